Background: an optimization exercise with open tools, aiming at small area, a short achievable clock period and few clock cycles per item. Do not read the settings as production practice. Where RTL was checked, it was by simulation tests only, not by an equivalence proof against the original. The runs stand in the order in which they began. Some may have run side by side, so a run need not build on the results above it, and the first need not be the original design. Not every run is shown, and edits may drop behaviour that the tests do not exercise. Only the layout flow was run in runs 2 to 7 and 9; the RTL was not checked for function there.

### design/flow/run.sh
#!/bin/bash
# synth_recipe.tcl (not shown) runs the flow's synth.tcl, then flattens the netlist and writes it again
# the make line also repeats each setting of config.mk as NAME=value (left out here)
make -C /OpenROAD-flow-scripts/flow DESIGN_CONFIG=/design/flow/config.mk WORK_HOME=/design/flow/orfs CLKGATE_MAP_FILE= SYNTH_SCRIPT=/design/flow/synth_recipe.tcl finish
### design/flow/constraint.sdc
create_clock -name core_clock -period 8.0 [get_ports {clk}]
set_input_delay 1.6000 -clock core_clock [delete_from_list [all_inputs] [get_ports {clk}]]
set_output_delay 1.6000 -clock core_clock [all_outputs]
set_load 0.01 [all_outputs]
### design/flow/design.v
module aes_sbox (
    input  wire [7:0] a,
    output wire [7:0] y
);
    wire U0 = a[7], U1 = a[6], U2 = a[5], U3 = a[4], U4 = a[3], U5 = a[2], U6 = a[1], U7 = a[0];
    wire T1, T2, T3, T4, T5, T6, T7, T8, T9, T10, T11, T12, T13, T14, T15, T16, T17, T18, T19, T20, T21, T22, T23, T24, T25, T26, T27, M1, M2, M3, M4, M5, M6, M7, M8, M9, M10, M11, M12, M13, M14, M15, M16, M17, M18, M19, M20, M21, M22, M23, M24, M25, M26, M27, M28, M29, M30, M31, M32, M33, M34, M35, M36, M37, M38, M39, M40, M41, M42, M43, M44, M45, M46, M47, M48, M49, M50, M51, M52, M53, M54, M55, M56, M57, M58, M59, M60, M61, M62, M63, L0, L1, L2, L3, L4, L5, L6, L7, L8, L9, L10, L11, L12, L13, L14, L15, L16, L17, L18, L19, L20, L21, L22, L23, L24, L25, L26, L27, L28, L29;
    wire S0, S1, S2, S3, S4, S5, S6, S7;
    assign T1 = U0 ^ U3;
    assign T2 = U0 ^ U5;
    assign T3 = U0 ^ U6;
    assign T4 = U3 ^ U5;
    assign T5 = U4 ^ U6;
    assign T6 = T1 ^ T5;
    assign T7 = U1 ^ U2;
    assign T8 = U7 ^ T6;
    assign T9 = U7 ^ T7;
    assign T10 = T6 ^ T7;
    assign T11 = U1 ^ U5;
    assign T12 = U2 ^ U5;
    assign T13 = T3 ^ T4;
    assign T14 = T6 ^ T11;
    assign T15 = T5 ^ T11;
    assign T16 = T5 ^ T12;
    assign T17 = T9 ^ T16;
    assign T18 = U3 ^ U7;
    assign T19 = T7 ^ T18;
    assign T20 = T1 ^ T19;
    assign T21 = U6 ^ U7;
    assign T22 = T7 ^ T21;
    assign T23 = T2 ^ T22;
    assign T24 = T2 ^ T10;
    assign T25 = T20 ^ T17;
    assign T26 = T3 ^ T16;
    assign T27 = T1 ^ T12;
    assign M1 = T13 & T6;
    assign M2 = T23 & T8;
    assign M3 = T14 ^ M1;
    assign M4 = T19 & U7;
    assign M5 = M4 ^ M1;
    assign M6 = T3 & T16;
    assign M7 = T22 & T9;
    assign M8 = T26 ^ M6;
    assign M9 = T20 & T17;
    assign M10 = M9 ^ M6;
    assign M11 = T1 & T15;
    assign M12 = T4 & T27;
    assign M13 = M12 ^ M11;
    assign M14 = T2 & T10;
    assign M15 = M14 ^ M11;
    assign M16 = M3 ^ M2;
    assign M17 = M5 ^ T24;
    assign M18 = M8 ^ M7;
    assign M19 = M10 ^ M15;
    assign M20 = M16 ^ M13;
    assign M21 = M17 ^ M15;
    assign M22 = M18 ^ M13;
    assign M23 = M19 ^ T25;
    assign M24 = M22 ^ M23;
    assign M25 = M22 & M20;
    assign M26 = M21 ^ M25;
    assign M27 = M20 ^ M21;
    assign M28 = M23 ^ M25;
    assign M29 = M28 & M27;
    assign M30 = M26 & M24;
    assign M31 = M20 & M23;
    assign M32 = M27 & M31;
    assign M33 = M27 ^ M25;
    assign M34 = M21 & M22;
    assign M35 = M24 & M34;
    assign M36 = M24 ^ M25;
    assign M37 = M21 ^ M29;
    assign M38 = M32 ^ M33;
    assign M39 = M23 ^ M30;
    assign M40 = M35 ^ M36;
    assign M41 = M38 ^ M40;
    assign M42 = M37 ^ M39;
    assign M43 = M37 ^ M38;
    assign M44 = M39 ^ M40;
    assign M45 = M42 ^ M41;
    assign M46 = M44 & T6;
    assign M47 = M40 & T8;
    assign M48 = M39 & U7;
    assign M49 = M43 & T16;
    assign M50 = M38 & T9;
    assign M51 = M37 & T17;
    assign M52 = M42 & T15;
    assign M53 = M45 & T27;
    assign M54 = M41 & T10;
    assign M55 = M44 & T13;
    assign M56 = M40 & T23;
    assign M57 = M39 & T19;
    assign M58 = M43 & T3;
    assign M59 = M38 & T22;
    assign M60 = M37 & T20;
    assign M61 = M42 & T1;
    assign M62 = M45 & T4;
    assign M63 = M41 & T2;
    assign L0 = M61 ^ M62;
    assign L1 = M50 ^ M56;
    assign L2 = M46 ^ M48;
    assign L3 = M47 ^ M55;
    assign L4 = M54 ^ M58;
    assign L5 = M49 ^ M61;
    assign L6 = M62 ^ L5;
    assign L7 = M46 ^ L3;
    assign L8 = M51 ^ M59;
    assign L9 = M52 ^ M53;
    assign L10 = M53 ^ L4;
    assign L11 = M60 ^ L2;
    assign L12 = M48 ^ M51;
    assign L13 = M50 ^ L0;
    assign L14 = M52 ^ M61;
    assign L15 = M55 ^ L1;
    assign L16 = M56 ^ L0;
    assign L17 = M57 ^ L1;
    assign L18 = M58 ^ L8;
    assign L19 = M63 ^ L4;
    assign L20 = L0 ^ L1;
    assign L21 = L1 ^ L7;
    assign L22 = L3 ^ L12;
    assign L23 = L18 ^ L2;
    assign L24 = L15 ^ L9;
    assign L25 = L6 ^ L10;
    assign L26 = L7 ^ L9;
    assign L27 = L8 ^ L10;
    assign L28 = L11 ^ L14;
    assign L29 = L11 ^ L17;
    assign S0 = L6 ^ L24;
    assign S1 = ~(L16 ^ L26);
    assign S2 = ~(L19 ^ L28);
    assign S3 = L6 ^ L21;
    assign S4 = L20 ^ L22;
    assign S5 = L25 ^ L29;
    assign S6 = ~(L13 ^ L27);
    assign S7 = ~(L6 ^ L23);
    assign y = {S0, S1, S2, S3, S4, S5, S6, S7};
endmodule
module aes_round (
    input  wire [127:0] state_in,
    output wire [127:0] shifted,
    output wire [127:0] mixed
);
    wire [127:0] sub;
    genvar i, r, c;
    generate
        for (i = 0; i < 16; i = i + 1) begin : g_sub
            aes_sbox u_sbox (.a(state_in[127-8*i -: 8]), .y(sub[127-8*i -: 8]));
        end
        for (r = 0; r < 4; r = r + 1) begin : g_row
            for (c = 0; c < 4; c = c + 1) begin : g_col
                assign shifted[127-8*(r+4*c) -: 8] = sub[127-8*(r+4*((c+r)%4)) -: 8];
            end
        end
        for (c = 0; c < 4; c = c + 1) begin : g_mix
            wire [7:0] a0 = shifted[127-8*(4*c+0) -: 8];
            wire [7:0] a1 = shifted[127-8*(4*c+1) -: 8];
            wire [7:0] a2 = shifted[127-8*(4*c+2) -: 8];
            wire [7:0] a3 = shifted[127-8*(4*c+3) -: 8];
            wire [7:0] x0 = {a0[6:0], 1'b0} ^ (a0[7] ? 8'h1b : 8'h00);
            wire [7:0] x1 = {a1[6:0], 1'b0} ^ (a1[7] ? 8'h1b : 8'h00);
            wire [7:0] x2 = {a2[6:0], 1'b0} ^ (a2[7] ? 8'h1b : 8'h00);
            wire [7:0] x3 = {a3[6:0], 1'b0} ^ (a3[7] ? 8'h1b : 8'h00);
            assign mixed[127-8*(4*c+0) -: 8] = x0 ^ (x1 ^ a1) ^ a2 ^ a3;
            assign mixed[127-8*(4*c+1) -: 8] = a0 ^ x1 ^ (x2 ^ a2) ^ a3;
            assign mixed[127-8*(4*c+2) -: 8] = a0 ^ a1 ^ x2 ^ (x3 ^ a3);
            assign mixed[127-8*(4*c+3) -: 8] = (x0 ^ a0) ^ a1 ^ a2 ^ x3;
        end
    endgenerate
endmodule
module aes_key_step (
    input  wire [127:0] key_in,
    input  wire [7:0]   rcon,
    output wire [127:0] key_out
);
    wire [31:0] w0 = key_in[127:96];
    wire [31:0] w1 = key_in[95:64];
    wire [31:0] w2 = key_in[63:32];
    wire [31:0] w3 = key_in[31:0];
    wire [31:0] rot = {w3[23:0], w3[31:24]};
    wire [31:0] subw;
    aes_sbox u_s0 (.a(rot[31:24]), .y(subw[31:24]));
    aes_sbox u_s1 (.a(rot[23:16]), .y(subw[23:16]));
    aes_sbox u_s2 (.a(rot[15:8]),  .y(subw[15:8]));
    aes_sbox u_s3 (.a(rot[7:0]),   .y(subw[7:0]));
    wire [31:0] t  = subw ^ {rcon, 24'h000000};
    wire [31:0] n0 = w0 ^ t;
    wire [31:0] n1 = w1 ^ n0;
    wire [31:0] n2 = w2 ^ n1;
    wire [31:0] n3 = w3 ^ n2;
    assign key_out = {n0, n1, n2, n3};
endmodule
module crc_word (
    input  wire [15:0] crc_in,
    input  wire [15:0] data,
    input  wire [1:0]  n,
    output wire [15:0] crc_out
);
    function [15:0] crc_byte(input [15:0] c, input [7:0] d);
        integer b;
        begin
            crc_byte = c ^ {d, 8'h00};
            for (b = 0; b < 8; b = b + 1)
                crc_byte = {crc_byte[14:0], 1'b0} ^ (crc_byte[15] ? 16'h3d65 : 16'h0000);
        end
    endfunction
    wire [15:0] one = crc_byte(crc_in, data[15:8]);
    wire [15:0] two = crc_byte(one, data[7:0]);
    assign crc_out = n[1] ? two : (n[0] ? one : crc_in);
endmodule
module wmbus_ctr_decrypt (
    input  wire         clk,
    input  wire         rst,
    input  wire         start,
    input  wire [127:0] key,
    input  wire [111:0] iv,
    input  wire [7:0]   len,
    output wire         idle,
    input  wire         in_valid,
    input  wire [127:0] in_data,
    output wire         in_ready,
    output reg          out_valid,
    output reg  [127:0] out_data,
    output reg          done,
    output wire         crc_ok,
    output wire [15:0]  crc_calc,
    output reg  [15:0]  crc_exp
);
    reg         act;         
    reg         pre;         
    reg         run;         
    reg [3:0]   round;       
    reg [3:0]   blk;         
    reg         v9;          
    reg [7:0]   sb_in;       
    reg [7:0]   len_r;
    reg [127:0] state;
    reg [127:0] rk;          
    reg [127:0] k1;          
    reg [127:0] c1;          
    reg [15:0]  crc_r;
    reg [7:0]   rem;         
    reg [3:0]   ccnt;        
    reg         first;       
    wire start_ok = start & idle;
    wire last_rnd = (round == 4'd10);
    wire take     = run & last_rnd & v9;
    assign idle     = ~act | done;
    assign in_ready = take;
    reg [7:0] rcon;
    always @(*) begin
        case (round)
            4'd1:    rcon = 8'h01;
            4'd2:    rcon = 8'h02;
            4'd3:    rcon = 8'h04;
            4'd4:    rcon = 8'h08;
            4'd5:    rcon = 8'h10;
            4'd6:    rcon = 8'h20;
            4'd7:    rcon = 8'h40;
            4'd8:    rcon = 8'h80;
            4'd9:    rcon = 8'h1b;
            4'd10:   rcon = 8'h36;
            default: rcon = 8'h00;
        endcase
    end
    wire [127:0] next_key;
    aes_key_step u_key (
        .key_in  (rk),
        .rcon    (rcon),
        .key_out (next_key)
    );
    wire [127:0] shifted, mixed;
    aes_round u_round (
        .state_in (state),
        .shifted  (shifted),
        .mixed    (mixed)
    );
    wire [127:0] round_out = mixed ^ next_key;
    wire [7:0] s15;
    aes_sbox u_s15 (.a(sb_in), .y(s15));
    wire [7:0] s15x2 = {s15[6:0], 1'b0} ^ (s15[7] ? 8'h1b : 8'h00);
    wire [31:0] inj  = {s15, s15, s15x2 ^ s15, s15x2};
    wire [7:0] k0_15 = k1[7:0] ^ k1[39:32];
    wire [3:0] last_blk = len_r[7:4] - {3'b000, (len_r[3:0] == 4'd0)};
    wire [127:0] pt_raw = shifted ^ next_key ^ in_data;
    wire [127:0] pt;
    genvar j;
    generate
        for (j = 0; j < 16; j = j + 1) begin : g_mask
            wire keep = (blk != last_blk) || (len_r[3:0] == 4'd0) || (len_r[3:0] > j);
            assign pt[127-8*j -: 8] = keep ? pt_raw[127-8*j -: 8] : 8'h00;
        end
    endgenerate
    wire        crc_on = (ccnt != 4'd0);
    wire [1:0]  crc_n  = (!crc_on || first) ? 2'd0 :
                         (rem >= 8'd2) ? 2'd2 : {1'b0, rem[0]};
    wire [15:0] crc_next;
    crc_word u_crc (
        .crc_in  (crc_r),
        .data    (out_data[127:112]),
        .n       (crc_n),
        .crc_out (crc_next)
    );
    wire [7:0] rem_dec  = (rem >= 8'd2) ? rem - 8'd2 : 8'd0;
    wire [7:0] rem_next = crc_on ? rem_dec : rem;
    assign crc_calc = ~crc_r;
    assign crc_ok   = (len_r[7:1] != 7'd0) && (crc_calc == crc_exp);
    always @(posedge clk) begin
        if (start_ok) begin
            state <= {iv, 16'h0000} ^ key;
            rk    <= key;
            round <= 4'd1;
        end else if (last_rnd) begin
            state <= {c1[127:96] ^ inj, c1[95:0]};
            rk    <= k1;
            round <= 4'd2;
        end else begin
            state <= round_out;
            rk    <= next_key;
            round <= round + 4'd1;
        end
        if (pre) begin
            k1 <= next_key;
            c1 <= {round_out[127:96] ^ inj, round_out[95:0]};
        end
        if (start_ok)
            sb_in <= key[7:0];
        else if (round == 4'd9)
            sb_in <= k0_15 ^ {4'h0, in_valid ? blk + 4'd1 : blk};
        if (round == 4'd9)
            v9 <= in_valid;
        if (take) begin
            out_data <= pt;
            blk      <= blk + 4'd1;
        end else begin
            out_data <= {out_data[111:0], 16'h0000};
        end
        if (start_ok)
            blk <= 4'd0;
        if (crc_on) begin
            crc_r <= crc_next;
            ccnt  <= ccnt - 4'd1;
            rem   <= rem_dec;
            if (first)
                crc_exp <= {out_data[119:112], out_data[127:120]};
            first <= 1'b0;
        end
        if (take)
            ccnt <= 4'd8;
        if (start_ok)
            ccnt <= 4'd0;
        if (rst) begin
            act       <= 1'b0;
            pre       <= 1'b0;
            run       <= 1'b0;
            ccnt      <= 4'd0;
            out_valid <= 1'b0;
            done      <= 1'b0;
        end else begin
            out_valid <= take;
            pre       <= start_ok;
            done      <= act & ~done & ~start_ok & ~pre & ~run & (rem_next == 8'd0);
            if (start_ok) begin
                act     <= 1'b1;
                run     <= (len != 8'd0);
                len_r   <= len;
                rem     <= len;
                first   <= 1'b1;
                crc_r   <= 16'h0000;
                crc_exp <= 16'h0000;
            end else begin
                if (done)
                    act <= 1'b0;
                if (take && blk == last_blk)
                    run <= 1'b0;
            end
        end
    end
endmodule
### design/flow/config.mk
export PLATFORM = sky130hd
export DESIGN_NAME = wmbus_ctr_decrypt
export DESIGN_NICKNAME = wmbus_ctr_decrypt
export VERILOG_FILES = /design/flow/design.v
export SDC_FILE = /design/flow/constraint.sdc
export NUM_CORES = 4
export LEC_CHECK = 0
export CAP_MARGIN = 20
export CORE_MARGIN = 2
export CORE_UTILIZATION = 25
export PLACE_DENSITY = 0.5
export SLEW_MARGIN = 20
==> results.py, run 1 <==
metrics = {
    "clock_tree": {
        "holdBufCountCts": 0,
        "cts-root-buf": "clkbuf_16",
        "clk-insertion-delay-late_ns": 0.77,
        "clkTransAtPathRegs_ns": 0.06,
        "cts_tree": "built",
        "cts_buffers": 87,
        "cts_sinks": 715,
        "clock_path_buffers": 3,
        "h-tree-depth": 3,
    },
    "job": {
        "maxCapViolations": 0,
    },
    "detailed_routing": {
        "final_antenna_net_count": 0,
        "via_per_inst": 5.36,
        "avgRoutedWirePerCell_um": 28.3,
        "wirelength_um": 382000,
        "first_pass_iters": 7,
        "vias": 72300,
        "drc": 0,
        "drt_iter0_markers": 8368,
    },
    "global_route": {
        "global_route.overflow_total": 0,
        "grt_pass1_wl_um": 528000,
        "grt_max_degree": 126,
        "grt_pass1_vias": 67900,
        "track_usage": 0.235,
        "antenna_found_initial": 40,
    },
    "placement": {
        "gp_congestion": 0.967,
        "placed_cell_area_um2": 88000,
        "pre_cts_ws_ns": -0.0592,
        "hpwlAfterDp_um": 308000,
        "io_buffers": 544,
    },
    "logic_synthesis": {
        "ys_seq_elements": 715,
        "synthMuxAreaShare": 0.0215,
        "synth_compound_area_frac": 0.197,
        "yosysWarnings": 2,
        "synth_flop_cell": "dfxtp_1",
        "synth_edf_count": 273,
        "async_flop_share": 0,
        "syn_area_um2": 76900,
        "synth_fa_ha_area_frac": 0.0122,
        "syn_nets": 9315,
        "synthCells": 8882,
        "postSynthAreaPerCell_um2": 8.66,
        "synth_seq_area_share": 0.222,
        "synth-xor-area-share": 0.378,
        "yosysUniqueCellTypes": 117,
        "synth_comb_area_leader": "XOR/XNOR gates",
        "synthSimpleGateAreaFrac": 0.128,
    },
    "timing": {
        "finalHoldViolations": 0,
        "slew_headroom": 0.132,
        "worst_pin_slew_ns": 1.29,
        "skew_ns": 0.0688,
        "finalCritPeriodShare": 0.968,
        "setup_ws_ns": 0.260,
        "report.final.slew_viol_count": 0,
        "setup_viol": 0,
        "post-route-min-period_ns": 7.74,
        "grt_setup_unrepaired": "false",
        "timing.fmax_mhz": 129,
    },
    "worst_hold_path": {
        "worstHoldStart": "c1[89]$_DFFE_PP_",
        "hp-class": "reg2reg",
    },
    "finish": {
        "n_fill_cell": 32500,
        "areaGrowthSynthToFinish_pct": 18.4,
        "regArea_um2": 17100,
        "multi_input_area_um2": 56800,
        "drive_above_1_share": 0.0935,
        "finalNetCount": 9747,
        "design_area_um2": 91000,
    },
    "run_status": {
        "status": "timing/DRC/antenna clean",
    },
    "setup_path": {
        "cp_max_fo": 14,
        "cp-start-kind": "flip-flop",
        "cp.required_ns": 8.53,
        "crit_chain": "xnor2_1 -> xnor2_1 -> nand2_1 -> nand2_1 -> ha_1 -> xnor2_1 -> xnor2_2 -> xnor2_2 -> xnor2_1 -> o2111a_1 -> a211oi_2 -> xnor2_1 -> xnor3_2 -> xor2_4 -> xor2_4 -> xnor2_1 -> xnor2_1 -> nor2_1 -> nor2_1",
        "critical_path_buf_inv_count": 0,
        "path_delay_family": "XOR/XNOR gates",
        "end_kind": "flip-flop",
        "worstPathArrival_ns": 8.27,
        "crit_top_cell": "xnor2_1",
        "max_stage_delay_ns": 0.78,
        "startpoint": "rk[7]$_DFF_P_",
        "reg2reg_from": "rk[7]$_DFF_P_",
        "crit_type": "reg2reg",
        "slowest_stage": "dfxtp_1",
    },
    "die": {
        "ioPinCount": 545,
        "die_area_um2": 312000,
        "dieWidth_um": 559,
        "num_rows": 203,
        "start_util": 0.251,
        "core_area_um2": 306000,
        "fp.dieH_um": 559,
    },
}
## through the flow
stage	hold slack [ns]	instances	TNS, ns	utilization
6_report	0.471	13500	0	0.298
5_1_grt	0.488	13500	0	0.298
4_1_cts	0.474	13500	0	0.297
3_5_place_dp	0.459	13300	-0.0592	0.288
3_3_place_gp	0.463	13300	-0.147	0.288
2_1_floorplan	0.431	8882	0	-
## layout by cell type (no fill, tap or decap), drive strengths merged, types with 25 or more instances in the layout
cell and n:
a31oi 121, o21ai 516, nand3 179, a221oi 55, o31ai 33, xor2 729
nand2 762, and3 32, inv 194, o22ai 137, o211ai 97, and2 48
ha 53, nor3 170, clkdlybuf4s50 544, a22o 84, a211oi 104, edfxtp 273
a2111oi 31, nor4 48, or3 45, xnor2 1688, maj3 27, nor2b 54
o32ai 29, o21a 37, a21oi 605, o221ai 55, nor2 672, or2 25
buf 380, a22oi 81, mux2i 137, xnor3 236, xor3 42, clkbuf 120
nand4 51, nand2b 39, dfxtp 442
## synth_stat cells (all sizes together), types with 42 or more instances
cell    instances  area [um2]
buf           238        1250
xnor2        1688       15900
a221oi         55         513
a22o           84         736
o22ai         137         863
nor2b          54         338
o211ai         97         728
nor3          170         866
inv           181         679
clkbuf        343        1290
ha             53         663
nor2          672        2570
a211oi        104         836
nand3         179         896
o221ai         55         482
xnor3         236        5340
mux2i         137        1380
nor4           48         409
o21ai         516        2590
edfxtp        273        8200
xor2          729        6850
or3            45         282
dfxtp         442        8850
a22oi          81         608
xor3           42        1000
a21oi         605        3040
nand2         762        2860
and2           48         300
nand4          51         325
a31oi         121         757
## final cells by class
class | count | share of cell area
flip-flops and latches | 715 | 0.187
repair buffers | 924 | 0.0921
well taps | 4100 | 0.0563
diodes | 18 | 0.000495
clock buffers | 120 | 0.0269
clock inverters | 41 | 0.00541
multi-input cells | 7404 | 0.624
inverters | 182 | 0.00750
## worst reg2reg max path, stage by stage (launching register included)
cell      delay [ns]
dfxtp_1         0.78
xnor2_1         0.30
xnor2_1         0.57
nand2_1         0.15
nand2_1         0.23
ha_1            0.28
xnor2_1         0.33
xnor2_2         0.20
xnor2_2         0.53
xnor2_1         0.29
o2111a_1        0.30
a211oi_2        0.39
xnor2_1         0.17
xnor3_2         0.61
xor2_4          0.67
xor2_4          0.54
xnor2_1         0.17
xnor2_1         0.30
nor2_1          0.07
nor2_1          0.62
## cell families after synthesis
kind of cell | Yosys count
adders and majority gates | 80
DFF | 715
buffers and inverters | 763
xor gates and xnor gates | 2695
muxes | 160
AOI/OAI and AO/OA | 2298
and+or+nand+nor | 2171
## worst paths after layout
path,slack [ns],cells past startpoint,end
min reg2reg,0.47,1,state[89]$_DFF_P_
max,0.26,19,state[45]$_DFF_P_
min,0.47,1,state[89]$_DFF_P_
max reg2reg,0.26,19,state[45]$_DFF_P_
## metal layers
layer	global-route usage	share of wire	vias to the layer above	routed length, um
li1	-	-	32300	-
met1	0.316	0.43	35900	163000
met2	0.369	0.44	3572	170000
met3	0.0380	0.081	487	30800
met4	0.102	0.049	20	18700
met5	0	0.00033	-	126
## sequential cells by signal (all words and copies together), names as in the netlist, 16 cells and up
| register | flops |
|---|---|
| crc_exp | 16 |
| out_data | 128 |
| rk | 128 |
| c1 | 128 |
| crc_r | 16 |
| state | 128 |
| k1 | 128 |
## timing repair
item | CTS | global route
endpoints found under the setup margin | 2 | 8
gates resized for setup | 1 | 5
hold endpoints to repair | 0 | 0
setup buffers | 0 | 0
Testbench counts, summed over its fixed seeds: cycles 25,269, blocks 2,579.
Power of run 1 is left out: the tool's default activity adds up to more than one toggle a clock period on the data nets, which glitch-free logic cannot reach.
==> inputs of run 2 (changes only) <==
--- a/design/flow/design.v
+++ b/design/flow/design.v
@@ -182,12 +182,11 @@
     aes_sbox u_s1 (.a(rot[23:16]), .y(subw[23:16]));
     aes_sbox u_s2 (.a(rot[15:8]),  .y(subw[15:8]));
     aes_sbox u_s3 (.a(rot[7:0]),   .y(subw[7:0]));
-    wire [31:0] t  = subw ^ {rcon, 24'h000000};
-    wire [31:0] n0 = w0 ^ t;
-    wire [31:0] n1 = w1 ^ n0;
-    wire [31:0] n2 = w2 ^ n1;
-    wire [31:0] n3 = w3 ^ n2;
-    assign key_out = {n0, n1, n2, n3};
+    wire [31:0] t   = subw ^ {rcon, 24'h000000};
+    wire [31:0] p1  = w0 ^ w1;
+    wire [31:0] p2  = p1 ^ w2;
+    wire [31:0] p3  = p2 ^ w3;
+    assign key_out = {w0 ^ t, p1 ^ t, p2 ^ t, p3 ^ t};
 endmodule
 module crc_word (
     input  wire [15:0] crc_in,
@@ -226,6 +225,7 @@
     output reg  [15:0]  crc_exp
 );
     reg         act;         
+    reg         p0;          
     reg         pre;         
     reg         run;         
     reg [3:0]   round;       
@@ -235,7 +235,7 @@
     reg [7:0]   len_r;
     reg [127:0] state;
     reg [127:0] rk;          
-    reg [127:0] k1;          
+    reg [127:0] k2;          
     reg [127:0] c1;          
     reg [15:0]  crc_r;
     reg [7:0]   rem;         
@@ -249,16 +249,16 @@
     reg [7:0] rcon;
     always @(*) begin
         case (round)
-            4'd1:    rcon = 8'h01;
-            4'd2:    rcon = 8'h02;
-            4'd3:    rcon = 8'h04;
-            4'd4:    rcon = 8'h08;
-            4'd5:    rcon = 8'h10;
-            4'd6:    rcon = 8'h20;
-            4'd7:    rcon = 8'h40;
-            4'd8:    rcon = 8'h80;
-            4'd9:    rcon = 8'h1b;
-            4'd10:   rcon = 8'h36;
+            4'd0:    rcon = 8'h01;
+            4'd1:    rcon = 8'h02;
+            4'd2:    rcon = 8'h04;
+            4'd3:    rcon = 8'h08;
+            4'd4:    rcon = 8'h10;
+            4'd5:    rcon = 8'h20;
+            4'd6:    rcon = 8'h40;
+            4'd7:    rcon = 8'h80;
+            4'd8:    rcon = 8'h1b;
+            4'd9:    rcon = 8'h36;
             default: rcon = 8'h00;
         endcase
     end
@@ -274,14 +274,14 @@
         .shifted  (shifted),
         .mixed    (mixed)
     );
-    wire [127:0] round_out = mixed ^ next_key;
+    wire [127:0] round_out = mixed ^ rk;
     wire [7:0] s15;
     aes_sbox u_s15 (.a(sb_in), .y(s15));
     wire [7:0] s15x2 = {s15[6:0], 1'b0} ^ (s15[7] ? 8'h1b : 8'h00);
-    wire [31:0] inj  = {s15, s15, s15x2 ^ s15, s15x2};
-    wire [7:0] k0_15 = k1[7:0] ^ k1[39:32];
+    wire [31:0] inj  = p0 ? 32'h0 : {s15, s15, s15x2 ^ s15, s15x2};
+    wire [7:0] k0_15 = k2[7:0] ^ k2[71:64];
     wire [3:0] last_blk = len_r[7:4] - {3'b000, (len_r[3:0] == 4'd0)};
-    wire [127:0] pt_raw = shifted ^ next_key ^ in_data;
+    wire [127:0] pt_raw = shifted ^ rk ^ in_data;
     wire [127:0] pt;
     genvar j;
     generate
@@ -305,23 +305,26 @@
     assign crc_calc = ~crc_r;
     assign crc_ok   = (len_r[7:1] != 7'd0) && (crc_calc == crc_exp);
     always @(posedge clk) begin
+        if (last_rnd || p0)
+            state <= {c1[127:96] ^ inj, c1[95:0]};
+        else
+            state <= round_out;
         if (start_ok) begin
-            state <= {iv, 16'h0000} ^ key;
             rk    <= key;
-            round <= 4'd1;
+            round <= 4'd0;
         end else if (last_rnd) begin
-            state <= {c1[127:96] ^ inj, c1[95:0]};
-            rk    <= k1;
+            rk    <= k2;
             round <= 4'd2;
         end else begin
-            state <= round_out;
             rk    <= next_key;
             round <= round + 4'd1;
         end
-        if (pre) begin
-            k1 <= next_key;
+        if (start_ok)
+            c1 <= {iv, 16'h0000} ^ key;
+        else if (pre)
             c1 <= {round_out[127:96] ^ inj, round_out[95:0]};
-        end
+        if (pre)
+            k2 <= next_key;
         if (start_ok)
             sb_in <= key[7:0];
         else if (round == 4'd9)
@@ -350,6 +353,7 @@
             ccnt <= 4'd0;
         if (rst) begin
             act       <= 1'b0;
+            p0        <= 1'b0;
             pre       <= 1'b0;
             run       <= 1'b0;
             ccnt      <= 4'd0;
@@ -357,8 +361,9 @@
             done      <= 1'b0;
         end else begin
             out_valid <= take;
-            pre       <= start_ok;
-            done      <= act & ~done & ~start_ok & ~pre & ~run & (rem_next == 8'd0);
+            p0        <= start_ok;
+            pre       <= p0;
+            done      <= act & ~done & ~start_ok & ~p0 & ~pre & ~run & (rem_next == 8'd0);
             if (start_ok) begin
                 act     <= 1'b1;
                 run     <= (len != 8'd0);
==> design/flow/flow/run.sh (new file) <==
#!/bin/bash
# Layout flow: the standard ORFS flow, except that synthesis maps the
# logic with flow/abc.script (ABC area-oriented mapping, no up-sizing or
# buffering at synthesis) instead of ORFS's abc_speed.script. Everything
# else (the synthesis passes, flattening, renaming, floorplan, placement,
# CTS, routing) is standard.sh unchanged.
set -euo pipefail
W=$(pwd)
{
  echo 'proc abc {args} {'
  echo '  set i [lsearch -exact $args -script]'
  echo "  if {\$i >= 0} { lset args [expr {\$i + 1}] $W/flow/abc.script }"
  echo '  yosys abc {*}$args'
  echo '}'
  cat "$W/synth_recipe.tcl"
} > "$W/own_synth.tcl"
sed "s#SYNTH_SCRIPT=[^ ]*#SYNTH_SCRIPT=$W/own_synth.tcl#" "$W/standard.sh" > "$W/own_standard.sh"
grep -q "SYNTH_SCRIPT=$W/own_synth.tcl" "$W/own_standard.sh"
bash "$W/own_standard.sh" > "$W/orfs_make.log" 2>&1
==> design/flow/flow/abc.script (new file) <==
strash
&get -n
&st
&dch
&nf -R 1000
&put
==> design/flow/standard.sh (new file) <==
#!/bin/bash
# synth_recipe.tcl (not shown) runs the flow's synth.tcl, then flattens the netlist and writes it again
# the make line also repeats each setting of config.mk as NAME=value (left out here)
make -C /OpenROAD-flow-scripts/flow DESIGN_CONFIG=/design/flow/config.mk WORK_HOME=/design/flow/orfs CLKGATE_MAP_FILE= SYNTH_SCRIPT=/design/flow/synth_recipe.tcl "${@:-finish}"
--- a/design/flow/config.mk
+++ b/design/flow/config.mk
@@ -7,6 +7,6 @@
 export LEC_CHECK = 0
 export CAP_MARGIN = 20
 export CORE_MARGIN = 2
-export CORE_UTILIZATION = 25
-export PLACE_DENSITY = 0.5
+export CORE_UTILIZATION = 50
+export PLACE_DENSITY = 0.65
 export SLEW_MARGIN = 20
removed: design/flow/run.sh
==> run 2 against run 1 <==
Fmax grew 6.2%. Critical endpoint is now rk[24]$_DFF_P_. Wire length shrank 43%. Synthesized cell count shrank 31%. Critical path type unchanged. Clock-buffer cell count shrank 9.
==> results.py, run 2 <==
metrics = {
    "timing": {
        "setup_viol": 0,
        "finalCritPeriodShare": 0.911,
        "grt_setup_unrepaired": "false",
        "setup_ws_ns": 0.714,
        "report.final.slew_viol_count": 0,
        "finalHoldViolations": 0,
        "slew_headroom": 0.0796,
        "skew_ns": 0.0305,
        "timing.fmax_mhz": 137,
        "post-route-min-period_ns": 7.29,
        "setup_tns_ns": 0,
        "worst_pin_slew_ns": 1.37,
    },
    "logic_synthesis": {
        "syn_area_um2": 54800,
        "ys_top_cells_by_area": "xnor2_1 (32%), dfxtp_1 (16%), edfxtp_1 (15%)",
        "yosysWarnings": 2,
        "postSynthAreaPerCell_um2": 9.00,
        "synth_top_area_frac": 0.320,
        "ys_seq_elements": 716,
        "yosysTopAreaCell": "xnor2_1",
        "yosys-top-cells-count": "xnor2_1 (2003), xor2_1 (929), nor2_1 (715)",
        "synth_edf_count": 273,
        "yosys.cell_count.top_type": "xnor2_1",
        "yosysUniqueCellTypes": 45,
        "synth_seq_area_share": 0.312,
        "async_flop_share": 0,
        "synth_flop_cell": "dfxtp_1",
        "synthCells": 6087,
        "syn_nets": 6520,
    },
    "die": {
        "die_area_um2": 112000,
        "num_rows": 121,
        "dieWidth_um": 335,
        "fp.dieH_um": 335,
        "start_util": 0.504,
        "core_area_um2": 109000,
        "ioPinCount": 545,
    },
    "global_route": {
        "track_usage": 0.381,
        "grt_max_degree": 142,
        "busiest_layer": "met2",
        "grt_pass1_vias": 44400,
        "grt_use_met1": 0.505,
        "grt_pass1_wl_um": 311000,
        "antenna_found_initial": 18,
        "use_met3": 0.0571,
        "grt_use_met2": 0.598,
        "global_route.overflow_total": 0,
    },
    "worst_hold_path": {
        "hp-class": "reg2reg",
    },
    "setup_path": {
        "cp_max_fo": 7,
        "crit_chain": "xnor2_1 -> xnor2_1 -> xor2_1 -> ha_1 -> xnor2_1 -> xnor2_1 -> xor2_1 -> a21oi_1 -> xnor2_1 -> xor2_1 -> xor2_1 -> nand2b_1 -> xnor2_1 -> xnor2_1 -> xnor2_1 -> xor2_1 -> xor2_1 -> xor2_1 -> nor2_1 -> o21ai_0",
        "crit_type": "reg2reg",
        "max_stage_delay_ns": 0.75,
        "crit_top_cell": "xnor2_1",
        "path_delay_family": "XOR/XNOR gates",
        "cp-start-kind": "flip-flop",
        "slowest_stage": "dfxtp_1",
        "worstPathArrival_ns": 7.87,
        "critical_path_buf_inv_count": 0,
        "end_kind": "flip-flop",
        "cp.required_ns": 8.59,
    },
    "detailed_routing": {
        "first_pass_iters": 6,
        "avgRoutedWirePerCell_um": 26.4,
        "via_per_inst": 5.54,
        "drc": 0,
        "final_antenna_net_count": 0,
        "vias": 45900,
        "wirelength_um": 219000,
        "drt_iter0_markers": 4860,
    },
    "clock_tree": {
        "cts_sinks": 716,
        "clock_path_buffers": 3,
        "clk-insertion-delay-late_ns": 0.68,
        "post_cts_buffers": 0,
        "cts-root-buf": "clkbuf_16",
        "cts_tree": "built",
        "clkTransAtPathRegs_ns": 0.06,
        "cts_buffers": 84,
        "h-tree-depth": 3,
        "ctsResizeCount": 0,
        "holdBufCountCts": 0,
    },
    "placement": {
        "hpwlAfterDp_um": 179000,
        "io_buffers": 544,
        "pre_cts_ws_ns": 0.874,
        "gp_congestion": 1.02,
    },
    "run_status": {
        "status": "timing/DRC/antenna clean",
    },
    "finish": {
        "areaGrowthSynthToFinish_pct": 20.0,
        "final_common_cell": "xnor2_1",
        "drive_above_1_share": 0.0340,
        "final_cell_mix": "xnor2_1 (2003), xor2_1 (929), nor2_1 (713)",
        "finalNetCount": 7237,
    },
    "job": {
        "maxCapViolations": 0,
    },
}
-- run 2: changes by cell type after synthesis, moves of 128 or more --
cell / delta
clkbuf_1: -337
a21oi_1: -355
o22ai_1: -128
nand3_1: -168
xor2_1: +250
nand2_1: -278
xnor3_1: -216
nor3_1: -138
mux2i_1: -128
xnor2_1: +444
inv_1: -180
buf_2: -160
-- run 2: cell families after synthesis --
logic type | after synthesis | synth area share
buffers and inverters | 90 | 0.00617
xor gates and xnor gates | 2939 | 0.472
adders and majority gates | 53 | 0.0121
DFF | 716 | 0.312
AOI/OAI and AO/OA | 856 | 0.0872
muxes | 33 | 0.00660
and+or+nand+nor | 1400 | 0.104
-- run 2: path summary, 6_finish.rpt --
| check | startpoint | endpoint | slack [ns] | cells past startpoint |
|---|---|---|---|---|
| setup / recovery | rk[23]$_DFF_P_ | rk[24]$_DFF_P_ | 0.71 | 20 |
| hold / removal | c1[27]$_DFFE_PP_ | state[27]$_DFF_P_ | 0.44 | 1 |
| setup reg to reg | rk[23]$_DFF_P_ | rk[24]$_DFF_P_ | 0.71 | 20 |
| hold reg to reg | c1[27]$_DFFE_PP_ | state[27]$_DFF_P_ | 0.44 | 1 |
-- run 2: layer usage --
| layer | share of wire | up-vias |
|---|---|---|
| met2 | 0.44 | 2071 |
| met4 | 0.064 | 8 |
| li1 | - | 21300 |
| met3 | 0.075 | 431 |
| met1 | 0.42 | 22100 |
| met5 | 0.00023 | - |
-- run 2: through the flow --
step / hold WS [ns] / util / cells / instance area (um2)
after floorplan: 0.425 / - / 6087 / 54800
after global placement: 0.432 / 0.578 / 8132 / 62800
after detailed placement: 0.435 / 0.578 / 8132 / 62800
after CTS: 0.445 / 0.604 / 8289 / 65700
after global routing: 0.462 / 0.604 / 8289 / 65700
final: 0.438 / 0.605 / 8295 / 65700
-- run 2: cell type report --
type / count / area [um2]
antenna: 6 / 15.0
tap: 1414 / 1770
timing repair buffer: 631 / 6160
inverter: 90 / 338
fill: 9780 / 43000
sequential: 716 / 17100
multi-input combinational: 5281 / 37400
clock inverter: 46 / 563
clock buffer: 111 / 2360
Power of run 2 is left out for the same reason.
==> inputs of run 3 (changes only) <==
--- a/design/flow/design.v
+++ b/design/flow/design.v
@@ -172,10 +172,11 @@
     input  wire [7:0]   rcon,
     output wire [127:0] key_out
 );
-    wire [31:0] w0 = key_in[127:96];
-    wire [31:0] w1 = key_in[95:64];
-    wire [31:0] w2 = key_in[63:32];
-    wire [31:0] w3 = key_in[31:0];
+    wire [31:0] p0 = key_in[127:96];
+    wire [31:0] p1 = key_in[95:64];
+    wire [31:0] p2 = key_in[63:32];
+    wire [31:0] p3 = key_in[31:0];
+    wire [31:0] w3  = p2 ^ p3;
     wire [31:0] rot = {w3[23:0], w3[31:24]};
     wire [31:0] subw;
     aes_sbox u_s0 (.a(rot[31:24]), .y(subw[31:24]));
@@ -183,10 +184,9 @@
     aes_sbox u_s2 (.a(rot[15:8]),  .y(subw[15:8]));
     aes_sbox u_s3 (.a(rot[7:0]),   .y(subw[7:0]));
     wire [31:0] t   = subw ^ {rcon, 24'h000000};
-    wire [31:0] p1  = w0 ^ w1;
-    wire [31:0] p2  = p1 ^ w2;
-    wire [31:0] p3  = p2 ^ w3;
-    assign key_out = {w0 ^ t, p1 ^ t, p2 ^ t, p3 ^ t};
+    wire [31:0] q01 = p0 ^ p1;
+    wire [31:0] q23 = p2 ^ p3;
+    assign key_out = {p0 ^ t, q01, (q01 ^ p2) ^ t, q01 ^ q23};
 endmodule
 module crc_word (
     input  wire [15:0] crc_in,
@@ -219,10 +219,10 @@
     output wire         in_ready,
     output reg          out_valid,
     output reg  [127:0] out_data,
-    output reg          done,
+    output wire         done,
     output wire         crc_ok,
     output wire [15:0]  crc_calc,
-    output reg  [15:0]  crc_exp
+    output wire [15:0]  crc_exp
 );
     reg         act;         
     reg         p0;          
@@ -241,6 +241,7 @@
     reg [7:0]   rem;         
     reg [3:0]   ccnt;        
     reg         first;       
+    reg [15:0]  crc_exp_r;
     wire start_ok = start & idle;
     wire last_rnd = (round == 4'd10);
     wire take     = run & last_rnd & v9;
@@ -274,14 +275,16 @@
         .shifted  (shifted),
         .mixed    (mixed)
     );
-    wire [127:0] round_out = mixed ^ rk;
+    wire [127:0] rkw = {rk[127:96], rk[127:96] ^ rk[95:64],
+                        rk[95:64] ^ rk[63:32], rk[63:32] ^ rk[31:0]};
+    wire [127:0] round_out = mixed ^ rkw;
     wire [7:0] s15;
     aes_sbox u_s15 (.a(sb_in), .y(s15));
     wire [7:0] s15x2 = {s15[6:0], 1'b0} ^ (s15[7] ? 8'h1b : 8'h00);
     wire [31:0] inj  = p0 ? 32'h0 : {s15, s15, s15x2 ^ s15, s15x2};
-    wire [7:0] k0_15 = k2[7:0] ^ k2[71:64];
+    wire [7:0] k0_15 = k2[103:96] ^ k2[71:64] ^ k2[39:32] ^ k2[7:0];
     wire [3:0] last_blk = len_r[7:4] - {3'b000, (len_r[3:0] == 4'd0)};
-    wire [127:0] pt_raw = shifted ^ rk ^ in_data;
+    wire [127:0] pt_raw = shifted ^ rkw ^ in_data;
     wire [127:0] pt;
     genvar j;
     generate
@@ -302,7 +305,9 @@
     );
     wire [7:0] rem_dec  = (rem >= 8'd2) ? rem - 8'd2 : 8'd0;
     wire [7:0] rem_next = crc_on ? rem_dec : rem;
-    assign crc_calc = ~crc_r;
+    assign done     = act & ~p0 & ~pre & ~run & (rem_next == 8'd0);
+    assign crc_calc = ~crc_next;
+    assign crc_exp  = (crc_on & first) ? {out_data[119:112], out_data[127:120]} : crc_exp_r;
     assign crc_ok   = (len_r[7:1] != 7'd0) && (crc_calc == crc_exp);
     always @(posedge clk) begin
         if (last_rnd || p0)
@@ -310,7 +315,9 @@
         else
             state <= round_out;
         if (start_ok) begin
-            rk    <= key;
+            rk    <= {key[127:96], key[127:96] ^ key[95:64],
+                      key[127:96] ^ key[95:64] ^ key[63:32],
+                      key[127:96] ^ key[95:64] ^ key[63:32] ^ key[31:0]};
             round <= 4'd0;
         end else if (last_rnd) begin
             rk    <= k2;
@@ -344,7 +351,7 @@
             ccnt  <= ccnt - 4'd1;
             rem   <= rem_dec;
             if (first)
-                crc_exp <= {out_data[119:112], out_data[127:120]};
+                crc_exp_r <= {out_data[119:112], out_data[127:120]};
             first <= 1'b0;
         end
         if (take)
@@ -358,12 +365,10 @@
             run       <= 1'b0;
             ccnt      <= 4'd0;
             out_valid <= 1'b0;
-            done      <= 1'b0;
         end else begin
             out_valid <= take;
             p0        <= start_ok;
             pre       <= p0;
-            done      <= act & ~done & ~start_ok & ~p0 & ~pre & ~run & (rem_next == 8'd0);
             if (start_ok) begin
                 act     <= 1'b1;
                 run     <= (len != 8'd0);
@@ -371,7 +376,7 @@
                 rem     <= len;
                 first   <= 1'b1;
                 crc_r   <= 16'h0000;
-                crc_exp <= 16'h0000;
+                crc_exp_r <= 16'h0000;
             end else begin
                 if (done)
                     act <= 1'b0;
==> design/flow/flow/run.sh (replaced) <==
#!/bin/bash
# Layout flow: the standard ORFS flow (standard.sh) with two changes:
#  - synthesis maps the logic with flow/abc.script (ABC area-oriented
#    mapping, no up-sizing or buffering at synthesis) instead of ORFS's
#    abc_speed.script; the synthesis passes, flattening and renaming are
#    synth_recipe.tcl's, unchanged;
#  - the port buffers that global placement inserts on every input and
#    output are sky130_fd_sc_hd__buf_1 instead of the default cell.
# Floorplan, power grid, placement, CTS and routing are the standard ones.
set -euo pipefail
W=$(pwd)
{
  echo 'proc abc {args} {'
  echo '  set i [lsearch -exact $args -script]'
  echo "  if {\$i >= 0} { lset args [expr {\$i + 1}] $W/flow/abc.script }"
  echo '  yosys abc {*}$args'
  echo '}'
  cat "$W/synth_recipe.tcl"
} > "$W/own_synth.tcl"
sed -e "s#SYNTH_SCRIPT=[^ ]*#SYNTH_SCRIPT=$W/own_synth.tcl 'BUFFER_PORTS_ARGS=-buffer_cell sky130_fd_sc_hd__buf_1'#" \
    "$W/standard.sh" > "$W/own_standard.sh"
grep -q "SYNTH_SCRIPT=$W/own_synth.tcl" "$W/own_standard.sh"
bash "$W/own_standard.sh" > "$W/orfs_make.log" 2>&1
==> design/flow/flow/abc.script (replaced) <==
strash
&get -n
&st
&dch
&nf -R 30
&put
--- a/design/flow/config.mk
+++ b/design/flow/config.mk
@@ -9,4 +9,5 @@
 export CORE_MARGIN = 2
 export CORE_UTILIZATION = 50
 export PLACE_DENSITY = 0.65
+export SETUP_SLACK_MARGIN = 2
 export SLEW_MARGIN = 20
==> run 3 against run 2 <==
Still clean on timing, DRC and antenna. Sequential share of layout area down 1.5 points. Clock skew barely moved. Flip-flop and latch count shrank 1. First-iteration DRC count down 4.1%. Cell count up 4.8%. Wire length increased by 7.2%. Final area up 6.0%. Synthesized cell count rose by 2.2%. Global-route usage up 0.65 points. Via count is 5.5% higher. Die area up 4.4%. Hold slack improved by 0.00055 ns. Highest routed layer unchanged.
==> results.py, run 3 <==
metrics = {
    "timing": {
        "finalCritPeriodShare": 0.822,
        "report.final.slew_viol_count": 0,
        "setup_viol": 0,
        "finalHoldViolations": 0,
        "setup_tns_ns": 0,
        "slew_headroom": 0.197,
        "skew_ns": 0.0304,
        "post-route-min-period_ns": 6.58,
        "timing.fmax_mhz": 152,
        "worst_pin_slew_ns": 1.20,
        "grt_setup_unrepaired": "true",
    },
    "detailed_routing": {
        "drt_iter0_markers": 4661,
        "avgRoutedWirePerCell_um": 27.1,
        "via_per_inst": 5.57,
        "drc": 0,
        "first_pass_iters": 9,
        "final_antenna_net_count": 0,
        "wirelength_um": 235000,
        "vias": 48400,
    },
    "clock_tree": {
        "clock_path_buffers": 3,
        "cts_tree": "built",
        "cts_buffers": 86,
        "h-tree-depth": 3,
        "holdBufCountCts": 0,
        "clkTransAtPathRegs_ns": 0.06,
        "cts-root-buf": "clkbuf_16",
        "clk-insertion-delay-late_ns": 0.69,
        "cts_sinks": 715,
    },
    "global_route": {
        "grt_pass1_vias": 45900,
        "track_usage": 0.388,
        "grt_use_met1": 0.503,
        "busiest_layer": "met2",
        "grt_use_met2": 0.592,
        "grt_pass1_wl_um": 326000,
        "antenna_found_initial": 7,
        "global_route.overflow_total": 0,
        "grt_max_degree": 127,
        "use_met3": 0.0716,
    },
    "setup_path": {
        "startpoint": "crc_r[15]$_DFF_P_",
        "reg2reg_from": "state[17]$_DFF_P_",
        "worstPathArrival_ns": 4.98,
        "end_kind": "output port",
        "cp.required_ns": 6.40,
        "cp-start-kind": "flip-flop",
        "r2r_end": "c1[49]$_DFFE_PP_",
        "crit_type": "reg2out",
        "cp_max_fo": 4,
        "reg2reg_depth": 19,
        "ff2ff_setup_slack_ns": 2.18,
        "cp-endpoint": "crc_ok",
    },
    "run_status": {
        "status": "timing/DRC/antenna clean",
    },
    "placement": {
        "hpwlAfterDp_um": 189000,
        "io_buffers": 544,
        "gp_congestion": 1.01,
    },
    "die": {
        "num_rows": 124,
        "fp.dieH_um": 342,
        "start_util": 0.502,
        "dieWidth_um": 342,
        "ioPinCount": 545,
        "core_area_um2": 114000,
        "die_area_um2": 117000,
    },
    "logic_synthesis": {
        "synth_seq_area_share": 0.298,
        "yosys-top-cells-count": "xnor2_1 (2144), xor2_1 (917), nor2_1 (634)",
        "ys_seq_elements": 715,
        "yosysTopAreaCell": "xnor2_1",
        "yosysWarnings": 2,
        "synth_flop_cell": "dfxtp_1",
        "ys_top_cells_by_area": "xnor2_1 (33%), dfxtp_1 (15%), edfxtp_1 (14%)",
        "async_flop_share": 0,
        "synthCells": 6223,
        "yosysUniqueCellTypes": 50,
        "syn_area_um2": 57200,
        "synth_edf_count": 273,
        "synth_top_area_frac": 0.328,
        "yosys.cell_count.top_type": "xnor2_1",
        "syn_nets": 6656,
        "postSynthAreaPerCell_um2": 9.19,
    },
    "worst_hold_path": {
        "hp-class": "reg2reg",
    },
    "finish": {
        "drive_above_1_share": 0.116,
        "fin_util": 0.611,
        "final_cell_mix": "xnor2_1 (1866), xor2_1 (836), nor2_1 (625)",
        "final_common_cell": "xnor2_1",
        "finalNetCount": 7541,
        "n_fill_cell": 10100,
        "areaGrowthSynthToFinish_pct": 21.8,
    },
    "job": {
        "maxCapViolations": 0,
    },
}
[run 3: changes by cell type after synthesis, sizes merged, moves of 35 or more]
| cell | previous run | this run |
|---|---|---|
| o21ai | 455 | 310 |
| nand2 | 484 | 519 |
| a31oi | 13 | 49 |
| nor2 | 715 | 634 |
| xnor2 | 2003 | 2144 |
| xnor3 | 4 | 49 |
[run 3: per-stage QoR]
step,hold WS [ns],cells,setup WS (ns),area [um2]
after floorplan,0.425,6223,1.88,57500
after global placement,0.429,8407,1.27,62500
after detailed placement,0.437,8407,1.26,62500
after CTS,0.446,8607,1.36,67100
after global routing,0.458,8690,1.16,69600
final,0.439,8691,1.42,69600
[run 3: kinds of logic after synthesis]
logic type,synth area share
adders and majority gates,0.0116
and+or+nand+nor,0.101
buffers and inverters,0.00617
muxes,0.0140
DFF,0.298
AOI/OAI and AO/OA,0.0811
xor gates and xnor gates,0.488
[run 3: worst min-delay path by stage]
| stage | start | end | slack [ns] | cells past startpoint |
|---|---|---|---|---|
| 6_report | c1[49]$_DFFE_PP_ | state[49]$_DFF_P_ | 0.44 | 1 |
| 5_1_grt | c1[49]$_DFFE_PP_ | state[49]$_DFF_P_ | 0.46 | 1 |
| 4_1_cts | c1[49]$_DFFE_PP_ | state[49]$_DFF_P_ | 0.45 | 1 |
| 3_5_place_dp | c1[24]$_DFFE_PP_ | state[24]$_DFF_P_ | 0.44 | 1 |
| 3_3_place_gp | c1[24]$_DFFE_PP_ | state[24]$_DFF_P_ | 0.43 | 1 |
| 2_1_floorplan | c1[16]$_DFFE_PP_ | state[16]$_DFF_P_ | 0.43 | 1 |
[run 3: cell type report]
class	instances	area [um2]	share of cell area
clock buffers	118	2440	0.0350
repair buffers	797	4040	0.0580
flip-flops and latches	715	17100	0.245
clock inverters	40	462	0.00663
well taps	1512	1890	0.0272
diodes	1	2.50	0.0000359
inverters	94	359	0.00516
multi-input cells	5414	43400	0.623
[run 3: what timing repair did]
item / CTS / global route
gates resized for setup: 198 / 261
cloned: 0 / 0
endpoints found under the setup margin: 247 / 275
setup buffers: 42 / 83
pin swaps: 43 / 67
endpoints found under the hold margin: 0 / 0
[run 3: worst max-delay path, stage by stage, from the launching register on]
cell and delay, ns:
dfxtp_2 0.35, xnor2_4 0.27, xor2_4 0.22, xnor2_2 0.14, buf_6 0.15, xnor2_4 0.09
xnor2_4 0.26, xor2_4 0.23, xnor2_2 0.12, xnor2_2 0.27, buf_4 0.20, xnor3_1 0.40
xnor2_1 0.14, xnor2_1 0.14, o21ai_2 0.26, nor2_1 0.09, a31oi_1 0.14, nand4_1 0.13
nor4_2 0.28, nand4_1 0.13, nor4_2 0.13, buf_2 0.16
[run 3: metal layers]
layer	share of wire	wire length, um
met5	0.000055	13
met4	0.082	19300
met3	0.094	22000
met2	0.43	101000
met1	0.39	92400
Power of run 3 is left out for the same reason.
==> inputs of run 4 (changes only) <==
--- a/design/flow/design.v
+++ b/design/flow/design.v
@@ -156,14 +156,19 @@
             wire [7:0] a1 = shifted[127-8*(4*c+1) -: 8];
             wire [7:0] a2 = shifted[127-8*(4*c+2) -: 8];
             wire [7:0] a3 = shifted[127-8*(4*c+3) -: 8];
-            wire [7:0] x0 = {a0[6:0], 1'b0} ^ (a0[7] ? 8'h1b : 8'h00);
-            wire [7:0] x1 = {a1[6:0], 1'b0} ^ (a1[7] ? 8'h1b : 8'h00);
-            wire [7:0] x2 = {a2[6:0], 1'b0} ^ (a2[7] ? 8'h1b : 8'h00);
-            wire [7:0] x3 = {a3[6:0], 1'b0} ^ (a3[7] ? 8'h1b : 8'h00);
-            assign mixed[127-8*(4*c+0) -: 8] = x0 ^ (x1 ^ a1) ^ a2 ^ a3;
-            assign mixed[127-8*(4*c+1) -: 8] = a0 ^ x1 ^ (x2 ^ a2) ^ a3;
-            assign mixed[127-8*(4*c+2) -: 8] = a0 ^ a1 ^ x2 ^ (x3 ^ a3);
-            assign mixed[127-8*(4*c+3) -: 8] = (x0 ^ a0) ^ a1 ^ a2 ^ x3;
+            wire [7:0] d0 = a0 ^ a1;
+            wire [7:0] d1 = a1 ^ a2;
+            wire [7:0] d2 = a2 ^ a3;
+            wire [7:0] d3 = a3 ^ a0;
+            wire [7:0] t  = d0 ^ d2;
+            wire [7:0] x0 = {d0[6:0], 1'b0} ^ (d0[7] ? 8'h1b : 8'h00);
+            wire [7:0] x1 = {d1[6:0], 1'b0} ^ (d1[7] ? 8'h1b : 8'h00);
+            wire [7:0] x2 = {d2[6:0], 1'b0} ^ (d2[7] ? 8'h1b : 8'h00);
+            wire [7:0] x3 = {d3[6:0], 1'b0} ^ (d3[7] ? 8'h1b : 8'h00);
+            assign mixed[127-8*(4*c+0) -: 8] = (a0 ^ t) ^ x0;
+            assign mixed[127-8*(4*c+1) -: 8] = (a1 ^ t) ^ x1;
+            assign mixed[127-8*(4*c+2) -: 8] = (a2 ^ t) ^ x2;
+            assign mixed[127-8*(4*c+3) -: 8] = (a3 ^ t) ^ x3;
         end
     endgenerate
 endmodule
@@ -219,14 +224,15 @@
     output wire         in_ready,
     output reg          out_valid,
     output reg  [127:0] out_data,
-    output wire         done,
+    output reg          done,
     output wire         crc_ok,
     output wire [15:0]  crc_calc,
-    output wire [15:0]  crc_exp
+    output reg  [15:0]  crc_exp
 );
     reg         act;         
     reg         p0;          
     reg         pre;         
+    reg         pst;         
     reg         run;         
     reg [3:0]   round;       
     reg [3:0]   blk;         
@@ -241,7 +247,6 @@
     reg [7:0]   rem;         
     reg [3:0]   ccnt;        
     reg         first;       
-    reg [15:0]  crc_exp_r;
     wire start_ok = start & idle;
     wire last_rnd = (round == 4'd10);
     wire take     = run & last_rnd & v9;
@@ -305,9 +310,7 @@
     );
     wire [7:0] rem_dec  = (rem >= 8'd2) ? rem - 8'd2 : 8'd0;
     wire [7:0] rem_next = crc_on ? rem_dec : rem;
-    assign done     = act & ~p0 & ~pre & ~run & (rem_next == 8'd0);
-    assign crc_calc = ~crc_next;
-    assign crc_exp  = (crc_on & first) ? {out_data[119:112], out_data[127:120]} : crc_exp_r;
+    assign crc_calc = ~crc_r;
     assign crc_ok   = (len_r[7:1] != 7'd0) && (crc_calc == crc_exp);
     always @(posedge clk) begin
         if (last_rnd || p0)
@@ -328,8 +331,8 @@
         end
         if (start_ok)
             c1 <= {iv, 16'h0000} ^ key;
-        else if (pre)
-            c1 <= {round_out[127:96] ^ inj, round_out[95:0]};
+        else if (pst)
+            c1 <= {state[127:96] ^ inj, state[95:0]};
         if (pre)
             k2 <= next_key;
         if (start_ok)
@@ -351,7 +354,7 @@
             ccnt  <= ccnt - 4'd1;
             rem   <= rem_dec;
             if (first)
-                crc_exp_r <= {out_data[119:112], out_data[127:120]};
+                crc_exp <= {out_data[119:112], out_data[127:120]};
             first <= 1'b0;
         end
         if (take)
@@ -362,13 +365,17 @@
             act       <= 1'b0;
             p0        <= 1'b0;
             pre       <= 1'b0;
+            pst       <= 1'b0;
             run       <= 1'b0;
             ccnt      <= 4'd0;
             out_valid <= 1'b0;
+            done      <= 1'b0;
         end else begin
             out_valid <= take;
             p0        <= start_ok;
             pre       <= p0;
+            pst       <= pre;
+            done      <= act & ~done & ~start_ok & ~p0 & ~pre & ~run & (rem_next == 8'd0);
             if (start_ok) begin
                 act     <= 1'b1;
                 run     <= (len != 8'd0);
@@ -376,7 +383,7 @@
                 rem     <= len;
                 first   <= 1'b1;
                 crc_r   <= 16'h0000;
-                crc_exp_r <= 16'h0000;
+                crc_exp <= 16'h0000;
             end else begin
                 if (done)
                     act <= 1'b0;
--- a/design/flow/config.mk
+++ b/design/flow/config.mk
@@ -9,5 +9,5 @@
 export CORE_MARGIN = 2
 export CORE_UTILIZATION = 50
 export PLACE_DENSITY = 0.65
-export SETUP_SLACK_MARGIN = 2
+export SETUP_SLACK_MARGIN = 2.5
 export SLEW_MARGIN = 20
==> run 4 against run 3 <==
Clock skew is 0.011 ns lower. Non-clock buffer count is 177 higher. Critical path type is now reg2reg. Synthesized cell count up 0.87%. Still clean.
==> results.py, run 4 <==
metrics = {
    "global_route": {
        "grt_pass1_vias": 47200,
        "antenna_found_initial": 16,
        "global_route.overflow_total": 0,
        "track_usage": 0.412,
        "grt_max_degree": 170,
        "grt_pass1_wl_um": 342000,
    },
    "logic_synthesis": {
        "yosys.cell_count.top_type": "xnor2_1",
        "yosysTopAreaCell": "xnor2_1",
        "synth_seq_area_share": 0.301,
        "syn_area_um2": 56800,
        "synth_edf_count": 273,
        "ys_top_cells_by_area": "xnor2_1 (34%), dfxtp_1 (16%), edfxtp_1 (14%)",
        "syn_nets": 6710,
        "postSynthAreaPerCell_um2": 9.05,
        "synth_flop_cell": "dfxtp_1",
        "synth_top_area_frac": 0.337,
        "synthCells": 6277,
        "yosysWarnings": 2,
        "ys_seq_elements": 717,
        "yosys-top-cells-count": "xnor2_1 (2187), xor2_1 (844), nor2_1 (627)",
        "yosysUniqueCellTypes": 51,
        "async_flop_share": 0,
    },
    "detailed_routing": {
        "avgRoutedWirePerCell_um": 28.1,
        "drt_iter0_markers": 5666,
        "first_pass_iters": 5,
        "wirelength_um": 251000,
        "via_per_inst": 5.67,
        "vias": 50500,
        "final_antenna_net_count": 0,
        "drc": 0,
    },
    "worst_hold_path": {
        "hp-class": "reg2reg",
    },
    "timing": {
        "report.final.slew_viol_count": 0,
        "skew_ns": 0.0198,
        "setup_viol": 0,
        "slew_headroom": 0.153,
        "worst_pin_slew_ns": 1.26,
        "setup_tns_ns": 0,
        "grt_setup_unrepaired": "true",
        "setup_ws_ns": 2.50,
        "finalHoldViolations": 0,
        "timing.fmax_mhz": 182,
        "post-route-min-period_ns": 5.50,
        "finalCritPeriodShare": 0.687,
    },
    "clock_tree": {
        "clkTransAtPathRegs_ns": 0.06,
        "h-tree-depth": 3,
        "cts_tree": "built",
        "cts_sinks": 717,
        "cts-root-buf": "clkbuf_16",
        "holdBufCountCts": 0,
        "clock_path_buffers": 3,
        "clk-insertion-delay-late_ns": 0.68,
        "cts_buffers": 87,
    },
    "die": {
        "start_util": 0.505,
        "core_area_um2": 112000,
        "die_area_um2": 116000,
        "fp.dieH_um": 341,
        "ioPinCount": 545,
        "num_rows": 123,
        "dieWidth_um": 341,
    },
    "setup_path": {
        "worstPathArrival_ns": 5.86,
        "cp.required_ns": 8.36,
        "cp_max_fo": 13,
        "crit_type": "reg2reg",
        "cp-start-kind": "flip-flop",
        "end_kind": "flip-flop",
    },
    "finish": {
        "areaGrowthSynthToFinish_pct": 30.2,
        "final_common_cell": "xnor2_1",
        "n_fill_cell": 9327,
        "final_cell_mix": "xnor2_1 (1724), xor2_1 (692), nor2_1 (606)",
        "finalNetCount": 7773,
        "drive_above_1_share": 0.182,
    },
    "job": {
        "maxCapViolations": 0,
    },
    "placement": {
        "gp_congestion": 1.02,
        "io_buffers": 544,
        "pre_cts_ws_ns": 0.930,
        "hpwlAfterDp_um": 197000,
    },
    "run_status": {
        "status": "timing/DRC/antenna clean",
    },
}
## run 4: final cells by class
| type | count | area, um2 | share of cell area |
|---|---|---|---|
| multi-input combinational | 5456 | 46000 | 0.622 |
| sequential | 717 | 17200 | 0.233 |
| timing repair buffer | 974 | 5630 | 0.0761 |
| clock buffer | 124 | 2500 | 0.0338 |
| tap | 1500 | 1880 | 0.0254 |
| inverter | 104 | 390 | 0.00528 |
| clock inverter | 33 | 350 | 0.00474 |
| antenna | 3 | 7.51 | 0.000102 |
## run 4: through the flow
step	cells	cell area, um2	utilization	hold WS [ns]
finish	8911	73900	0.657	0.438
detailed placement	8443	62000	0.551	0.433
floorplan	6277	56900	-	0.415
global placement	8443	61900	0.550	0.427
CTS	8693	68900	0.613	0.442
global route	8908	73900	0.657	0.470
## run 4: worst paths after layout
kind	from	end	slack, ns	depth (start not counted)
worst min register to register	c1[34]$_DFFE_PP_	state[34]$_DFF_P_	0.44	2
worst max register to register	len_r[1]$_DFFE_PP_	out_data[87]$_DFF_P_	2.50	10
worst min-delay path	c1[34]$_DFFE_PP_	state[34]$_DFF_P_	0.44	2
worst max-delay path	len_r[1]$_DFFE_PP_	out_data[87]$_DFF_P_	2.50	10
## run 4: logic make-up after synthesis
group,count (synthesis),synth area share
flops,717,0.301
fa+ha+maj,53,0.0117
buf+inv,104,0.00688
simple gates,1462,0.107
xor+xnor,3077,0.486
compound gates,849,0.0847
mux,15,0.00280
## run 4: timing repair
item / in CTS / in global routing
pin swaps: 64 / 179
setup buffers: 93 / 215
gates resized for setup: 461 / 495
setup endpoints to repair: 292 / 241
## run 4: worst max-delay path, stage by stage, from the launching register on
cell      delay (ns)
edfxtp_1        0.61
nor4_1          0.46
ha_1            0.24
ha_1            0.24
xnor2_1         0.13
nor4_1          0.37
nand2b_1        0.30
nand2_1         0.60
nand2_1         0.69
nor2_1          0.93
o21ai_0         0.60
## run 4: metal layers
layer | global-route usage | part of all wire
met2 | 0.632 | 0.44
met5 | 0 | 0.00016
met3 | 0.0686 | 0.098
met1 | 0.550 | 0.39
met4 | 0.236 | 0.073
Power of run 4 is left out for the same reason.
==> inputs of run 5 (changes only) <==
--- a/design/flow/design.v
+++ b/design/flow/design.v
@@ -1,10 +1,9 @@
-module aes_sbox (
-    input  wire [7:0] a,
-    output wire [7:0] y
+module aes_sbox_a (
+    input  wire [7:0]  a,
+    output wire [17:0] m
 );
     wire U0 = a[7], U1 = a[6], U2 = a[5], U3 = a[4], U4 = a[3], U5 = a[2], U6 = a[1], U7 = a[0];
-    wire T1, T2, T3, T4, T5, T6, T7, T8, T9, T10, T11, T12, T13, T14, T15, T16, T17, T18, T19, T20, T21, T22, T23, T24, T25, T26, T27, M1, M2, M3, M4, M5, M6, M7, M8, M9, M10, M11, M12, M13, M14, M15, M16, M17, M18, M19, M20, M21, M22, M23, M24, M25, M26, M27, M28, M29, M30, M31, M32, M33, M34, M35, M36, M37, M38, M39, M40, M41, M42, M43, M44, M45, M46, M47, M48, M49, M50, M51, M52, M53, M54, M55, M56, M57, M58, M59, M60, M61, M62, M63, L0, L1, L2, L3, L4, L5, L6, L7, L8, L9, L10, L11, L12, L13, L14, L15, L16, L17, L18, L19, L20, L21, L22, L23, L24, L25, L26, L27, L28, L29;
-    wire S0, S1, S2, S3, S4, S5, S6, S7;
+    wire T1, T2, T3, T4, T5, T6, T7, T8, T9, T10, T11, T12, T13, T14, T15, T16, T17, T18, T19, T20, T21, T22, T23, T24, T25, T26, T27, M1, M2, M3, M4, M5, M6, M7, M8, M9, M10, M11, M12, M13, M14, M15, M16, M17, M18, M19, M20, M21, M22, M23, M24, M25, M26, M27, M28, M29, M30, M31, M32, M33, M34, M35, M36, M37, M38, M39, M40, M41, M42, M43, M44, M45, M46, M47, M48, M49, M50, M51, M52, M53, M54, M55, M56, M57, M58, M59, M60, M61, M62, M63;
     assign T1 = U0 ^ U3;
     assign T2 = U0 ^ U5;
     assign T3 = U0 ^ U6;
@@ -95,6 +94,15 @@
     assign M61 = M42 & T1;
     assign M62 = M45 & T4;
     assign M63 = M41 & T2;
+    assign m = {M46, M47, M48, M49, M50, M51, M52, M53, M54, M55, M56, M57, M58, M59, M60, M61, M62, M63};
+endmodule
+module aes_sbox_b (
+    input  wire [17:0] m,
+    output wire [7:0]  y
+);
+    wire M46, M47, M48, M49, M50, M51, M52, M53, M54, M55, M56, M57, M58, M59, M60, M61, M62, M63;
+    assign {M46, M47, M48, M49, M50, M51, M52, M53, M54, M55, M56, M57, M58, M59, M60, M61, M62, M63} = m;
+    wire L0, L1, L2, L3, L4, L5, L6, L7, L8, L9, L10, L11, L12, L13, L14, L15, L16, L17, L18, L19, L20, L21, L22, L23, L24, L25, L26, L27, L28, L29, S0, S1, S2, S3, S4, S5, S6, S7;
     assign L0 = M61 ^ M62;
     assign L1 = M50 ^ M56;
     assign L2 = M46 ^ M48;
@@ -135,8 +143,27 @@
     assign S7 = ~(L6 ^ L23);
     assign y = {S0, S1, S2, S3, S4, S5, S6, S7};
 endmodule
-module aes_round (
+module aes_sbox (
+    input  wire [7:0] a,
+    output wire [7:0] y
+);
+    wire [17:0] m;
+    aes_sbox_a u_a (.a(a), .m(m));
+    aes_sbox_b u_b (.m(m), .y(y));
+endmodule
+module aes_round_a (
     input  wire [127:0] state_in,
+    output wire [287:0] m
+);
+    genvar i;
+    generate
+        for (i = 0; i < 16; i = i + 1) begin : g_sub
+            aes_sbox_a u_sa (.a(state_in[127-8*i -: 8]), .m(m[287-18*i -: 18]));
+        end
+    endgenerate
+endmodule
+module aes_round_b (
+    input  wire [287:0] m,
     output wire [127:0] shifted,
     output wire [127:0] mixed
 );
@@ -144,7 +171,7 @@
     genvar i, r, c;
     generate
         for (i = 0; i < 16; i = i + 1) begin : g_sub
-            aes_sbox u_sbox (.a(state_in[127-8*i -: 8]), .y(sub[127-8*i -: 8]));
+            aes_sbox_b u_sb (.m(m[287-18*i -: 18]), .y(sub[127-8*i -: 8]));
         end
         for (r = 0; r < 4; r = r + 1) begin : g_row
             for (c = 0; c < 4; c = c + 1) begin : g_col
@@ -172,8 +199,20 @@
         end
     endgenerate
 endmodule
-module aes_key_step (
+module aes_key_step_a (
+    input  wire [127:0] key_in,
+    output wire [71:0]  km
+);
+    wire [31:0] w3  = key_in[63:32] ^ key_in[31:0];
+    wire [31:0] rot = {w3[23:0], w3[31:24]};
+    aes_sbox_a u_s0 (.a(rot[31:24]), .m(km[71:54]));
+    aes_sbox_a u_s1 (.a(rot[23:16]), .m(km[53:36]));
+    aes_sbox_a u_s2 (.a(rot[15:8]),  .m(km[35:18]));
+    aes_sbox_a u_s3 (.a(rot[7:0]),   .m(km[17:0]));
+endmodule
+module aes_key_step_b (
     input  wire [127:0] key_in,
+    input  wire [71:0]  km,
     input  wire [7:0]   rcon,
     output wire [127:0] key_out
 );
@@ -181,13 +220,11 @@
     wire [31:0] p1 = key_in[95:64];
     wire [31:0] p2 = key_in[63:32];
     wire [31:0] p3 = key_in[31:0];
-    wire [31:0] w3  = p2 ^ p3;
-    wire [31:0] rot = {w3[23:0], w3[31:24]};
     wire [31:0] subw;
-    aes_sbox u_s0 (.a(rot[31:24]), .y(subw[31:24]));
-    aes_sbox u_s1 (.a(rot[23:16]), .y(subw[23:16]));
-    aes_sbox u_s2 (.a(rot[15:8]),  .y(subw[15:8]));
-    aes_sbox u_s3 (.a(rot[7:0]),   .y(subw[7:0]));
+    aes_sbox_b u_s0 (.m(km[71:54]), .y(subw[31:24]));
+    aes_sbox_b u_s1 (.m(km[53:36]), .y(subw[23:16]));
+    aes_sbox_b u_s2 (.m(km[35:18]), .y(subw[15:8]));
+    aes_sbox_b u_s3 (.m(km[17:0]),  .y(subw[7:0]));
     wire [31:0] t   = subw ^ {rcon, 24'h000000};
     wire [31:0] q01 = p0 ^ p1;
     wire [31:0] q23 = p2 ^ p3;
@@ -230,81 +267,101 @@
     output reg  [15:0]  crc_exp
 );
     reg         act;         
-    reg         p0;          
-    reg         pre;         
-    reg         pst;         
+    reg  [1:0]  su;          
+    reg         fp;          
+    reg  [4:0]  j;           
     reg         run;         
-    reg [3:0]   round;       
-    reg [3:0]   blk;         
-    reg         v9;          
-    reg [7:0]   sb_in;       
-    reg [7:0]   len_r;
-    reg [127:0] state;
-    reg [127:0] rk;          
-    reg [127:0] k2;          
-    reg [127:0] c1;          
-    reg [15:0]  crc_r;
-    reg [7:0]   rem;         
-    reg [3:0]   ccnt;        
+    reg  [3:0]  nb;          
+    reg  [3:0]  idx_a;       
+    reg  [3:0]  idx_b;       
+    reg         vb;          
+    reg  [3:0]  base;        
+    reg  [7:0]  len_r;
+    reg  [127:0] st;         
+    reg  [287:0] sm;         
+    reg  [127:0] rk;         
+    reg  [71:0]  km;         
+    reg  [127:0] k2;         
+    reg  [127:0] c1;         
+    reg  [7:0]  sb;          
+    reg  [17:0] im;          
+    reg  [31:0] inj_a;       
+    reg  [31:0] inj_b;       
+    reg  [127:0] crc_buf;
+    reg  [15:0] crc_r;
+    reg  [7:0]  rem;         
     reg         first;       
+    reg         fa;          
+    reg         fb;          
     wire start_ok = start & idle;
-    wire last_rnd = (round == 4'd10);
-    wire take     = run & last_rnd & v9;
+    wire running  = act & (su == 2'd0);
+    wire j0       = (j == 5'd0);
+    wire j17      = (j == 5'd17);
+    wire rdy_a = running & j17 & run & (idx_a == nb);
+    wire rdy_b = running & j0 & ~fp & vb & run & (idx_b == nb);
+    wire take  = (rdy_a | rdy_b) & in_valid;
     assign idle     = ~act | done;
-    assign in_ready = take;
-    reg [7:0] rcon;
+    assign in_ready = rdy_a | rdy_b;
+    wire [3:0] last_blk = len_r[7:4] - {3'b000, (len_r[3:0] == 4'd0)};
+    wire kstep   = (su == 2'd2) | (running & ~j[0] & (~j0 | fp));
+    wire krest   = running & j0 & ~fp;
+    reg  [7:0] rcon;
     always @(*) begin
-        case (round)
-            4'd0:    rcon = 8'h01;
-            4'd1:    rcon = 8'h02;
-            4'd2:    rcon = 8'h04;
-            4'd3:    rcon = 8'h08;
-            4'd4:    rcon = 8'h10;
-            4'd5:    rcon = 8'h20;
-            4'd6:    rcon = 8'h40;
-            4'd7:    rcon = 8'h80;
-            4'd8:    rcon = 8'h1b;
-            4'd9:    rcon = 8'h36;
-            default: rcon = 8'h00;
-        endcase
+        if (su == 2'd2)
+            rcon = 8'h01;
+        else
+            case (j)
+                5'd0:    rcon = 8'h02;
+                5'd2:    rcon = 8'h04;
+                5'd4:    rcon = 8'h08;
+                5'd6:    rcon = 8'h10;
+                5'd8:    rcon = 8'h20;
+                5'd10:   rcon = 8'h40;
+                5'd12:   rcon = 8'h80;
+                5'd14:   rcon = 8'h1b;
+                5'd16:   rcon = 8'h36;
+                default: rcon = 8'h00;
+            endcase
     end
+    wire [71:0]  km_next;
     wire [127:0] next_key;
-    aes_key_step u_key (
-        .key_in  (rk),
-        .rcon    (rcon),
-        .key_out (next_key)
-    );
-    wire [127:0] shifted, mixed;
-    aes_round u_round (
-        .state_in (state),
-        .shifted  (shifted),
-        .mixed    (mixed)
-    );
+    aes_key_step_a u_key_a (.key_in(rk), .km(km_next));
+    aes_key_step_b u_key_b (.key_in(rk), .km(km), .rcon(rcon), .key_out(next_key));
     wire [127:0] rkw = {rk[127:96], rk[127:96] ^ rk[95:64],
                         rk[95:64] ^ rk[63:32], rk[63:32] ^ rk[31:0]};
-    wire [127:0] round_out = mixed ^ rkw;
-    wire [7:0] s15;
-    aes_sbox u_s15 (.a(sb_in), .y(s15));
-    wire [7:0] s15x2 = {s15[6:0], 1'b0} ^ (s15[7] ? 8'h1b : 8'h00);
-    wire [31:0] inj  = p0 ? 32'h0 : {s15, s15, s15x2 ^ s15, s15x2};
     wire [7:0] k0_15 = k2[103:96] ^ k2[71:64] ^ k2[39:32] ^ k2[7:0];
-    wire [3:0] last_blk = len_r[7:4] - {3'b000, (len_r[3:0] == 4'd0)};
+    wire [287:0] sm_next;
+    wire [127:0] shifted, mixed;
+    aes_round_a u_round_a (.state_in(st), .m(sm_next));
+    aes_round_b u_round_b (.m(sm), .shifted(shifted), .mixed(mixed));
+    wire [127:0] round_out = mixed ^ rkw;
+    wire [17:0] im_next;
+    wire [7:0]  s15;
+    aes_sbox_a u_inj_a (.a(sb), .m(im_next));
+    aes_sbox_b u_inj_b (.m(im), .y(s15));
+    wire [7:0]  s15x2    = {s15[6:0], 1'b0} ^ (s15[7] ? 8'h1b : 8'h00);
+    wire [31:0] inj_next = {s15, s15, s15x2 ^ s15, s15x2};
+    wire load_a = running & j17;
+    wire load_b = running & j0;
+    wire load   = load_a | load_b | (su == 2'd1);
+    wire [31:0] inj_sel = load_a ? inj_a : (load_b ? inj_b : 32'h0);
     wire [127:0] pt_raw = shifted ^ rkw ^ in_data;
     wire [127:0] pt;
-    genvar j;
+    genvar g;
     generate
-        for (j = 0; j < 16; j = j + 1) begin : g_mask
-            wire keep = (blk != last_blk) || (len_r[3:0] == 4'd0) || (len_r[3:0] > j);
-            assign pt[127-8*j -: 8] = keep ? pt_raw[127-8*j -: 8] : 8'h00;
+        for (g = 0; g < 16; g = g + 1) begin : g_mask
+            wire keep = (nb != last_blk) || (len_r[3:0] == 4'd0) || (len_r[3:0] > g);
+            assign pt[127-8*g -: 8] = keep ? pt_raw[127-8*g -: 8] : 8'h00;
         end
     endgenerate
-    wire        crc_on = (ccnt != 4'd0);
+    wire        crc_on = running & ((fa & (j >= 5'd1) & (j <= 5'd8)) |
+                                    (fb & (j >= 5'd9) & (j <= 5'd16)));
     wire [1:0]  crc_n  = (!crc_on || first) ? 2'd0 :
                          (rem >= 8'd2) ? 2'd2 : {1'b0, rem[0]};
     wire [15:0] crc_next;
     crc_word u_crc (
         .crc_in  (crc_r),
-        .data    (out_data[127:112]),
+        .data    (crc_buf[127:112]),
         .n       (crc_n),
         .crc_out (crc_next)
     );
@@ -313,82 +370,112 @@
     assign crc_calc = ~crc_r;
     assign crc_ok   = (len_r[7:1] != 7'd0) && (crc_calc == crc_exp);
     always @(posedge clk) begin
-        if (last_rnd || p0)
-            state <= {c1[127:96] ^ inj, c1[95:0]};
+        sm <= sm_next;
+        km <= km_next;
+        im <= im_next;
+        if (load)
+            st <= {c1[127:96] ^ inj_sel, c1[95:0]};
         else
-            state <= round_out;
-        if (start_ok) begin
-            rk    <= {key[127:96], key[127:96] ^ key[95:64],
-                      key[127:96] ^ key[95:64] ^ key[63:32],
-                      key[127:96] ^ key[95:64] ^ key[63:32] ^ key[31:0]};
-            round <= 4'd0;
-        end else if (last_rnd) begin
-            rk    <= k2;
-            round <= 4'd2;
-        end else begin
-            rk    <= next_key;
-            round <= round + 4'd1;
-        end
+            st <= round_out;
         if (start_ok)
-            c1 <= {iv, 16'h0000} ^ key;
-        else if (pst)
-            c1 <= {state[127:96] ^ inj, state[95:0]};
-        if (pre)
+            rk <= {key[127:96], key[127:96] ^ key[95:64],
+                   key[127:96] ^ key[95:64] ^ key[63:32],
+                   key[127:96] ^ key[95:64] ^ key[63:32] ^ key[31:0]};
+        else if (kstep)
+            rk <= next_key;
+        else if (krest)
+            rk <= k2;
+        if (running & j0 & fp)
             k2 <= next_key;
         if (start_ok)
-            sb_in <= key[7:0];
-        else if (round == 4'd9)
-            sb_in <= k0_15 ^ {4'h0, in_valid ? blk + 4'd1 : blk};
-        if (round == 4'd9)
-            v9 <= in_valid;
-        if (take) begin
+            c1 <= {iv, 16'h0000} ^ key;
+        else if (su == 2'd3)
+            c1 <= mixed ^ (rkw ^ {inj_a, 96'h0});
+        if (start_ok)
+            sb <= key[7:0];
+        else if (su == 2'd1)
+            sb <= sb ^ 8'h01;
+        else if (running & (j == 5'd2))
+            sb <= k0_15 ^ {4'h0, (idx_a == nb) ? idx_a + 4'd2 : nb};
+        else if (running & (j == 5'd3))
+            sb <= k0_15 ^ {4'h0, base + 4'd1};
+        if (running & (j == 5'd2))
+            base <= (idx_a == nb) ? idx_a + 4'd2 : nb;
+        if ((su == 2'd2) | (running & (j == 5'd4)))
+            inj_a <= inj_next;
+        if ((su == 2'd3) | (running & (j == 5'd5)))
+            inj_b <= inj_next;
+        if (start_ok)
+            idx_a <= 4'd0;
+        else if (load_a)
+            idx_a <= base;
+        if (load_b)
+            idx_b <= idx_a + 4'd1;
+        if (take)
             out_data <= pt;
-            blk      <= blk + 4'd1;
-        end else begin
+        else
             out_data <= {out_data[111:0], 16'h0000};
-        end
-        if (start_ok)
-            blk <= 4'd0;
+        if (load_b)
+            crc_buf <= out_data;
+        else
+            crc_buf <= {crc_buf[111:0], out_data[127:112]};
         if (crc_on) begin
             crc_r <= crc_next;
-            ccnt  <= ccnt - 4'd1;
             rem   <= rem_dec;
             if (first)
-                crc_exp <= {out_data[119:112], out_data[127:120]};
+                crc_exp <= {crc_buf[119:112], crc_buf[127:120]};
             first <= 1'b0;
         end
-        if (take)
-            ccnt <= 4'd8;
-        if (start_ok)
-            ccnt <= 4'd0;
+        if (start_ok) begin
+            su    <= 2'd1;
+            len_r <= len;
+            rem   <= len;
+            first <= 1'b1;
+            crc_r <= 16'h0000;
+            crc_exp <= 16'h0000;
+            nb    <= 4'd0;
+        end else begin
+            if (su != 2'd0)
+                su <= su + 2'd1;
+            if (take)
+                nb <= nb + 4'd1;
+        end
+        if (su == 2'd3 || j17)
+            j <= 5'd0;
+        else
+            j <= j + 5'd1;
+        if (su == 2'd3)
+            fp <= 1'b1;
+        else if (j0)
+            fp <= 1'b0;
+        if (j17)
+            fa <= take;
+        if (j0)
+            fb <= take;
         if (rst) begin
             act       <= 1'b0;
-            p0        <= 1'b0;
-            pre       <= 1'b0;
-            pst       <= 1'b0;
             run       <= 1'b0;
-            ccnt      <= 4'd0;
+            vb        <= 1'b0;
+            fa        <= 1'b0;
+            fb        <= 1'b0;
             out_valid <= 1'b0;
             done      <= 1'b0;
         end else begin
             out_valid <= take;
-            p0        <= start_ok;
-            pre       <= p0;
-            pst       <= pre;
-            done      <= act & ~done & ~start_ok & ~p0 & ~pre & ~run & (rem_next == 8'd0);
+            done      <= act & ~done & ~start_ok & running & ~run & (rem_next == 8'd0);
             if (start_ok) begin
-                act     <= 1'b1;
-                run     <= (len != 8'd0);
-                len_r   <= len;
-                rem     <= len;
-                first   <= 1'b1;
-                crc_r   <= 16'h0000;
-                crc_exp <= 16'h0000;
+                act <= 1'b1;
+                run <= (len != 8'd0);
+                vb  <= 1'b0;
+                fa  <= 1'b0;
+                fb  <= 1'b0;
             end else begin
                 if (done)
                     act <= 1'b0;
-                if (take && blk == last_blk)
+                if (take && nb == last_blk)
                     run <= 1'b0;
+                if (load_b)
+                    vb <= 1'b1;
             end
         end
     end
--- a/design/flow/config.mk
+++ b/design/flow/config.mk
@@ -9,5 +9,5 @@
 export CORE_MARGIN = 2
 export CORE_UTILIZATION = 50
 export PLACE_DENSITY = 0.65
-export SETUP_SLACK_MARGIN = 2.5
+export SETUP_SLACK_MARGIN = 4
 export SLEW_MARGIN = 20
==> run 5 against run 4 <==
Critical path depth is 1 lower. Wire length increased by 14%. Highest routed layer unchanged. Still clean on timing, DRC and antenna. Hold slack worse by 0.030 ns. Critical endpoint is now st[33]$_DFF_P_. Utilization is 7.1 points lower. Worst setup slack improved by 1.6 ns. Cell count increased by 13%. First-iteration DRC count is 22% higher. Global-route usage decreased by 2.8 points.
==> results.py, run 5 <==
metrics = {
    "setup_path": {
        "worstPathArrival_ns": 4.53,
        "cp-start-kind": "flip-flop",
        "slowest_stage": "xnor2_1",
        "crit_top_cell": "xnor2_1",
        "max_stage_delay_ns": 0.90,
        "crit_chain": "xor2_1 -> xnor2_1 -> xnor2_1 -> xnor2_1 -> xor2_1 -> xnor2_1 -> xnor2_1 -> xnor2_1 -> mux2_1",
        "cp_max_fo": 4,
        "critical_path_buf_inv_count": 0,
        "path_delay_family": "XOR/XNOR gates",
        "end_kind": "flip-flop",
        "cp.required_ns": 8.61,
        "crit_type": "reg2reg",
    },
    "global_route": {
        "antenna_found_initial": 27,
        "global_route.overflow_total": 0,
        "grt_pass1_wl_um": 393000,
        "grt_pass1_vias": 53000,
        "grt_max_degree": 129,
        "track_usage": 0.384,
    },
    "clock_tree": {
        "cts-root-buf": "clkbuf_16",
        "clkTransAtPathRegs_ns": 0.06,
        "clock_path_buffers": 3,
        "clk-insertion-delay-late_ns": 0.79,
        "h-tree-depth": 4,
        "holdBufCountCts": 0,
        "cts_sinks": 1278,
        "cts_tree": "built",
        "cts_buffers": 142,
    },
    "run_status": {
        "status": "timing/DRC/antenna clean",
    },
    "finish": {
        "areaGrowthSynthToFinish_pct": 16.8,
        "largest_register_ff_count": 288,
        "finalNetCount": 8472,
        "final_common_cell": "xnor2_1",
        "top_register": "sm",
        "drive_above_1_share": 0.0708,
        "design_area_um2": 82700,
        "final_cell_mix": "xnor2_1 (2058), xor2_1 (868), nor2_1 (842)",
    },
    "detailed_routing": {
        "drc": 0,
        "avgRoutedWirePerCell_um": 28.5,
        "final_antenna_net_count": 0,
        "drt_iter0_markers": 6913,
        "vias": 56200,
        "first_pass_iters": 6,
        "wirelength_um": 287000,
        "via_per_inst": 5.59,
    },
    "die": {
        "dieWidth_um": 380,
        "core_area_um2": 141000,
        "die_area_um2": 145000,
        "start_util": 0.502,
        "num_rows": 138,
        "ioPinCount": 545,
        "fp.dieH_um": 380,
    },
    "placement": {
        "hpwlAfterDp_um": 229000,
        "placed_cell_area_um2": 76600,
        "gp_congestion": 1.02,
        "io_buffers": 544,
    },
    "timing": {
        "post-route-min-period_ns": 3.92,
        "timing.fmax_mhz": 255,
        "grt_setup_unrepaired": "true",
        "report.final.slew_viol_count": 0,
        "slew_headroom": 0.152,
        "finalHoldViolations": 0,
        "worst_pin_slew_ns": 1.26,
        "setup_tns_ns": 0,
        "setup_viol": 0,
        "finalCritPeriodShare": 0.490,
        "skew_ns": 0.0333,
    },
    "logic_synthesis": {
        "async_flop_share": 0,
        "yosys.cell_count.top_type": "xnor2_1",
        "synth_edf_count": 444,
        "yosysUniqueCellTypes": 49,
        "ys_top_cells_by_area": "xnor2_1 (27%), dfxtp_1 (24%), edfxtp_1 (19%)",
        "ys_seq_elements": 1278,
        "yosysTopAreaCell": "xnor2_1",
        "yosys-top-cells-count": "xnor2_1 (2175), xor2_1 (892), nor2_1 (849)",
        "synth_seq_area_share": 0.424,
        "syn_nets": 7619,
        "syn_area_um2": 70800,
        "synthCells": 7182,
        "synth_top_area_frac": 0.269,
        "synth_flop_cell": "dfxtp_1",
        "yosysWarnings": 2,
        "postSynthAreaPerCell_um2": 9.86,
    },
    "worst_hold_path": {
        "hp-class": "reg2reg",
    },
    "job": {
        "maxCapViolations": 0,
    },
}
run 5: final cells by class:
class / count / area [um2]
timing repair buffer: 708 / 3350
clock buffer: 214 / 4160
multi-input combinational: 5777 / 41900
fill: 12500 / 58300
antenna: 9 / 22.5
sequential: 1278 / 30100
inverter: 128 / 537
clock inverter: 48 / 399
tap: 1890 / 2360
run 5: routing by layer:
| metal | up-vias | global-route usage | share of wire |
|---|---|---|---|
| met5 | - | 0 | 0.00024 |
| met4 | 12 | 0.247 | 0.076 |
| met3 | 631 | 0.0939 | 0.12 |
| met2 | 3363 | 0.572 | 0.43 |
| met1 | 27000 | 0.497 | 0.38 |
| li1 | 25100 | - | - |
run 5: timing repair:
action,CTS,global route
setup buffers,13,22
pin swaps,16,19
gates resized for setup,57,133
endpoints found under the setup margin,102,192
cloned,2,0
run 5: logic make-up (layout without fill, tap and decap cells):
family	count (synthesis)	in the layout	synth area share
xor gates and xnor gates	3072	3072	0.381
and+or+nand+nor	1791	1793	0.101
DFF	1278	1278	0.424
AOI/OAI and AO/OA	763	763	0.0629
buffers and inverters	129	1098	0.00684
muxes	92	92	0.0145
adders and majority gates	57	57	0.0101
other	0	9	0
run 5: tightest hold or removal path, cell delays in order, from the launching register on:
cell,delay (ns)
dfxtp_1,0.30
nand2_1,0.05
nand2_1,0.05
run 5: per-stage QoR:
step | hold slack (ns) | util | instances | worst slack, ns
global route | 0.438 | 0.586 | 10000 | 3.93
detailed placement | 0.407 | 0.543 | 9744 | 3.25
finish | 0.408 | 0.586 | 10100 | 4.08
floorplan | 0.399 | - | 7182 | 2.23
CTS | 0.409 | 0.579 | 10000 | 3.81
global placement | 0.405 | 0.543 | 9744 | 3.35
run 5: final timing paths:
kind                                           from              endpoint  slack (ns)  cells past startpoint
worst min register to register  crc_buf[98]$_DFF_P_  crc_buf[114]$_DFF_P_        0.41                      2
worst max-delay path                 sm[41]$_DFF_P_        st[33]$_DFF_P_        4.08                      9
worst min-delay path            crc_buf[98]$_DFF_P_  crc_buf[114]$_DFF_P_        0.41                      2
worst max register to register       sm[41]$_DFF_P_        st[33]$_DFF_P_        4.08                      9
Power of run 5 is left out for the same reason.
==> inputs of run 6 (changes only) <==
--- a/design/flow/design.v
+++ b/design/flow/design.v
@@ -262,7 +262,7 @@
     output reg          out_valid,
     output reg  [127:0] out_data,
     output reg          done,
-    output wire         crc_ok,
+    output reg          crc_ok,
     output wire [15:0]  crc_calc,
     output reg  [15:0]  crc_exp
 );
@@ -285,23 +285,20 @@
     reg  [127:0] c1;         
     reg  [7:0]  sb;          
     reg  [17:0] im;          
-    reg  [31:0] inj_a;       
-    reg  [31:0] inj_b;       
     reg  [127:0] crc_buf;
     reg  [15:0] crc_r;
     reg  [7:0]  rem;         
     reg         first;       
     reg         fa;          
     reg         fb;          
+    reg         rdy;         
     wire start_ok = start & idle;
     wire running  = act & (su == 2'd0);
     wire j0       = (j == 5'd0);
     wire j17      = (j == 5'd17);
-    wire rdy_a = running & j17 & run & (idx_a == nb);
-    wire rdy_b = running & j0 & ~fp & vb & run & (idx_b == nb);
-    wire take  = (rdy_a | rdy_b) & in_valid;
+    wire take = rdy & in_valid;
     assign idle     = ~act | done;
-    assign in_ready = rdy_a | rdy_b;
+    assign in_ready = rdy;
     wire [3:0] last_blk = len_r[7:4] - {3'b000, (len_r[3:0] == 4'd0)};
     wire kstep   = (su == 2'd2) | (running & ~j[0] & (~j0 | fp));
     wire krest   = running & j0 & ~fp;
@@ -340,11 +337,11 @@
     aes_sbox_a u_inj_a (.a(sb), .m(im_next));
     aes_sbox_b u_inj_b (.m(im), .y(s15));
     wire [7:0]  s15x2    = {s15[6:0], 1'b0} ^ (s15[7] ? 8'h1b : 8'h00);
-    wire [31:0] inj_next = {s15, s15, s15x2 ^ s15, s15x2};
+    wire [31:0] inj      = {s15, s15, s15x2 ^ s15, s15x2};
     wire load_a = running & j17;
     wire load_b = running & j0;
     wire load   = load_a | load_b | (su == 2'd1);
-    wire [31:0] inj_sel = load_a ? inj_a : (load_b ? inj_b : 32'h0);
+    wire [31:0] inj_sel = (load_a | load_b) ? inj : 32'h0;
     wire [127:0] pt_raw = shifted ^ rkw ^ in_data;
     wire [127:0] pt;
     genvar g;
@@ -367,8 +364,8 @@
     );
     wire [7:0] rem_dec  = (rem >= 8'd2) ? rem - 8'd2 : 8'd0;
     wire [7:0] rem_next = crc_on ? rem_dec : rem;
+    wire [15:0] exp_next = (crc_on & first) ? {crc_buf[119:112], crc_buf[127:120]} : crc_exp;
     assign crc_calc = ~crc_r;
-    assign crc_ok   = (len_r[7:1] != 7'd0) && (crc_calc == crc_exp);
     always @(posedge clk) begin
         sm <= sm_next;
         km <= km_next;
@@ -390,21 +387,17 @@
         if (start_ok)
             c1 <= {iv, 16'h0000} ^ key;
         else if (su == 2'd3)
-            c1 <= mixed ^ (rkw ^ {inj_a, 96'h0});
+            c1 <= mixed ^ (rkw ^ {inj, 96'h0});
         if (start_ok)
             sb <= key[7:0];
-        else if (su == 2'd1)
+        else if (su == 2'd2)
             sb <= sb ^ 8'h01;
-        else if (running & (j == 5'd2))
+        else if (running & (j == 5'd15))
             sb <= k0_15 ^ {4'h0, (idx_a == nb) ? idx_a + 4'd2 : nb};
-        else if (running & (j == 5'd3))
+        else if (running & (j == 5'd16))
             sb <= k0_15 ^ {4'h0, base + 4'd1};
-        if (running & (j == 5'd2))
+        if (running & (j == 5'd15))
             base <= (idx_a == nb) ? idx_a + 4'd2 : nb;
-        if ((su == 2'd2) | (running & (j == 5'd4)))
-            inj_a <= inj_next;
-        if ((su == 2'd3) | (running & (j == 5'd5)))
-            inj_b <= inj_next;
         if (start_ok)
             idx_a <= 4'd0;
         else if (load_a)
@@ -422,10 +415,10 @@
         if (crc_on) begin
             crc_r <= crc_next;
             rem   <= rem_dec;
-            if (first)
-                crc_exp <= {crc_buf[119:112], crc_buf[127:120]};
-            first <= 1'b0;
+            crc_exp <= exp_next;
+            first   <= 1'b0;
         end
+        crc_ok <= (len_r[7:1] != 7'd0) && (~crc_next == exp_next);
         if (start_ok) begin
             su    <= 2'd1;
             len_r <= len;
@@ -460,8 +453,18 @@
             fb        <= 1'b0;
             out_valid <= 1'b0;
             done      <= 1'b0;
+            rdy       <= 1'b0;
         end else begin
             out_valid <= take;
+            if (start_ok)
+                rdy <= 1'b0;
+            else if (running & (j == 5'd16))
+                rdy <= run & (idx_a == nb);
+            else if (running & j17)
+                rdy <= vb & run & ~(take & (nb == last_blk)) &
+                       (take ? (idx_b == nb + 4'd1) : (idx_b == nb));
+            else
+                rdy <= 1'b0;
             done      <= act & ~done & ~start_ok & running & ~run & (rem_next == 8'd0);
             if (start_ok) begin
                 act <= 1'b1;
==> run 6 against run 5 <==
Still clean. Non-clock buffer count grew 35. Utilization grew 0.53 points. Hold slack gained 0.015 ns. First-iteration DRC count shrank 5.5%. Final area shrank 0.32%. Cell count grew 0.70%. Wire length shrank 2.8%. Via count shrank 0.41%. Highest routed layer unchanged.
==> results.py, run 6 <==
metrics = {
    "run_status": {
        "status": "timing/DRC/antenna clean",
    },
    "worst_hold_path": {
        "worstHoldStart": "crc_buf[100]$_DFF_P_",
        "hold-path-cell-count": 2,
        "hp-class": "reg2reg",
        "min_to": "crc_buf[116]$_DFF_P_",
    },
    "setup_path": {
        "worstPathArrival_ns": 4.96,
        "startpoint": "crc_r[13]$_SDFFE_PP0N_",
        "ff2ff_setup_slack_ns": 3.73,
        "reg2reg_from": "crc_r[13]$_SDFFE_PP0N_",
        "cp.required_ns": 8.69,
        "r2r_end": "crc_ok$_DFF_P_",
        "end_kind": "flip-flop",
        "crit_type": "reg2reg",
        "reg2reg_depth": 21,
        "cp_max_fo": 5,
        "cp-start-kind": "flip-flop",
    },
    "timing": {
        "skew_ns": 0.0259,
        "post-route-min-period_ns": 4.27,
        "grt_setup_unrepaired": "true",
        "finalCritPeriodShare": 0.533,
        "worst_pin_slew_ns": 1.24,
        "report.final.slew_viol_count": 0,
        "setup_viol": 0,
        "timing.fmax_mhz": 234,
        "finalHoldViolations": 0,
        "slew_headroom": 0.167,
        "setup_tns_ns": 0,
    },
    "logic_synthesis": {
        "postSynthAreaPerCell_um2": 9.68,
        "yosysTopAreaCell": "xnor2_1",
        "syn_area_um2": 70100,
        "yosys-top-cells-count": "xnor2_1 (2150), xor2_1 (907), nand2_1 (863)",
        "synthCells": 7241,
        "syn_nets": 7678,
        "yosysWarnings": 2,
        "synth_seq_area_share": 0.414,
        "synth_edf_count": 408,
        "synth_flop_cell": "dfxtp_1",
        "yosys.cell_count.top_type": "xnor2_1",
        "async_flop_share": 0,
        "synth_top_area_frac": 0.269,
        "ys_seq_elements": 1244,
        "yosysUniqueCellTypes": 47,
        "ys_top_cells_by_area": "xnor2_1 (27%), dfxtp_1 (24%), edfxtp_1 (17%)",
    },
    "detailed_routing": {
        "wirelength_um": 279000,
        "vias": 55900,
        "first_pass_iters": 5,
        "via_per_inst": 5.53,
        "final_antenna_net_count": 0,
        "drt_iter0_markers": 6531,
        "avgRoutedWirePerCell_um": 27.5,
        "drc": 0,
    },
    "global_route": {
        "global_route.overflow_total": 0,
        "grt_pass1_wl_um": 383000,
        "grt_use_met2": 0.567,
        "busiest_layer": "met2",
        "track_usage": 0.380,
        "use_met3": 0.0715,
        "grt_max_degree": 152,
        "antenna_found_initial": 23,
        "grt_pass1_vias": 52900,
        "grt_use_met1": 0.494,
    },
    "die": {
        "dieWidth_um": 378,
        "start_util": 0.503,
        "num_rows": 137,
        "die_area_um2": 143000,
        "ioPinCount": 545,
        "fp.dieH_um": 378,
        "core_area_um2": 139000,
    },
    "clock_tree": {
        "clock_path_buffers": 3,
        "cts_tree": "built",
        "clk-insertion-delay-late_ns": 0.80,
        "cts_buffers": 140,
        "clkTransAtPathRegs_ns": 0.06,
        "h-tree-depth": 4,
        "cts-root-buf": "clkbuf_16",
        "cts_sinks": 1244,
    },
    "finish": {
        "design_area_um2": 82500,
        "areaGrowthSynthToFinish_pct": 17.7,
        "largest_register_ff_count": 288,
        "final_common_cell": "xnor2_1",
        "finalNetCount": 8564,
        "drive_above_1_share": 0.0757,
        "top_register": "sm",
        "n_fill_cell": 12300,
        "final_cell_mix": "xnor2_1 (2035), xor2_1 (875), nand2_1 (858)",
    },
    "job": {
        "maxCapViolations": 0,
    },
    "placement": {
        "io_buffers": 544,
        "gp_congestion": 1.01,
        "placed_cell_area_um2": 75700,
        "hpwlAfterDp_um": 222000,
    },
}
-- run 6: cell count changes after synthesis, moves of 17 or more --
| cell | change |
|---|---|
| a21oi_1 | +27 |
| a22o_1 | +83 |
| nor2b_1 | +77 |
| xnor2_1 | -25 |
| a22oi_1 | -26 |
| nor2_1 | -70 |
| nand2_1 | +91 |
| a31oi_1 | +17 |
| o211ai_1 | +23 |
| mux2_1 | -81 |
| mux2i_1 | +45 |
| edfxtp_1 | -36 |
| o22ai_1 | -29 |
-- run 6: through the flow --
| step | hold slack [ns] | setup WS (ns) | util | cells |
|---|---|---|---|---|
| 6_report | 0.422 | 3.73 | 0.592 | 10100 |
| 5_1_grt | 0.432 | 3.55 | 0.592 | 10100 |
| 4_1_cts | 0.423 | 3.80 | 0.585 | 10100 |
| 3_5_place_dp | 0.408 | 2.61 | 0.543 | 9779 |
| 3_3_place_gp | 0.403 | 2.46 | 0.543 | 9779 |
| 2_1_floorplan | 0.399 | -0.110 | - | 7241 |
-- run 6: worst max-delay path by stage --
stage	endpoint	slack, ns
floorplan	rk[0]$_DFFE_PP_	-0.11
global placement	crc_ok$_DFF_P_	2.46
detailed placement	crc_ok$_DFF_P_	2.61
CTS	crc_ok$_DFF_P_	3.80
global route	crc_ok$_DFF_P_	3.55
finish	crc_ok$_DFF_P_	3.73
-- run 6: area by class of cell --
type | instances | area [um2] | area share
inverter | 117 | 478 | 0.00580
clock buffer | 199 | 4120 | 0.0499
antenna | 1 | 2.50 | 0.0000303
multi-input combinational | 5881 | 42300 | 0.512
timing repair buffer | 743 | 3670 | 0.0445
sequential | 1244 | 29000 | 0.352
clock inverter | 61 | 583 | 0.00707
tap | 1876 | 2350 | 0.0285
-- run 6: layer usage --
metal  vias to the layer above  wire [um]  share of wire
li1                      25400          -              -
met1                     26900     109000           0.39
met2                      3026     118000           0.42
met4                        12      23300          0.083
met5                         -        111        0.00040
met3                       655      27400          0.098
-- run 6: timing repair --
| action | 4_1_cts | 5_1_grt |
|---|---|---|
| setup buffers | 55 | 25 |
| gates cloned | 1 | 1 |
| pin swaps | 44 | 29 |
| resized for setup | 107 | 108 |
| hold buffers | 0 | 0 |
| setup endpoints to repair | 185 | 163 |
-- run 6: cell families after synthesis --
| family | synth area share |
|---|---|
| xor+xnor | 0.385 |
| simple gates | 0.113 |
| flops | 0.414 |
| compound gates | 0.0646 |
| buf+inv | 0.00632 |
| fa+ha+maj | 0.0102 |
| mux | 0.00803 |
-- run 6: worst max-delay path, cell delays in order (launching register included) --
cell and delay, ns:
dfxtp_4 0.37, xnor2_4 0.15, buf_12 0.14, buf_8 0.12
xor2_4 0.19, xnor2_4 0.24, buf_6 0.14, xnor3_2 0.35
xor2_2 0.17, xnor2_2 0.26, xnor2_2 0.11, buf_4 0.16
xor2_4 0.18, buf_6 0.14, xor2_2 0.14, o21ai_2 0.16
nor2_1 0.07, a21oi_1 0.13, o21ai_1 0.09, a2111oi_2 0.39
nand4_1 0.24, nor4_1 0.21
Power of run 6 is left out for the same reason.
==> inputs of run 7 (changes only) <==
--- a/design/flow/config.mk
+++ b/design/flow/config.mk
@@ -8,6 +8,8 @@
 export CAP_MARGIN = 20
 export CORE_MARGIN = 2
 export CORE_UTILIZATION = 50
+export CTS_BUF_LIST = sky130_fd_sc_hd__clkbuf_8
+export CTS_CLUSTER_SIZE = 12
 export PLACE_DENSITY = 0.65
 export SETUP_SLACK_MARGIN = 4
 export SLEW_MARGIN = 20
==> run 7 against run 6 <==
Still clean. Global-route usage is 0.095 points higher. Flip-flop and latch count stayed put. Clock-buffer cell count is 60 higher. Worst setup slack better by 0.0099 ns. Hold slack worse by 0.0013 ns. Die area stayed put. Via count is 0.24% higher. Synthesized cell count stayed put. Cell count is 1.2% higher. Critical path type unchanged. Largest cell class unchanged.
==> results.py, run 7 <==
metrics = {
    "logic_synthesis": {
        "synthCells": 7241,
        "synthMuxAreaShare": 0.00803,
        "synth_fa_ha_area_frac": 0.0102,
        "synth-xor-area-share": 0.385,
        "postSynthAreaPerCell_um2": 9.68,
        "yosysWarnings": 2,
        "syn_area_um2": 70100,
        "ys_top_cells_by_area": "xnor2_1 (27%), dfxtp_1 (24%), edfxtp_1 (17%)",
        "yosysUniqueCellTypes": 47,
        "async_flop_share": 0,
        "yosysTopAreaCell": "xnor2_1",
        "synth_edf_count": 408,
        "synth_flop_cell": "dfxtp_1",
        "syn_nets": 7678,
        "ys_seq_elements": 1244,
        "synth_top_area_frac": 0.269,
        "synth_comb_area_leader": "XOR/XNOR gates",
        "yosys.cell_count.top_type": "xnor2_1",
        "synthSimpleGateAreaFrac": 0.113,
        "synth_compound_area_frac": 0.0646,
        "synth_seq_area_share": 0.414,
        "yosys-top-cells-count": "xnor2_1 (2150), xor2_1 (907), nand2_1 (863)",
    },
    "finish": {
        "finalNetCount": 8615,
        "drive_above_1_share": 0.0832,
        "final_cell_mix": "xnor2_1 (2042), xor2_1 (883), nand2_1 (858)",
        "areaGrowthSynthToFinish_pct": 17.0,
        "largest_register_ff_count": 288,
        "design_area_um2": 82000,
        "final_common_cell": "xnor2_1",
        "top_register": "sm",
    },
    "clock_tree": {
        "h-tree-depth": 4,
        "clk-insertion-delay-late_ns": 0.98,
        "clock_path_buffers": 3,
        "holdBufCountCts": 0,
        "clkTransAtPathRegs_ns": 0.07,
        "cts_sinks": 1244,
        "cts_buffers": 213,
        "cts-root-buf": "clkbuf_8",
        "cts_tree": "built",
    },
    "global_route": {
        "global_route.overflow_total": 0,
        "grt_max_degree": 152,
        "grt_use_met1": 0.490,
        "grt_pass1_vias": 53400,
        "grt_pass1_wl_um": 384000,
        "track_usage": 0.381,
        "grt_use_met2": 0.568,
        "antenna_found_initial": 20,
        "use_met3": 0.0792,
        "busiest_layer": "met2",
    },
    "die": {
        "start_util": 0.503,
        "fp.dieH_um": 378,
        "dieWidth_um": 378,
        "ioPinCount": 545,
        "die_area_um2": 143000,
        "num_rows": 137,
        "core_area_um2": 139000,
    },
    "placement": {
        "io_buffers": 544,
        "gp_congestion": 1.01,
        "pre_cts_ws_ns": 2.61,
        "hpwlAfterDp_um": 222000,
        "placed_cell_area_um2": 75700,
    },
    "detailed_routing": {
        "avgRoutedWirePerCell_um": 27.3,
        "drt_iter0_markers": 6010,
        "drc": 0,
        "via_per_inst": 5.47,
        "final_antenna_net_count": 0,
        "wirelength_um": 280000,
        "vias": 56100,
        "first_pass_iters": 5,
    },
    "timing": {
        "setup_viol": 0,
        "timing.fmax_mhz": 235,
        "post-route-min-period_ns": 4.26,
        "whs_ns": 0.421,
        "grt_setup_unrepaired": "true",
        "finalCritPeriodShare": 0.532,
        "worst_pin_slew_ns": 1.30,
        "finalHoldViolations": 0,
        "slew_headroom": 0.128,
        "setup_ws_ns": 3.74,
        "report.final.slew_viol_count": 0,
        "skew_ns": 0.0430,
        "setup_tns_ns": 0,
    },
    "setup_path": {
        "crit_chain": "xor2_4 -> buf_4 -> xor2_4 -> xnor3_2 -> xnor3_1 -> xor2_1 -> xnor2_2 -> xnor2_2 -> xnor2_1 -> o21ai_1 -> a221oi_1 -> o2111ai_1 -> a2111oi_2 -> nand4_1 -> nor4_1",
        "r2r_end": "crc_ok$_DFF_P_",
        "cp.required_ns": 8.87,
        "max_stage_delay_ns": 0.43,
        "crit_type": "reg2reg",
        "path_delay_family": "XOR/XNOR gates",
        "cp-start-kind": "flip-flop",
        "end_kind": "flip-flop",
        "worstPathArrival_ns": 5.12,
        "cp_max_fo": 3,
        "ff2ff_setup_slack_ns": 3.74,
        "reg2reg_from": "crc_r[15]$_SDFFE_PP0N_",
        "slowest_stage": "xnor3_2",
        "reg2reg_depth": 15,
        "cp.depth": 15,
        "critical_path_buf_inv_count": 1,
    },
    "worst_hold_path": {
        "hold-path-cell-count": 2,
        "hp-class": "reg2reg",
        "worstHoldStart": "crc_buf[100]$_DFF_P_",
        "min_to": "crc_buf[116]$_DFF_P_",
    },
    "job": {
        "maxCapViolations": 0,
    },
    "run_status": {
        "status": "timing/DRC/antenna clean",
    },
}
-- run 7: through the flow --
step                      instances   util
after floorplan                7241      -
after global placement         9779  0.543
after detailed placement       9779  0.543
after CTS                     10200  0.582
after global routing          10200  0.588
final                         10200  0.589
-- run 7: worst max path at each step --
stage                            endpoint              startpoint  slack, ns
after global placement     crc_ok$_DFF_P_  crc_r[12]$_SDFFE_PP0N_       2.46
after CTS                  crc_ok$_DFF_P_    crc_buf[125]$_DFF_P_       3.79
after global routing       crc_ok$_DFF_P_  crc_r[13]$_SDFFE_PP0N_       3.59
after detailed placement   crc_ok$_DFF_P_  crc_r[12]$_SDFFE_PP0N_       2.61
final                      crc_ok$_DFF_P_  crc_r[15]$_SDFFE_PP0N_       3.74
after floorplan           rk[0]$_DFFE_PP_         j[0]$_SDFF_PP0_      -0.11
-- run 7: logic make-up (layout without fill, tap and decap cells) --
kind of cell               count (synthesis)  in the layout
xor gates and xnor gates                3065           3065
and+or+nand+nor                         1922           1924
DFF                                     1244           1244
AOI/OAI and AO/OA                        779            779
buffers and inverters                    118           1236
adders and majority gates                 57             57
muxes                                     56             56
other                                      0              8
-- run 7: metal layers --
metal | wire length (um) | share of wire
met1 | 110000 | 0.39
met2 | 119000 | 0.42
met3 | 27900 | 0.10
met4 | 23400 | 0.084
met5 | 64 | 0.00023
-- run 7: what timing repair did --
action | CTS | global route
pin swaps | 23 | 20
setup endpoints to repair | 196 | 164
gates cloned | 1 | 1
resized for setup | 84 | 93
setup buffers | 37 | 21
-- run 7: area by class of cell --
class                           count  area [um2]
Timing Repair Buffer              721        3460
Tap cell                         1876        2350
Fill cell                       12400       57300
Antenna cell                        8        20.0
Sequential cell                  1244       29000
Inverter                          117         478
Clock inverter                    139        1110
Clock buffer                      259        3560
Multi-Input combinational cell   5881       42000
-- run 7: tightest hold or removal path, stage by stage, from the launching register on --
cell     delay [ns]
dfxtp_1        0.30
nand2_1        0.04
nand2_1        0.05
Power of run 7 is left out for the same reason.
==> inputs of run 8 (changes only) <==
--- a/design/flow/design.v
+++ b/design/flow/design.v
@@ -200,10 +200,9 @@
     endgenerate
 endmodule
 module aes_key_step_a (
-    input  wire [127:0] key_in,
+    input  wire [31:0]  w3,
     output wire [71:0]  km
 );
-    wire [31:0] w3  = key_in[63:32] ^ key_in[31:0];
     wire [31:0] rot = {w3[23:0], w3[31:24]};
     aes_sbox_a u_s0 (.a(rot[31:24]), .m(km[71:54]));
     aes_sbox_a u_s1 (.a(rot[23:16]), .m(km[53:36]));
@@ -219,7 +218,7 @@
     wire [31:0] p0 = key_in[127:96];
     wire [31:0] p1 = key_in[95:64];
     wire [31:0] p2 = key_in[63:32];
-    wire [31:0] p3 = key_in[31:0];
+    wire [31:0] w3 = key_in[31:0];
     wire [31:0] subw;
     aes_sbox_b u_s0 (.m(km[71:54]), .y(subw[31:24]));
     aes_sbox_b u_s1 (.m(km[53:36]), .y(subw[23:16]));
@@ -227,8 +226,7 @@
     aes_sbox_b u_s3 (.m(km[17:0]),  .y(subw[7:0]));
     wire [31:0] t   = subw ^ {rcon, 24'h000000};
     wire [31:0] q01 = p0 ^ p1;
-    wire [31:0] q23 = p2 ^ p3;
-    assign key_out = {p0 ^ t, q01, (q01 ^ p2) ^ t, q01 ^ q23};
+    assign key_out = {p0 ^ t, q01, (q01 ^ p2) ^ t, (p2 ^ w3) ^ t};
 endmodule
 module crc_word (
     input  wire [15:0] crc_in,
@@ -292,6 +290,14 @@
     reg         fa;          
     reg         fb;          
     reg         rdy;         
+    reg         fin;         
+    reg         c_load;      
+    reg         c_load_a;    
+    reg         c_load_b;    
+    reg         c_kstep;     
+    reg         c_krest;     
+    reg         c_k2;        
+    reg         c_c1;        
     wire start_ok = start & idle;
     wire running  = act & (su == 2'd0);
     wire j0       = (j == 5'd0);
@@ -300,33 +306,29 @@
     assign idle     = ~act | done;
     assign in_ready = rdy;
     wire [3:0] last_blk = len_r[7:4] - {3'b000, (len_r[3:0] == 4'd0)};
-    wire kstep   = (su == 2'd2) | (running & ~j[0] & (~j0 | fp));
-    wire krest   = running & j0 & ~fp;
-    reg  [7:0] rcon;
-    always @(*) begin
-        if (su == 2'd2)
-            rcon = 8'h01;
-        else
-            case (j)
-                5'd0:    rcon = 8'h02;
-                5'd2:    rcon = 8'h04;
-                5'd4:    rcon = 8'h08;
-                5'd6:    rcon = 8'h10;
-                5'd8:    rcon = 8'h20;
-                5'd10:   rcon = 8'h40;
-                5'd12:   rcon = 8'h80;
-                5'd14:   rcon = 8'h1b;
-                5'd16:   rcon = 8'h36;
-                default: rcon = 8'h00;
-            endcase
-    end
+    wire [1:0] su_n  = start_ok ? 2'd1 : ((su != 2'd0) ? su + 2'd1 : 2'd0);
+    wire [4:0] j_n   = (su == 2'd3 || j17) ? 5'd0 : j + 5'd1;
+    wire       fp_n  = (su == 2'd3) ? 1'b1 : (j0 ? 1'b0 : fp);
+    wire       act_n = ~rst & (start_ok | (act & ~done));
+    wire       run_n = act_n & (su_n == 2'd0);
+    wire       j0_n  = (j_n == 5'd0);
+    wire [7:0] rcon = (su == 2'd2)  ? 8'h01 :
+                      (j == 5'd0)   ? 8'h02 :
+                      (j == 5'd2)   ? 8'h04 :
+                      (j == 5'd4)   ? 8'h08 :
+                      (j == 5'd6)   ? 8'h10 :
+                      (j == 5'd8)   ? 8'h20 :
+                      (j == 5'd10)  ? 8'h40 :
+                      (j == 5'd12)  ? 8'h80 :
+                      (j == 5'd14)  ? 8'h1b :
+                      (j == 5'd16)  ? 8'h36 : 8'h00;
     wire [71:0]  km_next;
     wire [127:0] next_key;
-    aes_key_step_a u_key_a (.key_in(rk), .km(km_next));
+    aes_key_step_a u_key_a (.w3(rk[31:0]), .km(km_next));
     aes_key_step_b u_key_b (.key_in(rk), .km(km), .rcon(rcon), .key_out(next_key));
     wire [127:0] rkw = {rk[127:96], rk[127:96] ^ rk[95:64],
-                        rk[95:64] ^ rk[63:32], rk[63:32] ^ rk[31:0]};
-    wire [7:0] k0_15 = k2[103:96] ^ k2[71:64] ^ k2[39:32] ^ k2[7:0];
+                        rk[95:64] ^ rk[63:32], rk[31:0]};
+    wire [7:0] k0_15 = k2[7:0] ^ k2[103:96] ^ k2[71:64];
     wire [287:0] sm_next;
     wire [127:0] shifted, mixed;
     aes_round_a u_round_a (.state_in(st), .m(sm_next));
@@ -338,10 +340,7 @@
     aes_sbox_b u_inj_b (.m(im), .y(s15));
     wire [7:0]  s15x2    = {s15[6:0], 1'b0} ^ (s15[7] ? 8'h1b : 8'h00);
     wire [31:0] inj      = {s15, s15, s15x2 ^ s15, s15x2};
-    wire load_a = running & j17;
-    wire load_b = running & j0;
-    wire load   = load_a | load_b | (su == 2'd1);
-    wire [31:0] inj_sel = (load_a | load_b) ? inj : 32'h0;
+    wire [31:0] inj_sel = (c_load_a | c_load_b) ? inj : 32'h0;
     wire [127:0] pt_raw = shifted ^ rkw ^ in_data;
     wire [127:0] pt;
     genvar g;
@@ -370,23 +369,22 @@
         sm <= sm_next;
         km <= km_next;
         im <= im_next;
-        if (load)
+        if (c_load)
             st <= {c1[127:96] ^ inj_sel, c1[95:0]};
         else
             st <= round_out;
         if (start_ok)
             rk <= {key[127:96], key[127:96] ^ key[95:64],
-                   key[127:96] ^ key[95:64] ^ key[63:32],
-                   key[127:96] ^ key[95:64] ^ key[63:32] ^ key[31:0]};
-        else if (kstep)
+                   key[127:96] ^ key[95:64] ^ key[63:32], key[31:0]};
+        else if (c_kstep)
             rk <= next_key;
-        else if (krest)
+        else if (c_krest)
             rk <= k2;
-        if (running & j0 & fp)
+        if (c_k2)
             k2 <= next_key;
         if (start_ok)
             c1 <= {iv, 16'h0000} ^ key;
-        else if (su == 2'd3)
+        else if (c_c1)
             c1 <= mixed ^ (rkw ^ {inj, 96'h0});
         if (start_ok)
             sb <= key[7:0];
@@ -400,25 +398,25 @@
             base <= (idx_a == nb) ? idx_a + 4'd2 : nb;
         if (start_ok)
             idx_a <= 4'd0;
-        else if (load_a)
+        else if (c_load_a)
             idx_a <= base;
-        if (load_b)
+        if (c_load_b)
             idx_b <= idx_a + 4'd1;
         if (take)
             out_data <= pt;
         else
             out_data <= {out_data[111:0], 16'h0000};
-        if (load_b)
+        if (c_load_b)
             crc_buf <= out_data;
         else
             crc_buf <= {crc_buf[111:0], out_data[127:112]};
+        crc_ok <= (len_r[7:1] != 7'd0) && (~crc_r == crc_exp);
         if (crc_on) begin
             crc_r <= crc_next;
             rem   <= rem_dec;
             crc_exp <= exp_next;
             first   <= 1'b0;
         end
-        crc_ok <= (len_r[7:1] != 7'd0) && (~crc_next == exp_next);
         if (start_ok) begin
             su    <= 2'd1;
             len_r <= len;
@@ -433,6 +431,13 @@
             if (take)
                 nb <= nb + 4'd1;
         end
+        c_load_a <= run_n & (j_n == 5'd17);
+        c_load_b <= run_n & j0_n;
+        c_load   <= (run_n & ((j_n == 5'd17) | j0_n)) | (su_n == 2'd1);
+        c_kstep  <= (su_n == 2'd2) | (run_n & ~j_n[0] & (~j0_n | fp_n));
+        c_krest  <= run_n & j0_n & ~fp_n;
+        c_k2     <= run_n & j0_n & fp_n;
+        c_c1     <= (su_n == 2'd3);
         if (su == 2'd3 || j17)
             j <= 5'd0;
         else
@@ -452,6 +457,7 @@
             fa        <= 1'b0;
             fb        <= 1'b0;
             out_valid <= 1'b0;
+            fin       <= 1'b0;
             done      <= 1'b0;
             rdy       <= 1'b0;
         end else begin
@@ -465,7 +471,8 @@
                        (take ? (idx_b == nb + 4'd1) : (idx_b == nb));
             else
                 rdy <= 1'b0;
-            done      <= act & ~done & ~start_ok & running & ~run & (rem_next == 8'd0);
+            fin       <= act & ~fin & ~done & ~start_ok & running & ~run & (rem_next == 8'd0);
+            done      <= fin;
             if (start_ok) begin
                 act <= 1'b1;
                 run <= (len != 8'd0);
@@ -477,7 +484,7 @@
                     act <= 1'b0;
                 if (take && nb == last_blk)
                     run <= 1'b0;
-                if (load_b)
+                if (c_load_b)
                     vb <= 1'b1;
             end
         end
==> run 8 against run 7 <==
Non-clock buffer count shrank 10. First-iteration DRC count rose by 7.3%. Hold slack worse by 0.00088 ns. Critical endpoint is now st[83]$_DFF_P_. Clock skew up 0.010 ns. Still clean on timing, DRC and antenna.
==> results.py, run 8 <==
metrics = {
    "logic_synthesis": {
        "synth_seq_area_share": 0.420,
        "synth_comb_area_leader": "XOR/XNOR gates",
        "syn_area_um2": 69000,
        "async_flop_share": 0,
        "yosys.cell_count.top_type": "xnor2_1",
        "synth-xor-area-share": 0.378,
        "synthMuxAreaShare": 0.0293,
        "synth_edf_count": 408,
        "synth_top_area_frac": 0.266,
        "yosys-top-cells-count": "xnor2_1 (2100), xor2_1 (869), dfxtp_1 (836)",
        "ys_seq_elements": 1244,
        "synth_compound_area_frac": 0.0754,
        "synth_flop_cell": "dfxtp_1",
        "synth_fa_ha_area_frac": 0.0103,
        "postSynthAreaPerCell_um2": 10.2,
        "yosysWarnings": 2,
        "synthSimpleGateAreaFrac": 0.0792,
        "ys_top_cells_by_area": "xnor2_1 (27%), dfxtp_1 (24%), edfxtp_1 (18%)",
        "yosysTopAreaCell": "xnor2_1",
        "syn_nets": 7208,
        "synthCells": 6771,
        "yosysUniqueCellTypes": 51,
    },
    "global_route": {
        "grt_use_met2": 0.565,
        "grt_pass1_wl_um": 380000,
        "global_route.overflow_total": 0,
        "use_met3": 0.104,
        "busiest_layer": "met2",
        "track_usage": 0.381,
        "grt_pass1_vias": 51400,
        "grt_use_met1": 0.499,
        "antenna_found_initial": 31,
        "grt_max_degree": 120,
    },
    "placement": {
        "hpwlAfterDp_um": 222000,
        "gp_congestion": 1.03,
        "place_inst": 9209,
        "io_buffers": 544,
    },
    "setup_path": {
        "crit_chain": "xor2_1 -> xnor2_1 -> xor2_1 -> xnor2_1 -> xnor2_1 -> xor2_1 -> xnor2_1 -> o21ai_0",
        "crit_top_cell": "xnor2_1",
        "worstPathArrival_ns": 4.72,
        "reg2reg_from": "sm[110]$_DFF_P_",
        "reg2reg_depth": 8,
        "ff2ff_setup_slack_ns": 4.02,
        "cp-start-kind": "flip-flop",
        "end_kind": "flip-flop",
        "max_stage_delay_ns": 0.91,
        "crit_type": "reg2reg",
        "slowest_stage": "xnor2_1",
        "cp_max_fo": 5,
        "startpoint": "sm[110]$_DFF_P_",
        "cp-endpoint": "st[83]$_DFF_P_",
        "cp.required_ns": 8.74,
        "r2r_end": "st[83]$_DFF_P_",
    },
    "timing": {
        "report.final.slew_viol_count": 0,
        "finalCritPeriodShare": 0.498,
        "timing.fmax_mhz": 251,
        "slew_headroom": 0.171,
        "skew_ns": 0.0530,
        "grt_setup_unrepaired": "true",
        "setup_tns_ns": 0,
        "setup_viol": 0,
        "finalHoldViolations": 0,
        "post-route-min-period_ns": 3.98,
        "worst_pin_slew_ns": 1.23,
    },
    "die": {
        "die_area_um2": 141000,
        "num_rows": 136,
        "core_area_um2": 137000,
        "ioPinCount": 545,
        "start_util": 0.503,
        "fp.dieH_um": 376,
        "dieWidth_um": 376,
    },
    "clock_tree": {
        "cts-root-buf": "clkbuf_8",
        "cts_buffers": 207,
        "clkTransAtPathRegs_ns": 0.06,
        "cts_sinks": 1244,
        "cts_tree": "built",
        "clock_path_buffers": 3,
        "h-tree-depth": 4,
        "clk-insertion-delay-late_ns": 0.96,
        "holdBufCountCts": 0,
    },
    "finish": {
        "finalNetCount": 8127,
        "areaGrowthSynthToFinish_pct": 16.4,
        "top_register": "sm",
        "layout.cells.non_filler": 9672,
        "final_cell_mix": "xnor2_1 (1982), xor2_1 (855), dfxtp_1 (827)",
        "final_common_cell": "xnor2_1",
        "largest_register_ff_count": 288,
        "drive_above_1_share": 0.0812,
        "n_fill_cell": 12100,
    },
    "detailed_routing": {
        "vias": 54000,
        "avgRoutedWirePerCell_um": 28.6,
        "via_per_inst": 5.58,
        "drc": 0,
        "wirelength_um": 277000,
        "drt_iter0_markers": 6448,
        "final_antenna_net_count": 0,
        "first_pass_iters": 7,
    },
    "job": {
        "maxCapViolations": 0,
    },
    "worst_hold_path": {
        "hp-class": "reg2reg",
    },
    "run_status": {
        "status": "timing/DRC/antenna clean",
    },
}
==> run 8: changes by cell type after synthesis, moves of 24 or more <==
cell | previous run | this run
o21ai_0 | 282 | 308
nand2_1 | 863 | 363
xnor2_1 | 2150 | 2100
o211ai_1 | 28 | 2
nor2b_1 | 123 | 39
mux2i_1 | 54 | 23
a21oi_1 | 248 | 224
o211a_1 | 2 | 26
clkinv_1 | 117 | 147
mux2_1 | 2 | 159
xor2_1 | 907 | 869
o22ai_1 | 77 | 50
a22oi_1 | 1 | 40
==> run 8: cells by family after synthesis <==
| kind of cell | count (synthesis) |
|---|---|
| adder cells (fa/ha/maj) | 57 |
| flip-flops | 1244 |
| multiplexers | 182 |
| AND/OR/NAND/NOR | 1329 |
| XOR/XNOR | 2973 |
| AO/OA/AOI/OAI | 838 |
| buffers and inverters | 148 |
==> run 8: repair_timing <==
item,4_1_cts,5_1_grt
setup buffers,9,54
resized for setup,30,108
pin swaps,6,16
endpoints found under the setup margin,58,202
==> run 8: cell type report <==
class                   instances  area (um2)  area share
clock inverters               130         818      0.0102
well taps                    1794        2240      0.0279
multi-input cells            5379       40800       0.508
diodes                          8        20.0    0.000249
flip-flops and latches       1244       29000       0.361
repair buffers                711        3330      0.0415
clock buffers                 259        3560      0.0443
inverters                     147         578     0.00719
==> run 8: worst max-delay path, delay by kind of cell (launching register included) <==
kind	cells	cell delay, ns
xor gates and xnor gates	7	2.72
AOI/OAI and AO/OA	1	0.72
DFF	1	0.36
==> run 8: per-layer routing <==
metal,up-vias,routed length [um]
met5,-,328
met4,26,17600
met3,614,32700
met2,3102,118000
met1,26000,109000
li1,24300,-
==> run 8: how the worst min path moves through the flow <==
stage                     slack, ns              endpoint  cells past startpoint            startpoint
after floorplan                0.41  crc_buf[125]$_DFF_P_                      1  crc_buf[109]$_DFF_P_
after global placement         0.41   crc_buf[98]$_DFF_P_                      1   crc_buf[82]$_DFF_P_
after detailed placement       0.42  crc_buf[108]$_DFF_P_                      1   crc_buf[92]$_DFF_P_
after CTS                      0.43   crc_buf[26]$_DFF_P_                      1   crc_buf[10]$_DFF_P_
after global routing           0.44  crc_buf[109]$_DFF_P_                      1   crc_buf[93]$_DFF_P_
final                          0.42   crc_buf[26]$_DFF_P_                      1   crc_buf[10]$_DFF_P_
==> run 8: per-stage QoR <==
| step | setup slack [ns] | cell area (um2) | util | hold slack [ns] |
|---|---|---|---|---|
| 6_report | 4.02 | 80400 | 0.585 | 0.420 |
| 5_1_grt | 3.89 | 80400 | 0.585 | 0.438 |
| 4_1_cts | 3.89 | 79100 | 0.576 | 0.432 |
| 3_5_place_dp | 3.44 | 74500 | 0.542 | 0.420 |
| 3_3_place_gp | 3.46 | 74500 | 0.542 | 0.413 |
| 2_1_floorplan | 3.61 | 69300 | - | 0.411 |
Testbench counts for the RTL of run 8, summed over its fixed seeds: cycles 29,284, blocks 2,579.
Power of run 8 is left out for the same reason.
==> inputs of run 9 (changes only) <==
--- a/design/flow/design.v
+++ b/design/flow/design.v
@@ -228,22 +228,39 @@
     wire [31:0] q01 = p0 ^ p1;
     assign key_out = {p0 ^ t, q01, (q01 ^ p2) ^ t, (p2 ^ w3) ^ t};
 endmodule
+module crc_data (
+    input  wire [15:0] data,
+    output wire [15:0] d1,
+    output wire [15:0] d2
+);
+    function [15:0] step(input [15:0] c, input [7:0] d);
+        integer b;
+        begin
+            step = c ^ {d, 8'h00};
+            for (b = 0; b < 8; b = b + 1)
+                step = {step[14:0], 1'b0} ^ (step[15] ? 16'h3d65 : 16'h0000);
+        end
+    endfunction
+    assign d1 = step(16'h0000, data[15:8]);
+    assign d2 = step(step(16'h0000, data[15:8]), data[7:0]);
+endmodule
 module crc_word (
     input  wire [15:0] crc_in,
-    input  wire [15:0] data,
+    input  wire [15:0] d1,
+    input  wire [15:0] d2,
     input  wire [1:0]  n,
     output wire [15:0] crc_out
 );
-    function [15:0] crc_byte(input [15:0] c, input [7:0] d);
+    function [15:0] step(input [15:0] c, input [7:0] d);
         integer b;
         begin
-            crc_byte = c ^ {d, 8'h00};
+            step = c ^ {d, 8'h00};
             for (b = 0; b < 8; b = b + 1)
-                crc_byte = {crc_byte[14:0], 1'b0} ^ (crc_byte[15] ? 16'h3d65 : 16'h0000);
+                step = {step[14:0], 1'b0} ^ (step[15] ? 16'h3d65 : 16'h0000);
         end
     endfunction
-    wire [15:0] one = crc_byte(crc_in, data[15:8]);
-    wire [15:0] two = crc_byte(one, data[7:0]);
+    wire [15:0] one = step(crc_in, 8'h00) ^ d1;
+    wire [15:0] two = step(step(crc_in, 8'h00), 8'h00) ^ d2;
     assign crc_out = n[1] ? two : (n[0] ? one : crc_in);
 endmodule
 module wmbus_ctr_decrypt (
@@ -287,6 +304,8 @@
     reg  [15:0] crc_r;
     reg  [7:0]  rem;         
     reg         first;       
+    reg  [15:0] cd1;         
+    reg  [15:0] cd2;         
     reg         fa;          
     reg         fb;          
     reg         rdy;         
@@ -354,10 +373,14 @@
                                     (fb & (j >= 5'd9) & (j <= 5'd16)));
     wire [1:0]  crc_n  = (!crc_on || first) ? 2'd0 :
                          (rem >= 8'd2) ? 2'd2 : {1'b0, rem[0]};
+    wire [15:0] chunk_n = c_load_b ? out_data[127:112] : crc_buf[111:96];
+    wire [15:0] cd1_n, cd2_n;
+    crc_data u_crcd (.data(chunk_n), .d1(cd1_n), .d2(cd2_n));
     wire [15:0] crc_next;
     crc_word u_crc (
         .crc_in  (crc_r),
-        .data    (crc_buf[127:112]),
+        .d1      (cd1),
+        .d2      (cd2),
         .n       (crc_n),
         .crc_out (crc_next)
     );
@@ -411,6 +434,8 @@
         else
             crc_buf <= {crc_buf[111:0], out_data[127:112]};
         crc_ok <= (len_r[7:1] != 7'd0) && (~crc_r == crc_exp);
+        cd1 <= cd1_n;
+        cd2 <= cd2_n;
         if (crc_on) begin
             crc_r <= crc_next;
             rem   <= rem_dec;
--- a/design/flow/config.mk
+++ b/design/flow/config.mk
@@ -11,5 +11,5 @@
 export CTS_BUF_LIST = sky130_fd_sc_hd__clkbuf_8
 export CTS_CLUSTER_SIZE = 12
 export PLACE_DENSITY = 0.65
-export SETUP_SLACK_MARGIN = 4
+export SETUP_SLACK_MARGIN = 4.5
 export SLEW_MARGIN = 20
==> run 9 against run 8 <==
Still clean on timing, DRC and antenna. Clock-buffer cell count rose by 5. Sequential share of layout area fell by 1.6 points. Non-clock buffer count rose by 134. Fmax rose by 7.7%. Register-to-register slack improved by 0.29 ns. Flip-flop and latch count rose by 32. Area after synthesis rose by 2.3%. Clock skew rose by 0.012 ns. Via count rose by 3.4%.
==> results.py, run 9 <==
metrics = {
    "run_status": {
        "status": "timing/DRC/antenna clean",
    },
    "placement": {
        "gp_congestion": 1.01,
        "io_buffers": 544,
        "hpwlAfterDp_um": 218000,
    },
    "finish": {
        "multi_input_area_um2": 44300,
        "largest_register_ff_count": 288,
        "n_fill_cell": 12000,
        "drive_above_1_share": 0.135,
        "final_common_cell": "xnor2_1",
        "final_cell_mix": "xnor2_1 (1874), xor2_1 (829), dfxtp_1 (824)",
        "top_register": "sm",
        "areaGrowthSynthToFinish_pct": 21.8,
        "finalNetCount": 8438,
        "fin_util": 0.615,
        "regArea_um2": 29700,
    },
    "die": {
        "die_area_um2": 144000,
        "ioPinCount": 545,
        "start_util": 0.505,
        "dieWidth_um": 380,
        "fp.dieH_um": 380,
        "num_rows": 137,
        "core_area_um2": 140000,
    },
    "setup_path": {
        "slowest_stage": "dfxtp_4",
        "startpoint": "c_load_b$_DFF_P_",
        "cp-start-kind": "flip-flop",
        "cp_max_fo": 7,
        "end_kind": "flip-flop",
        "crit_chain": "buf_16 -> mux2i_4 -> xnor2_4 -> xor2_4 -> buf_6 -> xor2_4 -> xnor2_2 -> xnor2_2 -> xor2_1 -> xnor2_1 -> xnor2_1 -> xor2_2 -> buf_4 -> xor2_2 -> xnor2_1",
        "cp.required_ns": 8.85,
        "critical_path_buf_inv_count": 3,
        "crit_top_cell": "xnor2_1",
        "worstPathArrival_ns": 4.55,
        "max_stage_delay_ns": 0.45,
        "path_delay_family": "XOR/XNOR gates",
        "crit_type": "reg2reg",
        "reg2reg_from": "c_load_b$_DFF_P_",
    },
    "logic_synthesis": {
        "yosys.cell_count.top_type": "xnor2_1",
        "yosysUniqueCellTypes": 52,
        "ys_seq_elements": 1276,
        "yosysTopAreaCell": "xnor2_1",
        "yosys-top-cells-count": "xnor2_1 (2164), xor2_1 (910), dfxtp_1 (868)",
        "yosysWarnings": 3,
        "synth_flop_cell": "dfxtp_1",
        "synth_seq_area_share": 0.420,
        "synth_top_area_frac": 0.268,
        "synthCells": 6939,
        "syn_nets": 7376,
        "syn_area_um2": 70600,
        "async_flop_share": 0,
        "ys_top_cells_by_area": "xnor2_1 (27%), dfxtp_1 (25%), edfxtp_1 (17%)",
        "synth_edf_count": 408,
        "postSynthAreaPerCell_um2": 10.2,
    },
    "worst_hold_path": {
        "worstHoldStart": "crc_buf[34]$_DFF_P_",
        "hp-class": "reg2reg",
    },
    "global_route": {
        "antenna_found_initial": 29,
        "grt_pass1_wl_um": 384000,
        "grt_max_degree": 139,
        "grt_pass1_vias": 53300,
        "track_usage": 0.371,
        "global_route.overflow_total": 0,
    },
    "detailed_routing": {
        "avgRoutedWirePerCell_um": 27.7,
        "vias": 55800,
        "first_pass_iters": 6,
        "wirelength_um": 279000,
        "drc": 0,
        "via_per_inst": 5.54,
        "drt_iter0_markers": 6337,
        "final_antenna_net_count": 0,
    },
    "clock_tree": {
        "clock_path_buffers": 3,
        "cts_tree": "built",
        "clk-insertion-delay-late_ns": 0.98,
        "cts-root-buf": "clkbuf_8",
        "cts_sinks": 1276,
        "h-tree-depth": 4,
        "cts_buffers": 216,
        "clkTransAtPathRegs_ns": 0.07,
        "holdBufCountCts": 0,
    },
    "timing": {
        "setup_viol": 0,
        "setup_tns_ns": 0,
        "skew_ns": 0.0647,
        "finalCritPeriodShare": 0.462,
        "grt_setup_unrepaired": "true",
        "post-route-min-period_ns": 3.70,
        "finalHoldViolations": 0,
        "worst_pin_slew_ns": 1.28,
        "report.final.slew_viol_count": 0,
        "slew_headroom": 0.138,
        "timing.fmax_mhz": 270,
    },
    "job": {
        "maxCapViolations": 0,
    },
}
==> run 9: cell count changes after synthesis, moves of 7 or more <==
cell,previous run,this run
xnor2_1,2100,2164
o21ai_0,308,361
xor2_1,869,910
dfxtp_1,836,868
a22o_1,77,57
nand2_1,363,382
nor2_1,761,750
clkinv_1,147,155
a21oi_1,224,231
and2_0,50,43
nor2b_1,39,32
==> run 9: timing repair <==
item	4_1_cts	5_1_grt
setup buffers	96	115
setup endpoints to repair	466	367
gates cloned	2	0
gates resized for setup	261	282
pin swaps	45	96
==> run 9: routing by layer <==
layer	wire length, um	track usage	vias to the layer above
met5	93	0	-
li1	-	-	25100
met4	16600	0.192	14
met1	109000	0.488	27100
met3	29800	0.0854	595
met2	123000	0.570	3094
==> run 9: final timing paths <==
path | depth (start not counted) | end | slack (ns)
max reg2reg | 15 | cd2[9]$_DFF_P_ | 4.30
min | 1 | crc_buf[50]$_DFF_P_ | 0.43
min reg2reg | 1 | crc_buf[50]$_DFF_P_ | 0.43
max | 15 | cd2[9]$_DFF_P_ | 4.30
==> run 9: through the flow <==
stage	hold slack [ns]	worst slack [ns]	instances	cell area, um2
CTS	0.425	4.48	9953	83200
global placement	0.414	3.31	9446	76100
detailed placement	0.418	3.24	9446	76100
floorplan	0.410	3.50	6939	71000
global route	0.422	4.20	10100	86000
finish	0.429	4.30	10100	86000
==> run 9: area by class of cell <==
cell class	instances	share of cell area
antenna	10	0.000291
clock buffer	264	0.0422
clock inverter	145	0.0109
inverter	155	0.00708
multi-input combinational	5507	0.515
sequential	1276	0.345
tap	1876	0.0273
timing repair buffer	845	0.0520
==> run 9: logic make-up after synthesis <==
group,Yosys count,synth area share
xor gates and xnor gates,3079,0.383
and+or+nand+nor,1320,0.0763
DFF,1276,0.420
AOI/OAI and AO/OA,868,0.0744
muxes,183,0.0287
buffers and inverters,156,0.00829
adders and majority gates,57,0.0101
Power of run 9 is left out for the same reason.
==> inputs of run 10 (changes only) <==
--- a/design/flow/design.v
+++ b/design/flow/design.v
@@ -309,7 +309,6 @@
     reg         fa;          
     reg         fb;          
     reg         rdy;         
-    reg         fin;         
     reg         c_load;      
     reg         c_load_a;    
     reg         c_load_b;    
@@ -433,7 +432,7 @@
             crc_buf <= out_data;
         else
             crc_buf <= {crc_buf[111:0], out_data[127:112]};
-        crc_ok <= (len_r[7:1] != 7'd0) && (~crc_r == crc_exp);
+        crc_ok <= (len_r[7:1] != 7'd0) && (~crc_next == exp_next);
         cd1 <= cd1_n;
         cd2 <= cd2_n;
         if (crc_on) begin
@@ -482,7 +481,6 @@
             fa        <= 1'b0;
             fb        <= 1'b0;
             out_valid <= 1'b0;
-            fin       <= 1'b0;
             done      <= 1'b0;
             rdy       <= 1'b0;
         end else begin
@@ -496,8 +494,7 @@
                        (take ? (idx_b == nb + 4'd1) : (idx_b == nb));
             else
                 rdy <= 1'b0;
-            fin       <= act & ~fin & ~done & ~start_ok & running & ~run & (rem_next == 8'd0);
-            done      <= fin;
+            done      <= act & ~done & ~start_ok & running & ~run & (rem_next == 8'd0);
             if (start_ok) begin
                 act <= 1'b1;
                 run <= (len != 8'd0);
==> run 10 against run 9 <==
Still clean on timing, DRC and antenna. Die area rose by 0.27%. Fmax fell by 1.3%. Synthesized cell count barely moved. Flip-flop and latch count fell by 1. First-iteration DRC count rose by 2.8%. Final area rose by 1.2%. Critical path type unchanged. Largest cell class unchanged.
==> results.py, run 10 <==
metrics = {
    "placement": {
        "hpwlAfterDp_um": 219000,
        "io_buffers": 544,
        "pre_cts_ws_ns": 2.95,
        "gp_congestion": 1.02,
    },
    "logic_synthesis": {
        "postSynthAreaPerCell_um2": 10.2,
        "synth_top_area_frac": 0.266,
        "synthCells": 6938,
        "yosysWarnings": 3,
        "syn_area_um2": 70800,
        "synth_seq_area_share": 0.418,
        "syn_nets": 7375,
        "ys_top_cells_by_area": "xnor2_1 (27%), dfxtp_1 (25%), edfxtp_1 (17%)",
        "yosys-top-cells-count": "xnor2_1 (2151), xor2_1 (929), dfxtp_1 (867)",
        "yosys.cell_count.top_type": "xnor2_1",
        "yosysUniqueCellTypes": 49,
        "async_flop_share": 0,
        "synth_flop_cell": "dfxtp_1",
        "synth_edf_count": 408,
        "yosysTopAreaCell": "xnor2_1",
        "ys_seq_elements": 1275,
    },
    "finish": {
        "final_common_cell": "xnor2_1",
        "areaGrowthSynthToFinish_pct": 22.9,
        "top_register": "sm",
        "final_cell_mix": "xnor2_1 (1857), dfxtp_1 (814), xor2_1 (811)",
        "finalNetCount": 8481,
        "drive_above_1_share": 0.145,
        "largest_register_ff_count": 288,
        "n_fill_cell": 12000,
    },
    "clock_tree": {
        "clk-insertion-delay-late_ns": 0.99,
        "cts_sinks": 1275,
        "holdBufCountCts": 0,
        "cts-root-buf": "clkbuf_8",
        "h-tree-depth": 4,
        "clock_path_buffers": 3,
        "clkTransAtPathRegs_ns": 0.06,
        "cts_tree": "built",
        "cts_buffers": 213,
    },
    "timing": {
        "slew_headroom": 0.119,
        "timing.fmax_mhz": 267,
        "setup_viol": 0,
        "grt_setup_unrepaired": "true",
        "setup_ws_ns": 4.25,
        "worst_pin_slew_ns": 1.31,
        "finalCritPeriodShare": 0.469,
        "report.final.slew_viol_count": 0,
        "skew_ns": 0.0530,
        "finalHoldViolations": 0,
        "whs_ns": 0.430,
        "setup_tns_ns": 0,
        "post-route-min-period_ns": 3.75,
    },
    "detailed_routing": {
        "drc": 0,
        "via_per_inst": 5.53,
        "vias": 56000,
        "drt_iter0_markers": 6512,
        "first_pass_iters": 6,
        "wirelength_um": 282000,
        "final_antenna_net_count": 0,
        "avgRoutedWirePerCell_um": 27.9,
    },
    "die": {
        "fp.dieH_um": 380,
        "start_util": 0.502,
        "num_rows": 138,
        "dieWidth_um": 380,
        "core_area_um2": 141000,
        "ioPinCount": 545,
        "die_area_um2": 145000,
    },
    "setup_path": {
        "r2r_end": "crc_ok$_DFF_P_",
        "cp.required_ns": 8.86,
        "cp-start-kind": "flip-flop",
        "startpoint": "crc_r[15]$_SDFFE_PP0N_",
        "cp_max_fo": 3,
        "cp.depth": 18,
        "crit_chain": "xnor3_2 -> buf_6 -> xnor2_4 -> xor2_4 -> buf_12 -> xor2_4 -> buf_4 -> xor2_4 -> xnor2_4 -> xor2_4 -> buf_6 -> buf_4 -> a21oi_1 -> o21ai_0 -> nand2_1 -> a22oi_1 -> o2111ai_1 -> nor4_1",
        "path_delay_family": "XOR/XNOR gates",
        "crit_type": "reg2reg",
        "reg2reg_from": "crc_r[15]$_SDFFE_PP0N_",
        "end_kind": "flip-flop",
        "max_stage_delay_ns": 0.42,
        "critical_path_buf_inv_count": 5,
        "cp-endpoint": "crc_ok$_DFF_P_",
        "slowest_stage": "xnor3_2",
        "ff2ff_setup_slack_ns": 4.25,
        "crit_top_cell": "xor2_4",
        "reg2reg_depth": 18,
        "worstPathArrival_ns": 4.61,
    },
    "global_route": {
        "track_usage": 0.374,
        "antenna_found_initial": 28,
        "global_route.overflow_total": 0,
        "grt_max_degree": 189,
        "grt_pass1_wl_um": 387000,
        "grt_pass1_vias": 53800,
    },
    "job": {
        "maxCapViolations": 0,
    },
    "run_status": {
        "status": "timing/DRC/antenna clean",
    },
    "worst_hold_path": {
        "hp-class": "reg2reg",
    },
}
## run 10: what timing repair did
| item | CTS | global route |
|---|---|---|
| endpoints found under the hold margin | 0 | 0 |
| gates resized for setup | 274 | 352 |
| gates cloned | 1 | 1 |
| pin swaps | 67 | 97 |
| setup buffers | 147 | 106 |
| endpoints found under the setup margin | 451 | 408 |
## run 10: how the worst min path moves through the flow
stage,from,endpoint,slack (ns),cells past startpoint
5_1_grt,crc_buf[52]$_DFF_P_,crc_buf[68]$_DFF_P_,0.44,1
2_1_floorplan,crc_buf[84]$_DFF_P_,crc_buf[100]$_DFF_P_,0.41,1
3_3_place_gp,crc_buf[49]$_DFF_P_,crc_buf[65]$_DFF_P_,0.42,1
3_5_place_dp,crc_buf[3]$_DFF_P_,crc_buf[19]$_DFF_P_,0.42,1
4_1_cts,crc_buf[3]$_DFF_P_,crc_buf[19]$_DFF_P_,0.43,1
6_report,crc_buf[53]$_DFF_P_,crc_buf[69]$_DFF_P_,0.43,1
## run 10: area by class of cell
cell class | instances | area [um2] | area share
flip-flops and latches | 1275 | 29700 | 0.341
well taps | 1890 | 2360 | 0.0272
repair buffers | 890 | 4760 | 0.0547
clock inverters | 143 | 1010 | 0.0116
diodes | 2 | 5.00 | 0.0000575
inverters | 131 | 523 | 0.00601
multi-input cells | 5532 | 45100 | 0.518
clock buffers | 257 | 3540 | 0.0407
repair inverters | 1 | 11.3 | 0.000129
## run 10: cells by family (layout without fill, tap and decap cells)
group	Yosys count	after routing	synth area share
adder cells (fa/ha/maj)	57	57	0.0101
AO/OA/AOI/OAI	823	823	0.0696
XOR/XNOR	3093	3093	0.385
buffers and inverters	132	1422	0.00700
other	0	2	0
AND/OR/NAND/NOR	1378	1379	0.0821
multiplexers	180	180	0.0280
flip-flops	1275	1275	0.418
## run 10: through the flow
stage | utilization | area, um2 | instances
floorplan | - | 71200 | 6938
global placement | 0.542 | 76400 | 9464
detailed placement | 0.542 | 76400 | 9464
CTS | 0.594 | 83900 | 10000
global route | 0.617 | 87000 | 10100
finish | 0.617 | 87000 | 10100
## run 10: per-layer routing
metal	part of all wire	global-route usage	up-vias
met5	0.000096	0	-
met4	0.071	0.228	4
met3	0.12	0.101	659
met2	0.43	0.556	3201
met1	0.38	0.485	27100
li1	-	-	25100
Testbench counts for the RTL of run 10, summed over its fixed seeds: cycles 28,964, blocks 2,579.
Power of run 10 is left out for the same reason.
==> inputs of run 11 (changes only) <==
--- a/design/flow/config.mk
+++ b/design/flow/config.mk
@@ -11,5 +11,5 @@
 export CTS_BUF_LIST = sky130_fd_sc_hd__clkbuf_8
 export CTS_CLUSTER_SIZE = 12
 export PLACE_DENSITY = 0.65
-export SETUP_SLACK_MARGIN = 4.5
+export SETUP_SLACK_MARGIN = 4
 export SLEW_MARGIN = 20
==> run 11 against run 10 <==
Cell count shrank 1.6%. Die area is the same. Hold slack lost 0.00083 ns. First-iteration DRC count grew 1.0%. Wire length shrank 2.2%. Area after synthesis is the same. Fmax shrank 6.5%. Non-clock buffer count shrank 180. Utilization shrank 3.2 points. Worst setup slack lost 0.26 ns. Critical path depth shrank 4.
==> results.py, run 11 <==
metrics = {
    "run_status": {
        "status": "timing/DRC/antenna clean",
    },
    "die": {
        "start_util": 0.502,
        "ioPinCount": 545,
        "die_area_um2": 145000,
        "num_rows": 138,
        "core_area_um2": 141000,
        "fp.dieH_um": 380,
        "dieWidth_um": 380,
    },
    "finish": {
        "largest_register_ff_count": 288,
        "areaGrowthSynthToFinish_pct": 16.5,
        "final_cell_mix": "xnor2_1 (2066), xor2_1 (901), dfxtp_1 (858)",
        "finalNetCount": 8299,
        "final_common_cell": "xnor2_1",
        "design_area_um2": 82500,
        "drive_above_1_share": 0.0795,
        "top_register": "sm",
    },
    "setup_path": {
        "reg2reg_depth": 14,
        "cp.required_ns": 8.83,
        "max_stage_delay_ns": 0.61,
        "r2r_end": "crc_ok$_DFF_P_",
        "reg2reg_from": "crc_r[13]$_SDFFE_PP0N_",
        "cp.depth": 14,
        "slowest_stage": "xnor3_2",
        "end_kind": "flip-flop",
        "cp_max_fo": 7,
        "startpoint": "crc_r[13]$_SDFFE_PP0N_",
        "cp-start-kind": "flip-flop",
        "worstPathArrival_ns": 4.84,
        "path_delay_family": "XOR/XNOR gates",
        "ff2ff_setup_slack_ns": 3.99,
        "crit_chain": "xor2_4 -> xnor2_4 -> xnor3_2 -> xnor2_2 -> xnor2_1 -> xnor2_2 -> buf_4 -> xor2_1 -> xnor2_1 -> o21ai_1 -> xnor2_1 -> a2111oi_1 -> nand4_1 -> nor4_1",
        "critical_path_buf_inv_count": 1,
        "crit_type": "reg2reg",
        "cp-endpoint": "crc_ok$_DFF_P_",
        "crit_top_cell": "xnor2_1",
    },
    "global_route": {
        "antenna_found_initial": 35,
        "global_route.overflow_total": 0,
        "grt_pass1_vias": 52700,
        "grt_pass1_wl_um": 383000,
        "track_usage": 0.372,
        "grt_max_degree": 140,
    },
    "clock_tree": {
        "cts_sinks": 1275,
        "clk-insertion-delay-late_ns": 0.96,
        "h-tree-depth": 4,
        "clock_path_buffers": 3,
        "clkTransAtPathRegs_ns": 0.06,
        "cts_tree": "built",
        "holdBufCountCts": 0,
        "cts-root-buf": "clkbuf_8",
        "cts_buffers": 213,
    },
    "logic_synthesis": {
        "ys_seq_elements": 1275,
        "synth_edf_count": 408,
        "postSynthAreaPerCell_um2": 10.2,
        "synth_seq_area_share": 0.418,
        "yosysWarnings": 3,
        "ys_top_cells_by_area": "xnor2_1 (27%), dfxtp_1 (25%), edfxtp_1 (17%)",
        "yosys.cell_count.top_type": "xnor2_1",
        "async_flop_share": 0,
        "synth_flop_cell": "dfxtp_1",
        "syn_area_um2": 70800,
        "yosysUniqueCellTypes": 49,
        "synthCells": 6938,
        "yosysTopAreaCell": "xnor2_1",
        "yosys-top-cells-count": "xnor2_1 (2151), xor2_1 (929), dfxtp_1 (867)",
        "synth_top_area_frac": 0.266,
        "syn_nets": 7375,
    },
    "timing": {
        "finalHoldViolations": 0,
        "grt_setup_unrepaired": "true",
        "post-route-min-period_ns": 4.01,
        "skew_ns": 0.0540,
        "report.final.slew_viol_count": 0,
        "timing.fmax_mhz": 249,
        "slew_headroom": 0.125,
        "setup_viol": 0,
        "setup_tns_ns": 0,
        "worst_pin_slew_ns": 1.31,
        "finalCritPeriodShare": 0.501,
    },
    "placement": {
        "gp_congestion": 1.01,
        "hpwlAfterDp_um": 219000,
        "placed_cell_area_um2": 76300,
        "io_buffers": 544,
    },
    "detailed_routing": {
        "wirelength_um": 276000,
        "first_pass_iters": 6,
        "avgRoutedWirePerCell_um": 27.7,
        "drt_iter0_markers": 6579,
        "drc": 0,
        "vias": 54900,
        "final_antenna_net_count": 0,
        "via_per_inst": 5.51,
    },
    "job": {
        "maxCapViolations": 0,
    },
    "worst_hold_path": {
        "hold-path-cell-count": 1,
        "hp-class": "reg2reg",
    },
}
-- run 11: what timing repair did --
action / CTS / global route
setup endpoints to repair: 82 / 179
pin swaps: 7 / 10
setup buffers: 24 / 51
hold endpoints to repair: 0 / 0
gates resized for setup: 33 / 93
-- run 11: worst min path at each step --
stage                                   start              endpoint  slack (ns)
after floorplan           crc_buf[84]$_DFF_P_  crc_buf[100]$_DFF_P_        0.41
after global placement     crc_buf[1]$_DFF_P_   crc_buf[17]$_DFF_P_        0.41
after detailed placement  crc_buf[58]$_DFF_P_   crc_buf[74]$_DFF_P_        0.42
after CTS                 crc_buf[77]$_DFF_P_   crc_buf[93]$_DFF_P_        0.43
after global routing      crc_buf[77]$_DFF_P_   crc_buf[93]$_DFF_P_        0.44
final                     crc_buf[77]$_DFF_P_   crc_buf[93]$_DFF_P_        0.43
-- run 11: logic make-up after synthesis --
group / count (synthesis) / synth area share
AND/OR/NAND/NOR: 1378 / 0.0821
buffers and inverters: 132 / 0.00700
multiplexers: 180 / 0.0280
XOR/XNOR: 3093 / 0.385
adder cells (fa/ha/maj): 57 / 0.0101
AO/OA/AOI/OAI: 823 / 0.0696
flip-flops: 1275 / 0.418
-- run 11: layout make-up --
class,count,area [um2]
Fill cell,12500,58600
Multi-Input combinational cell,5531,41800
Sequential cell,1275,29600
Clock buffer,272,3740
Timing Repair Buffer,710,3370
Tap cell,1890,2360
Clock inverter,135,1030
Inverter,131,518
Antenna cell,11,27.5
-- run 11: metal layers --
layer  global-route usage  vias up  wire, um
met5                    0        -        41
met4                0.228        6     19300
met3               0.0840      610     28700
met2                0.553     3117    118000
met1                0.490    26400    110000
li1                     -    24700         -
-- run 11: stage by stage --
stage | util | setup WS, ns | cells | hold WS, ns
6_report | 0.585 | 3.99 | 9955 | 0.429
4_1_cts | 0.578 | 3.82 | 9893 | 0.427
3_3_place_gp | 0.541 | 3.43 | 9461 | 0.414
2_1_floorplan | - | 3.44 | 6938 | 0.410
3_5_place_dp | 0.541 | 3.30 | 9462 | 0.416
5_1_grt | 0.585 | 3.82 | 9951 | 0.435
Power of run 11 is left out for the same reason.
==> inputs of run 12 (changes only) <==
==> design/flow/config.mk (replaced) <==
export PLATFORM = sky130hd
export DESIGN_NAME = wmbus_ctr_decrypt
export DESIGN_NICKNAME = wmbus_ctr_decrypt
export VERILOG_FILES = /design/flow/design.v
export SDC_FILE = /design/flow/constraint.sdc
export NUM_CORES = 4
export LEC_CHECK = 0
export CAP_MARGIN = 5
export CORE_MARGIN = 2
export CORE_UTILIZATION = 50
export CTS_BUF_LIST = sky130_fd_sc_hd__clkbuf_8
export CTS_CLUSTER_SIZE = 12
export PLACE_DENSITY = 0.65
export SETUP_SLACK_MARGIN = 4.5
export SLEW_MARGIN = 5
==> run 12 against run 11 <==
Still clean on timing, DRC and antenna. Clock-buffer cell count shrank 8. Non-clock buffer count grew 201. Via count is 2.3% higher. Register-to-register slack better by 0.31 ns. Utilization grew 3.5 points. Sequential share of layout area fell by 2.0 points. Wire length increased by 2.4%. Worst setup slack better by 0.31 ns. Synthesized cell count unchanged.
==> results.py, run 12 <==
metrics = {
    "run_status": {
        "status": "timing/DRC/antenna clean",
    },
    "logic_synthesis": {
        "synth_flop_cell": "dfxtp_1",
        "synth_top_area_frac": 0.266,
        "synth-xor-area-share": 0.385,
        "yosys-top-cells-count": "xnor2_1 (2151), xor2_1 (929), dfxtp_1 (867)",
        "syn_nets": 7375,
        "postSynthAreaPerCell_um2": 10.2,
        "async_flop_share": 0,
        "yosysWarnings": 3,
        "synthMuxAreaShare": 0.0280,
        "synth_fa_ha_area_frac": 0.0101,
        "synth_comb_area_leader": "XOR/XNOR gates",
        "ys_seq_elements": 1275,
        "synthCells": 6938,
        "synthSimpleGateAreaFrac": 0.0821,
        "yosysTopAreaCell": "xnor2_1",
        "synth_seq_area_share": 0.418,
        "ys_top_cells_by_area": "xnor2_1 (27%), dfxtp_1 (25%), edfxtp_1 (17%)",
        "yosys.cell_count.top_type": "xnor2_1",
        "synth_compound_area_frac": 0.0696,
        "yosysUniqueCellTypes": 49,
        "syn_area_um2": 70800,
        "synth_edf_count": 408,
    },
    "setup_path": {
        "reg2reg_from": "crc_r[11]$_SDFFE_PP0N_",
        "cp-start-kind": "flip-flop",
        "reg2reg_depth": 17,
        "worstPathArrival_ns": 4.58,
        "crit_type": "reg2reg",
        "cp.required_ns": 8.88,
        "end_kind": "flip-flop",
        "r2r_end": "crc_ok$_DFF_P_",
        "ff2ff_setup_slack_ns": 4.30,
        "slowest_stage": "dfxtp_4",
        "max_stage_delay_ns": 0.34,
        "cp_max_fo": 4,
        "crit_chain": "buf_4 -> xor2_4 -> xnor3_2 -> buf_4 -> xnor2_2 -> xnor2_2 -> xor2_2 -> xnor2_2 -> buf_4 -> xor2_4 -> buf_4 -> buf_4 -> xnor2_1 -> o21ai_0 -> xor2_1 -> nand4_1 -> nor4_1",
        "crit_top_cell": "buf_4",
    },
    "timing": {
        "timing.fmax_mhz": 270,
        "grt_setup_unrepaired": "true",
        "post-route-min-period_ns": 3.70,
        "finalHoldViolations": 0,
        "skew_ns": 0.0709,
        "slew_headroom": 0.103,
        "report.final.slew_viol_count": 0,
        "setup_tns_ns": 0,
        "worst_pin_slew_ns": 1.34,
        "whs_ns": 0.423,
        "finalCritPeriodShare": 0.462,
        "setup_viol": 0,
    },
    "clock_tree": {
        "holdBufCountCts": 0,
        "cts_tree": "built",
        "cts_buffers": 215,
        "clkTransAtPathRegs_ns": 0.06,
        "cts_sinks": 1275,
        "h-tree-depth": 4,
        "clk-insertion-delay-late_ns": 1.02,
        "cts-root-buf": "clkbuf_8",
        "clock_path_buffers": 3,
    },
    "die": {
        "dieWidth_um": 380,
        "start_util": 0.502,
        "fp.dieH_um": 380,
        "num_rows": 138,
        "ioPinCount": 545,
        "die_area_um2": 145000,
        "core_area_um2": 141000,
    },
    "detailed_routing": {
        "drt_iter0_markers": 6404,
        "avgRoutedWirePerCell_um": 27.8,
        "first_pass_iters": 5,
        "final_antenna_net_count": 0,
        "wirelength_um": 283000,
        "via_per_inst": 5.53,
        "drc": 0,
        "vias": 56100,
    },
    "placement": {
        "hpwlAfterDp_um": 220000,
        "io_buffers": 544,
        "gp_congestion": 1.02,
    },
    "finish": {
        "drive_above_1_share": 0.154,
        "multi_input_area_um2": 45300,
        "top_register": "sm",
        "n_fill_cell": 11900,
        "final_common_cell": "xnor2_1",
        "final_cell_mix": "xnor2_1 (1833), xor2_1 (811), dfxtp_1 (810)",
        "largest_register_ff_count": 288,
        "finalNetCount": 8504,
        "regArea_um2": 29700,
        "areaGrowthSynthToFinish_pct": 23.6,
    },
    "global_route": {
        "grt_pass1_wl_um": 387000,
        "grt_max_degree": 189,
        "global_route.overflow_total": 0,
        "antenna_found_initial": 26,
        "grt_pass1_vias": 54000,
        "track_usage": 0.375,
    },
    "worst_hold_path": {
        "hp-class": "reg2reg",
        "worstHoldStart": "c1[12]$_DFFE_PP_",
        "min_to": "st[12]$_DFF_P_",
        "hold-path-cell-count": 2,
    },
    "job": {
        "maxCapViolations": 0,
    },
}
[run 12: how the worst max path moves through the flow]
| stage | slack [ns] | from | end |
|---|---|---|---|
| 6_report | 4.30 | crc_r[11]$_SDFFE_PP0N_ | crc_ok$_DFF_P_ |
| 3_5_place_dp | 2.95 | start | rk[104]$_DFFE_PP_ |
| 3_3_place_gp | 3.03 | start | rk[104]$_DFFE_PP_ |
| 2_1_floorplan | 3.44 | c_load_b$_DFF_P_ | cd2[13]$_DFF_P_ |
| 5_1_grt | 4.09 | j[1]$_DFF_P_ | crc_ok$_DFF_P_ |
| 4_1_cts | 4.21 | crc_r[11]$_SDFFE_PP0N_ | crc_ok$_DFF_P_ |
[run 12: logic make-up (layout without fill, tap and decap cells)]
group                      after synthesis  count (layout)
AOI/OAI and AO/OA                      823             823
other                                    0               8
adders and majority gates               57              57
and+or+nand+nor                       1378            1379
muxes                                  180             180
xor gates and xnor gates              3093            3093
buffers and inverters                  132            1449
DFF                                   1275            1275
[run 12: cell type report]
cell class	instances	share of cell area
clock buffers	264	0.0415
inverters	131	0.00595
flip-flops and latches	1275	0.339
repair buffers	911	0.0570
clock inverters	142	0.0106
diodes	8	0.000229
well taps	1890	0.0270
repair inverters	1	0.000129
multi-input cells	5532	0.518
[run 12: repair_timing]
action | CTS | global route
setup endpoints to repair | 471 | 448
cloned | 1 | 1
hold endpoints to repair | 0 | 0
resized for setup | 282 | 386
setup buffers | 141 | 133
pin swaps | 55 | 113
[run 12: critical path: cells and delay by family, from the launching register on]
family,cells,cell delay [ns]
XOR/XNOR,9,1.81
buffers and inverters,5,0.80
flip-flops,1,0.34
AO/OA/AOI/OAI,1,0.33
AND/OR/NAND/NOR,2,0.31
[run 12: routing by layer]
layer	wire length (um)	part of all wire	global-route usage
met1	108000	0.38	0.483
met2	122000	0.43	0.562
met3	32900	0.12	0.103
met4	19500	0.069	0.224
met5	71	0.00025	0
[run 12: per-stage QoR]
step | setup WS, ns | instance area [um2] | std cells | util
2_1_floorplan | 3.44 | 71200 | 6938 | -
4_1_cts | 4.21 | 83900 | 10000 | 0.595
5_1_grt | 4.09 | 87500 | 10100 | 0.620
6_report | 4.30 | 87500 | 10200 | 0.620
3_3_place_gp | 3.03 | 76400 | 9464 | 0.542
3_5_place_dp | 2.95 | 76400 | 9464 | 0.542
Power of run 12 is left out for the same reason.
==> inputs of run 13 (changes only) <==
==> design/flow/config.mk (replaced) <==
export PLATFORM = sky130hd
export DESIGN_NAME = wmbus_ctr_decrypt
export DESIGN_NICKNAME = wmbus_ctr_decrypt
export VERILOG_FILES = /design/flow/design.v
export SDC_FILE = /design/flow/constraint.sdc
export NUM_CORES = 4
export LEC_CHECK = 0
export CAP_MARGIN = 20
export CORE_MARGIN = 2
export CORE_UTILIZATION = 40
export CTS_BUF_LIST = sky130_fd_sc_hd__clkbuf_8
export CTS_CLUSTER_SIZE = 12
export PLACE_DENSITY = 0.55
export SETUP_SLACK_MARGIN = 4.5
export SLEW_MARGIN = 20
==> run 13 against run 12 <==
Still clean. Clock-buffer cell count grew 6. First-iteration DRC count shrank 18%. Die area grew 25%. Critical path depth shrank 3. Flip-flop and latch count is the same. Worst setup slack lost 0.043 ns. Clock skew grew 0.0037 ns. Highest routed layer unchanged.
==> results.py, run 13 <==
metrics = {
    "run_status": {
        "status": "timing/DRC/antenna clean",
    },
    "logic_synthesis": {
        "yosys-top-cells-count": "xnor2_1 (2151), xor2_1 (929), dfxtp_1 (867)",
        "syn_nets": 7375,
        "async_flop_share": 0,
        "synth_edf_count": 408,
        "yosysTopAreaCell": "xnor2_1",
        "yosysWarnings": 3,
        "ys_top_cells_by_area": "xnor2_1 (27%), dfxtp_1 (25%), edfxtp_1 (17%)",
        "synthCells": 6938,
        "syn_area_um2": 70800,
        "yosys.cell_count.top_type": "xnor2_1",
        "postSynthAreaPerCell_um2": 10.2,
        "yosysUniqueCellTypes": 49,
        "synth_seq_area_share": 0.418,
        "synth_top_area_frac": 0.266,
        "synth_flop_cell": "dfxtp_1",
        "ys_seq_elements": 1275,
    },
    "finish": {
        "areaGrowthSynthToFinish_pct": 25.2,
        "largest_register_ff_count": 288,
        "n_fill_cell": 16300,
        "final_common_cell": "xnor2_1",
        "drive_above_1_share": 0.158,
        "top_register": "sm",
        "finalNetCount": 8507,
        "final_cell_mix": "xnor2_1 (1809), dfxtp_1 (819), xor2_1 (813)",
    },
    "worst_hold_path": {
        "hp-class": "reg2reg",
    },
    "placement": {
        "hpwlAfterDp_um": 234000,
        "gp_congestion": 1.02,
        "io_buffers": 544,
    },
    "die": {
        "start_util": 0.402,
        "core_area_um2": 176000,
        "num_rows": 154,
        "dieWidth_um": 425,
        "ioPinCount": 545,
        "fp.dieH_um": 425,
        "die_area_um2": 180000,
    },
    "timing": {
        "skew_ns": 0.0745,
        "timing.fmax_mhz": 267,
        "post-route-min-period_ns": 3.74,
        "slew_headroom": 0.144,
        "finalCritPeriodShare": 0.468,
        "finalHoldViolations": 0,
        "setup_viol": 0,
        "grt_setup_unrepaired": "true",
        "setup_tns_ns": 0,
        "worst_pin_slew_ns": 1.28,
        "report.final.slew_viol_count": 0,
    },
    "clock_tree": {
        "clkTransAtPathRegs_ns": 0.06,
        "h-tree-depth": 4,
        "cts_buffers": 216,
        "cts-root-buf": "clkbuf_8",
        "cts_sinks": 1275,
        "clock_path_buffers": 3,
        "holdBufCountCts": 0,
        "clk-insertion-delay-late_ns": 1.00,
        "cts_tree": "built",
    },
    "detailed_routing": {
        "first_pass_iters": 6,
        "drc": 0,
        "avgRoutedWirePerCell_um": 27.9,
        "final_antenna_net_count": 0,
        "wirelength_um": 296000,
        "via_per_inst": 5.18,
        "vias": 55000,
        "drt_iter0_markers": 5278,
    },
    "global_route": {
        "grt_max_degree": 176,
        "grt_pass1_vias": 52900,
        "global_route.overflow_total": 0,
        "track_usage": 0.316,
        "antenna_found_initial": 18,
        "grt_pass1_wl_um": 400000,
    },
    "setup_path": {
        "end_kind": "flip-flop",
        "cp_max_fo": 4,
        "cp.required_ns": 8.88,
        "worstPathArrival_ns": 4.62,
        "crit_type": "reg2reg",
        "cp-start-kind": "flip-flop",
    },
    "job": {
        "maxCapViolations": 0,
    },
}
-- run 13: cell count changes in the layout (fill, tap and decap cells not counted), moves of 5 or more --
| cell | previous run | this run |
|---|---|---|
| clkinv_1 | 126 | 131 |
| inv_1 | 87 | 64 |
| xnor2_2 | 258 | 273 |
| xnor2_4 | 60 | 69 |
| buf_4 | 343 | 337 |
| clkbuf_8 | 264 | 270 |
| bufinv_16 | 6 | 12 |
| clkinv_2 | 34 | 39 |
| xnor2_1 | 1833 | 1809 |
| dfxtp_1 | 810 | 819 |
| dfxtp_2 | 48 | 40 |
| clkinv_8 | 7 | 2 |
| buf_12 | 10 | 15 |
-- run 13: final timing paths --
kind	cells after the start	slack (ns)	end	start
worst max-delay path	14	4.26	crc_ok$_DFF_P_	crc_r[14]$_SDFFE_PP0N_
worst min register to register	1	0.42	crc_buf[83]$_DFF_P_	crc_buf[67]$_DFF_P_
worst min-delay path	1	0.42	crc_buf[83]$_DFF_P_	crc_buf[67]$_DFF_P_
worst max register to register	14	4.26	crc_ok$_DFF_P_	crc_r[14]$_SDFFE_PP0N_
-- run 13: logic make-up after synthesis --
kind of cell | count (synthesis) | synth area share
flip-flops | 1275 | 0.418
buffers and inverters | 132 | 0.00700
adder cells (fa/ha/maj) | 57 | 0.0101
AO/OA/AOI/OAI | 823 | 0.0696
XOR/XNOR | 3093 | 0.385
multiplexers | 180 | 0.0280
AND/OR/NAND/NOR | 1378 | 0.0821
-- run 13: metal layers --
layer,part of all wire,track usage,up-vias
li1,-,-,25100
met1,0.39,0.384,26800
met2,0.46,0.504,2371
met3,0.068,0.0534,619
met4,0.090,0.236,8
met5,0.00016,0,-
-- run 13: final cells by class --
cell class / instances / area, um2 / share of cell area
Antenna cell: 11 / 27.5 / 0.000311
Sequential cell: 1275 / 29700 / 0.335
Clock inverter: 135 / 993 / 0.0112
Clock buffer: 270 / 3720 / 0.0419
Multi-Input combinational cell: 5532 / 45600 / 0.515
Inverter: 131 / 520 / 0.00587
Timing Repair Buffer: 914 / 5130 / 0.0579
Tap cell: 2340 / 2930 / 0.0330
-- run 13: timing repair --
item	in CTS	in global routing
endpoints found under the setup margin	381	496
pin swaps	46	114
endpoints found under the hold margin	0	0
gates resized for setup	280	418
setup buffers	120	138
cloned	1	2
-- run 13: worst max-delay path, cell delays in order (launching register included) --
cell     delay, ns
dfxtp_4       0.37
xnor3_2       0.51
xnor3_2       0.31
xor2_2        0.21
xor3_2        0.46
xnor2_4       0.19
xnor2_4       0.25
buf_4         0.17
xnor2_1       0.13
xnor2_1       0.17
xnor2_1       0.17
xnor2_1       0.19
a22oi_2       0.13
xor2_1        0.19
nor4_2        0.24
-- run 13: per-stage QoR --
step / hold WS [ns] / cell area (um2) / instances / utilization / worst slack (ns)
6_report: 0.415 / 88600 / 10600 / 0.503 / 4.26
5_1_grt: 0.412 / 88600 / 10600 / 0.503 / 4.06
4_1_cts: 0.404 / 84700 / 10500 / 0.481 / 4.29
3_5_place_dp: 0.417 / 77100 / 9931 / 0.438 / 3.13
3_3_place_gp: 0.414 / 77100 / 9930 / 0.438 / 3.16
2_1_floorplan: 0.410 / 71200 / 6938 / - / 3.44
Power of run 13 is left out for the same reason.

[port drivers added, routing unchanged]
How much do the figures lean on ideal ports? The routed layouts below were timed once more, with nothing changed but the port constraints. Step 1 assumes that a clkbuf_16 drives the clock port and a buf_2 every other input. Step 2 moves the port delays by t, midway between the first and last clock arrival at a register: inputs arrive t later, outputs are due t later. That takes back most of the time a late clock gives input paths. a / b / c = ideal ports / drivers / drivers and shift; a / b = the first two.
run	t, ns	setup slack, ns	worst hold slack (ns)	worst setup path after step 2	worst register clock-pin slew, ns
run 1	0.832	0.260 / 0.260 / 0.260	0.471 / 0.471 / 0.471	register to register	0.07 / 0.07
run 2	0.744	0.714 / 0.714 / 0.714	0.438 / 0.438 / 0.438	register to register	0.07 / 0.07
run 3	0.753	1.421 / 1.339 / 2.092	0.439 / 0.439 / 0.439	register to output	0.07 / 0.07
run 4	0.748	2.503 / 2.503 / 2.503	0.438 / 0.438 / 0.438	register to register	0.07 / 0.07
run 5	0.862	4.080 / 3.993 / 3.380	0.408 / 0.408 / 0.408	input to register	0.07 / 0.07
run 6	0.869	3.732 / 3.732 / 3.638	0.422 / 0.422 / 0.422	input to register	0.07 / 0.07
run 7	1.042	3.742 / 3.742 / 3.674	0.421 / 0.421 / 0.421	input to register	0.08 / 0.08
run 8	1.017	4.017 / 4.017 / 3.465	0.420 / 0.420 / 0.420	input to register	0.07 / 0.07
run 9	1.038	4.302 / 4.302 / 3.521	0.429 / 0.429 / 0.429	input to register	0.07 / 0.07
run 10	1.048	4.252 / 4.252 / 3.596	0.430 / 0.430 / 0.430	input to register	0.07 / 0.07
run 11	1.023	3.992 / 3.992 / 3.633	0.429 / 0.429 / 0.429	input to register	0.07 / 0.07
run 12	1.077	4.301 / 4.301 / 3.493	0.423 / 0.423 / 0.423	input to register	0.07 / 0.07
run 13	1.048	4.258 / 4.258 / 3.599	0.415 / 0.415 / 0.415	input to register	0.07 / 0.07
After both steps setup and hold are still met in every run listed. The setup slack of run 12, which loses most, moves by 0.000 ns with the drivers and by -0.808 ns with both steps.
